Context: an optimization exercise on an open-source flow, tuned for small area, a short achievable clock period and few clock cycles. The choices shown serve that exercise and are no tape-out recipe. The RTL was checked by simulation tests, not by an equivalence proof against the original design. The runs stand in the order in which they began. Some may have run side by side, so a run need not build on the results above it, and the first need not be the original design. Not every run is shown, and edits may drop behaviour that the tests do not exercise. Power figures rest on the tool's default switching activity, not on a simulated workload.

`flow/design.v`:
```
module hbx_conv (
    input  wire [255:0] hex_data,
    input  wire [5:0]   n,
    input  wire [7:0]   width,
    output reg  [3:0]   err,       
    output wire [127:0] value,
    output reg  [7:0]   blen,
    output reg  [7:0]   rawlen
);
    reg  [31:0]  is_digit;
    reg  [127:0] digits;           
    integer k;
    reg [7:0] c;
    always @(*) begin
        for (k = 0; k < 32; k = k + 1) begin
            c = hex_data[8*k +: 8];
            is_digit[k] = 1'b1;
            if (c >= 8'h30 && c <= 8'h39)
                digits[127-4*k -: 4] = c[3:0];
            else if ((c >= 8'h41 && c <= 8'h46) || (c >= 8'h61 && c <= 8'h66))
                digits[127-4*k -: 4] = c[3:0] + 4'd9;
            else begin
                digits[127-4*k -: 4] = 4'd0;
                is_digit[k] = 1'b0;
            end
        end
    end
    reg all_digits;
    always @(*) begin
        all_digits = 1'b1;
        for (k = 0; k < 32; k = k + 1)
            if (k < n && !is_digit[k])
                all_digits = 1'b0;
    end
    wire [7:0] shift = 8'd128 - {n[5:0], 2'b00};
    assign value = digits >> shift;
    reg [7:0] sl;
    always @(*) begin
        sl = 8'd1;
        for (k = 0; k < 128; k = k + 1)
            if (value[k]) sl = k + 1;
    end
    always @(*) begin
        rawlen = sl;
        blen   = (width > sl) ? width : sl;
        if (width > 8'd128)    err = 4'd5;
        else if (n > 6'd32)    err = 4'd6;
        else if (n == 6'd0)    err = 4'd1;
        else if (!all_digits)  err = 4'd1;
        else                   err = 4'd0;
    end
endmodule
module hbx_geo_coord #(
    parameter [7:0] POS_LETTER = "N",
    parameter [7:0] NEG_LETTER = "S"
) (
    input  wire [31:0]  cw,
    output wire [16:0]  dmh,       
    output wire [16:0]  secraw,
    output wire [19:0]  sece4,
    output wire [31:0]  num,
    output wire [63:0]  e9,
    output reg  [4:0]   text_len,
    output reg  [159:0] text       
);
    wire [7:0]  deg = cw[31:24];
    wire [5:0]  mn  = cw[23:18];
    wire [16:0] sr  = cw[17:1];
    wire        hem = cw[0];
    assign dmh    = {hem, 2'b00, mn, deg};
    assign secraw = sr;
    assign sece4  = 20'd6 * sr;
    wire [30:0] n_mag = deg * 31'd6000000 + mn * 31'd100000 + sr;
    assign num = hem ? {1'b0, n_mag} : -{1'b0, n_mag};
    wire [39:0] m9_num = n_mag * 40'd500 + 40'd1;
    wire [37:0] m9     = m9_num / 40'd3;
    assign e9 = hem ? {26'd0, m9} : -{26'd0, m9};
    wire [3:0] deg_d2 = deg / 100;
    wire [3:0] deg_d1 = (deg / 10) % 10;
    wire [3:0] deg_d0 = deg % 10;
    wire [3:0] min_d1 = mn / 10;
    wire [3:0] min_d0 = mn % 10;
    wire [19:0] e4      = sece4;
    wire [6:0]  sec_int = e4 / 10000;
    wire [13:0] sec_frc = e4 % 10000;
    wire [3:0]  si_d1   = sec_int / 10;
    wire [3:0]  si_d0   = sec_int % 10;
    wire [3:0]  sf_d3   = sec_frc / 1000;
    wire [3:0]  sf_d2   = (sec_frc / 100) % 10;
    wire [3:0]  sf_d1   = (sec_frc / 10) % 10;
    wire [3:0]  sf_d0   = sec_frc % 10;
    reg [2:0] frac_digits;
    always @(*) begin
        if (sf_d0 != 0)      frac_digits = 3'd4;
        else if (sf_d1 != 0) frac_digits = 3'd3;
        else if (sf_d2 != 0) frac_digits = 3'd2;
        else if (sf_d3 != 0) frac_digits = 3'd1;
        else                 frac_digits = 3'd0;
    end
    reg [4:0] pos;
    always @(*) begin
        text = 160'd0;
        pos  = 5'd0;
        if (deg >= 100) begin
            text[pos*8 +: 8] = 8'h30 + deg_d2; pos = pos + 1;
        end
        if (deg >= 10) begin
            text[pos*8 +: 8] = 8'h30 + deg_d1; pos = pos + 1;
        end
        text[pos*8 +: 8] = 8'h30 + deg_d0; pos = pos + 1;
        text[pos*8 +: 8] = 8'hC2;          pos = pos + 1;
        text[pos*8 +: 8] = 8'hB0;          pos = pos + 1;
        if (mn >= 10) begin
            text[pos*8 +: 8] = 8'h30 + min_d1; pos = pos + 1;
        end
        text[pos*8 +: 8] = 8'h30 + min_d0; pos = pos + 1;
        text[pos*8 +: 8] = 8'h27;          pos = pos + 1;
        if (sec_int >= 10) begin
            text[pos*8 +: 8] = 8'h30 + si_d1; pos = pos + 1;
        end
        text[pos*8 +: 8] = 8'h30 + si_d0; pos = pos + 1;
        if (frac_digits != 0) begin
            text[pos*8 +: 8] = 8'h2E;          pos = pos + 1;
            text[pos*8 +: 8] = 8'h30 + sf_d3;  pos = pos + 1;
            if (frac_digits >= 2) begin
                text[pos*8 +: 8] = 8'h30 + sf_d2; pos = pos + 1;
            end
            if (frac_digits >= 3) begin
                text[pos*8 +: 8] = 8'h30 + sf_d1; pos = pos + 1;
            end
            if (frac_digits >= 4) begin
                text[pos*8 +: 8] = 8'h30 + sf_d0; pos = pos + 1;
            end
        end
        text[pos*8 +: 8] = 8'h22; pos = pos + 1;
        text[pos*8 +: 8] = hem ? POS_LETTER : NEG_LETTER; pos = pos + 1;
        text_len = pos;
    end
endmodule
module hbx (
    input  wire        clk,
    input  wire        rst,       
    input  wire        req,
    input  wire        we,
    input  wire [7:0]  addr,
    input  wire [1:0]  size,
    input  wire [31:0] wdata,
    output reg  [31:0] rdata,
    output reg         resp,      
    output wire        ack,
    output wire        irq
);
    localparam [31:0] ID_VALUE    = 32'h48425831;
    localparam [31:0] PARAM_VALUE = 32'h01098020;
    localparam [1:0] ST_IDLE  = 2'd0;
    localparam [1:0] ST_EXEC  = 2'd1;    
    localparam [1:0] ST_PARSE = 2'd2;    
    reg         ctrl_ie;
    reg         busy, done, bvalid, svalid, gvalid, wbusy;
    reg  [3:0]  err;
    reg  [1:0]  stage;
    reg  [31:0] cmd;
    reg  [5:0]  hex_len;
    reg  [255:0] hex_data;
    reg  [7:0]   blen, rawlen;
    reg  [127:0] bits;
    reg  [17:0]  stat_res;
    reg  [16:0]  lat_dmh, lon_dmh;
    reg  [16:0]  lat_secraw, lon_secraw;
    reg  [19:0]  lat_sece4, lon_sece4;
    reg  [31:0]  lat_num, lon_num;
    reg  [63:0]  lat_e9, lon_e9;
    reg  [4:0]   lat_len, lon_len;
    reg  [159:0] dms_lat, dms_lon;
    assign ack = req;                        
    assign irq = done & ctrl_ie;
    wire [31:0] status_word = {15'd0, wbusy, 5'd0, gvalid, svalid, bvalid,
                               err, 2'b00, done, busy};
    reg [1:0] acc;
    always @(*) begin
        casez (addr)
            8'h00, 8'h04:                 acc = 2'd1;    
            8'h08, 8'h0C, 8'h10, 8'h14:   acc = 2'd2;    
            8'b001?_??00:                 acc = 2'd2;    
            8'h40, 8'h44:                 acc = 2'd1;    
            8'h50, 8'h54, 8'h58, 8'h5C:   acc = 2'd1;    
            8'h60:                        acc = 2'd1;    
            8'h70, 8'h74, 8'h78, 8'h7C,
            8'h80, 8'h84:                 acc = 2'd1;    
            8'h90, 8'h94, 8'h98, 8'h9C,
            8'hA0, 8'hA4, 8'hA8:          acc = 2'd1;    
            8'hB0, 8'hB4, 8'hB8, 8'hBC,
            8'hC0:                        acc = 2'd1;    
            8'hD0, 8'hD4, 8'hD8, 8'hDC,
            8'hE0:                        acc = 2'd1;    
            default:                      acc = 2'd0;
        endcase
    end
    wire bad_form = (size != 2'd2) || (addr[1:0] != 2'b00);
    wire slverr   = bad_form || (acc == 2'd0) || (we && acc == 2'd1);
    wire wr_ok    = req && we && !slverr;
    wire wr_input = wr_ok && (addr == 8'h10 || addr == 8'h14 || addr[7:5] == 3'b001);
    reg [31:0] rval;
    always @(*) begin
        case (addr)
            8'h00: rval = ID_VALUE;
            8'h04: rval = PARAM_VALUE;
            8'h08: rval = {31'd0, ctrl_ie};
            8'h0C: rval = status_word;
            8'h10: rval = cmd;
            8'h14: rval = {26'd0, hex_len};
            8'h20: rval = hex_data[ 31:  0];
            8'h24: rval = hex_data[ 63: 32];
            8'h28: rval = hex_data[ 95: 64];
            8'h2C: rval = hex_data[127: 96];
            8'h30: rval = hex_data[159:128];
            8'h34: rval = hex_data[191:160];
            8'h38: rval = hex_data[223:192];
            8'h3C: rval = hex_data[255:224];
            8'h40: rval = {24'd0, blen};
            8'h44: rval = {24'd0, rawlen};
            8'h50: rval = bits[ 31:  0];
            8'h54: rval = bits[ 63: 32];
            8'h58: rval = bits[ 95: 64];
            8'h5C: rval = bits[127: 96];
            8'h60: rval = {14'd0, stat_res[17:16], 2'b00, stat_res[13:0]};
            8'h70: rval = {15'd0, lat_dmh};
            8'h74: rval = {15'd0, lat_secraw};
            8'h78: rval = {12'd0, lat_sece4};
            8'h7C: rval = lat_num;
            8'h80: rval = lat_e9[31:0];
            8'h84: rval = lat_e9[63:32];
            8'h90: rval = {15'd0, lon_dmh};
            8'h94: rval = {15'd0, lon_secraw};
            8'h98: rval = {12'd0, lon_sece4};
            8'h9C: rval = lon_num;
            8'hA0: rval = lon_e9[31:0];
            8'hA4: rval = lon_e9[63:32];
            8'hA8: rval = {19'd0, lon_len, 3'd0, lat_len};
            8'hB0: rval = dms_lat[ 31:  0];
            8'hB4: rval = dms_lat[ 63: 32];
            8'hB8: rval = dms_lat[ 95: 64];
            8'hBC: rval = dms_lat[127: 96];
            8'hC0: rval = dms_lat[159:128];
            8'hD0: rval = dms_lon[ 31:  0];
            8'hD4: rval = dms_lon[ 63: 32];
            8'hD8: rval = dms_lon[ 95: 64];
            8'hDC: rval = dms_lon[127: 96];
            8'hE0: rval = dms_lon[159:128];
            default: rval = 32'd0;
        endcase
    end
    always @(*) begin
        resp  = slverr;
        rdata = (req && !we && !slverr) ? rval : 32'd0;
    end
    wire [3:0] op        = cmd[3:0];
    wire [7:0] cmd_width = cmd[15:8];
    wire       rsv_ok    = (cmd[31:16] == 16'd0) && (cmd[7:4] == 4'd0);
    wire       is_conv   = rsv_ok && op == 4'h1;
    wire       is_stat   = rsv_ok && op == 4'h2 && cmd_width == 8'd0;
    wire       is_geo    = rsv_ok && op == 4'h3 && cmd_width == 8'd0;
    wire       is_cstat  = rsv_ok && op == 4'h4 && cmd_width == 8'd0;
    wire       is_cgeo   = rsv_ok && op == 4'h5 && cmd_width == 8'd0;
    wire       is_clr    = rsv_ok && op == 4'h6 && cmd_width == 8'd0;
    wire [31:0] wcmd    = wdata;
    wire        w_rsv   = (wcmd[31:16] == 16'd0) && (wcmd[7:4] == 4'd0);
    wire        w_nowid = wcmd[15:8] == 8'd0;
    wire        w_tgt_b = w_rsv && (wcmd[3:0] == 4'h1 ||
                          (w_nowid && (wcmd[3:0] == 4'h4 || wcmd[3:0] == 4'h5 || wcmd[3:0] == 4'h6)));
    wire        w_tgt_s = w_rsv && w_nowid && (wcmd[3:0] == 4'h2 || wcmd[3:0] == 4'h4 || wcmd[3:0] == 4'h6);
    wire        w_tgt_g = w_rsv && w_nowid && (wcmd[3:0] == 4'h3 || wcmd[3:0] == 4'h5 || wcmd[3:0] == 4'h6);
    wire [7:0]   conv_w = is_cstat ? 8'd16 : is_cgeo ? 8'd88 : cmd_width;
    wire [3:0]   conv_err;
    wire [127:0] conv_value;
    wire [7:0]   conv_blen, conv_rawlen;
    hbx_conv u_conv (
        .hex_data (hex_data),
        .n        (hex_len),
        .width    (conv_w),
        .err      (conv_err),
        .value    (conv_value),
        .blen     (conv_blen),
        .rawlen   (conv_rawlen)
    );
    wire        stat_ok = (blen == 8'd16);
    wire        geo_ok  = (blen == 8'd88);
    wire [17:0] stat_val = {bits[14], bits[15], 2'b00, bits[13:0]};
    wire [16:0]  g_lat_dmh, g_lon_dmh, g_lat_secraw, g_lon_secraw;
    wire [19:0]  g_lat_sece4, g_lon_sece4;
    wire [31:0]  g_lat_num, g_lon_num;
    wire [63:0]  g_lat_e9, g_lon_e9;
    wire [4:0]   g_lat_len, g_lon_len;
    wire [159:0] g_lat_text, g_lon_text;
    hbx_geo_coord #(.POS_LETTER("N"), .NEG_LETTER("S")) u_lat (
        .cw(bits[87:56]), .dmh(g_lat_dmh), .secraw(g_lat_secraw),
        .sece4(g_lat_sece4), .num(g_lat_num), .e9(g_lat_e9),
        .text_len(g_lat_len), .text(g_lat_text)
    );
    hbx_geo_coord #(.POS_LETTER("E"), .NEG_LETTER("W")) u_lon (
        .cw(bits[55:24]), .dmh(g_lon_dmh), .secraw(g_lon_secraw),
        .sece4(g_lon_sece4), .num(g_lon_num), .e9(g_lon_e9),
        .text_len(g_lon_len), .text(g_lon_text)
    );
    task clear_b;
        begin
            blen <= 8'd0; rawlen <= 8'd0; bits <= 128'd0; bvalid <= 1'b0;
        end
    endtask
    task clear_s;
        begin
            stat_res <= 18'd0; svalid <= 1'b0;
        end
    endtask
    task clear_g;
        begin
            lat_dmh <= 17'd0; lat_secraw <= 17'd0; lat_sece4 <= 20'd0;
            lat_num <= 32'd0; lat_e9 <= 64'd0;
            lon_dmh <= 17'd0; lon_secraw <= 17'd0; lon_sece4 <= 20'd0;
            lon_num <= 32'd0; lon_e9 <= 64'd0;
            lat_len <= 5'd0; lon_len <= 5'd0;
            dms_lat <= 160'd0; dms_lon <= 160'd0;
            gvalid <= 1'b0;
        end
    endtask
    task write_s;
        begin
            stat_res <= stat_val; svalid <= 1'b1;
        end
    endtask
    task write_g;
        begin
            lat_dmh <= g_lat_dmh; lat_secraw <= g_lat_secraw; lat_sece4 <= g_lat_sece4;
            lat_num <= g_lat_num; lat_e9 <= g_lat_e9;
            lon_dmh <= g_lon_dmh; lon_secraw <= g_lon_secraw; lon_sece4 <= g_lon_sece4;
            lon_num <= g_lon_num; lon_e9 <= g_lon_e9;
            lat_len <= g_lat_len; lon_len <= g_lon_len;
            dms_lat <= g_lat_text; dms_lon <= g_lon_text;
            gvalid <= 1'b1;
        end
    endtask
    task complete;
        input [3:0] code;
        begin
            err   <= code;
            done  <= 1'b1;
            busy  <= 1'b0;
            stage <= ST_IDLE;
        end
    endtask
    always @(posedge clk) begin
        if (rst) begin
            ctrl_ie  <= 1'b0;
            busy     <= 1'b0;
            done     <= 1'b0;
            err      <= 4'd0;
            wbusy    <= 1'b0;
            stage    <= ST_IDLE;
            cmd      <= 32'd0;
            hex_len  <= 6'd0;
            hex_data <= 256'd0;
            clear_b;
            clear_s;
            clear_g;
        end else begin
            if (wr_ok && addr == 8'h08)
                ctrl_ie <= wdata[0];
            if (wr_ok && addr == 8'h0C) begin
                if (wdata[1])  done  <= 1'b0;
                if (wdata[16]) wbusy <= 1'b0;
            end
            if (wr_input && busy) begin
                wbusy <= 1'b1;                        
            end else if (wr_input) begin
                if (addr == 8'h14)
                    hex_len <= wdata[5:0];
                else if (addr[7:5] == 3'b001)
                    hex_data[addr[4:2]*32 +: 32] <= wdata;
                else begin                            
                    cmd   <= wdata;
                    busy  <= 1'b1;
                    done  <= 1'b0;
                    err   <= 4'd0;
                    stage <= ST_EXEC;
                    if (w_tgt_b) bvalid <= 1'b0;
                    if (w_tgt_s) svalid <= 1'b0;
                    if (w_tgt_g) gvalid <= 1'b0;
                end
            end
            case (stage)
                ST_EXEC: begin
                    if (is_conv || is_cstat || is_cgeo) begin
                        if (conv_err != 4'd0) begin
                            clear_b;
                            if (is_cstat) clear_s;
                            if (is_cgeo)  clear_g;
                            complete(conv_err);
                        end else begin
                            bits   <= conv_value;
                            blen   <= conv_blen;
                            rawlen <= conv_rawlen;
                            bvalid <= 1'b1;
                            if (is_conv) complete(4'd0);
                            else         stage <= ST_PARSE;
                        end
                    end else if (is_stat) begin
                        if (stat_ok) begin write_s; complete(4'd0); end
                        else         begin clear_s; complete(4'd2); end
                    end else if (is_geo) begin
                        if (geo_ok) begin write_g; complete(4'd0); end
                        else        begin clear_g; complete(4'd2); end
                    end else if (is_clr) begin
                        clear_b;
                        clear_s;
                        clear_g;
                        wbusy <= 1'b0;
                        complete(4'd0);
                    end else begin
                        complete(4'd4);                 
                    end
                end
                ST_PARSE: begin
                    if (is_cstat) begin
                        if (stat_ok) begin write_s; complete(4'd0); end
                        else         begin clear_s; complete(4'd2); end
                    end else begin
                        if (geo_ok) begin write_g; complete(4'd0); end
                        else        begin clear_g; complete(4'd2); end
                    end
                end
                default: ;
            endcase
        end
    end
endmodule
```
`flow/run.sh`:
```
#!/bin/bash
# synth_recipe.tcl (not shown) runs the flow's synth.tcl, then flattens the netlist and writes it again
# the make line also repeats each setting of config.mk as NAME=value (left out here)
make -C /OpenROAD-flow-scripts/flow DESIGN_CONFIG=/design/flow/config.mk WORK_HOME=/design/flow/orfs CLKGATE_MAP_FILE= SYNTH_SCRIPT=/design/flow/synth_recipe.tcl finish
```
`flow/config.mk`:
```
export PLATFORM = sky130hd
export DESIGN_NAME = hbx
export DESIGN_NICKNAME = hbx
export VERILOG_FILES = /design/flow/design.v
export SDC_FILE = /design/flow/constraint.sdc
export NUM_CORES = 4
export LEC_CHECK = 0
export CAP_MARGIN = 20
export CORE_MARGIN = 2
export CORE_UTILIZATION = 40
export SLEW_MARGIN = 20
```
`flow/constraint.sdc`:
```
create_clock -name core_clock -period 50.0 [get_ports {clk}]
set_input_delay 10.0000 -clock core_clock [delete_from_list [all_inputs] [get_ports {clk}]]
set_output_delay 10.0000 -clock core_clock [all_outputs]
set_load 0.01 [all_outputs]
```
==> results of run 1 <==
[area by class of cell]
class | instances | share of cell area
Clock buffer | 158 | 0.0176
Multi-Input combinational cell | 20600 | 0.752
Tap cell | 5710 | 0.0380
Clock inverter | 60 | 0.00358
Sequential cell | 1086 | 0.116
Antenna cell | 39 | 0.000519
Inverter | 1112 | 0.0223
Timing Repair Buffer | 1235 | 0.0507
[stage by stage]
step           setup TNS, ps  setup WS, ps  cells
4_1_cts                    0          44.5  29900
6_report                   0          2240  30000
3_5_place_dp               0           182  29600
3_3_place_gp               0           417  29600
5_1_grt                -2940          -182  29900
2_1_floorplan              0          3920  24100
[routing by layer]
layer,vias to the layer above,wire length [um]
met5,-,1540
met3,2651,158000
li1,89000,-
met2,14100,367000
met1,99100,406000
met4,96,67500
[synthesized netlist by cell type, drive strengths merged, types with 290 or more instances]
library cell / count / area, um2
xnor2: 1022 / 9280
nor2: 2828 / 10800
and3: 290 / 1920
o21ai: 1370 / 7070
and2: 366 / 2400
clkbuf: 1024 / 5120
mux2i: 479 / 4860
a31oi: 321 / 2100
a22oi: 844 / 6380
dfxtp: 1086 / 21700
inv: 1097 / 4120
buf: 310 / 2320
nand4: 367 / 2380
a21oi: 1866 / 9590
fa: 326 / 6530
ha: 865 / 10800
nand3: 887 / 4560
xor2: 415 / 3770
nand2: 2681 / 10200
nor4: 298 / 2390
nor3: 677 / 3700
[cells by family (layout without fill, tap and decap cells)]
group	after synthesis	in the layout	synth area share
other cells	2	47	0.0000435
compound gates	7517	7517	0.305
simple gates	9696	9696	0.280
fa+ha+maj	1226	1226	0.103
buf+inv	2462	2565	0.0685
flops	1086	1086	0.126
xor+xnor	1441	1441	0.0762
mux	677	677	0.0422
[registers in the layout, indices dropped and copies added (netlist names), 31 cells and up]
register	flops
lon_e9	64
hex_data	256
bits	127
lat_e9	64
dms_lon	160
lon_num	31
cmd	32
dms_lat	160
lat_num	31
[tightest hold or removal path, stage by stage, from the launching register on]
cell,delay (ps)
dfxtp_1,310
nand2_1,50
nand2_1,40
[worst paths after layout]
| path | startpoint | end | slack [ps] | cells after the start |
|---|---|---|---|---|
| worst min-delay path | dms_lat[61]$_SDFFE_PP0P_ | dms_lat[61]$_SDFFE_PP0P_ | 440 | 2 |
| worst min register to register | dms_lat[61]$_SDFFE_PP0P_ | dms_lat[61]$_SDFFE_PP0P_ | 440 | 2 |
| worst max-delay path | bits[50]$_SDFFE_PP0P_ | lon_e9[58]$_SDFFE_PP0P_ | 2240 | 181 |
| worst max register to register | bits[50]$_SDFFE_PP0P_ | lon_e9[58]$_SDFFE_PP0P_ | 2240 | 181 |
[layout by cell type (no fill, tap or decap), drive strengths merged, types with 109 or more instances in the layout]
cell type     n
a2111oi     123
a211oi      240
a21o        183
a21oi      1866
a221oi      207
a22o        182
a22oi       844
a31oi       321
and2        366
and3        290
buf        1156
clkbuf      158
dfxtp      1086
fa          326
ha          865
inv        1107
mux2        185
mux2i       479
nand2      2681
nand2b      185
nand3       887
nand4       367
nor2       2828
nor2b       129
nor3        677
nor4        298
o2111ai     109
o211ai      245
o21a        181
o21ai      1370
o21bai      156
o22ai       237
o31ai       148
or2         178
or3         220
xnor2      1022
xor2        415
[repair_timing]
| item | CTS | global route |
|---|---|---|
| endpoints found under the setup margin | 0 | 128 |
| gates resized for setup | 0 | 249 |
| setup buffers | 0 | 69 |
==> results.cfg, run 1 <==
[cts]
root_buffer = clkbuf_16
cts_tree = built
clkTransAtPathRegs_ps = 70
clk_latency_ps = 860
clockBufferDepth = 3
postCtsHoldBufs = 0
clock_sinks = 1086
htree_levels = 3
numCtsBuffers = 120

[timing]
tightest_slew_ps = 1430
hold_viol_final = 0
fin_crit_sh = 0.955
fmax_mhz = 20.9
holdWs_ps = 439
clock_skew_ps = 87.3
period_minus_slack_ps = 47760
relSlewSlack = 0.0489
slew_violations = 0
setup_viol_count_final = 0

[floorplanning]
die_x_um = 661
start_util = 0.401
die_area_um2 = 437000
dieHeight_um = 661
ioPinCount = 81
core_area_um2 = 430000
rows = 241

[global_routing]
met3_usage = 0.199
grt_pass1_vias = 181000
grt_util_met1 = 0.584
grt_max_degree = 151
grt_pass1_wl_mm = 1380
grt_use_met2 = 0.561
grt_overflow = 0
grt_antenna_before_repair = 99
top_usage_layer = met1
grt_usage = 0.434

[logic_synthesis]
syn_area_um2 = 173000
yosysWarnings = 4
synth_edf_count = 0
synth_cell_type_count = 229
seq_area_frac_synth = 0.126
synthFlopType = dfxtp_1
synth.avg_cell_area_um2 = 7.16
async_reset_ff_frac = 0
synthCells = 24100
synth_seq_cells = 1086

[worst_setup_path]
cpPeakStageDelay_ps = 640
endpoint_kind = flop
crit_slowest_cell = or4_1
cp_max_fo = 16
crit_buf_inv = 28
crit_path_frequent_cell = buf_4
start_kind = flop
required_ps = 50650
cp.arrival_ps = 48410
critical_path.top_delay_family = compound AO/OA/AOI/OAI gates
criticalPathCategory = reg -> reg

[placed_design]
detailed_place_hpwl_mm = 798
io_buffers = 80
place_area_um2 = 182000
globalplace.congestion = 1.17

[routing]
drtIter0Drc = 33000
first_pass_iters = 13
viasPerCell = 6.84
wl_mm = 1000
ant_nets = 0
wire_per_inst_um = 33.4
drc = 0
vias = 205000

[finish]
regArea_um2 = 21800
fillCellCount = 44800
final_util = 0.437
fin_nets = 25400
drive_gt1_frac = 0.134
synthToLayoutAreaGrowth_pct = 9.01
post-route-cell-area_um2 = 188000
multiInputGateArea_um2 = 141000

[run]
drv_cap = 0

[status]
status = timing/DRC/antenna clean

[worst_hold_path]
hold_class = reg -> reg
Testbench counts, summed over its fixed seeds: cycles 22,001.
Power of run 1 is not shown: the default activity estimate is doubtful for this run.
==> run 2: changes to the inputs <==
==> flow/design.v (replaced) <==
module hbx_conv (
    input  wire [255:0] hex_data,
    input  wire [5:0]   n,
    input  wire [7:0]   width,
    output reg  [2:0]   err,       
    output wire [127:0] value
);
    reg  [31:0]  is_digit;
    reg  [127:0] digits;           
    integer k;
    reg [7:0] c;
    always @(*) begin
        for (k = 0; k < 32; k = k + 1) begin
            c = hex_data[8*k +: 8];
            is_digit[k] = (c[7:4] == 4'h3 && (c[3] == 1'b0 || c[2:1] == 2'b00)) ||
                          ((c[7:5] == 3'b010 || c[7:5] == 3'b011) && c[4] == 1'b0 &&
                           c[2:0] != 3'd0 && c[2:0] != 3'd7 && c[3] == 1'b0);
            digits[127-4*k -: 4] = c[6] ? {1'b1, c[2:0] + 3'd1} : c[3:0];
        end
    end
    reg all_digits;
    always @(*) begin
        all_digits = 1'b1;
        for (k = 0; k < 32; k = k + 1)
            if (k < n && !is_digit[k])
                all_digits = 1'b0;
    end
    wire [4:0] shift = 5'd0 - n[4:0];      
    assign value = digits >> {shift, 2'b00};
    always @(*) begin
        if (width > 8'd128)    err = 3'd5;
        else if (n > 6'd32)    err = 3'd6;
        else if (n == 6'd0)    err = 3'd1;
        else if (!all_digits)  err = 3'd1;
        else                   err = 3'd0;
    end
endmodule
module hbx_geo_num (
    input  wire [7:0]  deg,
    input  wire [5:0]  mn,
    input  wire [16:0] sr,
    input  wire        neg,
    output wire [31:0] num
);
    wire n_0 = ~deg[3] ^ ~deg[1];
    wire n_1 = ~deg[3] & ~deg[1];
    wire n_2 = ~deg[4] ^ ~deg[2];
    wire n_3 = ~deg[4] & ~deg[2];
    wire n_4 = ~deg[5] ^ ~deg[3] ^ deg[0];
    wire n_5 = (~deg[5] & ~deg[3]) | (~deg[5] & deg[0]) | (~deg[3] & deg[0]);
    wire n_6 = ~deg[6] ^ ~deg[4];
    wire n_7 = ~deg[6] & ~deg[4];
    wire n_8 = ~deg[7] ^ ~deg[5];
    wire n_9 = ~deg[7] & ~deg[5];
    wire n_10 = ~deg[6] ^ deg[3];
    wire n_11 = ~deg[6] & deg[3];
    wire n_12 = ~deg[7] ^ deg[4];
    wire n_13 = ~deg[7] & deg[4];
    wire n_14 = ~deg[0] ^ mn[2];
    wire n_15 = ~deg[0] & mn[2];
    wire n_16 = ~deg[1] ^ mn[3];
    wire n_17 = ~deg[1] & mn[3];
    wire n_18 = ~deg[2] ^ ~deg[0] ^ mn[4];
    wire n_19 = (~deg[2] & ~deg[0]) | (~deg[2] & mn[4]) | (~deg[0] & mn[4]);
    wire n_20 = mn[2] ^ ~mn[0];
    wire n_21 = mn[2] & ~mn[0];
    wire n_22 = mn[5] ^ mn[3] ^ ~mn[1];
    wire n_23 = (mn[5] & mn[3]) | (mn[5] & ~mn[1]) | (mn[3] & ~mn[1]);
    wire n_24 = sr[10] ^ 1'b1 ^ n_0;
    wire n_25 = (sr[10] & 1'b1) | (sr[10] & n_0) | (1'b1 & n_0);
    wire n_26 = mn[4] ^ ~mn[2] ^ mn[0];
    wire n_27 = (mn[4] & ~mn[2]) | (mn[4] & mn[0]) | (~mn[2] & mn[0]);
    wire n_28 = sr[11] ^ n_2 ^ n_1;
    wire n_29 = (sr[11] & n_2) | (sr[11] & n_1) | (n_2 & n_1);
    wire n_30 = mn[5] ^ ~mn[3] ^ mn[1];
    wire n_31 = (mn[5] & ~mn[3]) | (mn[5] & mn[1]) | (~mn[3] & mn[1]);
    wire n_32 = sr[12] ^ n_4 ^ n_3;
    wire n_33 = (sr[12] & n_4) | (sr[12] & n_3) | (n_4 & n_3);
    wire n_34 = deg[1] ^ ~mn[4] ^ mn[2];
    wire n_35 = (deg[1] & ~mn[4]) | (deg[1] & mn[2]) | (~mn[4] & mn[2]);
    wire n_36 = sr[13] ^ n_6 ^ n_5;
    wire n_37 = (sr[13] & n_6) | (sr[13] & n_5) | (n_6 & n_5);
    wire n_38 = deg[2] ^ ~mn[5] ^ mn[3];
    wire n_39 = (deg[2] & ~mn[5]) | (deg[2] & mn[3]) | (~mn[5] & mn[3]);
    wire n_40 = sr[14] ^ n_8 ^ n_7;
    wire n_41 = (sr[14] & n_8) | (sr[14] & n_7) | (n_8 & n_7);
    wire n_42 = ~deg[0] ^ mn[4] ^ ~mn[0];
    wire n_43 = (~deg[0] & mn[4]) | (~deg[0] & ~mn[0]) | (mn[4] & ~mn[0]);
    wire n_44 = sr[15] ^ n_10 ^ n_9;
    wire n_45 = (sr[15] & n_10) | (sr[15] & n_9) | (n_10 & n_9);
    wire n_46 = ~deg[1] ^ mn[5] ^ ~mn[1];
    wire n_47 = (~deg[1] & mn[5]) | (~deg[1] & ~mn[1]) | (mn[5] & ~mn[1]);
    wire n_48 = sr[16] ^ n_12 ^ n_11;
    wire n_49 = (sr[16] & n_12) | (sr[16] & n_11) | (n_12 & n_11);
    wire n_50 = deg[5] ^ ~deg[2] ^ ~mn[2];
    wire n_51 = (deg[5] & ~deg[2]) | (deg[5] & ~mn[2]) | (~deg[2] & ~mn[2]);
    wire n_52 = mn[0] ^ 1'b1 ^ n_13;
    wire n_53 = (mn[0] & 1'b1) | (mn[0] & n_13) | (1'b1 & n_13);
    wire n_54 = deg[6] ^ ~deg[3] ^ ~deg[0];
    wire n_55 = (deg[6] & ~deg[3]) | (deg[6] & ~deg[0]) | (~deg[3] & ~deg[0]);
    wire n_56 = ~mn[3] ^ mn[1];
    wire n_57 = ~mn[3] & mn[1];
    wire n_58 = deg[7] ^ ~deg[4] ^ ~deg[1];
    wire n_59 = (deg[7] & ~deg[4]) | (deg[7] & ~deg[1]) | (~deg[4] & ~deg[1]);
    wire n_60 = ~mn[4] ^ mn[2];
    wire n_61 = ~mn[4] & mn[2];
    wire n_62 = ~deg[5] ^ ~deg[2] ^ ~mn[5];
    wire n_63 = (~deg[5] & ~deg[2]) | (~deg[5] & ~mn[5]) | (~deg[2] & ~mn[5]);
    wire n_64 = ~deg[6] ^ ~deg[3];
    wire n_65 = ~deg[6] & ~deg[3];
    wire n_66 = ~deg[7] ^ ~deg[4];
    wire n_67 = ~deg[7] & ~deg[4];
    wire n_68 = ~deg[5] ^ ~deg[2];
    wire n_69 = ~deg[5] & ~deg[2];
    wire n_70 = ~deg[6] ^ ~deg[3];
    wire n_71 = ~deg[6] & ~deg[3];
    wire n_72 = ~deg[7] ^ ~deg[4];
    wire n_73 = ~deg[7] & ~deg[4];
    wire n_74 = mn[0] ^ sr[7];
    wire n_75 = mn[0] & sr[7];
    wire n_76 = mn[1] ^ sr[8] ^ n_16;
    wire n_77 = (mn[1] & sr[8]) | (mn[1] & n_16) | (sr[8] & n_16);
    wire n_78 = sr[9] ^ n_18 ^ n_20;
    wire n_79 = (sr[9] & n_18) | (sr[9] & n_20) | (n_18 & n_20);
    wire n_80 = n_22 ^ n_24 ^ n_19;
    wire n_81 = (n_22 & n_24) | (n_22 & n_19) | (n_24 & n_19);
    wire n_82 = n_26 ^ n_28 ^ n_23;
    wire n_83 = (n_26 & n_28) | (n_26 & n_23) | (n_28 & n_23);
    wire n_84 = n_30 ^ n_32 ^ n_27;
    wire n_85 = (n_30 & n_32) | (n_30 & n_27) | (n_32 & n_27);
    wire n_86 = n_34 ^ n_36 ^ n_31;
    wire n_87 = (n_34 & n_36) | (n_34 & n_31) | (n_36 & n_31);
    wire n_88 = n_38 ^ n_40 ^ n_35;
    wire n_89 = (n_38 & n_40) | (n_38 & n_35) | (n_40 & n_35);
    wire n_90 = n_42 ^ n_44 ^ n_39;
    wire n_91 = (n_42 & n_44) | (n_42 & n_39) | (n_44 & n_39);
    wire n_92 = n_46 ^ n_48 ^ n_43;
    wire n_93 = (n_46 & n_48) | (n_46 & n_43) | (n_48 & n_43);
    wire n_94 = n_50 ^ n_52 ^ n_47;
    wire n_95 = (n_50 & n_52) | (n_50 & n_47) | (n_52 & n_47);
    wire n_96 = n_54 ^ n_56 ^ n_51;
    wire n_97 = (n_54 & n_56) | (n_54 & n_51) | (n_56 & n_51);
    wire n_98 = n_58 ^ n_60 ^ n_55;
    wire n_99 = (n_58 & n_60) | (n_58 & n_55) | (n_60 & n_55);
    wire n_100 = mn[3] ^ n_62 ^ n_59;
    wire n_101 = (mn[3] & n_62) | (mn[3] & n_59) | (n_62 & n_59);
    wire n_102 = ~deg[0] ^ mn[4] ^ n_64;
    wire n_103 = (~deg[0] & mn[4]) | (~deg[0] & n_64) | (mn[4] & n_64);
    wire n_104 = ~deg[1] ^ mn[5] ^ n_66;
    wire n_105 = (~deg[1] & mn[5]) | (~deg[1] & n_66) | (mn[5] & n_66);
    wire n_106 = deg[0] ^ 1'b1 ^ n_68;
    wire n_107 = (deg[0] & 1'b1) | (deg[0] & n_68) | (1'b1 & n_68);
    wire n_108 = deg[1] ^ 1'b1 ^ n_70;
    wire n_109 = (deg[1] & 1'b1) | (deg[1] & n_70) | (1'b1 & n_70);
    wire n_110 = deg[2] ^ 1'b1 ^ n_72;
    wire n_111 = (deg[2] & 1'b1) | (deg[2] & n_72) | (1'b1 & n_72);
    wire n_112 = ~deg[5] ^ deg[3];
    wire n_113 = ~deg[5] & deg[3];
    wire n_114 = ~deg[6] ^ deg[4];
    wire n_115 = ~deg[6] & deg[4];
    wire n_116 = ~deg[7] ^ deg[5];
    wire n_117 = ~deg[7] & deg[5];
    wire n_118 = mn[0] ^ sr[5];
    wire n_119 = mn[0] & sr[5];
    wire n_120 = mn[1] ^ sr[6] ^ neg;
    wire n_121 = (mn[1] & sr[6]) | (mn[1] & neg) | (sr[6] & neg);
    wire n_122 = ~neg ^ n_14 ^ n_74;
    wire n_123 = (~neg & n_14) | (~neg & n_74) | (n_14 & n_74);
    wire n_124 = n_15 ^ n_76 ^ n_75;
    wire n_125 = (n_15 & n_76) | (n_15 & n_75) | (n_76 & n_75);
    wire n_126 = n_17 ^ n_78 ^ n_77;
    wire n_127 = (n_17 & n_78) | (n_17 & n_77) | (n_78 & n_77);
    wire n_128 = n_21 ^ n_80 ^ n_79;
    wire n_129 = (n_21 & n_80) | (n_21 & n_79) | (n_80 & n_79);
    wire n_130 = n_25 ^ n_82 ^ n_81;
    wire n_131 = (n_25 & n_82) | (n_25 & n_81) | (n_82 & n_81);
    wire n_132 = n_29 ^ n_84 ^ n_83;
    wire n_133 = (n_29 & n_84) | (n_29 & n_83) | (n_84 & n_83);
    wire n_134 = n_33 ^ n_86 ^ n_85;
    wire n_135 = (n_33 & n_86) | (n_33 & n_85) | (n_86 & n_85);
    wire n_136 = n_37 ^ n_88 ^ n_87;
    wire n_137 = (n_37 & n_88) | (n_37 & n_87) | (n_88 & n_87);
    wire n_138 = n_41 ^ n_90 ^ n_89;
    wire n_139 = (n_41 & n_90) | (n_41 & n_89) | (n_90 & n_89);
    wire n_140 = n_45 ^ n_92 ^ n_91;
    wire n_141 = (n_45 & n_92) | (n_45 & n_91) | (n_92 & n_91);
    wire n_142 = n_49 ^ n_94 ^ n_93;
    wire n_143 = (n_49 & n_94) | (n_49 & n_93) | (n_94 & n_93);
    wire n_144 = n_53 ^ n_96 ^ n_95;
    wire n_145 = (n_53 & n_96) | (n_53 & n_95) | (n_96 & n_95);
    wire n_146 = n_57 ^ n_98 ^ n_97;
    wire n_147 = (n_57 & n_98) | (n_57 & n_97) | (n_98 & n_97);
    wire n_148 = n_61 ^ n_100 ^ n_99;
    wire n_149 = (n_61 & n_100) | (n_61 & n_99) | (n_100 & n_99);
    wire n_150 = n_63 ^ n_102 ^ n_101;
    wire n_151 = (n_63 & n_102) | (n_63 & n_101) | (n_102 & n_101);
    wire n_152 = n_65 ^ n_104 ^ n_103;
    wire n_153 = (n_65 & n_104) | (n_65 & n_103) | (n_104 & n_103);
    wire n_154 = n_67 ^ n_106 ^ n_105;
    wire n_155 = (n_67 & n_106) | (n_67 & n_105) | (n_106 & n_105);
    wire n_156 = n_69 ^ n_108 ^ n_107;
    wire n_157 = (n_69 & n_108) | (n_69 & n_107) | (n_108 & n_107);
    wire n_158 = n_71 ^ n_110 ^ n_109;
    wire n_159 = (n_71 & n_110) | (n_71 & n_109) | (n_110 & n_109);
    wire n_160 = n_73 ^ n_112 ^ n_111;
    wire n_161 = (n_73 & n_112) | (n_73 & n_111) | (n_112 & n_111);
    wire n_162 = 1'b1 ^ n_114 ^ n_113;
    wire n_163 = (1'b1 & n_114) | (1'b1 & n_113) | (n_114 & n_113);
    wire n_164 = 1'b1 ^ n_116 ^ n_115;
    wire n_165 = (1'b1 & n_116) | (1'b1 & n_115) | (n_116 & n_115);
    wire n_166 = deg[6] ^ n_117;
    wire n_167 = deg[6] & n_117;
    wire n_168 = deg[7] ^ 1'b1;
    wire n_169 = deg[7] & 1'b1;
    wire n_170 = sr[0] ^ neg;
    wire n_171 = sr[1] ^ neg;
    wire n_172 = sr[2] ^ neg;
    wire n_173 = sr[3] ^ neg;
    wire n_174 = sr[4] ^ neg;
    wire n_175 = neg ^ n_118;
    wire n_176 = n_120 ^ n_119;
    wire n_177 = n_122 ^ n_121;
    wire n_178 = n_124 ^ n_123;
    wire n_179 = n_126 ^ n_125;
    wire n_180 = n_128 ^ n_127;
    wire n_181 = n_130 ^ n_129;
    wire n_182 = n_132 ^ n_131;
    wire n_183 = n_134 ^ n_133;
    wire n_184 = n_136 ^ n_135;
    wire n_185 = n_138 ^ n_137;
    wire n_186 = n_140 ^ n_139;
    wire n_187 = n_142 ^ n_141;
    wire n_188 = n_144 ^ n_143;
    wire n_189 = n_146 ^ n_145;
    wire n_190 = n_148 ^ n_147;
    wire n_191 = n_150 ^ n_149;
    wire n_192 = n_152 ^ n_151;
    wire n_193 = n_154 ^ n_153;
    wire n_194 = n_156 ^ n_155;
    wire n_195 = n_158 ^ n_157;
    wire n_196 = n_160 ^ n_159;
    wire n_197 = n_162 ^ n_161;
    wire n_198 = n_164 ^ n_163;
    wire n_199 = n_166 ^ n_165;
    wire n_200 = n_168 ^ n_167;
    wire n_201 = 1'b1 ^ n_169;
    wire n_202 = sr[0] & neg;
    wire n_203 = sr[1] & neg;
    wire n_204 = sr[2] & neg;
    wire n_205 = sr[3] & neg;
    wire n_206 = sr[4] & neg;
    wire n_207 = neg & n_118;
    wire n_208 = n_120 & n_119;
    wire n_209 = n_122 & n_121;
    wire n_210 = n_124 & n_123;
    wire n_211 = n_126 & n_125;
    wire n_212 = n_128 & n_127;
    wire n_213 = n_130 & n_129;
    wire n_214 = n_132 & n_131;
    wire n_215 = n_134 & n_133;
    wire n_216 = n_136 & n_135;
    wire n_217 = n_138 & n_137;
    wire n_218 = n_140 & n_139;
    wire n_219 = n_142 & n_141;
    wire n_220 = n_144 & n_143;
    wire n_221 = n_146 & n_145;
    wire n_222 = n_148 & n_147;
    wire n_223 = n_150 & n_149;
    wire n_224 = n_152 & n_151;
    wire n_225 = n_154 & n_153;
    wire n_226 = n_156 & n_155;
    wire n_227 = n_158 & n_157;
    wire n_228 = n_160 & n_159;
    wire n_229 = n_162 & n_161;
    wire n_230 = n_164 & n_163;
    wire n_231 = n_166 & n_165;
    wire n_232 = n_168 & n_167;
    wire n_233 = 1'b1 & n_169;
    wire n_234 = n_203 | (n_171 & n_202);
    wire n_235 = n_171 & n_170;
    wire n_236 = n_205 | (n_173 & n_204);
    wire n_237 = n_173 & n_172;
    wire n_238 = n_207 | (n_175 & n_206);
    wire n_239 = n_175 & n_174;
    wire n_240 = n_209 | (n_177 & n_208);
    wire n_241 = n_177 & n_176;
    wire n_242 = n_211 | (n_179 & n_210);
    wire n_243 = n_179 & n_178;
    wire n_244 = n_213 | (n_181 & n_212);
    wire n_245 = n_181 & n_180;
    wire n_246 = n_215 | (n_183 & n_214);
    wire n_247 = n_183 & n_182;
    wire n_248 = n_217 | (n_185 & n_216);
    wire n_249 = n_185 & n_184;
    wire n_250 = n_219 | (n_187 & n_218);
    wire n_251 = n_187 & n_186;
    wire n_252 = n_221 | (n_189 & n_220);
    wire n_253 = n_189 & n_188;
    wire n_254 = n_223 | (n_191 & n_222);
    wire n_255 = n_191 & n_190;
    wire n_256 = n_225 | (n_193 & n_224);
    wire n_257 = n_193 & n_192;
    wire n_258 = n_227 | (n_195 & n_226);
    wire n_259 = n_195 & n_194;
    wire n_260 = n_229 | (n_197 & n_228);
    wire n_261 = n_197 & n_196;
    wire n_262 = n_231 | (n_199 & n_230);
    wire n_263 = n_199 & n_198;
    wire n_264 = n_233 | (n_201 & n_232);
    wire n_265 = n_201 & n_200;
    wire n_266 = n_236 | (n_237 & n_234);
    wire n_267 = n_237 & n_235;
    wire n_268 = n_240 | (n_241 & n_238);
    wire n_269 = n_241 & n_239;
    wire n_270 = n_244 | (n_245 & n_242);
    wire n_271 = n_245 & n_243;
    wire n_272 = n_248 | (n_249 & n_246);
    wire n_273 = n_249 & n_247;
    wire n_274 = n_252 | (n_253 & n_250);
    wire n_275 = n_253 & n_251;
    wire n_276 = n_256 | (n_257 & n_254);
    wire n_277 = n_257 & n_255;
    wire n_278 = n_260 | (n_261 & n_258);
    wire n_279 = n_261 & n_259;
    wire n_280 = n_264 | (n_265 & n_262);
    wire n_281 = n_265 & n_263;
    wire n_282 = n_268 | (n_269 & n_266);
    wire n_283 = n_269 & n_267;
    wire n_284 = n_272 | (n_273 & n_270);
    wire n_285 = n_273 & n_271;
    wire n_286 = n_276 | (n_277 & n_274);
    wire n_287 = n_277 & n_275;
    wire n_288 = n_280 | (n_281 & n_278);
    wire n_289 = n_281 & n_279;
    wire n_290 = n_284 | (n_285 & n_282);
    wire n_291 = n_285 & n_283;
    wire n_292 = n_288 | (n_289 & n_286);
    wire n_293 = n_289 & n_287;
    wire n_294 = n_292 | (n_293 & n_290);
    wire n_295 = n_293 & n_291;
    wire n_296 = n_286 | (n_287 & n_290);
    wire n_297 = n_287 & n_291;
    wire n_298 = n_270 | (n_271 & n_282);
    wire n_299 = n_271 & n_283;
    wire n_300 = n_274 | (n_275 & n_290);
    wire n_301 = n_275 & n_291;
    wire n_302 = n_278 | (n_279 & n_296);
    wire n_303 = n_279 & n_297;
    wire n_304 = n_238 | (n_239 & n_266);
    wire n_305 = n_239 & n_267;
    wire n_306 = n_242 | (n_243 & n_282);
    wire n_307 = n_243 & n_283;
    wire n_308 = n_246 | (n_247 & n_298);
    wire n_309 = n_247 & n_299;
    wire n_310 = n_250 | (n_251 & n_290);
    wire n_311 = n_251 & n_291;
    wire n_312 = n_254 | (n_255 & n_300);
    wire n_313 = n_255 & n_301;
    wire n_314 = n_258 | (n_259 & n_296);
    wire n_315 = n_259 & n_297;
    wire n_316 = n_262 | (n_263 & n_302);
    wire n_317 = n_263 & n_303;
    wire n_318 = n_204 | (n_172 & n_234);
    wire n_319 = n_172 & n_235;
    wire n_320 = n_206 | (n_174 & n_266);
    wire n_321 = n_174 & n_267;
    wire n_322 = n_208 | (n_176 & n_304);
    wire n_323 = n_176 & n_305;
    wire n_324 = n_210 | (n_178 & n_282);
    wire n_325 = n_178 & n_283;
    wire n_326 = n_212 | (n_180 & n_306);
    wire n_327 = n_180 & n_307;
    wire n_328 = n_214 | (n_182 & n_298);
    wire n_329 = n_182 & n_299;
    wire n_330 = n_216 | (n_184 & n_308);
    wire n_331 = n_184 & n_309;
    wire n_332 = n_218 | (n_186 & n_290);
    wire n_333 = n_186 & n_291;
    wire n_334 = n_220 | (n_188 & n_310);
    wire n_335 = n_188 & n_311;
    wire n_336 = n_222 | (n_190 & n_300);
    wire n_337 = n_190 & n_301;
    wire n_338 = n_224 | (n_192 & n_312);
    wire n_339 = n_192 & n_313;
    wire n_340 = n_226 | (n_194 & n_296);
    wire n_341 = n_194 & n_297;
    wire n_342 = n_228 | (n_196 & n_314);
    wire n_343 = n_196 & n_315;
    wire n_344 = n_230 | (n_198 & n_302);
    wire n_345 = n_198 & n_303;
    wire n_346 = n_232 | (n_200 & n_316);
    wire n_347 = n_200 & n_317;
    wire n_348 = n_171 ^ n_202;
    wire n_349 = n_172 ^ n_234;
    wire n_350 = n_173 ^ n_318;
    wire n_351 = n_174 ^ n_266;
    wire n_352 = n_175 ^ n_320;
    wire n_353 = n_176 ^ n_304;
    wire n_354 = n_177 ^ n_322;
    wire n_355 = n_178 ^ n_282;
    wire n_356 = n_179 ^ n_324;
    wire n_357 = n_180 ^ n_306;
    wire n_358 = n_181 ^ n_326;
    wire n_359 = n_182 ^ n_298;
    wire n_360 = n_183 ^ n_328;
    wire n_361 = n_184 ^ n_308;
    wire n_362 = n_185 ^ n_330;
    wire n_363 = n_186 ^ n_290;
    wire n_364 = n_187 ^ n_332;
    wire n_365 = n_188 ^ n_310;
    wire n_366 = n_189 ^ n_334;
    wire n_367 = n_190 ^ n_300;
    wire n_368 = n_191 ^ n_336;
    wire n_369 = n_192 ^ n_312;
    wire n_370 = n_193 ^ n_338;
    wire n_371 = n_194 ^ n_296;
    wire n_372 = n_195 ^ n_340;
    wire n_373 = n_196 ^ n_314;
    wire n_374 = n_197 ^ n_342;
    wire n_375 = n_198 ^ n_302;
    wire n_376 = n_199 ^ n_344;
    wire n_377 = n_200 ^ n_316;
    wire n_378 = n_201 ^ n_346;
    wire [31:0] s = {n_378, n_377, n_376, n_375, n_374, n_373, n_372, n_371, n_370, n_369, n_368, n_367, n_366, n_365, n_364, n_363, n_362, n_361, n_360, n_359, n_358, n_357, n_356, n_355, n_354, n_353, n_352, n_351, n_350, n_349, n_348, n_170};
    assign num = s ^ {32{neg}};
endmodule
module hbx_geo_e9 (
    input  wire [31:0] num,
    input  wire        neg,
    output wire [38:0] e9
);
    wire [31:0] nx = num ^ {32{neg}};
    wire [30:0] np = nx[30:0];
    reg  [30:0] q;
    reg  [1:0]  r;
    integer i;
    always @(*) begin
        r = 2'd0;
        for (i = 30; i >= 0; i = i - 1) begin
            case ({r, np[i]})
                3'b000:  begin q[i] = 1'b0; r = 2'd0; end
                3'b001:  begin q[i] = 1'b0; r = 2'd1; end
                3'b010:  begin q[i] = 1'b0; r = 2'd2; end
                3'b011:  begin q[i] = 1'b1; r = 2'd0; end
                3'b100:  begin q[i] = 1'b1; r = 2'd1; end
                default: begin q[i] = 1'b1; r = 2'd2; end
            endcase
        end
    end
    wire [1:0] rs = r + neg;
    wire [9:0] tq = (rs == 2'd0) ? 10'd0 : (rs == 2'd1) ? 10'd171 :
                    (rs == 2'd2) ? 10'd341 : 10'd512;
    wire e_0 = tq[2] ^ ~np[0];
    wire e_1 = tq[2] & ~np[0];
    wire e_2 = tq[3] ^ ~np[1];
    wire e_3 = tq[3] & ~np[1];
    wire e_4 = tq[4] ^ ~np[2];
    wire e_5 = tq[4] & ~np[2];
    wire e_6 = tq[5] ^ ~np[3];
    wire e_7 = tq[5] & ~np[3];
    wire e_8 = tq[6] ^ ~np[4];
    wire e_9 = tq[6] & ~np[4];
    wire e_10 = tq[7] ^ ~np[5];
    wire e_11 = tq[7] & ~np[5];
    wire e_12 = tq[8] ^ ~np[6];
    wire e_13 = tq[8] & ~np[6];
    wire e_14 = q[0] ^ tq[9] ^ ~np[7];
    wire e_15 = (q[0] & tq[9]) | (q[0] & ~np[7]) | (tq[9] & ~np[7]);
    wire e_16 = q[1] ^ ~np[8];
    wire e_17 = q[1] & ~np[8];
    wire e_18 = q[2] ^ ~np[9];
    wire e_19 = q[2] & ~np[9];
    wire e_20 = q[3] ^ ~np[10];
    wire e_21 = q[3] & ~np[10];
    wire e_22 = q[4] ^ ~np[11];
    wire e_23 = q[4] & ~np[11];
    wire e_24 = q[5] ^ ~np[12];
    wire e_25 = q[5] & ~np[12];
    wire e_26 = q[6] ^ ~np[13];
    wire e_27 = q[6] & ~np[13];
    wire e_28 = q[7] ^ ~np[14];
    wire e_29 = q[7] & ~np[14];
    wire e_30 = q[8] ^ ~np[15];
    wire e_31 = q[8] & ~np[15];
    wire e_32 = q[9] ^ ~np[16];
    wire e_33 = q[9] & ~np[16];
    wire e_34 = q[10] ^ ~np[17];
    wire e_35 = q[10] & ~np[17];
    wire e_36 = q[11] ^ ~np[18];
    wire e_37 = q[11] & ~np[18];
    wire e_38 = q[12] ^ ~np[19];
    wire e_39 = q[12] & ~np[19];
    wire e_40 = q[13] ^ ~np[20];
    wire e_41 = q[13] & ~np[20];
    wire e_42 = q[14] ^ ~np[21];
    wire e_43 = q[14] & ~np[21];
    wire e_44 = q[15] ^ ~np[22];
    wire e_45 = q[15] & ~np[22];
    wire e_46 = q[16] ^ ~np[23];
    wire e_47 = q[16] & ~np[23];
    wire e_48 = q[17] ^ ~np[24];
    wire e_49 = q[17] & ~np[24];
    wire e_50 = q[18] ^ ~np[25];
    wire e_51 = q[18] & ~np[25];
    wire e_52 = q[19] ^ ~np[26];
    wire e_53 = q[19] & ~np[26];
    wire e_54 = q[20] ^ ~np[27];
    wire e_55 = q[20] & ~np[27];
    wire e_56 = q[21] ^ ~np[28];
    wire e_57 = q[21] & ~np[28];
    wire e_58 = q[22] ^ ~np[29];
    wire e_59 = q[22] & ~np[29];
    wire e_60 = q[23] ^ ~np[30];
    wire e_61 = q[23] & ~np[30];
    wire e_62 = tq[0] ^ ~neg;
    wire e_63 = tq[0] & ~neg;
    wire e_64 = tq[1] ^ 1'b1;
    wire e_65 = tq[1] & 1'b1;
    wire e_66 = ~neg ^ 1'b1 ^ e_0;
    wire e_67 = (~neg & 1'b1) | (~neg & e_0) | (1'b1 & e_0);
    wire e_68 = 1'b1 ^ e_2 ^ e_1;
    wire e_69 = (1'b1 & e_2) | (1'b1 & e_1) | (e_2 & e_1);
    wire e_70 = 1'b1 ^ e_4 ^ e_3;
    wire e_71 = (1'b1 & e_4) | (1'b1 & e_3) | (e_4 & e_3);
    wire e_72 = 1'b1 ^ e_6 ^ e_5;
    wire e_73 = (1'b1 & e_6) | (1'b1 & e_5) | (e_6 & e_5);
    wire e_74 = 1'b1 ^ e_8 ^ e_7;
    wire e_75 = (1'b1 & e_8) | (1'b1 & e_7) | (e_8 & e_7);
    wire e_76 = 1'b1 ^ e_10 ^ e_9;
    wire e_77 = (1'b1 & e_10) | (1'b1 & e_9) | (e_10 & e_9);
    wire e_78 = 1'b1 ^ e_12 ^ e_11;
    wire e_79 = (1'b1 & e_12) | (1'b1 & e_11) | (e_12 & e_11);
    wire e_80 = 1'b1 ^ e_14 ^ e_13;
    wire e_81 = (1'b1 & e_14) | (1'b1 & e_13) | (e_14 & e_13);
    wire e_82 = 1'b1 ^ e_16 ^ e_15;
    wire e_83 = (1'b1 & e_16) | (1'b1 & e_15) | (e_16 & e_15);
    wire e_84 = 1'b1 ^ e_18 ^ e_17;
    wire e_85 = (1'b1 & e_18) | (1'b1 & e_17) | (e_18 & e_17);
    wire e_86 = 1'b1 ^ e_20 ^ e_19;
    wire e_87 = (1'b1 & e_20) | (1'b1 & e_19) | (e_20 & e_19);
    wire e_88 = 1'b1 ^ e_22 ^ e_21;
    wire e_89 = (1'b1 & e_22) | (1'b1 & e_21) | (e_22 & e_21);
    wire e_90 = 1'b1 ^ e_24 ^ e_23;
    wire e_91 = (1'b1 & e_24) | (1'b1 & e_23) | (e_24 & e_23);
    wire e_92 = 1'b1 ^ e_26 ^ e_25;
    wire e_93 = (1'b1 & e_26) | (1'b1 & e_25) | (e_26 & e_25);
    wire e_94 = 1'b1 ^ e_28 ^ e_27;
    wire e_95 = (1'b1 & e_28) | (1'b1 & e_27) | (e_28 & e_27);
    wire e_96 = 1'b1 ^ e_30 ^ e_29;
    wire e_97 = (1'b1 & e_30) | (1'b1 & e_29) | (e_30 & e_29);
    wire e_98 = 1'b1 ^ e_32 ^ e_31;
    wire e_99 = (1'b1 & e_32) | (1'b1 & e_31) | (e_32 & e_31);
    wire e_100 = 1'b1 ^ e_34 ^ e_33;
    wire e_101 = (1'b1 & e_34) | (1'b1 & e_33) | (e_34 & e_33);
    wire e_102 = 1'b1 ^ e_36 ^ e_35;
    wire e_103 = (1'b1 & e_36) | (1'b1 & e_35) | (e_36 & e_35);
    wire e_104 = 1'b1 ^ e_38 ^ e_37;
    wire e_105 = (1'b1 & e_38) | (1'b1 & e_37) | (e_38 & e_37);
    wire e_106 = 1'b1 ^ e_40 ^ e_39;
    wire e_107 = (1'b1 & e_40) | (1'b1 & e_39) | (e_40 & e_39);
    wire e_108 = 1'b1 ^ e_42 ^ e_41;
    wire e_109 = (1'b1 & e_42) | (1'b1 & e_41) | (e_42 & e_41);
    wire e_110 = 1'b1 ^ e_44 ^ e_43;
    wire e_111 = (1'b1 & e_44) | (1'b1 & e_43) | (e_44 & e_43);
    wire e_112 = 1'b1 ^ e_46 ^ e_45;
    wire e_113 = (1'b1 & e_46) | (1'b1 & e_45) | (e_46 & e_45);
    wire e_114 = 1'b1 ^ e_48 ^ e_47;
    wire e_115 = (1'b1 & e_48) | (1'b1 & e_47) | (e_48 & e_47);
    wire e_116 = 1'b1 ^ e_50 ^ e_49;
    wire e_117 = (1'b1 & e_50) | (1'b1 & e_49) | (e_50 & e_49);
    wire e_118 = 1'b1 ^ e_52 ^ e_51;
    wire e_119 = (1'b1 & e_52) | (1'b1 & e_51) | (e_52 & e_51);
    wire e_120 = 1'b1 ^ e_54 ^ e_53;
    wire e_121 = (1'b1 & e_54) | (1'b1 & e_53) | (e_54 & e_53);
    wire e_122 = 1'b1 ^ e_56 ^ e_55;
    wire e_123 = (1'b1 & e_56) | (1'b1 & e_55) | (e_56 & e_55);
    wire e_124 = 1'b1 ^ e_58 ^ e_57;
    wire e_125 = (1'b1 & e_58) | (1'b1 & e_57) | (e_58 & e_57);
    wire e_126 = 1'b1 ^ e_60 ^ e_59;
    wire e_127 = (1'b1 & e_60) | (1'b1 & e_59) | (e_60 & e_59);
    wire e_128 = q[24] ^ e_61;
    wire e_129 = q[24] & e_61;
    wire e_130 = q[25] ^ 1'b1;
    wire e_131 = q[25] & 1'b1;
    wire e_132 = q[26] ^ 1'b1;
    wire e_133 = q[26] & 1'b1;
    wire e_134 = q[27] ^ 1'b1;
    wire e_135 = q[27] & 1'b1;
    wire e_136 = q[28] ^ 1'b1;
    wire e_137 = q[28] & 1'b1;
    wire e_138 = q[29] ^ 1'b1;
    wire e_139 = q[29] & 1'b1;
    wire e_140 = 1'b1 ^ e_62;
    wire e_141 = e_64 ^ e_63;
    wire e_142 = e_66 ^ e_65;
    wire e_143 = e_68 ^ e_67;
    wire e_144 = e_70 ^ e_69;
    wire e_145 = e_72 ^ e_71;
    wire e_146 = e_74 ^ e_73;
    wire e_147 = e_76 ^ e_75;
    wire e_148 = e_78 ^ e_77;
    wire e_149 = e_80 ^ e_79;
    wire e_150 = e_82 ^ e_81;
    wire e_151 = e_84 ^ e_83;
    wire e_152 = e_86 ^ e_85;
    wire e_153 = e_88 ^ e_87;
    wire e_154 = e_90 ^ e_89;
    wire e_155 = e_92 ^ e_91;
    wire e_156 = e_94 ^ e_93;
    wire e_157 = e_96 ^ e_95;
    wire e_158 = e_98 ^ e_97;
    wire e_159 = e_100 ^ e_99;
    wire e_160 = e_102 ^ e_101;
    wire e_161 = e_104 ^ e_103;
    wire e_162 = e_106 ^ e_105;
    wire e_163 = e_108 ^ e_107;
    wire e_164 = e_110 ^ e_109;
    wire e_165 = e_112 ^ e_111;
    wire e_166 = e_114 ^ e_113;
    wire e_167 = e_116 ^ e_115;
    wire e_168 = e_118 ^ e_117;
    wire e_169 = e_120 ^ e_119;
    wire e_170 = e_122 ^ e_121;
    wire e_171 = e_124 ^ e_123;
    wire e_172 = e_126 ^ e_125;
    wire e_173 = e_128 ^ e_127;
    wire e_174 = e_130 ^ e_129;
    wire e_175 = e_132 ^ e_131;
    wire e_176 = e_134 ^ e_133;
    wire e_177 = e_136 ^ e_135;
    wire e_178 = e_138 ^ e_137;
    wire e_179 = 1'b1 & e_62;
    wire e_180 = e_64 & e_63;
    wire e_181 = e_66 & e_65;
    wire e_182 = e_68 & e_67;
    wire e_183 = e_70 & e_69;
    wire e_184 = e_72 & e_71;
    wire e_185 = e_74 & e_73;
    wire e_186 = e_76 & e_75;
    wire e_187 = e_78 & e_77;
    wire e_188 = e_80 & e_79;
    wire e_189 = e_82 & e_81;
    wire e_190 = e_84 & e_83;
    wire e_191 = e_86 & e_85;
    wire e_192 = e_88 & e_87;
    wire e_193 = e_90 & e_89;
    wire e_194 = e_92 & e_91;
    wire e_195 = e_94 & e_93;
    wire e_196 = e_96 & e_95;
    wire e_197 = e_98 & e_97;
    wire e_198 = e_100 & e_99;
    wire e_199 = e_102 & e_101;
    wire e_200 = e_104 & e_103;
    wire e_201 = e_106 & e_105;
    wire e_202 = e_108 & e_107;
    wire e_203 = e_110 & e_109;
    wire e_204 = e_112 & e_111;
    wire e_205 = e_114 & e_113;
    wire e_206 = e_116 & e_115;
    wire e_207 = e_118 & e_117;
    wire e_208 = e_120 & e_119;
    wire e_209 = e_122 & e_121;
    wire e_210 = e_124 & e_123;
    wire e_211 = e_126 & e_125;
    wire e_212 = e_128 & e_127;
    wire e_213 = e_130 & e_129;
    wire e_214 = e_132 & e_131;
    wire e_215 = e_134 & e_133;
    wire e_216 = e_136 & e_135;
    wire e_217 = e_138 & e_137;
    wire e_218 = e_180 | (e_141 & e_179);
    wire e_219 = e_141 & e_140;
    wire e_220 = e_182 | (e_143 & e_181);
    wire e_221 = e_143 & e_142;
    wire e_222 = e_184 | (e_145 & e_183);
    wire e_223 = e_145 & e_144;
    wire e_224 = e_186 | (e_147 & e_185);
    wire e_225 = e_147 & e_146;
    wire e_226 = e_188 | (e_149 & e_187);
    wire e_227 = e_149 & e_148;
    wire e_228 = e_190 | (e_151 & e_189);
    wire e_229 = e_151 & e_150;
    wire e_230 = e_192 | (e_153 & e_191);
    wire e_231 = e_153 & e_152;
    wire e_232 = e_194 | (e_155 & e_193);
    wire e_233 = e_155 & e_154;
    wire e_234 = e_196 | (e_157 & e_195);
    wire e_235 = e_157 & e_156;
    wire e_236 = e_198 | (e_159 & e_197);
    wire e_237 = e_159 & e_158;
    wire e_238 = e_200 | (e_161 & e_199);
    wire e_239 = e_161 & e_160;
    wire e_240 = e_202 | (e_163 & e_201);
    wire e_241 = e_163 & e_162;
    wire e_242 = e_204 | (e_165 & e_203);
    wire e_243 = e_165 & e_164;
    wire e_244 = e_206 | (e_167 & e_205);
    wire e_245 = e_167 & e_166;
    wire e_246 = e_208 | (e_169 & e_207);
    wire e_247 = e_169 & e_168;
    wire e_248 = e_210 | (e_171 & e_209);
    wire e_249 = e_171 & e_170;
    wire e_250 = e_212 | (e_173 & e_211);
    wire e_251 = e_173 & e_172;
    wire e_252 = e_214 | (e_175 & e_213);
    wire e_253 = e_175 & e_174;
    wire e_254 = e_216 | (e_177 & e_215);
    wire e_255 = e_177 & e_176;
    wire e_256 = e_220 | (e_221 & e_218);
    wire e_257 = e_221 & e_219;
    wire e_258 = e_224 | (e_225 & e_222);
    wire e_259 = e_225 & e_223;
    wire e_260 = e_228 | (e_229 & e_226);
    wire e_261 = e_229 & e_227;
    wire e_262 = e_232 | (e_233 & e_230);
    wire e_263 = e_233 & e_231;
    wire e_264 = e_236 | (e_237 & e_234);
    wire e_265 = e_237 & e_235;
    wire e_266 = e_240 | (e_241 & e_238);
    wire e_267 = e_241 & e_239;
    wire e_268 = e_244 | (e_245 & e_242);
    wire e_269 = e_245 & e_243;
    wire e_270 = e_248 | (e_249 & e_246);
    wire e_271 = e_249 & e_247;
    wire e_272 = e_252 | (e_253 & e_250);
    wire e_273 = e_253 & e_251;
    wire e_274 = e_258 | (e_259 & e_256);
    wire e_275 = e_259 & e_257;
    wire e_276 = e_262 | (e_263 & e_260);
    wire e_277 = e_263 & e_261;
    wire e_278 = e_266 | (e_267 & e_264);
    wire e_279 = e_267 & e_265;
    wire e_280 = e_270 | (e_271 & e_268);
    wire e_281 = e_271 & e_269;
    wire e_282 = e_276 | (e_277 & e_274);
    wire e_283 = e_277 & e_275;
    wire e_284 = e_280 | (e_281 & e_278);
    wire e_285 = e_281 & e_279;
    wire e_286 = e_284 | (e_285 & e_282);
    wire e_287 = e_285 & e_283;
    wire e_288 = e_278 | (e_279 & e_282);
    wire e_289 = e_279 & e_283;
    wire e_290 = e_260 | (e_261 & e_274);
    wire e_291 = e_261 & e_275;
    wire e_292 = e_264 | (e_265 & e_282);
    wire e_293 = e_265 & e_283;
    wire e_294 = e_268 | (e_269 & e_288);
    wire e_295 = e_269 & e_289;
    wire e_296 = e_272 | (e_273 & e_286);
    wire e_297 = e_273 & e_287;
    wire e_298 = e_222 | (e_223 & e_256);
    wire e_299 = e_223 & e_257;
    wire e_300 = e_226 | (e_227 & e_274);
    wire e_301 = e_227 & e_275;
    wire e_302 = e_230 | (e_231 & e_290);
    wire e_303 = e_231 & e_291;
    wire e_304 = e_234 | (e_235 & e_282);
    wire e_305 = e_235 & e_283;
    wire e_306 = e_238 | (e_239 & e_292);
    wire e_307 = e_239 & e_293;
    wire e_308 = e_242 | (e_243 & e_288);
    wire e_309 = e_243 & e_289;
    wire e_310 = e_246 | (e_247 & e_294);
    wire e_311 = e_247 & e_295;
    wire e_312 = e_250 | (e_251 & e_286);
    wire e_313 = e_251 & e_287;
    wire e_314 = e_254 | (e_255 & e_296);
    wire e_315 = e_255 & e_297;
    wire e_316 = e_181 | (e_142 & e_218);
    wire e_317 = e_142 & e_219;
    wire e_318 = e_183 | (e_144 & e_256);
    wire e_319 = e_144 & e_257;
    wire e_320 = e_185 | (e_146 & e_298);
    wire e_321 = e_146 & e_299;
    wire e_322 = e_187 | (e_148 & e_274);
    wire e_323 = e_148 & e_275;
    wire e_324 = e_189 | (e_150 & e_300);
    wire e_325 = e_150 & e_301;
    wire e_326 = e_191 | (e_152 & e_290);
    wire e_327 = e_152 & e_291;
    wire e_328 = e_193 | (e_154 & e_302);
    wire e_329 = e_154 & e_303;
    wire e_330 = e_195 | (e_156 & e_282);
    wire e_331 = e_156 & e_283;
    wire e_332 = e_197 | (e_158 & e_304);
    wire e_333 = e_158 & e_305;
    wire e_334 = e_199 | (e_160 & e_292);
    wire e_335 = e_160 & e_293;
    wire e_336 = e_201 | (e_162 & e_306);
    wire e_337 = e_162 & e_307;
    wire e_338 = e_203 | (e_164 & e_288);
    wire e_339 = e_164 & e_289;
    wire e_340 = e_205 | (e_166 & e_308);
    wire e_341 = e_166 & e_309;
    wire e_342 = e_207 | (e_168 & e_294);
    wire e_343 = e_168 & e_295;
    wire e_344 = e_209 | (e_170 & e_310);
    wire e_345 = e_170 & e_311;
    wire e_346 = e_211 | (e_172 & e_286);
    wire e_347 = e_172 & e_287;
    wire e_348 = e_213 | (e_174 & e_312);
    wire e_349 = e_174 & e_313;
    wire e_350 = e_215 | (e_176 & e_296);
    wire e_351 = e_176 & e_297;
    wire e_352 = e_217 | (e_178 & e_314);
    wire e_353 = e_178 & e_315;
    wire e_354 = e_141 ^ e_179;
    wire e_355 = e_142 ^ e_218;
    wire e_356 = e_143 ^ e_316;
    wire e_357 = e_144 ^ e_256;
    wire e_358 = e_145 ^ e_318;
    wire e_359 = e_146 ^ e_298;
    wire e_360 = e_147 ^ e_320;
    wire e_361 = e_148 ^ e_274;
    wire e_362 = e_149 ^ e_322;
    wire e_363 = e_150 ^ e_300;
    wire e_364 = e_151 ^ e_324;
    wire e_365 = e_152 ^ e_290;
    wire e_366 = e_153 ^ e_326;
    wire e_367 = e_154 ^ e_302;
    wire e_368 = e_155 ^ e_328;
    wire e_369 = e_156 ^ e_282;
    wire e_370 = e_157 ^ e_330;
    wire e_371 = e_158 ^ e_304;
    wire e_372 = e_159 ^ e_332;
    wire e_373 = e_160 ^ e_292;
    wire e_374 = e_161 ^ e_334;
    wire e_375 = e_162 ^ e_306;
    wire e_376 = e_163 ^ e_336;
    wire e_377 = e_164 ^ e_288;
    wire e_378 = e_165 ^ e_338;
    wire e_379 = e_166 ^ e_308;
    wire e_380 = e_167 ^ e_340;
    wire e_381 = e_168 ^ e_294;
    wire e_382 = e_169 ^ e_342;
    wire e_383 = e_170 ^ e_310;
    wire e_384 = e_171 ^ e_344;
    wire e_385 = e_172 ^ e_286;
    wire e_386 = e_173 ^ e_346;
    wire e_387 = e_174 ^ e_312;
    wire e_388 = e_175 ^ e_348;
    wire e_389 = e_176 ^ e_296;
    wire e_390 = e_177 ^ e_350;
    wire e_391 = e_178 ^ e_314;
    wire [38:0] y = {e_391, e_390, e_389, e_388, e_387, e_386, e_385, e_384, e_383, e_382, e_381, e_380, e_379, e_378, e_377, e_376, e_375, e_374, e_373, e_372, e_371, e_370, e_369, e_368, e_367, e_366, e_365, e_364, e_363, e_362, e_361, e_360, e_359, e_358, e_357, e_356, e_355, e_354, e_140};
    assign e9 = (num == 32'd0) ? 39'd0 : (y ^ {39{neg}});
endmodule
module hbx_geo_e4 (
    input  wire [16:0] sr,
    output wire [19:0] e4
);
    wire x_0 = 1'b0 ^ 1'b0;
    wire x_1 = 1'b0 & 1'b0;
    wire x_2 = sr[0] ^ 1'b0 ^ x_1;
    wire x_3 = (sr[0] & 1'b0) | (sr[0] & x_1) | (1'b0 & x_1);
    wire x_4 = sr[0] ^ sr[1] ^ x_3;
    wire x_5 = (sr[0] & sr[1]) | (sr[0] & x_3) | (sr[1] & x_3);
    wire x_6 = sr[1] ^ sr[2] ^ x_5;
    wire x_7 = (sr[1] & sr[2]) | (sr[1] & x_5) | (sr[2] & x_5);
    wire x_8 = sr[2] ^ sr[3] ^ x_7;
    wire x_9 = (sr[2] & sr[3]) | (sr[2] & x_7) | (sr[3] & x_7);
    wire x_10 = sr[3] ^ sr[4] ^ x_9;
    wire x_11 = (sr[3] & sr[4]) | (sr[3] & x_9) | (sr[4] & x_9);
    wire x_12 = sr[4] ^ sr[5] ^ x_11;
    wire x_13 = (sr[4] & sr[5]) | (sr[4] & x_11) | (sr[5] & x_11);
    wire x_14 = sr[5] ^ sr[6] ^ x_13;
    wire x_15 = (sr[5] & sr[6]) | (sr[5] & x_13) | (sr[6] & x_13);
    wire x_16 = sr[6] ^ sr[7] ^ x_15;
    wire x_17 = (sr[6] & sr[7]) | (sr[6] & x_15) | (sr[7] & x_15);
    wire x_18 = sr[7] ^ sr[8] ^ x_17;
    wire x_19 = (sr[7] & sr[8]) | (sr[7] & x_17) | (sr[8] & x_17);
    wire x_20 = sr[8] ^ sr[9] ^ x_19;
    wire x_21 = (sr[8] & sr[9]) | (sr[8] & x_19) | (sr[9] & x_19);
    wire x_22 = sr[9] ^ sr[10] ^ x_21;
    wire x_23 = (sr[9] & sr[10]) | (sr[9] & x_21) | (sr[10] & x_21);
    wire x_24 = sr[10] ^ sr[11] ^ x_23;
    wire x_25 = (sr[10] & sr[11]) | (sr[10] & x_23) | (sr[11] & x_23);
    wire x_26 = sr[11] ^ sr[12] ^ x_25;
    wire x_27 = (sr[11] & sr[12]) | (sr[11] & x_25) | (sr[12] & x_25);
    wire x_28 = sr[12] ^ sr[13] ^ x_27;
    wire x_29 = (sr[12] & sr[13]) | (sr[12] & x_27) | (sr[13] & x_27);
    wire x_30 = sr[13] ^ sr[14] ^ x_29;
    wire x_31 = (sr[13] & sr[14]) | (sr[13] & x_29) | (sr[14] & x_29);
    wire x_32 = sr[14] ^ sr[15] ^ x_31;
    wire x_33 = (sr[14] & sr[15]) | (sr[14] & x_31) | (sr[15] & x_31);
    wire x_34 = sr[15] ^ sr[16] ^ x_33;
    wire x_35 = (sr[15] & sr[16]) | (sr[15] & x_33) | (sr[16] & x_33);
    wire x_36 = sr[16] ^ 1'b0 ^ x_35;
    wire x_37 = (sr[16] & 1'b0) | (sr[16] & x_35) | (1'b0 & x_35);
    wire x_38 = 1'b0 ^ 1'b0 ^ x_37;
    assign e4 = {x_38, x_36, x_34, x_32, x_30, x_28, x_26, x_24, x_22, x_20, x_18, x_16, x_14, x_12, x_10, x_8, x_6, x_4, x_2, x_0};
endmodule
module hbx_add3 (
    input  wire [3:0] d,
    output reg  [3:0] y
);
    always @(*) begin
        case (d)
            4'd5: y = 4'd8;  4'd6: y = 4'd9;  4'd7: y = 4'd10;
            4'd8: y = 4'd11; 4'd9: y = 4'd12;
            default: y = d;
        endcase
    end
endmodule
module hbx_dd4 (
    input  wire [23:0] bi,
    input  wire [3:0]  nb,
    output wire [23:0] bo
);
    wire [23:0] s0, s1, s2, s3;
    wire [23:0] a0, a1, a2, a3;
    assign s0 = bi;
    genvar j;
    generate
        for (j = 0; j < 6; j = j + 1) begin : g_adj
            hbx_add3 u0 (.d(s0[4*j +: 4]), .y(a0[4*j +: 4]));
            hbx_add3 u1 (.d(s1[4*j +: 4]), .y(a1[4*j +: 4]));
            hbx_add3 u2 (.d(s2[4*j +: 4]), .y(a2[4*j +: 4]));
            hbx_add3 u3 (.d(s3[4*j +: 4]), .y(a3[4*j +: 4]));
        end
    endgenerate
    assign s1 = {a0[22:0], nb[3]};
    assign s2 = {a1[22:0], nb[2]};
    assign s3 = {a2[22:0], nb[1]};
    assign bo = {a3[22:0], nb[0]};
endmodule
module hbx_bcd8 (
    input  wire [7:0]  b,
    output wire [11:0] d
);
    function [3:0] add3;
        input [3:0] x;
        add3 = (x >= 4'd5) ? x + 4'd3 : x;
    endfunction
    reg [19:0] s;
    integer i;
    always @(*) begin
        s = {12'd0, b};
        for (i = 0; i < 8; i = i + 1) begin
            s[11:8]  = add3(s[11:8]);
            s[15:12] = add3(s[15:12]);
            s[19:16] = add3(s[19:16]);
            s = s << 1;
        end
    end
    assign d = s[19:8];
endmodule
module hbx_geo_text #(
    parameter [7:0] POS_LETTER = "N",
    parameter [7:0] NEG_LETTER = "S"
) (
    input  wire [7:0]   deg,
    input  wire [5:0]   mn,
    input  wire         hem,
    input  wire [23:0]  sd,
    output wire [4:0]   text_len,
    output wire [159:0] text       
);
    wire [11:0] dg, dm;
    hbx_bcd8 u_dg (.b(deg), .d(dg));
    hbx_bcd8 u_dm (.b({2'b00, mn}), .d(dm));
    wire [3:0] deg_d2 = dg[11:8], deg_d1 = dg[7:4], deg_d0 = dg[3:0];
    wire [3:0] min_d1 = dm[7:4],  min_d0 = dm[3:0];
    wire [3:0] si_d1  = sd[23:20], si_d0 = sd[19:16];
    wire [3:0] sf_d3  = sd[15:12], sf_d2 = sd[11:8], sf_d1 = sd[7:4], sf_d0 = sd[3:0];
    wire deg3 = (deg >= 8'd100);
    wire deg2 = (deg >= 8'd10);
    wire min2 = (mn >= 6'd10);
    wire sec2 = (si_d1 != 4'd0);
    wire [7:0] ch_d2 = {4'h3, deg_d2}, ch_d1 = {4'h3, deg_d1}, ch_d0 = {4'h3, deg_d0};
    wire [7:0] ch_m1 = {4'h3, min_d1}, ch_m0 = {4'h3, min_d0};
    wire [7:0] ch_s1 = {4'h3, si_d1},  ch_s0 = {4'h3, si_d0};
    wire [7:0] letter = hem ? POS_LETTER : NEG_LETTER;
    wire [39:0] seg_a = deg3 ? {8'hB0, 8'hC2, ch_d0, ch_d1, ch_d2} :
                        deg2 ? {8'h00, 8'hB0, 8'hC2, ch_d0, ch_d1} :
                               {16'h0000, 8'hB0, 8'hC2, ch_d0};
    wire [2:0]  len_a = deg3 ? 3'd5 : deg2 ? 3'd4 : 3'd3;
    wire [23:0] seg_b = min2 ? {8'h27, ch_m0, ch_m1} : {8'h00, 8'h27, ch_m0};
    wire [1:0]  len_b = min2 ? 2'd3 : 2'd2;
    reg  [55:0] tail;
    reg  [2:0]  len_f;
    always @(*) begin
        if (sf_d0 != 4'd0) begin
            tail = {letter, 8'h22, 4'h3, sf_d0, 4'h3, sf_d1, 4'h3, sf_d2, 4'h3, sf_d3, 8'h2E}; len_f = 3'd5;
        end else if (sf_d1 != 4'd0) begin
            tail = {8'h00, letter, 8'h22, 4'h3, sf_d1, 4'h3, sf_d2, 4'h3, sf_d3, 8'h2E}; len_f = 3'd4;
        end else if (sf_d2 != 4'd0) begin
            tail = {16'h0000, letter, 8'h22, 4'h3, sf_d2, 4'h3, sf_d3, 8'h2E}; len_f = 3'd3;
        end else if (sf_d3 != 4'd0) begin
            tail = {24'h000000, letter, 8'h22, 4'h3, sf_d3, 8'h2E}; len_f = 3'd2;
        end else begin
            tail = {40'd0, letter, 8'h22}; len_f = 3'd0;
        end
    end
    wire [71:0] seg_c = sec2 ? {tail, ch_s0, ch_s1} : {8'h00, tail, ch_s0};
    wire [3:0]  len_c = {1'b0, len_f} + (sec2 ? 4'd4 : 4'd3);
    wire [63:0] ab = (len_a == 3'd5) ? {seg_b, seg_a} :
                     (len_a == 3'd4) ? {8'h00, seg_b, seg_a[31:0]} :
                                       {16'h0000, seg_b, seg_a[23:0]};
    wire [3:0]  len_ab = len_a + len_b;               
    reg  [159:0] txt;
    always @(*) begin
        case (len_ab)
            4'd5:    txt = {32'd0, 16'd0, seg_c, ab[39:0]};
            4'd6:    txt = {32'd0,  8'd0, seg_c, ab[47:0]};
            4'd7:    txt = {32'd0,        seg_c, ab[55:0]};
            default: txt = {24'd0,        seg_c, ab[63:0]};
        endcase
    end
    assign text     = txt;
    assign text_len = len_ab + len_c;
endmodule
module hbx (
    input  wire        clk,
    input  wire        rst,       
    input  wire        req,
    input  wire        we,
    input  wire [7:0]  addr,
    input  wire [1:0]  size,
    input  wire [31:0] wdata,
    output reg  [31:0] rdata,
    output reg         resp,      
    output wire        ack,
    output wire        irq
);
    localparam [31:0] ID_VALUE    = 32'h48425831;
    localparam [31:0] PARAM_VALUE = 32'h01098020;
    reg         ctrl_ie;
    reg         busy, done, bvalid, svalid, gvalid, wbusy;
    reg  [2:0]  err;               
    reg  [31:0] cmd;
    reg  [5:0]  hex_len;
    reg  [255:0] hex_data;
    reg  [7:0]   bwidth;           
    reg  [127:0] bits;             
    reg  [15:0]  sfrm;             
    reg  [63:0]  gfrm;             
    assign irq = done & ctrl_ie;
    reg [7:0] rawlen;
    integer k;
    always @(*) begin
        rawlen = 8'd1;
        for (k = 0; k < 128; k = k + 1)
            if (bits[k]) rawlen = k + 1;
    end
    wire [7:0] blen = (bwidth > rawlen) ? bwidth : rawlen;
    reg  [2:0]   eng;              
    reg  [31:0]  num_lat, num_lon;
    reg  [38:0]  e9_lat, e9_lon;
    reg  [23:0]  sd_lat, sd_lon;   
    wire [7:0]  lat_deg = gfrm[63:56], lon_deg = gfrm[31:24];
    wire [5:0]  lat_mn  = gfrm[55:50], lon_mn  = gfrm[23:18];
    wire [16:0] lat_sr  = gfrm[49:33], lon_sr  = gfrm[17:1];
    wire        lat_hem = gfrm[32],    lon_hem = gfrm[0];
    wire [19:0] lat_e4, lon_e4;
    hbx_geo_e4 u_e4a (.sr(lat_sr), .e4(lat_e4));
    hbx_geo_e4 u_e4o (.sr(lon_sr), .e4(lon_e4));
    wire        n_lon = (eng != 3'd1);
    wire [31:0] n_out;
    hbx_geo_num u_num (
        .deg (n_lon ? lon_deg : lat_deg),
        .mn  (n_lon ? lon_mn  : lat_mn),
        .sr  (n_lon ? lon_sr  : lat_sr),
        .neg (n_lon ? ~lon_hem : ~lat_hem),
        .num (n_out)
    );
    wire        e_lon = (eng != 3'd2);
    wire [38:0] e_out;
    hbx_geo_e9 u_e9 (
        .num (e_lon ? num_lon : num_lat),
        .neg (e_lon ? ~lon_hem : ~lat_hem),
        .e9  (e_out)
    );
    reg  [3:0]  nib_lat, nib_lon;
    always @(*) begin
        case (eng)
            3'd1:    begin nib_lat = lat_e4[19:16]; nib_lon = lon_e4[19:16]; end
            3'd2:    begin nib_lat = lat_e4[15:12]; nib_lon = lon_e4[15:12]; end
            3'd3:    begin nib_lat = lat_e4[11:8];  nib_lon = lon_e4[11:8];  end
            3'd4:    begin nib_lat = lat_e4[7:4];   nib_lon = lon_e4[7:4];   end
            default: begin nib_lat = lat_e4[3:0];   nib_lon = lon_e4[3:0];   end
        endcase
    end
    wire [23:0] sd_lat_n, sd_lon_n;
    hbx_dd4 u_dda (.bi(eng == 3'd1 ? 24'd0 : sd_lat), .nb(nib_lat), .bo(sd_lat_n));
    hbx_dd4 u_ddo (.bi(eng == 3'd1 ? 24'd0 : sd_lon), .nb(nib_lon), .bo(sd_lon_n));
    always @(posedge clk) begin
        if (eng == 3'd1) num_lat <= n_out;
        if (eng == 3'd2) num_lon <= n_out;
        if (eng == 3'd2) e9_lat  <= e_out;
        if (eng == 3'd3) e9_lon  <= e_out;
        if (eng != 3'd0) begin
            sd_lat <= sd_lat_n;
            sd_lon <= sd_lon_n;
        end
    end
    wire [4:0]   lat_len, lon_len;
    wire [159:0] lat_text, lon_text;
    hbx_geo_text #(.POS_LETTER("N"), .NEG_LETTER("S")) u_txa (
        .deg(lat_deg), .mn(lat_mn), .hem(lat_hem), .sd(sd_lat),
        .text_len(lat_len), .text(lat_text)
    );
    hbx_geo_text #(.POS_LETTER("E"), .NEG_LETTER("W")) u_txo (
        .deg(lon_deg), .mn(lon_mn), .hem(lon_hem), .sd(sd_lon),
        .text_len(lon_len), .text(lon_text)
    );
    wire [31:0] lat_dmh    = {15'd0, lat_hem, 2'b00, lat_mn, lat_deg};
    wire [31:0] lon_dmh    = {15'd0, lon_hem, 2'b00, lon_mn, lon_deg};
    wire [31:0] lat_secraw = {15'd0, lat_sr};
    wire [31:0] lon_secraw = {15'd0, lon_sr};
    wire [31:0] lat_sece4  = {12'd0, lat_e4};
    wire [31:0] lon_sece4  = {12'd0, lon_e4};
    wire [31:0] lat_e9lo   = e9_lat[31:0];
    wire [31:0] lat_e9hi   = {{25{e9_lat[38]}}, e9_lat[38:32]};
    wire [31:0] lon_e9lo   = e9_lon[31:0];
    wire [31:0] lon_e9hi   = {{25{e9_lon[38]}}, e9_lon[38:32]};
    wire [31:0] lat_num    = num_lat;
    wire [31:0] lon_num    = num_lon;
    wire [31:0] status_word = {15'd0, wbusy, 5'd0, gvalid, svalid, bvalid,
                               1'b0, err, 2'b00, done, busy};
    reg [1:0] acc;
    always @(*) begin
        casez (addr[7:2])
            6'h00, 6'h01:                 acc = 2'd1;    
            6'h02, 6'h03, 6'h04, 6'h05:   acc = 2'd2;    
            6'b001???:                    acc = 2'd2;    
            6'h10, 6'h11:                 acc = 2'd1;    
            6'h14, 6'h15, 6'h16, 6'h17:   acc = 2'd1;    
            6'h18:                        acc = 2'd1;    
            6'h1C, 6'h1D, 6'h1E, 6'h1F,
            6'h20, 6'h21:                 acc = 2'd1;    
            6'h24, 6'h25, 6'h26, 6'h27,
            6'h28, 6'h29, 6'h2A:          acc = 2'd1;    
            6'h2C, 6'h2D, 6'h2E, 6'h2F,
            6'h30:                        acc = 2'd1;    
            6'h34, 6'h35, 6'h36, 6'h37,
            6'h38:                        acc = 2'd1;    
            default:                      acc = 2'd0;
        endcase
    end
    reg g_wait;
    always @(*) begin
        case (addr[7:2])
            6'h1F:                        g_wait = (eng == 3'd1);                  
            6'h20, 6'h21, 6'h27:          g_wait = (eng == 3'd1 || eng == 3'd2);   
            6'h28, 6'h29:                 g_wait = (eng != 3'd0 && eng <= 3'd3);   
            6'h2A, 6'h2C, 6'h2D, 6'h2E, 6'h2F, 6'h30,
            6'h34, 6'h35, 6'h36, 6'h37, 6'h38:
                                          g_wait = (eng != 3'd0);                  
            default:                      g_wait = 1'b0;
        endcase
    end
    assign ack = ~(req & ~we & g_wait);
    wire bad_form = (size != 2'd2) || (addr[1:0] != 2'b00);
    wire slverr   = bad_form || (acc == 2'd0) || (we && acc == 2'd1);
    wire wr_ok    = req && we && !slverr;    
    wire wr_input = wr_ok && (addr[7:2] == 6'h04 || addr[7:2] == 6'h05 || addr[7:5] == 3'b001);
    reg [31:0] rval;
    always @(*) begin
        rval = 32'd0;
        case (addr[7:2])
            6'h00: rval = ID_VALUE;
            6'h01: rval = PARAM_VALUE;
            6'h02: rval = {31'd0, ctrl_ie};
            6'h03: rval = status_word;
            6'h04: rval = cmd;
            6'h05: rval = {26'd0, hex_len};
            6'h08: rval = hex_data[ 31:  0];
            6'h09: rval = hex_data[ 63: 32];
            6'h0A: rval = hex_data[ 95: 64];
            6'h0B: rval = hex_data[127: 96];
            6'h0C: rval = hex_data[159:128];
            6'h0D: rval = hex_data[191:160];
            6'h0E: rval = hex_data[223:192];
            6'h0F: rval = hex_data[255:224];
            6'h10: if (bvalid) rval = {24'd0, blen};
            6'h11: if (bvalid) rval = {24'd0, rawlen};
            6'h14: if (bvalid) rval = bits[ 31:  0];
            6'h15: if (bvalid) rval = bits[ 63: 32];
            6'h16: if (bvalid) rval = bits[ 95: 64];
            6'h17: if (bvalid) rval = bits[127: 96];
            6'h18: if (svalid) rval = {14'd0, sfrm[14], sfrm[15], 2'b00, sfrm[13:0]};
            6'h1C: if (gvalid) rval = lat_dmh;
            6'h1D: if (gvalid) rval = lat_secraw;
            6'h1E: if (gvalid) rval = lat_sece4;
            6'h1F: if (gvalid) rval = lat_num;
            6'h20: if (gvalid) rval = lat_e9lo;
            6'h21: if (gvalid) rval = lat_e9hi;
            6'h24: if (gvalid) rval = lon_dmh;
            6'h25: if (gvalid) rval = lon_secraw;
            6'h26: if (gvalid) rval = lon_sece4;
            6'h27: if (gvalid) rval = lon_num;
            6'h28: if (gvalid) rval = lon_e9lo;
            6'h29: if (gvalid) rval = lon_e9hi;
            6'h2A: if (gvalid) rval = {19'd0, lon_len, 3'd0, lat_len};
            6'h2C: if (gvalid) rval = lat_text[ 31:  0];
            6'h2D: if (gvalid) rval = lat_text[ 63: 32];
            6'h2E: if (gvalid) rval = lat_text[ 95: 64];
            6'h2F: if (gvalid) rval = lat_text[127: 96];
            6'h30: if (gvalid) rval = lat_text[159:128];
            6'h34: if (gvalid) rval = lon_text[ 31:  0];
            6'h35: if (gvalid) rval = lon_text[ 63: 32];
            6'h36: if (gvalid) rval = lon_text[ 95: 64];
            6'h37: if (gvalid) rval = lon_text[127: 96];
            6'h38: if (gvalid) rval = lon_text[159:128];
            default: rval = 32'd0;
        endcase
    end
    always @(*) begin
        resp  = slverr;
        rdata = bad_form ? 32'd0 : rval;
    end
    wire [3:0] op        = cmd[3:0];
    wire [7:0] cmd_width = cmd[15:8];
    wire       rsv_ok    = (cmd[31:16] == 16'd0) && (cmd[7:4] == 4'd0);
    wire       nowid     = (cmd_width == 8'd0);
    wire       is_conv   = rsv_ok && op == 4'h1;
    wire       is_stat   = rsv_ok && op == 4'h2 && nowid;
    wire       is_geo    = rsv_ok && op == 4'h3 && nowid;
    wire       is_cstat  = rsv_ok && op == 4'h4 && nowid;
    wire       is_cgeo   = rsv_ok && op == 4'h5 && nowid;
    wire       is_clr    = rsv_ok && op == 4'h6 && nowid;
    wire       do_conv   = is_conv | is_cstat | is_cgeo;
    wire       do_stat   = is_stat | is_cstat;
    wire       do_geo    = is_geo  | is_cgeo;
    wire        w_rsv   = (wdata[31:16] == 16'd0) && (wdata[7:4] == 4'd0);
    wire        w_nowid = wdata[15:8] == 8'd0;
    wire        w_tgt_b = w_rsv && (wdata[3:0] == 4'h1 ||
                          (w_nowid && (wdata[3:0] == 4'h4 || wdata[3:0] == 4'h5 || wdata[3:0] == 4'h6)));
    wire        w_tgt_s = w_rsv && w_nowid && (wdata[3:0] == 4'h2 || wdata[3:0] == 4'h4 || wdata[3:0] == 4'h6);
    wire        w_tgt_g = w_rsv && w_nowid && (wdata[3:0] == 4'h3 || wdata[3:0] == 4'h5 || wdata[3:0] == 4'h6);
    wire [7:0]   conv_w = is_cstat ? 8'd16 : is_cgeo ? 8'd88 : cmd_width;
    wire [2:0]   conv_err;
    wire [127:0] conv_value;
    hbx_conv u_conv (
        .hex_data (hex_data),
        .n        (hex_len),
        .width    (conv_w),
        .err      (conv_err),
        .value    (conv_value)
    );
    wire [127:0] src     = do_conv ? conv_value : bits;
    wire         stat_ok = do_conv ? (conv_value[127:16] == 112'd0)
                                   : (bvalid && blen == 8'd16);
    wire         geo_ok  = do_conv ? (conv_value[127:88] == 40'd0)
                                   : (bvalid && blen == 8'd88);
    wire         conv_ok = (conv_err == 3'd0);
    wire         pre_ok  = do_conv ? conv_ok : 1'b1;
    reg  [2:0]   fin_err;
    always @(*) begin
        if (!(do_conv | do_stat | do_geo | is_clr)) fin_err = 3'd4;
        else if (!pre_ok)                            fin_err = conv_err;
        else if (do_stat && !stat_ok)                fin_err = 3'd2;
        else if (do_geo && !geo_ok)                  fin_err = 3'd2;
        else                                         fin_err = 3'd0;
    end
    always @(posedge clk) begin
        if (rst) begin
            ctrl_ie  <= 1'b0;
            busy     <= 1'b0;
            done     <= 1'b0;
            err      <= 3'd0;
            wbusy    <= 1'b0;
            bvalid   <= 1'b0;
            svalid   <= 1'b0;
            gvalid   <= 1'b0;
            eng      <= 3'd0;
            cmd      <= 32'd0;
            hex_len  <= 6'd0;
            hex_data <= 256'd0;
        end else begin
            if (wr_ok && addr[7:2] == 6'h02)
                ctrl_ie <= wdata[0];
            if (wr_ok && addr[7:2] == 6'h03) begin
                if (wdata[1])  done  <= 1'b0;
                if (wdata[16]) wbusy <= 1'b0;
            end
            if (wr_input && busy) begin
                wbusy <= 1'b1;                        
            end else if (wr_input) begin
                if (addr[7:2] == 6'h05)
                    hex_len <= wdata[5:0];
                else if (addr[7:5] == 3'b001)
                    hex_data[addr[4:2]*32 +: 32] <= wdata;
                else begin                            
                    cmd   <= wdata;
                    busy  <= 1'b1;
                    done  <= 1'b0;
                    err   <= 3'd0;
                    if (w_tgt_b) bvalid <= 1'b0;
                    if (w_tgt_s) svalid <= 1'b0;
                    if (w_tgt_g) gvalid <= 1'b0;
                end
            end
            if (eng != 3'd0)
                eng <= (eng == 3'd5) ? 3'd0 : eng + 3'd1;
            if (busy) begin
                busy <= 1'b0;
                done <= 1'b1;
                err  <= fin_err;
                if (is_clr) wbusy <= 1'b0;
                if (do_conv && conv_ok) bvalid <= 1'b1;
                if (do_stat && pre_ok && stat_ok) svalid <= 1'b1;
                if (do_geo  && pre_ok && geo_ok) begin
                    gvalid <= 1'b1;
                    eng    <= 3'd1;
                end
            end
        end
    end
    always @(posedge clk) begin
        if (busy && do_conv) begin
            bits   <= conv_value;
            bwidth <= conv_w;
        end
        if (busy && do_stat) sfrm <= src[15:0];
        if (busy && do_geo)  gfrm <= src[87:24];
    end
endmodule
--- a/flow/config.mk
+++ b/flow/config.mk
@@ -5,7 +5,8 @@
 export SDC_FILE = /design/flow/constraint.sdc
 export NUM_CORES = 4
 export LEC_CHECK = 0
-export CAP_MARGIN = 20
+export ABC_AREA = 1
+export CAP_MARGIN = 30
 export CORE_MARGIN = 2
 export CORE_UTILIZATION = 40
 export SLEW_MARGIN = 20
==> run 2 against run 1 <==
Against the previous run:
- via count is 63% lower
- non-clock buffer count is 912 lower
- count of clock-buffer cells in the layout shrank 46
- worst setup slack better by 22000 ps
- hold slack improved by 28 ps
- critical path depth decreased by 165
- first-iteration DRC count shrank 63%
- critical endpoint is now rdata[25]
==> results.cfg, run 2 <==
[timing]
setup-tns-final_ps = 0
setup_viol_count_final = 0
period_minus_slack_ps = 25610
tightest_slew_ps = 1330
hold_viol_final = 0
slew_violations = 0
fmax_mhz = 39.1
relSlewSlack = 0.112
worst_slack_ps = 24390
rsz0062_at_grt = no
holdWs_ps = 467
clock_skew_ps = 46.5
fin_crit_sh = 0.512

[logic_synthesis]
synth_common_cells = nand2_1, inv_1, o21ai_0
synth.avg_cell_area_um2 = 6.83
syn_area_um2 = 65600
synth_cell_type_count = 81
yosysMostFrequentCell = nand2_1
synth_compound_area_frac = 0.246
synth_comb_area_leader = compound AO/OA/AOI/OAI gates
synth_seq_cells = 713
synth_edf_count = 406
async_reset_ff_frac = 0
synth.area.mux_share = 0.0115
synthFlopType = edfxtp_1
seq_area_frac_synth = 0.280
yosysWarnings = 7
synth_top_area_share = 0.186
yosys.area.top_type = edfxtp_1
synth_xor_xnor_area_share = 0.0281
synthCells = 9595
synth.area.top_cells = edfxtp_1, nand2_1, dfxtp_1, o21ai_0, inv_1
synth_fa_ha_area_frac = 0.103
synth-simple-area-share = 0.222

[worst_setup_path]
endpoint_kind = output port
crit_start = addr[2]
cp.arrival_ps = 15610
criticalPathCategory = in -> out
r2r_start = eng[2]$_SDFF_PP0_
start_kind = primary input
regToRegSetupSlack_ps = 35670
cp_max_fo = 27
required_ps = 40000

[cts]
postCtsHoldBufs = 0
clk_latency_ps = 790
clkTransAtPathRegs_ps = 60
htree_levels = 3
clock_sinks = 713
root_buffer = clkbuf_16
cts_tree = built
post-cts-setup-buffers = 0
cts_resized = 0
numCtsBuffers = 87
clockBufferDepth = 3

[floorplanning]
die_x_um = 409
rows = 148
start_util = 0.403
dieHeight_um = 409
ioPinCount = 81
die_area_um2 = 167000
core_area_um2 = 163000

[power_and_ir_drop]
p_int_mw = 1.69
p_clk_frac = 0.208
power_leakage_nw = 30.8
ir_drop_uv = 153
power_mw = 3.16
power_density_nw_per_um2 = 43.7
p_comb_frac = 0.536
swShare = 0.464
pwr-share-seq = 0.256
power_switching_mw = 1.46

[placed_design]
placedCellCount = 11600
preCtsSetupSlack_ps = 24650
detailed_place_hpwl_mm = 336
io_buffers = 80
globalplace.congestion = 1.17
place_area_um2 = 69200

[global_routing]
grt_max_degree = 188
grt_overflow = 0
grt_antenna_before_repair = 37
grt_pass1_vias = 69600
grt_pass1_wl_mm = 569
grt_usage = 0.489

[routing]
wire_per_inst_um = 36.0
ant_nets = 0
drtIter0Drc = 12300
first_pass_iters = 10
wl_mm = 424
viasPerCell = 6.48
vias = 76300
drc = 0

[worst_hold_path]
hp-start = hex_data[156]$_SDFFE_PP0P_
hold_class = reg -> reg

[finish]
post-route-cell-area_um2 = 72200
fillCellCount = 16800
instances_no_fill = 11800
layout_common_cells = nand2_1, inv_1, o21ai_0
drive_gt1_frac = 0.0563
final_util = 0.444
fin_nets = 10000
largest_reg_flops = 256
synthToLayoutAreaGrowth_pct = 10.1
mostFrequentLayoutCell = nand2_1

[status]
status = timing/DRC/antenna clean

[run]
drv_cap = 0
run 2: final timing paths:
kind / depth (start not counted) / endpoint
min reg2reg: 2 / hex_data[156]$_SDFFE_PP0P_
min: 2 / hex_data[156]$_SDFFE_PP0P_
max: 16 / rdata[25]
max reg2reg: 103 / e9_lon[30]$_DFFE_PP_
run 2: cell type report:
class / instances / area (um2) / area share
clock buffer: 112 / 2320 / 0.0321
multi-input combinational: 6967 / 40300 / 0.558
clock inverter: 48 / 494 / 0.00685
inverter: 1420 / 5340 / 0.0740
timing repair buffer: 323 / 2660 / 0.0369
antenna: 25 / 62.6 / 0.000866
sequential: 713 / 18300 / 0.254
tap: 2175 / 2720 / 0.0377
run 2: power by group through the flow:
stage | registers [mW] | logic [mW] | clock network (mW)
floorplan | 0.801 | 1.12 | 0
global placement | 0.820 | 1.59 | 0
detailed placement | 0.819 | 1.65 | 0
CTS | 0.808 | 1.66 | 0.650
global route | 0.809 | 1.86 | 0.674
finish | 0.810 | 1.69 | 0.656
run 2: routing by layer:
metal  vias up  wire, um  track usage
met4        14     50700        0.465
met3      1688     47200        0.137
met5         -        95            0
met2      5536    177000        0.730
met1     36400    149000        0.561
li1      32700         -            -
run 2: cells by family after synthesis:
logic type	count (synthesis)
compound gates	2727
xor+xnor	202
fa+ha+maj	468
buf+inv	1915
flops	713
mux	75
simple gates	3495
run 2: critical path, stage by stage:
cell	delay, ps
clkdlybuf4s50_1	460
buf_4	450
inv_1	180
ha_1	320
nand2_1	200
nor2_1	70
buf_4	240
inv_1	590
o22ai_1	150
a221oi_1	260
o2111ai_1	360
nor3_1	610
o21ai_0	180
a211oi_1	880
nor2_1	90
clkdlybuf4s50_1	520
Testbench counts for the RTL of run 2, summed over its fixed seeds: cycles 20,843.
==> run 3: changes to the inputs <==
==> flow/design.v (replaced) <==
module hbx_conv (
    input  wire [255:0] hex_data,
    input  wire [7:0]   hex_v,     
    input  wire [5:0]   n,
    input  wire [7:0]   width,
    output reg  [2:0]   err,       
    output wire [127:0] value
);
    reg  [31:0]  is_digit;
    reg  [127:0] digits;           
    integer k;
    reg [7:0] c;
    always @(*) begin
        for (k = 0; k < 32; k = k + 1) begin
            c = hex_data[8*k +: 8];
            is_digit[k] = hex_v[k/4] &&
                          ((c[7:4] == 4'h3 && (c[3] == 1'b0 || c[2:1] == 2'b00)) ||
                           (c[7] == 1'b0 && c[6] == 1'b1 && c[4:3] == 2'b00 &&
                            c[2:0] != 3'd0 && c[2:0] != 3'd7));
            digits[127-4*k -: 4] = {c[6] | c[3], c[2] ^ (c[6] & c[1] & c[0]),
                                    c[1] ^ (c[6] & c[0]), c[0] ^ c[6]};
        end
    end
    wire [31:0] therm = ~(32'hFFFFFFFF << n[4:0]) | {32{n[5]}};
    wire all_digits = &(is_digit | ~therm);
    wire [4:0] shift = 5'd0 - n[4:0];      
    assign value = digits >> {shift, 2'b00};
    always @(*) begin
        if (width > 8'd128)    err = 3'd5;
        else if (n > 6'd32)    err = 3'd6;
        else if (n == 6'd0)    err = 3'd1;
        else if (!all_digits)  err = 3'd1;
        else                   err = 3'd0;
    end
endmodule
module hbx_geo_num (
    input  wire [7:0]  deg,
    input  wire [5:0]  mn,
    input  wire [16:0] sr,
    input  wire        neg,
    output wire [31:0] num
);
    wire n_0 = ~deg[3] ^ ~deg[1];
    wire n_1 = ~deg[3] & ~deg[1];
    wire n_2 = ~deg[4] ^ ~deg[2];
    wire n_3 = ~deg[4] & ~deg[2];
    wire n_4 = ~deg[5] ^ ~deg[3] ^ deg[0];
    wire n_5 = (~deg[5] & ~deg[3]) | (~deg[5] & deg[0]) | (~deg[3] & deg[0]);
    wire n_6 = ~deg[6] ^ ~deg[4];
    wire n_7 = ~deg[6] & ~deg[4];
    wire n_8 = ~deg[7] ^ ~deg[5];
    wire n_9 = ~deg[7] & ~deg[5];
    wire n_10 = ~deg[6] ^ deg[3];
    wire n_11 = ~deg[6] & deg[3];
    wire n_12 = ~deg[7] ^ deg[4];
    wire n_13 = ~deg[7] & deg[4];
    wire n_14 = ~deg[0] ^ mn[2];
    wire n_15 = ~deg[0] & mn[2];
    wire n_16 = ~deg[1] ^ mn[3];
    wire n_17 = ~deg[1] & mn[3];
    wire n_18 = ~deg[2] ^ ~deg[0] ^ mn[4];
    wire n_19 = (~deg[2] & ~deg[0]) | (~deg[2] & mn[4]) | (~deg[0] & mn[4]);
    wire n_20 = mn[2] ^ ~mn[0];
    wire n_21 = mn[2] & ~mn[0];
    wire n_22 = mn[5] ^ mn[3] ^ ~mn[1];
    wire n_23 = (mn[5] & mn[3]) | (mn[5] & ~mn[1]) | (mn[3] & ~mn[1]);
    wire n_24 = sr[10] ^ 1'b1 ^ n_0;
    wire n_25 = (sr[10] & 1'b1) | (sr[10] & n_0) | (1'b1 & n_0);
    wire n_26 = mn[4] ^ ~mn[2] ^ mn[0];
    wire n_27 = (mn[4] & ~mn[2]) | (mn[4] & mn[0]) | (~mn[2] & mn[0]);
    wire n_28 = sr[11] ^ n_2 ^ n_1;
    wire n_29 = (sr[11] & n_2) | (sr[11] & n_1) | (n_2 & n_1);
    wire n_30 = mn[5] ^ ~mn[3] ^ mn[1];
    wire n_31 = (mn[5] & ~mn[3]) | (mn[5] & mn[1]) | (~mn[3] & mn[1]);
    wire n_32 = sr[12] ^ n_4 ^ n_3;
    wire n_33 = (sr[12] & n_4) | (sr[12] & n_3) | (n_4 & n_3);
    wire n_34 = deg[1] ^ ~mn[4] ^ mn[2];
    wire n_35 = (deg[1] & ~mn[4]) | (deg[1] & mn[2]) | (~mn[4] & mn[2]);
    wire n_36 = sr[13] ^ n_6 ^ n_5;
    wire n_37 = (sr[13] & n_6) | (sr[13] & n_5) | (n_6 & n_5);
    wire n_38 = deg[2] ^ ~mn[5] ^ mn[3];
    wire n_39 = (deg[2] & ~mn[5]) | (deg[2] & mn[3]) | (~mn[5] & mn[3]);
    wire n_40 = sr[14] ^ n_8 ^ n_7;
    wire n_41 = (sr[14] & n_8) | (sr[14] & n_7) | (n_8 & n_7);
    wire n_42 = ~deg[0] ^ mn[4] ^ ~mn[0];
    wire n_43 = (~deg[0] & mn[4]) | (~deg[0] & ~mn[0]) | (mn[4] & ~mn[0]);
    wire n_44 = sr[15] ^ n_10 ^ n_9;
    wire n_45 = (sr[15] & n_10) | (sr[15] & n_9) | (n_10 & n_9);
    wire n_46 = ~deg[1] ^ mn[5] ^ ~mn[1];
    wire n_47 = (~deg[1] & mn[5]) | (~deg[1] & ~mn[1]) | (mn[5] & ~mn[1]);
    wire n_48 = sr[16] ^ n_12 ^ n_11;
    wire n_49 = (sr[16] & n_12) | (sr[16] & n_11) | (n_12 & n_11);
    wire n_50 = deg[5] ^ ~deg[2] ^ ~mn[2];
    wire n_51 = (deg[5] & ~deg[2]) | (deg[5] & ~mn[2]) | (~deg[2] & ~mn[2]);
    wire n_52 = mn[0] ^ 1'b1 ^ n_13;
    wire n_53 = (mn[0] & 1'b1) | (mn[0] & n_13) | (1'b1 & n_13);
    wire n_54 = deg[6] ^ ~deg[3] ^ ~deg[0];
    wire n_55 = (deg[6] & ~deg[3]) | (deg[6] & ~deg[0]) | (~deg[3] & ~deg[0]);
    wire n_56 = ~mn[3] ^ mn[1];
    wire n_57 = ~mn[3] & mn[1];
    wire n_58 = deg[7] ^ ~deg[4] ^ ~deg[1];
    wire n_59 = (deg[7] & ~deg[4]) | (deg[7] & ~deg[1]) | (~deg[4] & ~deg[1]);
    wire n_60 = ~mn[4] ^ mn[2];
    wire n_61 = ~mn[4] & mn[2];
    wire n_62 = ~deg[5] ^ ~deg[2] ^ ~mn[5];
    wire n_63 = (~deg[5] & ~deg[2]) | (~deg[5] & ~mn[5]) | (~deg[2] & ~mn[5]);
    wire n_64 = ~deg[6] ^ ~deg[3];
    wire n_65 = ~deg[6] & ~deg[3];
    wire n_66 = ~deg[7] ^ ~deg[4];
    wire n_67 = ~deg[7] & ~deg[4];
    wire n_68 = ~deg[5] ^ ~deg[2];
    wire n_69 = ~deg[5] & ~deg[2];
    wire n_70 = ~deg[6] ^ ~deg[3];
    wire n_71 = ~deg[6] & ~deg[3];
    wire n_72 = ~deg[7] ^ ~deg[4];
    wire n_73 = ~deg[7] & ~deg[4];
    wire n_74 = mn[0] ^ sr[7];
    wire n_75 = mn[0] & sr[7];
    wire n_76 = mn[1] ^ sr[8] ^ n_16;
    wire n_77 = (mn[1] & sr[8]) | (mn[1] & n_16) | (sr[8] & n_16);
    wire n_78 = sr[9] ^ n_18 ^ n_20;
    wire n_79 = (sr[9] & n_18) | (sr[9] & n_20) | (n_18 & n_20);
    wire n_80 = n_22 ^ n_24 ^ n_19;
    wire n_81 = (n_22 & n_24) | (n_22 & n_19) | (n_24 & n_19);
    wire n_82 = n_26 ^ n_28 ^ n_23;
    wire n_83 = (n_26 & n_28) | (n_26 & n_23) | (n_28 & n_23);
    wire n_84 = n_30 ^ n_32 ^ n_27;
    wire n_85 = (n_30 & n_32) | (n_30 & n_27) | (n_32 & n_27);
    wire n_86 = n_34 ^ n_36 ^ n_31;
    wire n_87 = (n_34 & n_36) | (n_34 & n_31) | (n_36 & n_31);
    wire n_88 = n_38 ^ n_40 ^ n_35;
    wire n_89 = (n_38 & n_40) | (n_38 & n_35) | (n_40 & n_35);
    wire n_90 = n_42 ^ n_44 ^ n_39;
    wire n_91 = (n_42 & n_44) | (n_42 & n_39) | (n_44 & n_39);
    wire n_92 = n_46 ^ n_48 ^ n_43;
    wire n_93 = (n_46 & n_48) | (n_46 & n_43) | (n_48 & n_43);
    wire n_94 = n_50 ^ n_52 ^ n_47;
    wire n_95 = (n_50 & n_52) | (n_50 & n_47) | (n_52 & n_47);
    wire n_96 = n_54 ^ n_56 ^ n_51;
    wire n_97 = (n_54 & n_56) | (n_54 & n_51) | (n_56 & n_51);
    wire n_98 = n_58 ^ n_60 ^ n_55;
    wire n_99 = (n_58 & n_60) | (n_58 & n_55) | (n_60 & n_55);
    wire n_100 = mn[3] ^ n_62 ^ n_59;
    wire n_101 = (mn[3] & n_62) | (mn[3] & n_59) | (n_62 & n_59);
    wire n_102 = ~deg[0] ^ mn[4] ^ n_64;
    wire n_103 = (~deg[0] & mn[4]) | (~deg[0] & n_64) | (mn[4] & n_64);
    wire n_104 = ~deg[1] ^ mn[5] ^ n_66;
    wire n_105 = (~deg[1] & mn[5]) | (~deg[1] & n_66) | (mn[5] & n_66);
    wire n_106 = deg[0] ^ 1'b1 ^ n_68;
    wire n_107 = (deg[0] & 1'b1) | (deg[0] & n_68) | (1'b1 & n_68);
    wire n_108 = deg[1] ^ 1'b1 ^ n_70;
    wire n_109 = (deg[1] & 1'b1) | (deg[1] & n_70) | (1'b1 & n_70);
    wire n_110 = deg[2] ^ 1'b1 ^ n_72;
    wire n_111 = (deg[2] & 1'b1) | (deg[2] & n_72) | (1'b1 & n_72);
    wire n_112 = ~deg[5] ^ deg[3];
    wire n_113 = ~deg[5] & deg[3];
    wire n_114 = ~deg[6] ^ deg[4];
    wire n_115 = ~deg[6] & deg[4];
    wire n_116 = ~deg[7] ^ deg[5];
    wire n_117 = ~deg[7] & deg[5];
    wire n_118 = mn[0] ^ sr[5];
    wire n_119 = mn[0] & sr[5];
    wire n_120 = mn[1] ^ sr[6] ^ neg;
    wire n_121 = (mn[1] & sr[6]) | (mn[1] & neg) | (sr[6] & neg);
    wire n_122 = ~neg ^ n_14 ^ n_74;
    wire n_123 = (~neg & n_14) | (~neg & n_74) | (n_14 & n_74);
    wire n_124 = n_15 ^ n_76 ^ n_75;
    wire n_125 = (n_15 & n_76) | (n_15 & n_75) | (n_76 & n_75);
    wire n_126 = n_17 ^ n_78 ^ n_77;
    wire n_127 = (n_17 & n_78) | (n_17 & n_77) | (n_78 & n_77);
    wire n_128 = n_21 ^ n_80 ^ n_79;
    wire n_129 = (n_21 & n_80) | (n_21 & n_79) | (n_80 & n_79);
    wire n_130 = n_25 ^ n_82 ^ n_81;
    wire n_131 = (n_25 & n_82) | (n_25 & n_81) | (n_82 & n_81);
    wire n_132 = n_29 ^ n_84 ^ n_83;
    wire n_133 = (n_29 & n_84) | (n_29 & n_83) | (n_84 & n_83);
    wire n_134 = n_33 ^ n_86 ^ n_85;
    wire n_135 = (n_33 & n_86) | (n_33 & n_85) | (n_86 & n_85);
    wire n_136 = n_37 ^ n_88 ^ n_87;
    wire n_137 = (n_37 & n_88) | (n_37 & n_87) | (n_88 & n_87);
    wire n_138 = n_41 ^ n_90 ^ n_89;
    wire n_139 = (n_41 & n_90) | (n_41 & n_89) | (n_90 & n_89);
    wire n_140 = n_45 ^ n_92 ^ n_91;
    wire n_141 = (n_45 & n_92) | (n_45 & n_91) | (n_92 & n_91);
    wire n_142 = n_49 ^ n_94 ^ n_93;
    wire n_143 = (n_49 & n_94) | (n_49 & n_93) | (n_94 & n_93);
    wire n_144 = n_53 ^ n_96 ^ n_95;
    wire n_145 = (n_53 & n_96) | (n_53 & n_95) | (n_96 & n_95);
    wire n_146 = n_57 ^ n_98 ^ n_97;
    wire n_147 = (n_57 & n_98) | (n_57 & n_97) | (n_98 & n_97);
    wire n_148 = n_61 ^ n_100 ^ n_99;
    wire n_149 = (n_61 & n_100) | (n_61 & n_99) | (n_100 & n_99);
    wire n_150 = n_63 ^ n_102 ^ n_101;
    wire n_151 = (n_63 & n_102) | (n_63 & n_101) | (n_102 & n_101);
    wire n_152 = n_65 ^ n_104 ^ n_103;
    wire n_153 = (n_65 & n_104) | (n_65 & n_103) | (n_104 & n_103);
    wire n_154 = n_67 ^ n_106 ^ n_105;
    wire n_155 = (n_67 & n_106) | (n_67 & n_105) | (n_106 & n_105);
    wire n_156 = n_69 ^ n_108 ^ n_107;
    wire n_157 = (n_69 & n_108) | (n_69 & n_107) | (n_108 & n_107);
    wire n_158 = n_71 ^ n_110 ^ n_109;
    wire n_159 = (n_71 & n_110) | (n_71 & n_109) | (n_110 & n_109);
    wire n_160 = n_73 ^ n_112 ^ n_111;
    wire n_161 = (n_73 & n_112) | (n_73 & n_111) | (n_112 & n_111);
    wire n_162 = 1'b1 ^ n_114 ^ n_113;
    wire n_163 = (1'b1 & n_114) | (1'b1 & n_113) | (n_114 & n_113);
    wire n_164 = 1'b1 ^ n_116 ^ n_115;
    wire n_165 = (1'b1 & n_116) | (1'b1 & n_115) | (n_116 & n_115);
    wire n_166 = deg[6] ^ n_117;
    wire n_167 = deg[6] & n_117;
    wire n_168 = deg[7] ^ 1'b1;
    wire n_169 = deg[7] & 1'b1;
    wire n_170 = sr[0] ^ neg;
    wire n_171 = sr[0] & neg;
    wire n_172 = sr[1] ^ neg ^ n_171;
    wire n_173 = (sr[1] & neg) | (sr[1] & n_171) | (neg & n_171);
    wire n_174 = sr[2] ^ neg ^ n_173;
    wire n_175 = (sr[2] & neg) | (sr[2] & n_173) | (neg & n_173);
    wire n_176 = sr[3] ^ neg ^ n_175;
    wire n_177 = (sr[3] & neg) | (sr[3] & n_175) | (neg & n_175);
    wire n_178 = sr[4] ^ neg ^ n_177;
    wire n_179 = (sr[4] & neg) | (sr[4] & n_177) | (neg & n_177);
    wire n_180 = neg ^ n_118 ^ n_179;
    wire n_181 = (neg & n_118) | (neg & n_179) | (n_118 & n_179);
    wire n_182 = n_120 ^ n_119 ^ n_181;
    wire n_183 = (n_120 & n_119) | (n_120 & n_181) | (n_119 & n_181);
    wire n_184 = n_122 ^ n_121 ^ n_183;
    wire n_185 = (n_122 & n_121) | (n_122 & n_183) | (n_121 & n_183);
    wire n_186 = n_124 ^ n_123 ^ n_185;
    wire n_187 = (n_124 & n_123) | (n_124 & n_185) | (n_123 & n_185);
    wire n_188 = n_126 ^ n_125 ^ n_187;
    wire n_189 = (n_126 & n_125) | (n_126 & n_187) | (n_125 & n_187);
    wire n_190 = n_128 ^ n_127 ^ n_189;
    wire n_191 = (n_128 & n_127) | (n_128 & n_189) | (n_127 & n_189);
    wire n_192 = n_130 ^ n_129 ^ n_191;
    wire n_193 = (n_130 & n_129) | (n_130 & n_191) | (n_129 & n_191);
    wire n_194 = n_132 ^ n_131 ^ n_193;
    wire n_195 = (n_132 & n_131) | (n_132 & n_193) | (n_131 & n_193);
    wire n_196 = n_134 ^ n_133 ^ n_195;
    wire n_197 = (n_134 & n_133) | (n_134 & n_195) | (n_133 & n_195);
    wire n_198 = n_136 ^ n_135 ^ n_197;
    wire n_199 = (n_136 & n_135) | (n_136 & n_197) | (n_135 & n_197);
    wire n_200 = n_138 ^ n_137 ^ n_199;
    wire n_201 = (n_138 & n_137) | (n_138 & n_199) | (n_137 & n_199);
    wire n_202 = n_140 ^ n_139 ^ n_201;
    wire n_203 = (n_140 & n_139) | (n_140 & n_201) | (n_139 & n_201);
    wire n_204 = n_142 ^ n_141 ^ n_203;
    wire n_205 = (n_142 & n_141) | (n_142 & n_203) | (n_141 & n_203);
    wire n_206 = n_144 ^ n_143 ^ n_205;
    wire n_207 = (n_144 & n_143) | (n_144 & n_205) | (n_143 & n_205);
    wire n_208 = n_146 ^ n_145 ^ n_207;
    wire n_209 = (n_146 & n_145) | (n_146 & n_207) | (n_145 & n_207);
    wire n_210 = n_148 ^ n_147 ^ n_209;
    wire n_211 = (n_148 & n_147) | (n_148 & n_209) | (n_147 & n_209);
    wire n_212 = n_150 ^ n_149 ^ n_211;
    wire n_213 = (n_150 & n_149) | (n_150 & n_211) | (n_149 & n_211);
    wire n_214 = n_152 ^ n_151 ^ n_213;
    wire n_215 = (n_152 & n_151) | (n_152 & n_213) | (n_151 & n_213);
    wire n_216 = n_154 ^ n_153 ^ n_215;
    wire n_217 = (n_154 & n_153) | (n_154 & n_215) | (n_153 & n_215);
    wire n_218 = n_156 ^ n_155 ^ n_217;
    wire n_219 = (n_156 & n_155) | (n_156 & n_217) | (n_155 & n_217);
    wire n_220 = n_158 ^ n_157 ^ n_219;
    wire n_221 = (n_158 & n_157) | (n_158 & n_219) | (n_157 & n_219);
    wire n_222 = n_160 ^ n_159 ^ n_221;
    wire n_223 = (n_160 & n_159) | (n_160 & n_221) | (n_159 & n_221);
    wire n_224 = n_162 ^ n_161 ^ n_223;
    wire n_225 = (n_162 & n_161) | (n_162 & n_223) | (n_161 & n_223);
    wire n_226 = n_164 ^ n_163 ^ n_225;
    wire n_227 = (n_164 & n_163) | (n_164 & n_225) | (n_163 & n_225);
    wire n_228 = n_166 ^ n_165 ^ n_227;
    wire n_229 = (n_166 & n_165) | (n_166 & n_227) | (n_165 & n_227);
    wire n_230 = n_168 ^ n_167 ^ n_229;
    wire n_231 = (n_168 & n_167) | (n_168 & n_229) | (n_167 & n_229);
    wire n_232 = 1'b1 ^ n_169 ^ n_231;
    wire [31:0] s = {n_232, n_230, n_228, n_226, n_224, n_222, n_220, n_218, n_216, n_214, n_212, n_210, n_208, n_206, n_204, n_202, n_200, n_198, n_196, n_194, n_192, n_190, n_188, n_186, n_184, n_182, n_180, n_178, n_176, n_174, n_172, n_170};
    assign num = s ^ {32{neg}};
endmodule
module hbx_geo_e9 (
    input  wire [7:0]  deg,
    input  wire [5:0]  mn,
    input  wire [16:0] sr,
    input  wire        neg,
    output wire [38:0] e9
);
    reg  [1:0]  sa;
    reg  [16:0] sq;
    integer i;
    always @(*) begin
        sa = 2'd0;
        for (i = 16; i >= 0; i = i - 1) begin
            case ({sa, sr[i]})
                3'b000:  begin sq[i] = 1'b0; sa = 2'd0; end
                3'b001:  begin sq[i] = 1'b0; sa = 2'd1; end
                3'b010:  begin sq[i] = 1'b0; sa = 2'd2; end
                3'b011:  begin sq[i] = 1'b1; sa = 2'd0; end
                3'b100:  begin sq[i] = 1'b1; sa = 2'd1; end
                default: begin sq[i] = 1'b1; sa = 2'd2; end
            endcase
        end
    end
    wire [4:0]  mq = mn / 6'd3;
    wire [1:0]  ma = mn % 6'd3;
    wire [2:0]  asum = ma + sa;                                 
    wire [1:0]  c3 = (asum == 3'd0) ? 2'd0 : (asum == 3'd4) ? 2'd3 :
                     (asum == 3'd3) ? 2'd2 : 2'd1;
    wire e_0 = deg[5] ^ deg[3] ^ ~deg[0];
    wire e_1 = (deg[5] & deg[3]) | (deg[5] & ~deg[0]) | (deg[3] & ~deg[0]);
    wire e_2 = deg[6] ^ deg[4] ^ ~deg[1];
    wire e_3 = (deg[6] & deg[4]) | (deg[6] & ~deg[1]) | (deg[4] & ~deg[1]);
    wire e_4 = deg[7] ^ deg[5] ^ ~deg[2];
    wire e_5 = (deg[7] & deg[5]) | (deg[7] & ~deg[2]) | (deg[5] & ~deg[2]);
    wire e_6 = ~deg[0] ^ mn[4] ^ mn[2];
    wire e_7 = (~deg[0] & mn[4]) | (~deg[0] & mn[2]) | (mn[4] & mn[2]);
    wire e_8 = deg[6] ^ ~deg[3] ^ ~deg[1];
    wire e_9 = (deg[6] & ~deg[3]) | (deg[6] & ~deg[1]) | (~deg[3] & ~deg[1]);
    wire e_10 = mn[5] ^ mn[3] ^ ~mn[0];
    wire e_11 = (mn[5] & mn[3]) | (mn[5] & ~mn[0]) | (mn[3] & ~mn[0]);
    wire e_12 = ~sr[16] ^ sr[14];
    wire e_13 = ~sr[16] & sr[14];
    wire e_14 = deg[7] ^ ~deg[4] ^ ~deg[2];
    wire e_15 = (deg[7] & ~deg[4]) | (deg[7] & ~deg[2]) | (~deg[4] & ~deg[2]);
    wire e_16 = ~deg[0] ^ mn[4];
    wire e_17 = ~deg[0] & mn[4];
    wire e_18 = ~deg[5] ^ ~deg[3];
    wire e_19 = ~deg[5] & ~deg[3];
    wire e_20 = mn[4] ^ mn[2] ^ mn[0];
    wire e_21 = (mn[4] & mn[2]) | (mn[4] & mn[0]) | (mn[2] & mn[0]);
    wire e_22 = mn[5] ^ mn[3] ^ mn[1];
    wire e_23 = (mn[5] & mn[3]) | (mn[5] & mn[1]) | (mn[3] & mn[1]);
    wire e_24 = mn[4] ^ mn[2] ^ ~sr[6];
    wire e_25 = (mn[4] & mn[2]) | (mn[4] & ~sr[6]) | (mn[2] & ~sr[6]);
    wire e_26 = mn[5] ^ mn[3] ^ ~sr[7];
    wire e_27 = (mn[5] & mn[3]) | (mn[5] & ~sr[7]) | (mn[3] & ~sr[7]);
    wire e_28 = deg[0] ^ mn[4] ^ ~sr[8];
    wire e_29 = (deg[0] & mn[4]) | (deg[0] & ~sr[8]) | (mn[4] & ~sr[8]);
    wire e_30 = deg[1] ^ mn[5] ^ ~sr[9];
    wire e_31 = (deg[1] & mn[5]) | (deg[1] & ~sr[9]) | (mn[5] & ~sr[9]);
    wire e_32 = deg[2] ^ deg[0] ^ ~sr[10];
    wire e_33 = (deg[2] & deg[0]) | (deg[2] & ~sr[10]) | (deg[0] & ~sr[10]);
    wire e_34 = deg[3] ^ deg[1] ^ mn[0];
    wire e_35 = (deg[3] & deg[1]) | (deg[3] & mn[0]) | (deg[1] & mn[0]);
    wire e_36 = ~sr[11] ^ sr[9];
    wire e_37 = ~sr[11] & sr[9];
    wire e_38 = deg[4] ^ deg[2] ^ mn[1];
    wire e_39 = (deg[4] & deg[2]) | (deg[4] & mn[1]) | (deg[2] & mn[1]);
    wire e_40 = ~sr[12] ^ sr[10] ^ sr[8];
    wire e_41 = (~sr[12] & sr[10]) | (~sr[12] & sr[8]) | (sr[10] & sr[8]);
    wire e_42 = mn[2] ^ mn[0] ^ ~sr[13];
    wire e_43 = (mn[2] & mn[0]) | (mn[2] & ~sr[13]) | (mn[0] & ~sr[13]);
    wire e_44 = sr[11] ^ sr[9] ^ sr[7];
    wire e_45 = (sr[11] & sr[9]) | (sr[11] & sr[7]) | (sr[9] & sr[7]);
    wire e_46 = sq[13] ^ 1'b1;
    wire e_47 = sq[13] & 1'b1;
    wire e_48 = mn[3] ^ mn[1] ^ ~sr[14];
    wire e_49 = (mn[3] & mn[1]) | (mn[3] & ~sr[14]) | (mn[1] & ~sr[14]);
    wire e_50 = sr[12] ^ sr[10] ^ sr[8];
    wire e_51 = (sr[12] & sr[10]) | (sr[12] & sr[8]) | (sr[10] & sr[8]);
    wire e_52 = sq[14] ^ e_2 ^ e_1;
    wire e_53 = (sq[14] & e_2) | (sq[14] & e_1) | (e_2 & e_1);
    wire e_54 = ~sr[15] ^ sr[13] ^ sr[11];
    wire e_55 = (~sr[15] & sr[13]) | (~sr[15] & sr[11]) | (sr[13] & sr[11]);
    wire e_56 = sr[9] ^ sq[15] ^ 1'b1;
    wire e_57 = (sr[9] & sq[15]) | (sr[9] & 1'b1) | (sq[15] & 1'b1);
    wire e_58 = e_4 ^ e_6 ^ e_3;
    wire e_59 = (e_4 & e_6) | (e_4 & e_3) | (e_6 & e_3);
    wire e_60 = sr[12] ^ sr[10] ^ sq[16];
    wire e_61 = (sr[12] & sr[10]) | (sr[12] & sq[16]) | (sr[10] & sq[16]);
    wire e_62 = 1'b1 ^ e_8 ^ e_10;
    wire e_63 = (1'b1 & e_8) | (1'b1 & e_10) | (e_8 & e_10);
    wire e_64 = e_12 ^ e_5 ^ e_7;
    wire e_65 = (e_12 & e_5) | (e_12 & e_7) | (e_5 & e_7);
    wire e_66 = ~mn[1] ^ sr[15] ^ sr[13];
    wire e_67 = (~mn[1] & sr[15]) | (~mn[1] & sr[13]) | (sr[15] & sr[13]);
    wire e_68 = sr[11] ^ e_14 ^ e_16;
    wire e_69 = (sr[11] & e_14) | (sr[11] & e_16) | (e_14 & e_16);
    wire e_70 = e_9 ^ e_11 ^ e_13;
    wire e_71 = (e_9 & e_11) | (e_9 & e_13) | (e_11 & e_13);
    wire e_72 = ~deg[1] ^ mn[5] ^ ~mn[2];
    wire e_73 = (~deg[1] & mn[5]) | (~deg[1] & ~mn[2]) | (mn[5] & ~mn[2]);
    wire e_74 = sr[16] ^ sr[14] ^ sr[12];
    wire e_75 = (sr[16] & sr[14]) | (sr[16] & sr[12]) | (sr[14] & sr[12]);
    wire e_76 = e_18 ^ e_15 ^ e_17;
    wire e_77 = (e_18 & e_15) | (e_18 & e_17) | (e_15 & e_17);
    wire e_78 = ~deg[6] ^ ~deg[4] ^ ~deg[2];
    wire e_79 = (~deg[6] & ~deg[4]) | (~deg[6] & ~deg[2]) | (~deg[4] & ~deg[2]);
    wire e_80 = ~mn[3] ^ sr[15] ^ sr[13];
    wire e_81 = (~mn[3] & sr[15]) | (~mn[3] & sr[13]) | (sr[15] & sr[13]);
    wire e_82 = ~deg[7] ^ ~deg[5] ^ ~deg[3];
    wire e_83 = (~deg[7] & ~deg[5]) | (~deg[7] & ~deg[3]) | (~deg[5] & ~deg[3]);
    wire e_84 = deg[0] ^ ~mn[4];
    wire e_85 = deg[0] & ~mn[4];
    wire e_86 = ~deg[6] ^ ~deg[4] ^ deg[1];
    wire e_87 = (~deg[6] & ~deg[4]) | (~deg[6] & deg[1]) | (~deg[4] & deg[1]);
    wire e_88 = ~deg[7] ^ ~deg[5];
    wire e_89 = ~deg[7] & ~deg[5];
    wire e_90 = mn[0] ^ ~sr[0] ^ mq[0];
    wire e_91 = (mn[0] & ~sr[0]) | (mn[0] & mq[0]) | (~sr[0] & mq[0]);
    wire e_92 = mn[1] ^ ~sr[1];
    wire e_93 = mn[1] & ~sr[1];
    wire e_94 = mn[2] ^ mn[0] ^ ~sr[2];
    wire e_95 = (mn[2] & mn[0]) | (mn[2] & ~sr[2]) | (mn[0] & ~sr[2]);
    wire e_96 = sr[0] ^ mq[2];
    wire e_97 = sr[0] & mq[2];
    wire e_98 = mn[3] ^ mn[1] ^ ~sr[3];
    wire e_99 = (mn[3] & mn[1]) | (mn[3] & ~sr[3]) | (mn[1] & ~sr[3]);
    wire e_100 = sr[1] ^ mq[3] ^ sq[3];
    wire e_101 = (sr[1] & mq[3]) | (sr[1] & sq[3]) | (mq[3] & sq[3]);
    wire e_102 = ~sr[4] ^ sr[2] ^ sr[0];
    wire e_103 = (~sr[4] & sr[2]) | (~sr[4] & sr[0]) | (sr[2] & sr[0]);
    wire e_104 = mq[4] ^ sq[4] ^ e_20;
    wire e_105 = (mq[4] & sq[4]) | (mq[4] & e_20) | (sq[4] & e_20);
    wire e_106 = ~sr[5] ^ sr[3] ^ sr[1];
    wire e_107 = (~sr[5] & sr[3]) | (~sr[5] & sr[1]) | (sr[3] & sr[1]);
    wire e_108 = sq[5] ^ e_22 ^ e_21;
    wire e_109 = (sq[5] & e_22) | (sq[5] & e_21) | (e_22 & e_21);
    wire e_110 = sr[4] ^ sr[2] ^ sr[0];
    wire e_111 = (sr[4] & sr[2]) | (sr[4] & sr[0]) | (sr[2] & sr[0]);
    wire e_112 = sq[6] ^ e_24 ^ e_23;
    wire e_113 = (sq[6] & e_24) | (sq[6] & e_23) | (e_24 & e_23);
    wire e_114 = sr[5] ^ sr[3] ^ sr[1];
    wire e_115 = (sr[5] & sr[3]) | (sr[5] & sr[1]) | (sr[3] & sr[1]);
    wire e_116 = sq[7] ^ e_26 ^ e_25;
    wire e_117 = (sq[7] & e_26) | (sq[7] & e_25) | (e_26 & e_25);
    wire e_118 = sr[6] ^ sr[4] ^ sr[2];
    wire e_119 = (sr[6] & sr[4]) | (sr[6] & sr[2]) | (sr[4] & sr[2]);
    wire e_120 = sq[8] ^ e_28 ^ e_27;
    wire e_121 = (sq[8] & e_28) | (sq[8] & e_27) | (e_28 & e_27);
    wire e_122 = sr[7] ^ sr[5] ^ sr[3];
    wire e_123 = (sr[7] & sr[5]) | (sr[7] & sr[3]) | (sr[5] & sr[3]);
    wire e_124 = sq[9] ^ e_30 ^ e_29;
    wire e_125 = (sq[9] & e_30) | (sq[9] & e_29) | (e_30 & e_29);
    wire e_126 = sr[8] ^ sr[6] ^ sr[4];
    wire e_127 = (sr[8] & sr[6]) | (sr[8] & sr[4]) | (sr[6] & sr[4]);
    wire e_128 = sq[10] ^ e_32 ^ e_31;
    wire e_129 = (sq[10] & e_32) | (sq[10] & e_31) | (e_32 & e_31);
    wire e_130 = sr[7] ^ sr[5] ^ sq[11];
    wire e_131 = (sr[7] & sr[5]) | (sr[7] & sq[11]) | (sr[5] & sq[11]);
    wire e_132 = e_34 ^ e_36 ^ e_33;
    wire e_133 = (e_34 & e_36) | (e_34 & e_33) | (e_36 & e_33);
    wire e_134 = sr[6] ^ sq[12] ^ e_38;
    wire e_135 = (sr[6] & sq[12]) | (sr[6] & e_38) | (sq[12] & e_38);
    wire e_136 = e_40 ^ e_35 ^ e_37;
    wire e_137 = (e_40 & e_35) | (e_40 & e_37) | (e_35 & e_37);
    wire e_138 = e_0 ^ e_42 ^ e_44;
    wire e_139 = (e_0 & e_42) | (e_0 & e_44) | (e_42 & e_44);
    wire e_140 = e_46 ^ e_39 ^ e_41;
    wire e_141 = (e_46 & e_39) | (e_46 & e_41) | (e_39 & e_41);
    wire e_142 = e_48 ^ e_50 ^ e_52;
    wire e_143 = (e_48 & e_50) | (e_48 & e_52) | (e_50 & e_52);
    wire e_144 = e_43 ^ e_45 ^ e_47;
    wire e_145 = (e_43 & e_45) | (e_43 & e_47) | (e_45 & e_47);
    wire e_146 = e_54 ^ e_56 ^ e_58;
    wire e_147 = (e_54 & e_56) | (e_54 & e_58) | (e_56 & e_58);
    wire e_148 = e_49 ^ e_51 ^ e_53;
    wire e_149 = (e_49 & e_51) | (e_49 & e_53) | (e_51 & e_53);
    wire e_150 = e_60 ^ e_62 ^ e_64;
    wire e_151 = (e_60 & e_62) | (e_60 & e_64) | (e_62 & e_64);
    wire e_152 = e_55 ^ e_57 ^ e_59;
    wire e_153 = (e_55 & e_57) | (e_55 & e_59) | (e_57 & e_59);
    wire e_154 = e_66 ^ e_68 ^ e_70;
    wire e_155 = (e_66 & e_68) | (e_66 & e_70) | (e_68 & e_70);
    wire e_156 = e_61 ^ e_63 ^ e_65;
    wire e_157 = (e_61 & e_63) | (e_61 & e_65) | (e_63 & e_65);
    wire e_158 = e_72 ^ e_74 ^ e_76;
    wire e_159 = (e_72 & e_74) | (e_72 & e_76) | (e_74 & e_76);
    wire e_160 = e_67 ^ e_69 ^ e_71;
    wire e_161 = (e_67 & e_69) | (e_67 & e_71) | (e_69 & e_71);
    wire e_162 = e_19 ^ e_78 ^ e_80;
    wire e_163 = (e_19 & e_78) | (e_19 & e_80) | (e_78 & e_80);
    wire e_164 = e_73 ^ e_75 ^ e_77;
    wire e_165 = (e_73 & e_75) | (e_73 & e_77) | (e_75 & e_77);
    wire e_166 = sr[16] ^ sr[14] ^ e_82;
    wire e_167 = (sr[16] & sr[14]) | (sr[16] & e_82) | (sr[14] & e_82);
    wire e_168 = e_84 ^ e_79 ^ e_81;
    wire e_169 = (e_84 & e_79) | (e_84 & e_81) | (e_79 & e_81);
    wire e_170 = ~mn[5] ^ sr[15] ^ 1'b1;
    wire e_171 = (~mn[5] & sr[15]) | (~mn[5] & 1'b1) | (sr[15] & 1'b1);
    wire e_172 = e_86 ^ e_83 ^ e_85;
    wire e_173 = (e_86 & e_83) | (e_86 & e_85) | (e_83 & e_85);
    wire e_174 = deg[2] ^ ~deg[0] ^ sr[16];
    wire e_175 = (deg[2] & ~deg[0]) | (deg[2] & sr[16]) | (~deg[0] & sr[16]);
    wire e_176 = 1'b1 ^ e_88 ^ e_87;
    wire e_177 = (1'b1 & e_88) | (1'b1 & e_87) | (e_88 & e_87);
    wire e_178 = ~deg[6] ^ deg[3] ^ ~deg[1];
    wire e_179 = (~deg[6] & deg[3]) | (~deg[6] & ~deg[1]) | (deg[3] & ~deg[1]);
    wire e_180 = mn[0] ^ e_89;
    wire e_181 = mn[0] & e_89;
    wire e_182 = ~deg[7] ^ deg[4] ^ ~deg[2];
    wire e_183 = (~deg[7] & deg[4]) | (~deg[7] & ~deg[2]) | (deg[4] & ~deg[2]);
    wire e_184 = mn[1] ^ 1'b1;
    wire e_185 = mn[1] & 1'b1;
    wire e_186 = deg[5] ^ ~deg[3] ^ ~deg[0];
    wire e_187 = (deg[5] & ~deg[3]) | (deg[5] & ~deg[0]) | (~deg[3] & ~deg[0]);
    wire e_188 = mn[2] ^ 1'b1;
    wire e_189 = mn[2] & 1'b1;
    wire e_190 = deg[6] ^ ~deg[4] ^ ~deg[1];
    wire e_191 = (deg[6] & ~deg[4]) | (deg[6] & ~deg[1]) | (~deg[4] & ~deg[1]);
    wire e_192 = mn[3] ^ 1'b1;
    wire e_193 = mn[3] & 1'b1;
    wire e_194 = deg[7] ^ ~deg[5] ^ ~deg[2];
    wire e_195 = (deg[7] & ~deg[5]) | (deg[7] & ~deg[2]) | (~deg[5] & ~deg[2]);
    wire e_196 = mn[4] ^ 1'b1;
    wire e_197 = mn[4] & 1'b1;
    wire e_198 = ~deg[6] ^ ~deg[3] ^ mn[5];
    wire e_199 = (~deg[6] & ~deg[3]) | (~deg[6] & mn[5]) | (~deg[3] & mn[5]);
    wire e_200 = ~deg[7] ^ ~deg[4];
    wire e_201 = ~deg[7] & ~deg[4];
    wire e_202 = sq[0] ^ c3[1];
    wire e_203 = sq[0] & c3[1];
    wire e_204 = mq[1] ^ sq[1] ^ e_92;
    wire e_205 = (mq[1] & sq[1]) | (mq[1] & e_92) | (sq[1] & e_92);
    wire e_206 = sq[2] ^ e_94 ^ e_96;
    wire e_207 = (sq[2] & e_94) | (sq[2] & e_96) | (e_94 & e_96);
    wire e_208 = e_98 ^ e_100 ^ e_95;
    wire e_209 = (e_98 & e_100) | (e_98 & e_95) | (e_100 & e_95);
    wire e_210 = e_102 ^ e_104 ^ e_99;
    wire e_211 = (e_102 & e_104) | (e_102 & e_99) | (e_104 & e_99);
    wire e_212 = e_106 ^ e_108 ^ e_103;
    wire e_213 = (e_106 & e_108) | (e_106 & e_103) | (e_108 & e_103);
    wire e_214 = e_110 ^ e_112 ^ e_107;
    wire e_215 = (e_110 & e_112) | (e_110 & e_107) | (e_112 & e_107);
    wire e_216 = e_114 ^ e_116 ^ e_111;
    wire e_217 = (e_114 & e_116) | (e_114 & e_111) | (e_116 & e_111);
    wire e_218 = e_118 ^ e_120 ^ e_115;
    wire e_219 = (e_118 & e_120) | (e_118 & e_115) | (e_120 & e_115);
    wire e_220 = e_122 ^ e_124 ^ e_119;
    wire e_221 = (e_122 & e_124) | (e_122 & e_119) | (e_124 & e_119);
    wire e_222 = e_126 ^ e_128 ^ e_123;
    wire e_223 = (e_126 & e_128) | (e_126 & e_123) | (e_128 & e_123);
    wire e_224 = e_130 ^ e_132 ^ e_127;
    wire e_225 = (e_130 & e_132) | (e_130 & e_127) | (e_132 & e_127);
    wire e_226 = e_134 ^ e_136 ^ e_131;
    wire e_227 = (e_134 & e_136) | (e_134 & e_131) | (e_136 & e_131);
    wire e_228 = e_138 ^ e_140 ^ e_135;
    wire e_229 = (e_138 & e_140) | (e_138 & e_135) | (e_140 & e_135);
    wire e_230 = e_142 ^ e_144 ^ e_139;
    wire e_231 = (e_142 & e_144) | (e_142 & e_139) | (e_144 & e_139);
    wire e_232 = e_146 ^ e_148 ^ e_143;
    wire e_233 = (e_146 & e_148) | (e_146 & e_143) | (e_148 & e_143);
    wire e_234 = e_150 ^ e_152 ^ e_147;
    wire e_235 = (e_150 & e_152) | (e_150 & e_147) | (e_152 & e_147);
    wire e_236 = e_154 ^ e_156 ^ e_151;
    wire e_237 = (e_154 & e_156) | (e_154 & e_151) | (e_156 & e_151);
    wire e_238 = e_158 ^ e_160 ^ e_155;
    wire e_239 = (e_158 & e_160) | (e_158 & e_155) | (e_160 & e_155);
    wire e_240 = e_162 ^ e_164 ^ e_159;
    wire e_241 = (e_162 & e_164) | (e_162 & e_159) | (e_164 & e_159);
    wire e_242 = e_166 ^ e_168 ^ e_163;
    wire e_243 = (e_166 & e_168) | (e_166 & e_163) | (e_168 & e_163);
    wire e_244 = e_170 ^ e_172 ^ e_167;
    wire e_245 = (e_170 & e_172) | (e_170 & e_167) | (e_172 & e_167);
    wire e_246 = e_174 ^ e_176 ^ e_171;
    wire e_247 = (e_174 & e_176) | (e_174 & e_171) | (e_176 & e_171);
    wire e_248 = e_178 ^ e_180 ^ e_175;
    wire e_249 = (e_178 & e_180) | (e_178 & e_175) | (e_180 & e_175);
    wire e_250 = e_182 ^ e_184 ^ e_179;
    wire e_251 = (e_182 & e_184) | (e_182 & e_179) | (e_184 & e_179);
    wire e_252 = e_186 ^ e_188 ^ e_183;
    wire e_253 = (e_186 & e_188) | (e_186 & e_183) | (e_188 & e_183);
    wire e_254 = e_190 ^ e_192 ^ e_187;
    wire e_255 = (e_190 & e_192) | (e_190 & e_187) | (e_192 & e_187);
    wire e_256 = e_194 ^ e_196 ^ e_191;
    wire e_257 = (e_194 & e_196) | (e_194 & e_191) | (e_196 & e_191);
    wire e_258 = 1'b1 ^ e_198 ^ e_195;
    wire e_259 = (1'b1 & e_198) | (1'b1 & e_195) | (e_198 & e_195);
    wire e_260 = deg[0] ^ 1'b1 ^ e_200;
    wire e_261 = (deg[0] & 1'b1) | (deg[0] & e_200) | (1'b1 & e_200);
    wire e_262 = ~deg[5] ^ deg[1];
    wire e_263 = ~deg[5] & deg[1];
    wire e_264 = ~deg[6] ^ deg[2];
    wire e_265 = ~deg[6] & deg[2];
    wire e_266 = ~deg[7] ^ deg[3];
    wire e_267 = ~deg[7] & deg[3];
    wire e_268 = ~neg ^ e_90;
    wire e_269 = ~neg & e_90;
    wire e_270 = e_91 ^ e_204 ^ e_203;
    wire e_271 = (e_91 & e_204) | (e_91 & e_203) | (e_204 & e_203);
    wire e_272 = e_93 ^ e_206 ^ e_205;
    wire e_273 = (e_93 & e_206) | (e_93 & e_205) | (e_206 & e_205);
    wire e_274 = e_97 ^ e_208 ^ e_207;
    wire e_275 = (e_97 & e_208) | (e_97 & e_207) | (e_208 & e_207);
    wire e_276 = e_101 ^ e_210 ^ e_209;
    wire e_277 = (e_101 & e_210) | (e_101 & e_209) | (e_210 & e_209);
    wire e_278 = e_105 ^ e_212 ^ e_211;
    wire e_279 = (e_105 & e_212) | (e_105 & e_211) | (e_212 & e_211);
    wire e_280 = e_109 ^ e_214 ^ e_213;
    wire e_281 = (e_109 & e_214) | (e_109 & e_213) | (e_214 & e_213);
    wire e_282 = e_113 ^ e_216 ^ e_215;
    wire e_283 = (e_113 & e_216) | (e_113 & e_215) | (e_216 & e_215);
    wire e_284 = e_117 ^ e_218 ^ e_217;
    wire e_285 = (e_117 & e_218) | (e_117 & e_217) | (e_218 & e_217);
    wire e_286 = e_121 ^ e_220 ^ e_219;
    wire e_287 = (e_121 & e_220) | (e_121 & e_219) | (e_220 & e_219);
    wire e_288 = e_125 ^ e_222 ^ e_221;
    wire e_289 = (e_125 & e_222) | (e_125 & e_221) | (e_222 & e_221);
    wire e_290 = e_129 ^ e_224 ^ e_223;
    wire e_291 = (e_129 & e_224) | (e_129 & e_223) | (e_224 & e_223);
    wire e_292 = e_133 ^ e_226 ^ e_225;
    wire e_293 = (e_133 & e_226) | (e_133 & e_225) | (e_226 & e_225);
    wire e_294 = e_137 ^ e_228 ^ e_227;
    wire e_295 = (e_137 & e_228) | (e_137 & e_227) | (e_228 & e_227);
    wire e_296 = e_141 ^ e_230 ^ e_229;
    wire e_297 = (e_141 & e_230) | (e_141 & e_229) | (e_230 & e_229);
    wire e_298 = e_145 ^ e_232 ^ e_231;
    wire e_299 = (e_145 & e_232) | (e_145 & e_231) | (e_232 & e_231);
    wire e_300 = e_149 ^ e_234 ^ e_233;
    wire e_301 = (e_149 & e_234) | (e_149 & e_233) | (e_234 & e_233);
    wire e_302 = e_153 ^ e_236 ^ e_235;
    wire e_303 = (e_153 & e_236) | (e_153 & e_235) | (e_236 & e_235);
    wire e_304 = e_157 ^ e_238 ^ e_237;
    wire e_305 = (e_157 & e_238) | (e_157 & e_237) | (e_238 & e_237);
    wire e_306 = e_161 ^ e_240 ^ e_239;
    wire e_307 = (e_161 & e_240) | (e_161 & e_239) | (e_240 & e_239);
    wire e_308 = e_165 ^ e_242 ^ e_241;
    wire e_309 = (e_165 & e_242) | (e_165 & e_241) | (e_242 & e_241);
    wire e_310 = e_169 ^ e_244 ^ e_243;
    wire e_311 = (e_169 & e_244) | (e_169 & e_243) | (e_244 & e_243);
    wire e_312 = e_173 ^ e_246 ^ e_245;
    wire e_313 = (e_173 & e_246) | (e_173 & e_245) | (e_246 & e_245);
    wire e_314 = e_177 ^ e_248 ^ e_247;
    wire e_315 = (e_177 & e_248) | (e_177 & e_247) | (e_248 & e_247);
    wire e_316 = e_181 ^ e_250 ^ e_249;
    wire e_317 = (e_181 & e_250) | (e_181 & e_249) | (e_250 & e_249);
    wire e_318 = e_185 ^ e_252 ^ e_251;
    wire e_319 = (e_185 & e_252) | (e_185 & e_251) | (e_252 & e_251);
    wire e_320 = e_189 ^ e_254 ^ e_253;
    wire e_321 = (e_189 & e_254) | (e_189 & e_253) | (e_254 & e_253);
    wire e_322 = e_193 ^ e_256 ^ e_255;
    wire e_323 = (e_193 & e_256) | (e_193 & e_255) | (e_256 & e_255);
    wire e_324 = e_197 ^ e_258 ^ e_257;
    wire e_325 = (e_197 & e_258) | (e_197 & e_257) | (e_258 & e_257);
    wire e_326 = e_199 ^ e_260 ^ e_259;
    wire e_327 = (e_199 & e_260) | (e_199 & e_259) | (e_260 & e_259);
    wire e_328 = e_201 ^ e_262 ^ e_261;
    wire e_329 = (e_201 & e_262) | (e_201 & e_261) | (e_262 & e_261);
    wire e_330 = 1'b1 ^ e_264 ^ e_263;
    wire e_331 = (1'b1 & e_264) | (1'b1 & e_263) | (e_264 & e_263);
    wire e_332 = 1'b1 ^ e_266 ^ e_265;
    wire e_333 = (1'b1 & e_266) | (1'b1 & e_265) | (e_266 & e_265);
    wire e_334 = deg[4] ^ e_267;
    wire e_335 = deg[4] & e_267;
    wire e_336 = deg[5] ^ 1'b1;
    wire e_337 = deg[5] & 1'b1;
    wire e_338 = deg[6] ^ 1'b1;
    wire e_339 = deg[6] & 1'b1;
    wire e_340 = deg[7] ^ 1'b1;
    wire e_341 = deg[7] & 1'b1;
    wire e_342 = c3[0] ^ neg;
    wire e_343 = e_202 ^ e_268;
    wire e_344 = e_270 ^ e_269;
    wire e_345 = e_272 ^ e_271;
    wire e_346 = e_274 ^ e_273;
    wire e_347 = e_276 ^ e_275;
    wire e_348 = e_278 ^ e_277;
    wire e_349 = e_280 ^ e_279;
    wire e_350 = e_282 ^ e_281;
    wire e_351 = e_284 ^ e_283;
    wire e_352 = e_286 ^ e_285;
    wire e_353 = e_288 ^ e_287;
    wire e_354 = e_290 ^ e_289;
    wire e_355 = e_292 ^ e_291;
    wire e_356 = e_294 ^ e_293;
    wire e_357 = e_296 ^ e_295;
    wire e_358 = e_298 ^ e_297;
    wire e_359 = e_300 ^ e_299;
    wire e_360 = e_302 ^ e_301;
    wire e_361 = e_304 ^ e_303;
    wire e_362 = e_306 ^ e_305;
    wire e_363 = e_308 ^ e_307;
    wire e_364 = e_310 ^ e_309;
    wire e_365 = e_312 ^ e_311;
    wire e_366 = e_314 ^ e_313;
    wire e_367 = e_316 ^ e_315;
    wire e_368 = e_318 ^ e_317;
    wire e_369 = e_320 ^ e_319;
    wire e_370 = e_322 ^ e_321;
    wire e_371 = e_324 ^ e_323;
    wire e_372 = e_326 ^ e_325;
    wire e_373 = e_328 ^ e_327;
    wire e_374 = e_330 ^ e_329;
    wire e_375 = e_332 ^ e_331;
    wire e_376 = e_334 ^ e_333;
    wire e_377 = e_336 ^ e_335;
    wire e_378 = e_338 ^ e_337;
    wire e_379 = e_340 ^ e_339;
    wire e_380 = 1'b1 ^ e_341;
    wire e_381 = c3[0] & neg;
    wire e_382 = e_202 & e_268;
    wire e_383 = e_270 & e_269;
    wire e_384 = e_272 & e_271;
    wire e_385 = e_274 & e_273;
    wire e_386 = e_276 & e_275;
    wire e_387 = e_278 & e_277;
    wire e_388 = e_280 & e_279;
    wire e_389 = e_282 & e_281;
    wire e_390 = e_284 & e_283;
    wire e_391 = e_286 & e_285;
    wire e_392 = e_288 & e_287;
    wire e_393 = e_290 & e_289;
    wire e_394 = e_292 & e_291;
    wire e_395 = e_294 & e_293;
    wire e_396 = e_296 & e_295;
    wire e_397 = e_298 & e_297;
    wire e_398 = e_300 & e_299;
    wire e_399 = e_302 & e_301;
    wire e_400 = e_304 & e_303;
    wire e_401 = e_306 & e_305;
    wire e_402 = e_308 & e_307;
    wire e_403 = e_310 & e_309;
    wire e_404 = e_312 & e_311;
    wire e_405 = e_314 & e_313;
    wire e_406 = e_316 & e_315;
    wire e_407 = e_318 & e_317;
    wire e_408 = e_320 & e_319;
    wire e_409 = e_322 & e_321;
    wire e_410 = e_324 & e_323;
    wire e_411 = e_326 & e_325;
    wire e_412 = e_328 & e_327;
    wire e_413 = e_330 & e_329;
    wire e_414 = e_332 & e_331;
    wire e_415 = e_334 & e_333;
    wire e_416 = e_336 & e_335;
    wire e_417 = e_338 & e_337;
    wire e_418 = e_340 & e_339;
    wire e_419 = 1'b1 & e_341;
    wire e_420 = e_382 | (e_343 & e_381);
    wire e_421 = e_343 & e_342;
    wire e_422 = e_384 | (e_345 & e_383);
    wire e_423 = e_345 & e_344;
    wire e_424 = e_386 | (e_347 & e_385);
    wire e_425 = e_347 & e_346;
    wire e_426 = e_388 | (e_349 & e_387);
    wire e_427 = e_349 & e_348;
    wire e_428 = e_390 | (e_351 & e_389);
    wire e_429 = e_351 & e_350;
    wire e_430 = e_392 | (e_353 & e_391);
    wire e_431 = e_353 & e_352;
    wire e_432 = e_394 | (e_355 & e_393);
    wire e_433 = e_355 & e_354;
    wire e_434 = e_396 | (e_357 & e_395);
    wire e_435 = e_357 & e_356;
    wire e_436 = e_398 | (e_359 & e_397);
    wire e_437 = e_359 & e_358;
    wire e_438 = e_400 | (e_361 & e_399);
    wire e_439 = e_361 & e_360;
    wire e_440 = e_402 | (e_363 & e_401);
    wire e_441 = e_363 & e_362;
    wire e_442 = e_404 | (e_365 & e_403);
    wire e_443 = e_365 & e_364;
    wire e_444 = e_406 | (e_367 & e_405);
    wire e_445 = e_367 & e_366;
    wire e_446 = e_408 | (e_369 & e_407);
    wire e_447 = e_369 & e_368;
    wire e_448 = e_410 | (e_371 & e_409);
    wire e_449 = e_371 & e_370;
    wire e_450 = e_412 | (e_373 & e_411);
    wire e_451 = e_373 & e_372;
    wire e_452 = e_414 | (e_375 & e_413);
    wire e_453 = e_375 & e_374;
    wire e_454 = e_416 | (e_377 & e_415);
    wire e_455 = e_377 & e_376;
    wire e_456 = e_418 | (e_379 & e_417);
    wire e_457 = e_379 & e_378;
    wire e_458 = e_422 | (e_423 & e_420);
    wire e_459 = e_423 & e_421;
    wire e_460 = e_426 | (e_427 & e_424);
    wire e_461 = e_427 & e_425;
    wire e_462 = e_430 | (e_431 & e_428);
    wire e_463 = e_431 & e_429;
    wire e_464 = e_434 | (e_435 & e_432);
    wire e_465 = e_435 & e_433;
    wire e_466 = e_438 | (e_439 & e_436);
    wire e_467 = e_439 & e_437;
    wire e_468 = e_442 | (e_443 & e_440);
    wire e_469 = e_443 & e_441;
    wire e_470 = e_446 | (e_447 & e_444);
    wire e_471 = e_447 & e_445;
    wire e_472 = e_450 | (e_451 & e_448);
    wire e_473 = e_451 & e_449;
    wire e_474 = e_454 | (e_455 & e_452);
    wire e_475 = e_455 & e_453;
    wire e_476 = e_460 | (e_461 & e_458);
    wire e_477 = e_461 & e_459;
    wire e_478 = e_464 | (e_465 & e_462);
    wire e_479 = e_465 & e_463;
    wire e_480 = e_468 | (e_469 & e_466);
    wire e_481 = e_469 & e_467;
    wire e_482 = e_472 | (e_473 & e_470);
    wire e_483 = e_473 & e_471;
    wire e_484 = e_478 | (e_479 & e_476);
    wire e_485 = e_479 & e_477;
    wire e_486 = e_482 | (e_483 & e_480);
    wire e_487 = e_483 & e_481;
    wire e_488 = e_486 | (e_487 & e_484);
    wire e_489 = e_487 & e_485;
    wire e_490 = e_480 | (e_481 & e_484);
    wire e_491 = e_481 & e_485;
    wire e_492 = e_462 | (e_463 & e_476);
    wire e_493 = e_463 & e_477;
    wire e_494 = e_466 | (e_467 & e_484);
    wire e_495 = e_467 & e_485;
    wire e_496 = e_470 | (e_471 & e_490);
    wire e_497 = e_471 & e_491;
    wire e_498 = e_474 | (e_475 & e_488);
    wire e_499 = e_475 & e_489;
    wire e_500 = e_424 | (e_425 & e_458);
    wire e_501 = e_425 & e_459;
    wire e_502 = e_428 | (e_429 & e_476);
    wire e_503 = e_429 & e_477;
    wire e_504 = e_432 | (e_433 & e_492);
    wire e_505 = e_433 & e_493;
    wire e_506 = e_436 | (e_437 & e_484);
    wire e_507 = e_437 & e_485;
    wire e_508 = e_440 | (e_441 & e_494);
    wire e_509 = e_441 & e_495;
    wire e_510 = e_444 | (e_445 & e_490);
    wire e_511 = e_445 & e_491;
    wire e_512 = e_448 | (e_449 & e_496);
    wire e_513 = e_449 & e_497;
    wire e_514 = e_452 | (e_453 & e_488);
    wire e_515 = e_453 & e_489;
    wire e_516 = e_456 | (e_457 & e_498);
    wire e_517 = e_457 & e_499;
    wire e_518 = e_383 | (e_344 & e_420);
    wire e_519 = e_344 & e_421;
    wire e_520 = e_385 | (e_346 & e_458);
    wire e_521 = e_346 & e_459;
    wire e_522 = e_387 | (e_348 & e_500);
    wire e_523 = e_348 & e_501;
    wire e_524 = e_389 | (e_350 & e_476);
    wire e_525 = e_350 & e_477;
    wire e_526 = e_391 | (e_352 & e_502);
    wire e_527 = e_352 & e_503;
    wire e_528 = e_393 | (e_354 & e_492);
    wire e_529 = e_354 & e_493;
    wire e_530 = e_395 | (e_356 & e_504);
    wire e_531 = e_356 & e_505;
    wire e_532 = e_397 | (e_358 & e_484);
    wire e_533 = e_358 & e_485;
    wire e_534 = e_399 | (e_360 & e_506);
    wire e_535 = e_360 & e_507;
    wire e_536 = e_401 | (e_362 & e_494);
    wire e_537 = e_362 & e_495;
    wire e_538 = e_403 | (e_364 & e_508);
    wire e_539 = e_364 & e_509;
    wire e_540 = e_405 | (e_366 & e_490);
    wire e_541 = e_366 & e_491;
    wire e_542 = e_407 | (e_368 & e_510);
    wire e_543 = e_368 & e_511;
    wire e_544 = e_409 | (e_370 & e_496);
    wire e_545 = e_370 & e_497;
    wire e_546 = e_411 | (e_372 & e_512);
    wire e_547 = e_372 & e_513;
    wire e_548 = e_413 | (e_374 & e_488);
    wire e_549 = e_374 & e_489;
    wire e_550 = e_415 | (e_376 & e_514);
    wire e_551 = e_376 & e_515;
    wire e_552 = e_417 | (e_378 & e_498);
    wire e_553 = e_378 & e_499;
    wire e_554 = e_419 | (e_380 & e_516);
    wire e_555 = e_380 & e_517;
    wire e_556 = e_343 ^ e_381;
    wire e_557 = e_344 ^ e_420;
    wire e_558 = e_345 ^ e_518;
    wire e_559 = e_346 ^ e_458;
    wire e_560 = e_347 ^ e_520;
    wire e_561 = e_348 ^ e_500;
    wire e_562 = e_349 ^ e_522;
    wire e_563 = e_350 ^ e_476;
    wire e_564 = e_351 ^ e_524;
    wire e_565 = e_352 ^ e_502;
    wire e_566 = e_353 ^ e_526;
    wire e_567 = e_354 ^ e_492;
    wire e_568 = e_355 ^ e_528;
    wire e_569 = e_356 ^ e_504;
    wire e_570 = e_357 ^ e_530;
    wire e_571 = e_358 ^ e_484;
    wire e_572 = e_359 ^ e_532;
    wire e_573 = e_360 ^ e_506;
    wire e_574 = e_361 ^ e_534;
    wire e_575 = e_362 ^ e_494;
    wire e_576 = e_363 ^ e_536;
    wire e_577 = e_364 ^ e_508;
    wire e_578 = e_365 ^ e_538;
    wire e_579 = e_366 ^ e_490;
    wire e_580 = e_367 ^ e_540;
    wire e_581 = e_368 ^ e_510;
    wire e_582 = e_369 ^ e_542;
    wire e_583 = e_370 ^ e_496;
    wire e_584 = e_371 ^ e_544;
    wire e_585 = e_372 ^ e_512;
    wire e_586 = e_373 ^ e_546;
    wire e_587 = e_374 ^ e_488;
    wire e_588 = e_375 ^ e_548;
    wire e_589 = e_376 ^ e_514;
    wire e_590 = e_377 ^ e_550;
    wire e_591 = e_378 ^ e_498;
    wire e_592 = e_379 ^ e_552;
    wire e_593 = e_380 ^ e_516;
    wire [38:0] y = {e_593, e_592, e_591, e_590, e_589, e_588, e_587, e_586, e_585, e_584, e_583, e_582, e_581, e_580, e_579, e_578, e_577, e_576, e_575, e_574, e_573, e_572, e_571, e_570, e_569, e_568, e_567, e_566, e_565, e_564, e_563, e_562, e_561, e_560, e_559, e_558, e_557, e_556, e_342};
    assign e9 = y ^ {39{neg}};
endmodule
module hbx_geo_e4 (
    input  wire [16:0] sr,
    output wire [19:0] e4
);
    wire x_0 = 1'b0 ^ 1'b0;
    wire x_1 = 1'b0 & 1'b0;
    wire x_2 = sr[0] ^ 1'b0 ^ x_1;
    wire x_3 = (sr[0] & 1'b0) | (sr[0] & x_1) | (1'b0 & x_1);
    wire x_4 = sr[0] ^ sr[1] ^ x_3;
    wire x_5 = (sr[0] & sr[1]) | (sr[0] & x_3) | (sr[1] & x_3);
    wire x_6 = sr[1] ^ sr[2] ^ x_5;
    wire x_7 = (sr[1] & sr[2]) | (sr[1] & x_5) | (sr[2] & x_5);
    wire x_8 = sr[2] ^ sr[3] ^ x_7;
    wire x_9 = (sr[2] & sr[3]) | (sr[2] & x_7) | (sr[3] & x_7);
    wire x_10 = sr[3] ^ sr[4] ^ x_9;
    wire x_11 = (sr[3] & sr[4]) | (sr[3] & x_9) | (sr[4] & x_9);
    wire x_12 = sr[4] ^ sr[5] ^ x_11;
    wire x_13 = (sr[4] & sr[5]) | (sr[4] & x_11) | (sr[5] & x_11);
    wire x_14 = sr[5] ^ sr[6] ^ x_13;
    wire x_15 = (sr[5] & sr[6]) | (sr[5] & x_13) | (sr[6] & x_13);
    wire x_16 = sr[6] ^ sr[7] ^ x_15;
    wire x_17 = (sr[6] & sr[7]) | (sr[6] & x_15) | (sr[7] & x_15);
    wire x_18 = sr[7] ^ sr[8] ^ x_17;
    wire x_19 = (sr[7] & sr[8]) | (sr[7] & x_17) | (sr[8] & x_17);
    wire x_20 = sr[8] ^ sr[9] ^ x_19;
    wire x_21 = (sr[8] & sr[9]) | (sr[8] & x_19) | (sr[9] & x_19);
    wire x_22 = sr[9] ^ sr[10] ^ x_21;
    wire x_23 = (sr[9] & sr[10]) | (sr[9] & x_21) | (sr[10] & x_21);
    wire x_24 = sr[10] ^ sr[11] ^ x_23;
    wire x_25 = (sr[10] & sr[11]) | (sr[10] & x_23) | (sr[11] & x_23);
    wire x_26 = sr[11] ^ sr[12] ^ x_25;
    wire x_27 = (sr[11] & sr[12]) | (sr[11] & x_25) | (sr[12] & x_25);
    wire x_28 = sr[12] ^ sr[13] ^ x_27;
    wire x_29 = (sr[12] & sr[13]) | (sr[12] & x_27) | (sr[13] & x_27);
    wire x_30 = sr[13] ^ sr[14] ^ x_29;
    wire x_31 = (sr[13] & sr[14]) | (sr[13] & x_29) | (sr[14] & x_29);
    wire x_32 = sr[14] ^ sr[15] ^ x_31;
    wire x_33 = (sr[14] & sr[15]) | (sr[14] & x_31) | (sr[15] & x_31);
    wire x_34 = sr[15] ^ sr[16] ^ x_33;
    wire x_35 = (sr[15] & sr[16]) | (sr[15] & x_33) | (sr[16] & x_33);
    wire x_36 = sr[16] ^ 1'b0 ^ x_35;
    wire x_37 = (sr[16] & 1'b0) | (sr[16] & x_35) | (1'b0 & x_35);
    wire x_38 = 1'b0 ^ 1'b0 ^ x_37;
    assign e4 = {x_38, x_36, x_34, x_32, x_30, x_28, x_26, x_24, x_22, x_20, x_18, x_16, x_14, x_12, x_10, x_8, x_6, x_4, x_2, x_0};
endmodule
module hbx_add3 (
    input  wire [3:0] d,
    output wire [3:0] y
);
    assign y[3] = d[3] | (d[2] & (d[1] | d[0]));
    assign y[2] = (d[3] & d[0]) | (d[2] & ~d[1] & ~d[0]);
    assign y[1] = (d[1] & (~d[2] | d[0])) | (d[3] & ~d[0]);
    assign y[0] = d[3] ? ~d[0] : (d[2] ? (d[1] & ~d[0]) : d[0]);
endmodule
module hbx_dd3 (
    input  wire [23:0] bi,
    input  wire [2:0]  nb,
    output wire [23:0] bo
);
    wire [23:0] s0, s1, s2;
    wire [23:0] a0, a1, a2;
    assign s0 = bi;
    genvar j;
    generate
        for (j = 0; j < 6; j = j + 1) begin : g_adj
            hbx_add3 u0 (.d(s0[4*j +: 4]), .y(a0[4*j +: 4]));
            hbx_add3 u1 (.d(s1[4*j +: 4]), .y(a1[4*j +: 4]));
            hbx_add3 u2 (.d(s2[4*j +: 4]), .y(a2[4*j +: 4]));
        end
    endgenerate
    assign s1 = {a0[22:0], nb[2]};
    assign s2 = {a1[22:0], nb[1]};
    assign bo = {a2[22:0], nb[0]};
endmodule
module hbx_bcd8 (
    input  wire [7:0]  b,
    output wire [11:0] d
);
    wire [3:0] c1, c2, c3, c4, c5, c6, c7;
    hbx_add3 u1 (.d({1'b0, b[7:5]}),        .y(c1));
    hbx_add3 u2 (.d({c1[2:0], b[4]}),       .y(c2));
    hbx_add3 u3 (.d({c2[2:0], b[3]}),       .y(c3));
    hbx_add3 u4 (.d({c3[2:0], b[2]}),       .y(c4));
    hbx_add3 u5 (.d({c4[2:0], b[1]}),       .y(c5));
    hbx_add3 u6 (.d({1'b0, c1[3], c2[3], c3[3]}), .y(c6));
    hbx_add3 u7 (.d({c6[2:0], c4[3]}),      .y(c7));
    assign d = {2'b00, c6[3], c7[3:0], c5[3:0], b[0]};
endmodule
module hbx_bcd6 (
    input  wire [5:0] b,
    output wire [7:0] d
);
    wire [3:0] c1, c2, c3;
    hbx_add3 u1 (.d({1'b0, b[5:3]}),  .y(c1));
    hbx_add3 u2 (.d({c1[2:0], b[2]}), .y(c2));
    hbx_add3 u3 (.d({c2[2:0], b[1]}), .y(c3));
    assign d = {1'b0, c1[3], c2[3], c3[3], c3[2:0], b[0]};
endmodule
module hbx_geo_text (
    input  wire [7:0]   deg,
    input  wire [5:0]   mn,
    input  wire         hem,
    input  wire         lon,       
    input  wire [23:0]  sd,
    output wire [4:0]   text_len,
    output wire [159:0] text       
);
    wire [11:0] dg;
    wire [7:0]  dm;
    hbx_bcd8 u_dg (.b(deg), .d(dg));
    hbx_bcd6 u_dm (.b(mn),  .d(dm));
    wire [3:0] deg_d2 = dg[11:8], deg_d1 = dg[7:4], deg_d0 = dg[3:0];
    wire [3:0] min_d1 = dm[7:4],  min_d0 = dm[3:0];
    wire [3:0] si_d1  = sd[23:20], si_d0 = sd[19:16];
    wire [3:0] sf_d3  = sd[15:12], sf_d2 = sd[11:8], sf_d1 = sd[7:4], sf_d0 = sd[3:0];
    wire deg3 = (deg >= 8'd100);
    wire deg2 = (deg >= 8'd10);
    wire min2 = (mn >= 6'd10);
    wire sec2 = (si_d1 != 4'd0);
    wire [7:0] ch_d2 = {4'h3, deg_d2}, ch_d1 = {4'h3, deg_d1}, ch_d0 = {4'h3, deg_d0};
    wire [7:0] ch_m1 = {4'h3, min_d1}, ch_m0 = {4'h3, min_d0};
    wire [7:0] ch_s1 = {4'h3, si_d1},  ch_s0 = {4'h3, si_d0};
    wire [7:0] letter = lon ? (hem ? "E" : "W") : (hem ? "N" : "S");
    wire [39:0] seg_a = deg3 ? {8'hB0, 8'hC2, ch_d0, ch_d1, ch_d2} :
                        deg2 ? {8'h00, 8'hB0, 8'hC2, ch_d0, ch_d1} :
                               {16'h0000, 8'hB0, 8'hC2, ch_d0};
    wire [2:0]  len_a = deg3 ? 3'd5 : deg2 ? 3'd4 : 3'd3;
    wire [23:0] seg_b = min2 ? {8'h27, ch_m0, ch_m1} : {8'h00, 8'h27, ch_m0};
    wire [1:0]  len_b = min2 ? 2'd3 : 2'd2;
    reg  [55:0] tail;
    reg  [2:0]  len_f;
    always @(*) begin
        if (sf_d0 != 4'd0) begin
            tail = {letter, 8'h22, 4'h3, sf_d0, 4'h3, sf_d1, 4'h3, sf_d2, 4'h3, sf_d3, 8'h2E}; len_f = 3'd5;
        end else if (sf_d1 != 4'd0) begin
            tail = {8'h00, letter, 8'h22, 4'h3, sf_d1, 4'h3, sf_d2, 4'h3, sf_d3, 8'h2E}; len_f = 3'd4;
        end else if (sf_d2 != 4'd0) begin
            tail = {16'h0000, letter, 8'h22, 4'h3, sf_d2, 4'h3, sf_d3, 8'h2E}; len_f = 3'd3;
        end else if (sf_d3 != 4'd0) begin
            tail = {24'h000000, letter, 8'h22, 4'h3, sf_d3, 8'h2E}; len_f = 3'd2;
        end else begin
            tail = {40'd0, letter, 8'h22}; len_f = 3'd0;
        end
    end
    wire [71:0] seg_c = sec2 ? {tail, ch_s0, ch_s1} : {8'h00, tail, ch_s0};
    wire [3:0]  len_c = {1'b0, len_f} + (sec2 ? 4'd4 : 4'd3);
    wire [63:0] ab = (len_a == 3'd5) ? {seg_b, seg_a} :
                     (len_a == 3'd4) ? {8'h00, seg_b, seg_a[31:0]} :
                                       {16'h0000, seg_b, seg_a[23:0]};
    wire [3:0]  len_ab = len_a + len_b;               
    reg  [159:0] txt;
    always @(*) begin
        case (len_ab)
            4'd5:    txt = {32'd0, 16'd0, seg_c, ab[39:0]};
            4'd6:    txt = {32'd0,  8'd0, seg_c, ab[47:0]};
            4'd7:    txt = {32'd0,        seg_c, ab[55:0]};
            default: txt = {24'd0,        seg_c, ab[63:0]};
        endcase
    end
    assign text     = txt;
    assign text_len = len_ab + len_c;
endmodule
module hbx_geo_len (
    input  wire [7:0]  deg,
    input  wire [5:0]  mn,
    input  wire [23:0] sd,
    output wire [4:0]  len
);
    wire deg3 = (deg >= 8'd100);
    wire deg2 = (deg >= 8'd10);
    wire min2 = (mn >= 6'd10);
    wire sec2 = (sd[23:20] != 4'd0);
    wire [2:0] len_f = (sd[3:0]   != 4'd0) ? 3'd5 :
                       (sd[7:4]   != 4'd0) ? 3'd4 :
                       (sd[11:8]  != 4'd0) ? 3'd3 :
                       (sd[15:12] != 4'd0) ? 3'd2 : 3'd0;
    assign len = 5'd8 + deg3 + deg2 + min2 + sec2 + len_f;
endmodule
module hbx (
    input  wire        clk,
    input  wire        rst,       
    input  wire        req,
    input  wire        we,
    input  wire [7:0]  addr,
    input  wire [1:0]  size,
    input  wire [31:0] wdata,
    output wire [31:0] rdata,
    output wire        resp,      
    output wire        ack,
    output wire        irq
);
    localparam [31:0] ID_VALUE    = 32'h48425831;
    localparam [31:0] PARAM_VALUE = 32'h01098020;
    localparam [9:0]  P_STATUS    = {8'h0C, 2'd2};
    reg          ctrl_ie;
    reg          busy, done, bvalid, svalid, gvalid, wbusy;
    reg  [2:0]   err;              
    reg  [31:0]  cmd;
    reg          cmd_v;            
    reg  [5:0]   hex_len;
    reg  [255:0] hex_data;
    reg  [7:0]   hex_v;            
    reg  [7:0]   bwidth;           
    reg  [127:0] bits;             
    reg  [15:0]  sfrm;             
    reg  [63:0]  gfrm;             
    reg  [2:0]   eng;              
    reg  [23:0]  sd_lat, sd_lon;   
    reg  [31:0]  pf_data;          
    reg  [9:0]   pred;             
    reg          pf_resp;          
    reg          pf_valid;
    reg [1:0] acc;
    always @(*) begin
        casez (addr[7:2])
            6'h00, 6'h01:                 acc = 2'd1;    
            6'h02, 6'h03, 6'h04, 6'h05:   acc = 2'd2;    
            6'b001???:                    acc = 2'd2;    
            6'h10, 6'h11:                 acc = 2'd1;    
            6'h14, 6'h15, 6'h16, 6'h17:   acc = 2'd1;    
            6'h18:                        acc = 2'd1;    
            6'h1C, 6'h1D, 6'h1E, 6'h1F,
            6'h20, 6'h21:                 acc = 2'd1;    
            6'h24, 6'h25, 6'h26, 6'h27,
            6'h28, 6'h29, 6'h2A:          acc = 2'd1;    
            6'h2C, 6'h2D, 6'h2E, 6'h2F,
            6'h30:                        acc = 2'd1;    
            6'h34, 6'h35, 6'h36, 6'h37,
            6'h38:                        acc = 2'd1;    
            default:                      acc = 2'd0;
        endcase
    end
    wire bad_form = (size != 2'd2) || (addr[1:0] != 2'b00);
    wire slverr   = bad_form || (acc == 2'd0) || (we && acc == 2'd1);
    wire w_able   = (addr[7:5] == 3'b001) ||
                    (addr[7:5] == 3'b000 && (addr[4:3] == 2'b01 || addr[4:3] == 2'b10));
    wire rd_req   = req && !we;
    wire hit      = pf_valid && ({addr, size} == pred);
    wire wr_ok    = req && we && !slverr;
    wire wr_input = wr_ok && (addr[7:2] == 6'h04 || addr[7:2] == 6'h05 || addr[7:5] == 3'b001);
    wire rd_done  = rd_req && hit;
    assign ack   = !(rd_req && !hit);
    assign resp  = we ? (bad_form || !w_able) : pf_resp;
    assign rdata = pf_data;
    assign irq   = done & ctrl_ie;
    wire [3:0] op        = cmd[3:0];
    wire [7:0] cmd_width = cmd[15:8];
    wire       rsv_ok    = (cmd[31:16] == 16'd0) && (cmd[7:4] == 4'd0);
    wire       nowid     = (cmd_width == 8'd0);
    wire       is_conv   = rsv_ok && op == 4'h1;
    wire       is_stat   = rsv_ok && op == 4'h2 && nowid;
    wire       is_geo    = rsv_ok && op == 4'h3 && nowid;
    wire       is_cstat  = rsv_ok && op == 4'h4 && nowid;
    wire       is_cgeo   = rsv_ok && op == 4'h5 && nowid;
    wire       is_clr    = rsv_ok && op == 4'h6 && nowid;
    wire       do_conv   = is_conv | is_cstat | is_cgeo;
    wire       do_stat   = is_stat | is_cstat;
    wire       do_geo    = is_geo  | is_cgeo;
    wire        w_rsv   = (wdata[31:16] == 16'd0) && (wdata[7:4] == 4'd0);
    wire        w_nowid = wdata[15:8] == 8'd0;
    wire        w_tgt_b = w_rsv && (wdata[3:0] == 4'h1 ||
                          (w_nowid && (wdata[3:0] == 4'h4 || wdata[3:0] == 4'h5 || wdata[3:0] == 4'h6)));
    wire        w_tgt_s = w_rsv && w_nowid && (wdata[3:0] == 4'h2 || wdata[3:0] == 4'h4 || wdata[3:0] == 4'h6);
    wire        w_tgt_g = w_rsv && w_nowid && (wdata[3:0] == 4'h3 || wdata[3:0] == 4'h5 || wdata[3:0] == 4'h6);
    wire [7:0]   conv_w = is_cstat ? 8'd16 : is_cgeo ? 8'd88 : cmd_width;
    wire [2:0]   conv_err;
    wire [127:0] conv_value;
    hbx_conv u_conv (
        .hex_data (hex_data),
        .hex_v    (hex_v),
        .n        (hex_len),
        .width    (conv_w),
        .err      (conv_err),
        .value    (conv_value)
    );
    wire [7:0] rawlen;
    hbx_siglen u_sl (.v(bits), .len(rawlen));
    wire [7:0] blen = (bwidth > rawlen) ? bwidth : rawlen;
    wire [127:0] src     = do_conv ? conv_value : bits;
    wire         stat_ok = do_conv ? (conv_value[127:16] == 112'd0)
                                   : (bvalid && blen == 8'd16);
    wire         geo_ok  = do_conv ? (conv_value[127:88] == 40'd0)
                                   : (bvalid && blen == 8'd88);
    wire         conv_ok = (conv_err == 3'd0);
    wire         pre_ok  = do_conv ? conv_ok : 1'b1;
    reg  [2:0]   fin_err;
    always @(*) begin
        if (!(do_conv | do_stat | do_geo | is_clr)) fin_err = 3'd4;
        else if (!pre_ok)                            fin_err = conv_err;
        else if (do_stat && !stat_ok)                fin_err = 3'd2;
        else if (do_geo && !geo_ok)                  fin_err = 3'd2;
        else                                         fin_err = 3'd0;
    end
    wire geo_start = busy && do_geo && pre_ok && geo_ok;
    reg        ctrl_ie_nx, busy_nx, done_nx, bvalid_nx, svalid_nx, gvalid_nx, wbusy_nx;
    reg [2:0]  err_nx, eng_nx;
    reg        cmd_v_nx;
    reg [5:0]  hex_len_nx;
    reg [7:0]  hex_v_nx;
    reg        accept;
    always @(*) begin
        ctrl_ie_nx = ctrl_ie; busy_nx = busy; done_nx = done; err_nx = err;
        bvalid_nx = bvalid; svalid_nx = svalid; gvalid_nx = gvalid; wbusy_nx = wbusy;
        cmd_v_nx = cmd_v; hex_len_nx = hex_len; hex_v_nx = hex_v;
        eng_nx = eng;
        accept = 1'b0;
        if (wr_ok && addr[7:2] == 6'h02)
            ctrl_ie_nx = wdata[0];
        if (wr_ok && addr[7:2] == 6'h03) begin
            if (wdata[1])  done_nx  = 1'b0;
            if (wdata[16]) wbusy_nx = 1'b0;
        end
        if (wr_input && busy) begin
            wbusy_nx = 1'b1;                          
        end else if (wr_input) begin
            if (addr[7:2] == 6'h05)
                hex_len_nx = wdata[5:0];
            else if (addr[7:5] == 3'b001)
                hex_v_nx[addr[4:2]] = 1'b1;
            else begin                                
                accept   = 1'b1;
                cmd_v_nx = 1'b1;
                busy_nx  = 1'b1;
                done_nx  = 1'b0;
                err_nx   = 3'd0;
                if (w_tgt_b) bvalid_nx = 1'b0;
                if (w_tgt_s) svalid_nx = 1'b0;
                if (w_tgt_g) gvalid_nx = 1'b0;
            end
        end
        if (eng != 3'd0)
            eng_nx = eng + 3'd1;                      
        if (busy) begin
            busy_nx = 1'b0;
            done_nx = 1'b1;
            err_nx  = fin_err;
            if (is_clr) wbusy_nx = 1'b0;
            if (do_conv && conv_ok) bvalid_nx = 1'b1;
            if (do_stat && pre_ok && stat_ok) svalid_nx = 1'b1;
            if (geo_start) begin
                gvalid_nx = 1'b1;
                eng_nx    = 3'd1;
            end
        end
        if (rst) begin
            ctrl_ie_nx = 1'b0; busy_nx = 1'b0; done_nx = 1'b0; err_nx = 3'd0;
            wbusy_nx = 1'b0; bvalid_nx = 1'b0; svalid_nx = 1'b0; gvalid_nx = 1'b0;
            eng_nx = 3'd0; cmd_v_nx = 1'b0; hex_len_nx = 6'd0; hex_v_nx = 8'd0;
        end
    end
    always @(posedge clk) begin
        ctrl_ie <= ctrl_ie_nx; busy <= busy_nx; done <= done_nx; err <= err_nx;
        bvalid <= bvalid_nx; svalid <= svalid_nx; gvalid <= gvalid_nx; wbusy <= wbusy_nx;
        eng <= eng_nx; cmd_v <= cmd_v_nx; hex_len <= hex_len_nx; hex_v <= hex_v_nx;
    end
    wire hex_we = wr_input && !busy && addr[7:5] == 3'b001;
    always @(posedge clk) begin
        if (hex_we)
            hex_data[addr[4:2]*32 +: 32] <= wdata;
        if (accept)
            cmd <= wdata;
        if (busy && do_conv) begin
            bits   <= conv_value;
            bwidth <= conv_w;
        end
        if (busy && do_stat) sfrm <= src[15:0];
        if (busy && do_geo)  gfrm <= src[87:24];
    end
    wire [7:0]  lat_deg = gfrm[63:56], lon_deg = gfrm[31:24];
    wire [5:0]  lat_mn  = gfrm[55:50], lon_mn  = gfrm[23:18];
    wire [16:0] lat_sr  = gfrm[49:33], lon_sr  = gfrm[17:1];
    wire        lat_hem = gfrm[32],    lon_hem = gfrm[0];
    wire [19:0] lat_e4, lon_e4;
    hbx_geo_e4 u_e4a (.sr(lat_sr), .e4(lat_e4));
    hbx_geo_e4 u_e4o (.sr(lon_sr), .e4(lon_e4));
    wire [20:0] lat_e4x = {1'b0, lat_e4}, lon_e4x = {1'b0, lon_e4};
    reg  [2:0]  nib_lat, nib_lon;
    always @(*) begin
        case (eng)
            3'd1:    begin nib_lat = lat_e4x[20:18]; nib_lon = lon_e4x[20:18]; end
            3'd2:    begin nib_lat = lat_e4x[17:15]; nib_lon = lon_e4x[17:15]; end
            3'd3:    begin nib_lat = lat_e4x[14:12]; nib_lon = lon_e4x[14:12]; end
            3'd4:    begin nib_lat = lat_e4x[11:9];  nib_lon = lon_e4x[11:9];  end
            3'd5:    begin nib_lat = lat_e4x[8:6];   nib_lon = lon_e4x[8:6];   end
            3'd6:    begin nib_lat = lat_e4x[5:3];   nib_lon = lon_e4x[5:3];   end
            default: begin nib_lat = lat_e4x[2:0];   nib_lon = lon_e4x[2:0];   end
        endcase
    end
    wire [23:0] sd_lat_s, sd_lon_s;
    hbx_dd3 u_dda (.bi(eng == 3'd1 ? 24'd0 : sd_lat), .nb(nib_lat), .bo(sd_lat_s));
    hbx_dd3 u_ddo (.bi(eng == 3'd1 ? 24'd0 : sd_lon), .nb(nib_lon), .bo(sd_lon_s));
    wire [23:0] sd_lat_nx  = (eng != 3'd0) ? sd_lat_s : sd_lat;
    wire [23:0] sd_lon_nx  = (eng != 3'd0) ? sd_lon_s : sd_lon;
    always @(posedge clk) begin
        sd_lat <= sd_lat_nx;
        sd_lon <= sd_lon_nx;
    end
    reg [7:0] first_rd;
    always @(*) begin
        case (op)
            4'h4:    first_rd = 8'h60;    
            4'h5:    first_rd = 8'h7C;    
            4'h1:    first_rd = 8'h40;    
            default: first_rd = 8'h10;    
        endcase
    end
    reg [7:0] succ;
    always @(*) begin
        case (pred[9:2])
            8'h84:   succ = 8'h9C;
            8'hA8:   succ = 8'hB0;
            8'hC0:   succ = 8'hD0;
            8'h44:   succ = 8'h50;
            default: succ = pred[9:2] + 8'h04;
        endcase
    end
    function lon_word;
        input [5:0] w;
        lon_word = (w >= 6'h24 && w <= 6'h29) || (w >= 6'h34 && w <= 6'h38);
    endfunction
    wire gsel = !pf_valid          ? lon_word(pred[9:4]) :
                (pred == P_STATUS) ? 1'b0 : lon_word(succ[7:2]);
    wire [7:0]  g_deg = gsel ? lon_deg : lat_deg;
    wire [5:0]  g_mn  = gsel ? lon_mn  : lat_mn;
    wire [16:0] g_sr  = gsel ? lon_sr  : lat_sr;
    wire        g_hem = gsel ? lon_hem : lat_hem;
    wire [31:0] g_num;
    wire [38:0] g_e9;
    hbx_geo_num u_num (.deg(g_deg), .mn(g_mn), .sr(g_sr), .neg(~g_hem), .num(g_num));
    hbx_geo_e9  u_e9  (.deg(g_deg), .mn(g_mn), .sr(g_sr), .neg(~g_hem), .e9(g_e9));
    wire       miss = rd_req && !hit;
    reg  [9:0] psel;
    always @(*) begin
        if (rd_done && pred == P_STATUS)
            psel = busy ? P_STATUS : {first_rd, 2'd2};
        else if (rd_done)
            psel = {succ, 2'd2};
        else if (accept)
            psel = P_STATUS;
        else
            psel = pred;
    end
    wire [9:0] pred_nx = miss ? {addr, size} : psel;
    wire [7:0]  p_a  = psel[9:2];
    wire        p_ok = (psel[1:0] == 2'd2) && (p_a[1:0] == 2'b00);
    wire [5:0]  p_w  = p_a[7:2];
    reg  [1:0]  p_acc;
    always @(*) begin
        casez (p_w)
            6'h00, 6'h01, 6'h02, 6'h03, 6'h04, 6'h05,
            6'b001???, 6'h10, 6'h11, 6'h14, 6'h15, 6'h16, 6'h17, 6'h18,
            6'h1C, 6'h1D, 6'h1E, 6'h1F, 6'h20, 6'h21,
            6'h24, 6'h25, 6'h26, 6'h27, 6'h28, 6'h29, 6'h2A,
            6'h2C, 6'h2D, 6'h2E, 6'h2F, 6'h30,
            6'h34, 6'h35, 6'h36, 6'h37, 6'h38: p_acc = 2'd1;
            default:                           p_acc = 2'd0;
        endcase
    end
    wire [31:0] status_nx = {15'd0, wbusy_nx, 5'd0, gvalid_nx, svalid_nx, bvalid_nx,
                             1'b0, err_nx, 2'b00, done_nx, busy_nx};
    wire [31:0] hex_word   = hex_data[p_w[2:0]*32 +: 32];
    wire [4:0]   t_len_unused;
    wire [159:0] t_text;
    hbx_geo_text u_txt (
        .deg (g_deg),
        .mn  (g_mn),
        .hem (g_hem),
        .lon (gsel),
        .sd  (gsel ? sd_lon_nx : sd_lat_nx),
        .text_len (t_len_unused),
        .text(t_text)
    );
    wire [4:0] lat_len, lon_len;
    hbx_geo_len u_lna (.deg(lat_deg), .mn(lat_mn), .sd(sd_lat_nx), .len(lat_len));
    hbx_geo_len u_lno (.deg(lon_deg), .mn(lon_mn), .sd(sd_lon_nx), .len(lon_len));
    reg [31:0] pval;
    always @(*) begin
        pval = 32'd0;
        if (p_ok) begin
            case (p_w)
                6'h00: pval = ID_VALUE;
                6'h01: pval = PARAM_VALUE;
                6'h02: pval = {31'd0, ctrl_ie_nx};
                6'h03: pval = status_nx;
                6'h04: if (cmd_v) pval = cmd;
                6'h05: pval = {26'd0, hex_len_nx};
                6'h08, 6'h09, 6'h0A, 6'h0B,
                6'h0C, 6'h0D, 6'h0E, 6'h0F:
                       if (hex_v_nx[p_w[2:0]]) pval = hex_word;
                6'h10: if (bvalid) pval = {24'd0, blen};
                6'h11: if (bvalid) pval = {24'd0, rawlen};
                6'h14: if (bvalid) pval = bits[ 31:  0];
                6'h15: if (bvalid) pval = bits[ 63: 32];
                6'h16: if (bvalid) pval = bits[ 95: 64];
                6'h17: if (bvalid) pval = bits[127: 96];
                6'h18: if (svalid) pval = {14'd0, sfrm[14], sfrm[15], 2'b00, sfrm[13:0]};
                6'h1C: if (gvalid) pval = {15'd0, lat_hem, 2'b00, lat_mn, lat_deg};
                6'h1D: if (gvalid) pval = {15'd0, lat_sr};
                6'h1E: if (gvalid) pval = {12'd0, lat_e4};
                6'h1F, 6'h27: if (gvalid) pval = g_num;
                6'h20, 6'h28: if (gvalid) pval = g_e9[31:0];
                6'h21, 6'h29: if (gvalid) pval = {{25{g_e9[38]}}, g_e9[38:32]};
                6'h24: if (gvalid) pval = {15'd0, lon_hem, 2'b00, lon_mn, lon_deg};
                6'h25: if (gvalid) pval = {15'd0, lon_sr};
                6'h26: if (gvalid) pval = {12'd0, lon_e4};
                6'h2A: if (gvalid) pval = {19'd0, lon_len, 3'd0, lat_len};
                6'h2C, 6'h34: if (gvalid) pval = t_text[ 31:  0];
                6'h2D, 6'h35: if (gvalid) pval = t_text[ 63: 32];
                6'h2E, 6'h36: if (gvalid) pval = t_text[ 95: 64];
                6'h2F, 6'h37: if (gvalid) pval = t_text[127: 96];
                6'h30, 6'h38: if (gvalid) pval = t_text[159:128];
                default: pval = 32'd0;
            endcase
        end
    end
    reg p_exact;
    always @(*) begin
        p_exact = (pred_nx == psel);
        if (p_w >= 6'h10 && busy)
            p_exact = 1'b0;                            
        if ((p_w == 6'h04 || p_w[5:3] == 3'b001) && wr_input)
            p_exact = 1'b0;                            
        case (p_w)
            6'h1F, 6'h20, 6'h21, 6'h27, 6'h28, 6'h29,
            6'h2C, 6'h2D, 6'h2E, 6'h2F, 6'h30,
            6'h34, 6'h35, 6'h36, 6'h37, 6'h38:
                if (gsel != lon_word(p_w)) p_exact = 1'b0;
            default: ;
        endcase
        case (p_w)
            6'h2A, 6'h2C, 6'h2D, 6'h2E, 6'h2F, 6'h30,
            6'h34, 6'h35, 6'h36, 6'h37, 6'h38:
                if (eng_nx != 3'd0) p_exact = 1'b0;    
            default: ;
        endcase
    end
    always @(posedge clk) begin
        pred     <= pred_nx;
        pf_data  <= pval;
        pf_resp  <= !p_ok || p_acc == 2'd0;
        pf_valid <= !rst && p_exact;
    end
endmodule
module hbx_siglen (
    input  wire [127:0] v,
    output wire [7:0]   len
);
    wire [31:0] nz0;
    wire [63:0] bl0;
    genvar i;
    generate
        for (i = 0; i < 32; i = i + 1) begin : g_d
            wire [3:0] d = v[4*i +: 4];
            assign nz0[i] = |d;
            assign bl0[2*i +: 2] = d[3] ? 2'd3 : d[2] ? 2'd2 : d[1] ? 2'd1 : 2'd0;
        end
        wire [15:0] nz1; wire [16*3-1:0] pb1;
        for (i = 0; i < 16; i = i + 1) begin : g_1
            assign nz1[i] = nz0[2*i+1] | nz0[2*i];
            assign pb1[3*i +: 3] = nz0[2*i+1] ? {1'b1, bl0[4*i+2 +: 2]} : {1'b0, bl0[4*i +: 2]};
        end
        wire [7:0] nz2; wire [8*4-1:0] pb2;
        for (i = 0; i < 8; i = i + 1) begin : g_2
            assign nz2[i] = nz1[2*i+1] | nz1[2*i];
            assign pb2[4*i +: 4] = nz1[2*i+1] ? {1'b1, pb1[6*i+3 +: 3]} : {1'b0, pb1[6*i +: 3]};
        end
        wire [3:0] nz3; wire [4*5-1:0] pb3;
        for (i = 0; i < 4; i = i + 1) begin : g_3
            assign nz3[i] = nz2[2*i+1] | nz2[2*i];
            assign pb3[5*i +: 5] = nz2[2*i+1] ? {1'b1, pb2[8*i+4 +: 4]} : {1'b0, pb2[8*i +: 4]};
        end
        wire [1:0] nz4; wire [2*6-1:0] pb4;
        for (i = 0; i < 2; i = i + 1) begin : g_4
            assign nz4[i] = nz3[2*i+1] | nz3[2*i];
            assign pb4[6*i +: 6] = nz3[2*i+1] ? {1'b1, pb3[10*i+5 +: 5]} : {1'b0, pb3[10*i +: 5]};
        end
        wire [6:0] pb5 = nz4[1] ? {1'b1, pb4[11:6]} : {1'b0, pb4[5:0]};
        assign len = {1'b0, pb5} + 8'd1;
    endgenerate
endmodule
==> run 3 against run 2 <==
Against the previous run:
- worst setup slack improved by 2500 ps
- sequential cell count fell by 89
- register-to-register slack got worse by 960 ps
- wire length fell by 26%
- utilization barely moved
- clock skew rose by 18 ps
- first-iteration DRC count fell by 30%
- non-clock buffer count fell by 97
- critical path depth fell by 7
- synthesized area fell by 11%
- clock power fell by 3.7%
- critical endpoint is now ack
==> results.cfg, run 3 <==
[status]
status = timing/DRC/antenna clean

[timing]
period_minus_slack_ps = 23070
hold_viol_final = 0
tightest_slew_ps = 1220
clock_skew_ps = 64.0
relSlewSlack = 0.185
rsz0062_at_grt = no
fin_crit_sh = 0.461
slew_violations = 0
setup_viol_count_final = 0
setup-tns-final_ps = 0
fmax_mhz = 43.3

[routing]
drtIter0Drc = 8545
wl_mm = 314
ant_nets = 0
drc = 0
viasPerCell = 6.17
vias = 61200
first_pass_iters = 7
wire_per_inst_um = 31.7

[cts]
cts_resized = 0
cts_tree = built
postCtsHoldBufs = 0
post-cts-setup-buffers = 0
clkTransAtPathRegs_ps = 60
clockBufferDepth = 3
numCtsBuffers = 80
htree_levels = 3
clk_latency_ps = 730
root_buffer = clkbuf_16
clock_sinks = 624

[logic_synthesis]
yosysWarnings = 4
synth_comb_area_leader = compound AO/OA/AOI/OAI gates
synth_top_area_share = 0.258
synthFlopType = edfxtp_1
yosysMostFrequentCell = nand2_1
synth.area.top_cells = edfxtp_1, nand2_1, fa_1, inv_1, o21ai_0
yosys.area.top_type = edfxtp_1
synth.avg_cell_area_um2 = 7.34
synth_edf_count = 504
synth_cell_type_count = 82
synth_seq_cells = 624
synth_fa_ha_area_frac = 0.133
synth-simple-area-share = 0.212
synth_common_cells = nand2_1, inv_1, o21ai_0
seq_area_frac_synth = 0.299
synth_compound_area_frac = 0.216
synthCells = 7986
synth_xor_xnor_area_share = 0.0233
async_reset_ff_frac = 0
synth.area.mux_share = 0.00634
syn_area_um2 = 58700

[power_and_ir_drop]
p_int_mw = 1.56
power_leakage_nw = 27.1
power_density_nw_per_um2 = 45.5
p_clk_frac = 0.215
p_comb_frac = 0.594
power_switching_mw = 1.38
pwr-share-seq = 0.191
ir_drop_uv = 149
swShare = 0.469

[finish]
largest_reg_flops = 256
regArea_um2 = 17500
multiInputGateArea_um2 = 34800
post-route-cell-area_um2 = 64500
mostFrequentLayoutCell = nand2_1
synthToLayoutAreaGrowth_pct = 10.0
drive_gt1_frac = 0.0583
fillCellCount = 14900
fin_nets = 8429
layout_common_cells = nand2_1, inv_1, o21ai_0

[placed_design]
io_buffers = 80
detailed_place_hpwl_mm = 250
globalplace.congestion = 1.07
place_area_um2 = 61600

[worst_setup_path]
cp_max_fo = 34
start_kind = primary input
cp.arrival_ps = 13070
crit_slowest_cell = inv_2
cpPeakStageDelay_ps = 770
r2r_cells = 60
endpoint_kind = output port
path_cells = buf_2, inv_2, nor2_1, nor2_1, nand3_1, nor4_1, nand3_1, nand2_1, clkdlybuf4s50_1
regToRegSetupSlack_ps = 34710
criticalPathCategory = in -> out
required_ps = 40000

[run]
drv_cap = 0

[floorplanning]
dieHeight_um = 387
die_x_um = 387
die_area_um2 = 150000
ioPinCount = 81
rows = 140
start_util = 0.403
core_area_um2 = 146000

[worst_hold_path]
hold_depth = 2
hold_class = reg -> reg

[global_routing]
grt_overflow = 0
grt_usage = 0.407
grt_pass1_wl_mm = 436
grt_max_degree = 89
grt_pass1_vias = 57400
grt_antenna_before_repair = 20
run 3: cell count changes after synthesis, moves of 169 or more:
cell and delta:
dfxtp_1 -187, o21ai_0 -311, nor2_1 -251, nand2_1 -374, o22ai_1 +169, a21oi_1 -345
run 3: per-layer routing:
layer | track usage | share of wire | vias up
li1 | - | - | 27200
met1 | 0.500 | 0.37 | 29400
met2 | 0.631 | 0.44 | 3739
met3 | 0.0709 | 0.092 | 883
met4 | 0.327 | 0.10 | 18
met5 | 0 | 0.00046 | -
run 3: path summary, 6_finish.rpt:
| kind | startpoint | endpoint |
|---|---|---|
| hold / removal | err[0]$_DFF_P_ | err[0]$_DFF_P_ |
| setup reg to reg | pred[4]$_DFF_P_ | pf_data[30]$_SDFF_PN0_ |
| setup / recovery | addr[2] | ack |
| hold reg to reg | err[0]$_DFF_P_ | err[0]$_DFF_P_ |
run 3: power by group through the flow:
stage	combinational, mW	clock [mW]	sequential, mW
3_3_place_gp	1.72	0	0.572
2_1_floorplan	1.13	0	0.571
3_5_place_dp	1.74	0	0.572
4_1_cts	1.76	0.635	0.561
5_1_grt	1.92	0.654	0.560
6_report	1.74	0.632	0.561
run 3: per-stage QoR:
step	hold WS [ps]	cells	worst slack (ps)	power (mW)	utilization
6_report	490	9910	26930	2.93	0.443
5_1_grt	514	9907	26800	3.14	0.443
4_1_cts	477	9902	27010	2.95	0.443
3_5_place_dp	467	9752	27030	2.32	0.423
3_3_place_gp	461	9735	26910	2.29	0.422
2_1_floorplan	434	7986	25550	1.70	-
run 3: critical path: cells and delay by family:
kind / cells / cell delay [ps]
buffers and inverters: 3 / 1750
AND/OR/NAND/NOR: 6 / 1220
run 3: area by class of cell:
| type | count | share of cell area |
|---|---|---|
| Tap cell | 1917 | 0.0372 |
| Timing Repair Buffer | 226 | 0.0307 |
| Sequential cell | 624 | 0.272 |
| Clock inverter | 47 | 0.00995 |
| Multi-Input combinational cell | 5656 | 0.539 |
| Antenna cell | 3 | 0.000116 |
| Inverter | 1334 | 0.0777 |
| Clock buffer | 103 | 0.0335 |
run 3: logic make-up (layout without fill, tap and decap cells):
family / count (synthesis) / after routing
other cells: 0 / 3
simple gates: 2899 / 2899
fa+ha+maj: 461 / 461
flops: 624 / 624
buf+inv: 1706 / 1710
xor+xnor: 156 / 156
compound gates: 2103 / 2103
mux: 37 / 37
Testbench counts for the RTL of run 3, summed over its fixed seeds: cycles 20,843.
==> run 4: changes to the inputs <==
--- a/flow/design.v
+++ b/flow/design.v
@@ -277,629 +277,425 @@
     assign num = s ^ {32{neg}};
 endmodule
 module hbx_geo_e9 (
-    input  wire [7:0]  deg,
-    input  wire [5:0]  mn,
-    input  wire [16:0] sr,
+    input  wire [31:0] num,
     input  wire        neg,
     output wire [38:0] e9
 );
-    reg  [1:0]  sa;
-    reg  [16:0] sq;
+    wire [31:0] nx = num ^ {32{neg}};
+    wire [30:0] np = nx[30:0];
+    reg  [30:0] q;
+    reg  [1:0]  r;
     integer i;
     always @(*) begin
-        sa = 2'd0;
-        for (i = 16; i >= 0; i = i - 1) begin
-            case ({sa, sr[i]})
-                3'b000:  begin sq[i] = 1'b0; sa = 2'd0; end
-                3'b001:  begin sq[i] = 1'b0; sa = 2'd1; end
-                3'b010:  begin sq[i] = 1'b0; sa = 2'd2; end
-                3'b011:  begin sq[i] = 1'b1; sa = 2'd0; end
-                3'b100:  begin sq[i] = 1'b1; sa = 2'd1; end
-                default: begin sq[i] = 1'b1; sa = 2'd2; end
+        r = 2'd0;
+        for (i = 30; i >= 0; i = i - 1) begin
+            case ({r, np[i]})
+                3'b000:  begin q[i] = 1'b0; r = 2'd0; end
+                3'b001:  begin q[i] = 1'b0; r = 2'd1; end
+                3'b010:  begin q[i] = 1'b0; r = 2'd2; end
+                3'b011:  begin q[i] = 1'b1; r = 2'd0; end
+                3'b100:  begin q[i] = 1'b1; r = 2'd1; end
+                default: begin q[i] = 1'b1; r = 2'd2; end
             endcase
         end
     end
-    wire [4:0]  mq = mn / 6'd3;
-    wire [1:0]  ma = mn % 6'd3;
-    wire [2:0]  asum = ma + sa;                                 
-    wire [1:0]  c3 = (asum == 3'd0) ? 2'd0 : (asum == 3'd4) ? 2'd3 :
-                     (asum == 3'd3) ? 2'd2 : 2'd1;
-    wire e_0 = deg[5] ^ deg[3] ^ ~deg[0];
-    wire e_1 = (deg[5] & deg[3]) | (deg[5] & ~deg[0]) | (deg[3] & ~deg[0]);
-    wire e_2 = deg[6] ^ deg[4] ^ ~deg[1];
-    wire e_3 = (deg[6] & deg[4]) | (deg[6] & ~deg[1]) | (deg[4] & ~deg[1]);
-    wire e_4 = deg[7] ^ deg[5] ^ ~deg[2];
-    wire e_5 = (deg[7] & deg[5]) | (deg[7] & ~deg[2]) | (deg[5] & ~deg[2]);
-    wire e_6 = ~deg[0] ^ mn[4] ^ mn[2];
-    wire e_7 = (~deg[0] & mn[4]) | (~deg[0] & mn[2]) | (mn[4] & mn[2]);
-    wire e_8 = deg[6] ^ ~deg[3] ^ ~deg[1];
-    wire e_9 = (deg[6] & ~deg[3]) | (deg[6] & ~deg[1]) | (~deg[3] & ~deg[1]);
-    wire e_10 = mn[5] ^ mn[3] ^ ~mn[0];
-    wire e_11 = (mn[5] & mn[3]) | (mn[5] & ~mn[0]) | (mn[3] & ~mn[0]);
-    wire e_12 = ~sr[16] ^ sr[14];
-    wire e_13 = ~sr[16] & sr[14];
-    wire e_14 = deg[7] ^ ~deg[4] ^ ~deg[2];
-    wire e_15 = (deg[7] & ~deg[4]) | (deg[7] & ~deg[2]) | (~deg[4] & ~deg[2]);
-    wire e_16 = ~deg[0] ^ mn[4];
-    wire e_17 = ~deg[0] & mn[4];
-    wire e_18 = ~deg[5] ^ ~deg[3];
-    wire e_19 = ~deg[5] & ~deg[3];
-    wire e_20 = mn[4] ^ mn[2] ^ mn[0];
-    wire e_21 = (mn[4] & mn[2]) | (mn[4] & mn[0]) | (mn[2] & mn[0]);
-    wire e_22 = mn[5] ^ mn[3] ^ mn[1];
-    wire e_23 = (mn[5] & mn[3]) | (mn[5] & mn[1]) | (mn[3] & mn[1]);
-    wire e_24 = mn[4] ^ mn[2] ^ ~sr[6];
-    wire e_25 = (mn[4] & mn[2]) | (mn[4] & ~sr[6]) | (mn[2] & ~sr[6]);
-    wire e_26 = mn[5] ^ mn[3] ^ ~sr[7];
-    wire e_27 = (mn[5] & mn[3]) | (mn[5] & ~sr[7]) | (mn[3] & ~sr[7]);
-    wire e_28 = deg[0] ^ mn[4] ^ ~sr[8];
-    wire e_29 = (deg[0] & mn[4]) | (deg[0] & ~sr[8]) | (mn[4] & ~sr[8]);
-    wire e_30 = deg[1] ^ mn[5] ^ ~sr[9];
-    wire e_31 = (deg[1] & mn[5]) | (deg[1] & ~sr[9]) | (mn[5] & ~sr[9]);
-    wire e_32 = deg[2] ^ deg[0] ^ ~sr[10];
-    wire e_33 = (deg[2] & deg[0]) | (deg[2] & ~sr[10]) | (deg[0] & ~sr[10]);
-    wire e_34 = deg[3] ^ deg[1] ^ mn[0];
-    wire e_35 = (deg[3] & deg[1]) | (deg[3] & mn[0]) | (deg[1] & mn[0]);
-    wire e_36 = ~sr[11] ^ sr[9];
-    wire e_37 = ~sr[11] & sr[9];
-    wire e_38 = deg[4] ^ deg[2] ^ mn[1];
-    wire e_39 = (deg[4] & deg[2]) | (deg[4] & mn[1]) | (deg[2] & mn[1]);
-    wire e_40 = ~sr[12] ^ sr[10] ^ sr[8];
-    wire e_41 = (~sr[12] & sr[10]) | (~sr[12] & sr[8]) | (sr[10] & sr[8]);
-    wire e_42 = mn[2] ^ mn[0] ^ ~sr[13];
-    wire e_43 = (mn[2] & mn[0]) | (mn[2] & ~sr[13]) | (mn[0] & ~sr[13]);
-    wire e_44 = sr[11] ^ sr[9] ^ sr[7];
-    wire e_45 = (sr[11] & sr[9]) | (sr[11] & sr[7]) | (sr[9] & sr[7]);
-    wire e_46 = sq[13] ^ 1'b1;
-    wire e_47 = sq[13] & 1'b1;
-    wire e_48 = mn[3] ^ mn[1] ^ ~sr[14];
-    wire e_49 = (mn[3] & mn[1]) | (mn[3] & ~sr[14]) | (mn[1] & ~sr[14]);
-    wire e_50 = sr[12] ^ sr[10] ^ sr[8];
-    wire e_51 = (sr[12] & sr[10]) | (sr[12] & sr[8]) | (sr[10] & sr[8]);
-    wire e_52 = sq[14] ^ e_2 ^ e_1;
-    wire e_53 = (sq[14] & e_2) | (sq[14] & e_1) | (e_2 & e_1);
-    wire e_54 = ~sr[15] ^ sr[13] ^ sr[11];
-    wire e_55 = (~sr[15] & sr[13]) | (~sr[15] & sr[11]) | (sr[13] & sr[11]);
-    wire e_56 = sr[9] ^ sq[15] ^ 1'b1;
-    wire e_57 = (sr[9] & sq[15]) | (sr[9] & 1'b1) | (sq[15] & 1'b1);
-    wire e_58 = e_4 ^ e_6 ^ e_3;
-    wire e_59 = (e_4 & e_6) | (e_4 & e_3) | (e_6 & e_3);
-    wire e_60 = sr[12] ^ sr[10] ^ sq[16];
-    wire e_61 = (sr[12] & sr[10]) | (sr[12] & sq[16]) | (sr[10] & sq[16]);
-    wire e_62 = 1'b1 ^ e_8 ^ e_10;
-    wire e_63 = (1'b1 & e_8) | (1'b1 & e_10) | (e_8 & e_10);
-    wire e_64 = e_12 ^ e_5 ^ e_7;
-    wire e_65 = (e_12 & e_5) | (e_12 & e_7) | (e_5 & e_7);
-    wire e_66 = ~mn[1] ^ sr[15] ^ sr[13];
-    wire e_67 = (~mn[1] & sr[15]) | (~mn[1] & sr[13]) | (sr[15] & sr[13]);
-    wire e_68 = sr[11] ^ e_14 ^ e_16;
-    wire e_69 = (sr[11] & e_14) | (sr[11] & e_16) | (e_14 & e_16);
-    wire e_70 = e_9 ^ e_11 ^ e_13;
-    wire e_71 = (e_9 & e_11) | (e_9 & e_13) | (e_11 & e_13);
-    wire e_72 = ~deg[1] ^ mn[5] ^ ~mn[2];
-    wire e_73 = (~deg[1] & mn[5]) | (~deg[1] & ~mn[2]) | (mn[5] & ~mn[2]);
-    wire e_74 = sr[16] ^ sr[14] ^ sr[12];
-    wire e_75 = (sr[16] & sr[14]) | (sr[16] & sr[12]) | (sr[14] & sr[12]);
-    wire e_76 = e_18 ^ e_15 ^ e_17;
-    wire e_77 = (e_18 & e_15) | (e_18 & e_17) | (e_15 & e_17);
-    wire e_78 = ~deg[6] ^ ~deg[4] ^ ~deg[2];
-    wire e_79 = (~deg[6] & ~deg[4]) | (~deg[6] & ~deg[2]) | (~deg[4] & ~deg[2]);
-    wire e_80 = ~mn[3] ^ sr[15] ^ sr[13];
-    wire e_81 = (~mn[3] & sr[15]) | (~mn[3] & sr[13]) | (sr[15] & sr[13]);
-    wire e_82 = ~deg[7] ^ ~deg[5] ^ ~deg[3];
-    wire e_83 = (~deg[7] & ~deg[5]) | (~deg[7] & ~deg[3]) | (~deg[5] & ~deg[3]);
-    wire e_84 = deg[0] ^ ~mn[4];
-    wire e_85 = deg[0] & ~mn[4];
-    wire e_86 = ~deg[6] ^ ~deg[4] ^ deg[1];
-    wire e_87 = (~deg[6] & ~deg[4]) | (~deg[6] & deg[1]) | (~deg[4] & deg[1]);
-    wire e_88 = ~deg[7] ^ ~deg[5];
-    wire e_89 = ~deg[7] & ~deg[5];
-    wire e_90 = mn[0] ^ ~sr[0] ^ mq[0];
-    wire e_91 = (mn[0] & ~sr[0]) | (mn[0] & mq[0]) | (~sr[0] & mq[0]);
-    wire e_92 = mn[1] ^ ~sr[1];
-    wire e_93 = mn[1] & ~sr[1];
-    wire e_94 = mn[2] ^ mn[0] ^ ~sr[2];
-    wire e_95 = (mn[2] & mn[0]) | (mn[2] & ~sr[2]) | (mn[0] & ~sr[2]);
-    wire e_96 = sr[0] ^ mq[2];
-    wire e_97 = sr[0] & mq[2];
-    wire e_98 = mn[3] ^ mn[1] ^ ~sr[3];
-    wire e_99 = (mn[3] & mn[1]) | (mn[3] & ~sr[3]) | (mn[1] & ~sr[3]);
-    wire e_100 = sr[1] ^ mq[3] ^ sq[3];
-    wire e_101 = (sr[1] & mq[3]) | (sr[1] & sq[3]) | (mq[3] & sq[3]);
-    wire e_102 = ~sr[4] ^ sr[2] ^ sr[0];
-    wire e_103 = (~sr[4] & sr[2]) | (~sr[4] & sr[0]) | (sr[2] & sr[0]);
-    wire e_104 = mq[4] ^ sq[4] ^ e_20;
-    wire e_105 = (mq[4] & sq[4]) | (mq[4] & e_20) | (sq[4] & e_20);
-    wire e_106 = ~sr[5] ^ sr[3] ^ sr[1];
-    wire e_107 = (~sr[5] & sr[3]) | (~sr[5] & sr[1]) | (sr[3] & sr[1]);
-    wire e_108 = sq[5] ^ e_22 ^ e_21;
-    wire e_109 = (sq[5] & e_22) | (sq[5] & e_21) | (e_22 & e_21);
-    wire e_110 = sr[4] ^ sr[2] ^ sr[0];
-    wire e_111 = (sr[4] & sr[2]) | (sr[4] & sr[0]) | (sr[2] & sr[0]);
-    wire e_112 = sq[6] ^ e_24 ^ e_23;
-    wire e_113 = (sq[6] & e_24) | (sq[6] & e_23) | (e_24 & e_23);
-    wire e_114 = sr[5] ^ sr[3] ^ sr[1];
-    wire e_115 = (sr[5] & sr[3]) | (sr[5] & sr[1]) | (sr[3] & sr[1]);
-    wire e_116 = sq[7] ^ e_26 ^ e_25;
-    wire e_117 = (sq[7] & e_26) | (sq[7] & e_25) | (e_26 & e_25);
-    wire e_118 = sr[6] ^ sr[4] ^ sr[2];
-    wire e_119 = (sr[6] & sr[4]) | (sr[6] & sr[2]) | (sr[4] & sr[2]);
-    wire e_120 = sq[8] ^ e_28 ^ e_27;
-    wire e_121 = (sq[8] & e_28) | (sq[8] & e_27) | (e_28 & e_27);
-    wire e_122 = sr[7] ^ sr[5] ^ sr[3];
-    wire e_123 = (sr[7] & sr[5]) | (sr[7] & sr[3]) | (sr[5] & sr[3]);
-    wire e_124 = sq[9] ^ e_30 ^ e_29;
-    wire e_125 = (sq[9] & e_30) | (sq[9] & e_29) | (e_30 & e_29);
-    wire e_126 = sr[8] ^ sr[6] ^ sr[4];
-    wire e_127 = (sr[8] & sr[6]) | (sr[8] & sr[4]) | (sr[6] & sr[4]);
-    wire e_128 = sq[10] ^ e_32 ^ e_31;
-    wire e_129 = (sq[10] & e_32) | (sq[10] & e_31) | (e_32 & e_31);
-    wire e_130 = sr[7] ^ sr[5] ^ sq[11];
-    wire e_131 = (sr[7] & sr[5]) | (sr[7] & sq[11]) | (sr[5] & sq[11]);
-    wire e_132 = e_34 ^ e_36 ^ e_33;
-    wire e_133 = (e_34 & e_36) | (e_34 & e_33) | (e_36 & e_33);
-    wire e_134 = sr[6] ^ sq[12] ^ e_38;
-    wire e_135 = (sr[6] & sq[12]) | (sr[6] & e_38) | (sq[12] & e_38);
-    wire e_136 = e_40 ^ e_35 ^ e_37;
-    wire e_137 = (e_40 & e_35) | (e_40 & e_37) | (e_35 & e_37);
-    wire e_138 = e_0 ^ e_42 ^ e_44;
-    wire e_139 = (e_0 & e_42) | (e_0 & e_44) | (e_42 & e_44);
-    wire e_140 = e_46 ^ e_39 ^ e_41;
-    wire e_141 = (e_46 & e_39) | (e_46 & e_41) | (e_39 & e_41);
-    wire e_142 = e_48 ^ e_50 ^ e_52;
-    wire e_143 = (e_48 & e_50) | (e_48 & e_52) | (e_50 & e_52);
-    wire e_144 = e_43 ^ e_45 ^ e_47;
-    wire e_145 = (e_43 & e_45) | (e_43 & e_47) | (e_45 & e_47);
-    wire e_146 = e_54 ^ e_56 ^ e_58;
-    wire e_147 = (e_54 & e_56) | (e_54 & e_58) | (e_56 & e_58);
-    wire e_148 = e_49 ^ e_51 ^ e_53;
-    wire e_149 = (e_49 & e_51) | (e_49 & e_53) | (e_51 & e_53);
-    wire e_150 = e_60 ^ e_62 ^ e_64;
-    wire e_151 = (e_60 & e_62) | (e_60 & e_64) | (e_62 & e_64);
-    wire e_152 = e_55 ^ e_57 ^ e_59;
-    wire e_153 = (e_55 & e_57) | (e_55 & e_59) | (e_57 & e_59);
-    wire e_154 = e_66 ^ e_68 ^ e_70;
-    wire e_155 = (e_66 & e_68) | (e_66 & e_70) | (e_68 & e_70);
-    wire e_156 = e_61 ^ e_63 ^ e_65;
-    wire e_157 = (e_61 & e_63) | (e_61 & e_65) | (e_63 & e_65);
-    wire e_158 = e_72 ^ e_74 ^ e_76;
-    wire e_159 = (e_72 & e_74) | (e_72 & e_76) | (e_74 & e_76);
-    wire e_160 = e_67 ^ e_69 ^ e_71;
-    wire e_161 = (e_67 & e_69) | (e_67 & e_71) | (e_69 & e_71);
-    wire e_162 = e_19 ^ e_78 ^ e_80;
-    wire e_163 = (e_19 & e_78) | (e_19 & e_80) | (e_78 & e_80);
-    wire e_164 = e_73 ^ e_75 ^ e_77;
-    wire e_165 = (e_73 & e_75) | (e_73 & e_77) | (e_75 & e_77);
-    wire e_166 = sr[16] ^ sr[14] ^ e_82;
-    wire e_167 = (sr[16] & sr[14]) | (sr[16] & e_82) | (sr[14] & e_82);
-    wire e_168 = e_84 ^ e_79 ^ e_81;
-    wire e_169 = (e_84 & e_79) | (e_84 & e_81) | (e_79 & e_81);
-    wire e_170 = ~mn[5] ^ sr[15] ^ 1'b1;
-    wire e_171 = (~mn[5] & sr[15]) | (~mn[5] & 1'b1) | (sr[15] & 1'b1);
-    wire e_172 = e_86 ^ e_83 ^ e_85;
-    wire e_173 = (e_86 & e_83) | (e_86 & e_85) | (e_83 & e_85);
-    wire e_174 = deg[2] ^ ~deg[0] ^ sr[16];
-    wire e_175 = (deg[2] & ~deg[0]) | (deg[2] & sr[16]) | (~deg[0] & sr[16]);
-    wire e_176 = 1'b1 ^ e_88 ^ e_87;
-    wire e_177 = (1'b1 & e_88) | (1'b1 & e_87) | (e_88 & e_87);
-    wire e_178 = ~deg[6] ^ deg[3] ^ ~deg[1];
-    wire e_179 = (~deg[6] & deg[3]) | (~deg[6] & ~deg[1]) | (deg[3] & ~deg[1]);
-    wire e_180 = mn[0] ^ e_89;
-    wire e_181 = mn[0] & e_89;
-    wire e_182 = ~deg[7] ^ deg[4] ^ ~deg[2];
-    wire e_183 = (~deg[7] & deg[4]) | (~deg[7] & ~deg[2]) | (deg[4] & ~deg[2]);
-    wire e_184 = mn[1] ^ 1'b1;
-    wire e_185 = mn[1] & 1'b1;
-    wire e_186 = deg[5] ^ ~deg[3] ^ ~deg[0];
-    wire e_187 = (deg[5] & ~deg[3]) | (deg[5] & ~deg[0]) | (~deg[3] & ~deg[0]);
-    wire e_188 = mn[2] ^ 1'b1;
-    wire e_189 = mn[2] & 1'b1;
-    wire e_190 = deg[6] ^ ~deg[4] ^ ~deg[1];
-    wire e_191 = (deg[6] & ~deg[4]) | (deg[6] & ~deg[1]) | (~deg[4] & ~deg[1]);
-    wire e_192 = mn[3] ^ 1'b1;
-    wire e_193 = mn[3] & 1'b1;
-    wire e_194 = deg[7] ^ ~deg[5] ^ ~deg[2];
-    wire e_195 = (deg[7] & ~deg[5]) | (deg[7] & ~deg[2]) | (~deg[5] & ~deg[2]);
-    wire e_196 = mn[4] ^ 1'b1;
-    wire e_197 = mn[4] & 1'b1;
-    wire e_198 = ~deg[6] ^ ~deg[3] ^ mn[5];
-    wire e_199 = (~deg[6] & ~deg[3]) | (~deg[6] & mn[5]) | (~deg[3] & mn[5]);
-    wire e_200 = ~deg[7] ^ ~deg[4];
-    wire e_201 = ~deg[7] & ~deg[4];
-    wire e_202 = sq[0] ^ c3[1];
-    wire e_203 = sq[0] & c3[1];
-    wire e_204 = mq[1] ^ sq[1] ^ e_92;
-    wire e_205 = (mq[1] & sq[1]) | (mq[1] & e_92) | (sq[1] & e_92);
-    wire e_206 = sq[2] ^ e_94 ^ e_96;
-    wire e_207 = (sq[2] & e_94) | (sq[2] & e_96) | (e_94 & e_96);
-    wire e_208 = e_98 ^ e_100 ^ e_95;
-    wire e_209 = (e_98 & e_100) | (e_98 & e_95) | (e_100 & e_95);
-    wire e_210 = e_102 ^ e_104 ^ e_99;
-    wire e_211 = (e_102 & e_104) | (e_102 & e_99) | (e_104 & e_99);
-    wire e_212 = e_106 ^ e_108 ^ e_103;
-    wire e_213 = (e_106 & e_108) | (e_106 & e_103) | (e_108 & e_103);
-    wire e_214 = e_110 ^ e_112 ^ e_107;
-    wire e_215 = (e_110 & e_112) | (e_110 & e_107) | (e_112 & e_107);
-    wire e_216 = e_114 ^ e_116 ^ e_111;
-    wire e_217 = (e_114 & e_116) | (e_114 & e_111) | (e_116 & e_111);
-    wire e_218 = e_118 ^ e_120 ^ e_115;
-    wire e_219 = (e_118 & e_120) | (e_118 & e_115) | (e_120 & e_115);
-    wire e_220 = e_122 ^ e_124 ^ e_119;
-    wire e_221 = (e_122 & e_124) | (e_122 & e_119) | (e_124 & e_119);
-    wire e_222 = e_126 ^ e_128 ^ e_123;
-    wire e_223 = (e_126 & e_128) | (e_126 & e_123) | (e_128 & e_123);
-    wire e_224 = e_130 ^ e_132 ^ e_127;
-    wire e_225 = (e_130 & e_132) | (e_130 & e_127) | (e_132 & e_127);
-    wire e_226 = e_134 ^ e_136 ^ e_131;
-    wire e_227 = (e_134 & e_136) | (e_134 & e_131) | (e_136 & e_131);
-    wire e_228 = e_138 ^ e_140 ^ e_135;
-    wire e_229 = (e_138 & e_140) | (e_138 & e_135) | (e_140 & e_135);
-    wire e_230 = e_142 ^ e_144 ^ e_139;
-    wire e_231 = (e_142 & e_144) | (e_142 & e_139) | (e_144 & e_139);
-    wire e_232 = e_146 ^ e_148 ^ e_143;
-    wire e_233 = (e_146 & e_148) | (e_146 & e_143) | (e_148 & e_143);
-    wire e_234 = e_150 ^ e_152 ^ e_147;
-    wire e_235 = (e_150 & e_152) | (e_150 & e_147) | (e_152 & e_147);
-    wire e_236 = e_154 ^ e_156 ^ e_151;
-    wire e_237 = (e_154 & e_156) | (e_154 & e_151) | (e_156 & e_151);
-    wire e_238 = e_158 ^ e_160 ^ e_155;
-    wire e_239 = (e_158 & e_160) | (e_158 & e_155) | (e_160 & e_155);
-    wire e_240 = e_162 ^ e_164 ^ e_159;
-    wire e_241 = (e_162 & e_164) | (e_162 & e_159) | (e_164 & e_159);
-    wire e_242 = e_166 ^ e_168 ^ e_163;
-    wire e_243 = (e_166 & e_168) | (e_166 & e_163) | (e_168 & e_163);
-    wire e_244 = e_170 ^ e_172 ^ e_167;
-    wire e_245 = (e_170 & e_172) | (e_170 & e_167) | (e_172 & e_167);
-    wire e_246 = e_174 ^ e_176 ^ e_171;
-    wire e_247 = (e_174 & e_176) | (e_174 & e_171) | (e_176 & e_171);
-    wire e_248 = e_178 ^ e_180 ^ e_175;
-    wire e_249 = (e_178 & e_180) | (e_178 & e_175) | (e_180 & e_175);
-    wire e_250 = e_182 ^ e_184 ^ e_179;
-    wire e_251 = (e_182 & e_184) | (e_182 & e_179) | (e_184 & e_179);
-    wire e_252 = e_186 ^ e_188 ^ e_183;
-    wire e_253 = (e_186 & e_188) | (e_186 & e_183) | (e_188 & e_183);
-    wire e_254 = e_190 ^ e_192 ^ e_187;
-    wire e_255 = (e_190 & e_192) | (e_190 & e_187) | (e_192 & e_187);
-    wire e_256 = e_194 ^ e_196 ^ e_191;
-    wire e_257 = (e_194 & e_196) | (e_194 & e_191) | (e_196 & e_191);
-    wire e_258 = 1'b1 ^ e_198 ^ e_195;
-    wire e_259 = (1'b1 & e_198) | (1'b1 & e_195) | (e_198 & e_195);
-    wire e_260 = deg[0] ^ 1'b1 ^ e_200;
-    wire e_261 = (deg[0] & 1'b1) | (deg[0] & e_200) | (1'b1 & e_200);
-    wire e_262 = ~deg[5] ^ deg[1];
-    wire e_263 = ~deg[5] & deg[1];
-    wire e_264 = ~deg[6] ^ deg[2];
-    wire e_265 = ~deg[6] & deg[2];
-    wire e_266 = ~deg[7] ^ deg[3];
-    wire e_267 = ~deg[7] & deg[3];
-    wire e_268 = ~neg ^ e_90;
-    wire e_269 = ~neg & e_90;
-    wire e_270 = e_91 ^ e_204 ^ e_203;
-    wire e_271 = (e_91 & e_204) | (e_91 & e_203) | (e_204 & e_203);
-    wire e_272 = e_93 ^ e_206 ^ e_205;
-    wire e_273 = (e_93 & e_206) | (e_93 & e_205) | (e_206 & e_205);
-    wire e_274 = e_97 ^ e_208 ^ e_207;
-    wire e_275 = (e_97 & e_208) | (e_97 & e_207) | (e_208 & e_207);
-    wire e_276 = e_101 ^ e_210 ^ e_209;
-    wire e_277 = (e_101 & e_210) | (e_101 & e_209) | (e_210 & e_209);
-    wire e_278 = e_105 ^ e_212 ^ e_211;
-    wire e_279 = (e_105 & e_212) | (e_105 & e_211) | (e_212 & e_211);
-    wire e_280 = e_109 ^ e_214 ^ e_213;
-    wire e_281 = (e_109 & e_214) | (e_109 & e_213) | (e_214 & e_213);
-    wire e_282 = e_113 ^ e_216 ^ e_215;
-    wire e_283 = (e_113 & e_216) | (e_113 & e_215) | (e_216 & e_215);
-    wire e_284 = e_117 ^ e_218 ^ e_217;
-    wire e_285 = (e_117 & e_218) | (e_117 & e_217) | (e_218 & e_217);
-    wire e_286 = e_121 ^ e_220 ^ e_219;
-    wire e_287 = (e_121 & e_220) | (e_121 & e_219) | (e_220 & e_219);
-    wire e_288 = e_125 ^ e_222 ^ e_221;
-    wire e_289 = (e_125 & e_222) | (e_125 & e_221) | (e_222 & e_221);
-    wire e_290 = e_129 ^ e_224 ^ e_223;
-    wire e_291 = (e_129 & e_224) | (e_129 & e_223) | (e_224 & e_223);
-    wire e_292 = e_133 ^ e_226 ^ e_225;
-    wire e_293 = (e_133 & e_226) | (e_133 & e_225) | (e_226 & e_225);
-    wire e_294 = e_137 ^ e_228 ^ e_227;
-    wire e_295 = (e_137 & e_228) | (e_137 & e_227) | (e_228 & e_227);
-    wire e_296 = e_141 ^ e_230 ^ e_229;
-    wire e_297 = (e_141 & e_230) | (e_141 & e_229) | (e_230 & e_229);
-    wire e_298 = e_145 ^ e_232 ^ e_231;
-    wire e_299 = (e_145 & e_232) | (e_145 & e_231) | (e_232 & e_231);
-    wire e_300 = e_149 ^ e_234 ^ e_233;
-    wire e_301 = (e_149 & e_234) | (e_149 & e_233) | (e_234 & e_233);
-    wire e_302 = e_153 ^ e_236 ^ e_235;
-    wire e_303 = (e_153 & e_236) | (e_153 & e_235) | (e_236 & e_235);
-    wire e_304 = e_157 ^ e_238 ^ e_237;
-    wire e_305 = (e_157 & e_238) | (e_157 & e_237) | (e_238 & e_237);
-    wire e_306 = e_161 ^ e_240 ^ e_239;
-    wire e_307 = (e_161 & e_240) | (e_161 & e_239) | (e_240 & e_239);
-    wire e_308 = e_165 ^ e_242 ^ e_241;
-    wire e_309 = (e_165 & e_242) | (e_165 & e_241) | (e_242 & e_241);
-    wire e_310 = e_169 ^ e_244 ^ e_243;
-    wire e_311 = (e_169 & e_244) | (e_169 & e_243) | (e_244 & e_243);
-    wire e_312 = e_173 ^ e_246 ^ e_245;
-    wire e_313 = (e_173 & e_246) | (e_173 & e_245) | (e_246 & e_245);
-    wire e_314 = e_177 ^ e_248 ^ e_247;
-    wire e_315 = (e_177 & e_248) | (e_177 & e_247) | (e_248 & e_247);
-    wire e_316 = e_181 ^ e_250 ^ e_249;
-    wire e_317 = (e_181 & e_250) | (e_181 & e_249) | (e_250 & e_249);
-    wire e_318 = e_185 ^ e_252 ^ e_251;
-    wire e_319 = (e_185 & e_252) | (e_185 & e_251) | (e_252 & e_251);
-    wire e_320 = e_189 ^ e_254 ^ e_253;
-    wire e_321 = (e_189 & e_254) | (e_189 & e_253) | (e_254 & e_253);
-    wire e_322 = e_193 ^ e_256 ^ e_255;
-    wire e_323 = (e_193 & e_256) | (e_193 & e_255) | (e_256 & e_255);
-    wire e_324 = e_197 ^ e_258 ^ e_257;
-    wire e_325 = (e_197 & e_258) | (e_197 & e_257) | (e_258 & e_257);
-    wire e_326 = e_199 ^ e_260 ^ e_259;
-    wire e_327 = (e_199 & e_260) | (e_199 & e_259) | (e_260 & e_259);
-    wire e_328 = e_201 ^ e_262 ^ e_261;
-    wire e_329 = (e_201 & e_262) | (e_201 & e_261) | (e_262 & e_261);
-    wire e_330 = 1'b1 ^ e_264 ^ e_263;
-    wire e_331 = (1'b1 & e_264) | (1'b1 & e_263) | (e_264 & e_263);
-    wire e_332 = 1'b1 ^ e_266 ^ e_265;
-    wire e_333 = (1'b1 & e_266) | (1'b1 & e_265) | (e_266 & e_265);
-    wire e_334 = deg[4] ^ e_267;
-    wire e_335 = deg[4] & e_267;
-    wire e_336 = deg[5] ^ 1'b1;
-    wire e_337 = deg[5] & 1'b1;
-    wire e_338 = deg[6] ^ 1'b1;
-    wire e_339 = deg[6] & 1'b1;
-    wire e_340 = deg[7] ^ 1'b1;
-    wire e_341 = deg[7] & 1'b1;
-    wire e_342 = c3[0] ^ neg;
-    wire e_343 = e_202 ^ e_268;
-    wire e_344 = e_270 ^ e_269;
-    wire e_345 = e_272 ^ e_271;
-    wire e_346 = e_274 ^ e_273;
-    wire e_347 = e_276 ^ e_275;
-    wire e_348 = e_278 ^ e_277;
-    wire e_349 = e_280 ^ e_279;
-    wire e_350 = e_282 ^ e_281;
-    wire e_351 = e_284 ^ e_283;
-    wire e_352 = e_286 ^ e_285;
-    wire e_353 = e_288 ^ e_287;
-    wire e_354 = e_290 ^ e_289;
-    wire e_355 = e_292 ^ e_291;
-    wire e_356 = e_294 ^ e_293;
-    wire e_357 = e_296 ^ e_295;
-    wire e_358 = e_298 ^ e_297;
-    wire e_359 = e_300 ^ e_299;
-    wire e_360 = e_302 ^ e_301;
-    wire e_361 = e_304 ^ e_303;
-    wire e_362 = e_306 ^ e_305;
-    wire e_363 = e_308 ^ e_307;
-    wire e_364 = e_310 ^ e_309;
-    wire e_365 = e_312 ^ e_311;
-    wire e_366 = e_314 ^ e_313;
-    wire e_367 = e_316 ^ e_315;
-    wire e_368 = e_318 ^ e_317;
-    wire e_369 = e_320 ^ e_319;
-    wire e_370 = e_322 ^ e_321;
-    wire e_371 = e_324 ^ e_323;
-    wire e_372 = e_326 ^ e_325;
-    wire e_373 = e_328 ^ e_327;
-    wire e_374 = e_330 ^ e_329;
-    wire e_375 = e_332 ^ e_331;
-    wire e_376 = e_334 ^ e_333;
-    wire e_377 = e_336 ^ e_335;
-    wire e_378 = e_338 ^ e_337;
-    wire e_379 = e_340 ^ e_339;
-    wire e_380 = 1'b1 ^ e_341;
-    wire e_381 = c3[0] & neg;
-    wire e_382 = e_202 & e_268;
-    wire e_383 = e_270 & e_269;
-    wire e_384 = e_272 & e_271;
-    wire e_385 = e_274 & e_273;
-    wire e_386 = e_276 & e_275;
-    wire e_387 = e_278 & e_277;
-    wire e_388 = e_280 & e_279;
-    wire e_389 = e_282 & e_281;
-    wire e_390 = e_284 & e_283;
-    wire e_391 = e_286 & e_285;
-    wire e_392 = e_288 & e_287;
-    wire e_393 = e_290 & e_289;
-    wire e_394 = e_292 & e_291;
-    wire e_395 = e_294 & e_293;
-    wire e_396 = e_296 & e_295;
-    wire e_397 = e_298 & e_297;
-    wire e_398 = e_300 & e_299;
-    wire e_399 = e_302 & e_301;
-    wire e_400 = e_304 & e_303;
-    wire e_401 = e_306 & e_305;
-    wire e_402 = e_308 & e_307;
-    wire e_403 = e_310 & e_309;
-    wire e_404 = e_312 & e_311;
-    wire e_405 = e_314 & e_313;
-    wire e_406 = e_316 & e_315;
-    wire e_407 = e_318 & e_317;
-    wire e_408 = e_320 & e_319;
-    wire e_409 = e_322 & e_321;
-    wire e_410 = e_324 & e_323;
-    wire e_411 = e_326 & e_325;
-    wire e_412 = e_328 & e_327;
-    wire e_413 = e_330 & e_329;
-    wire e_414 = e_332 & e_331;
-    wire e_415 = e_334 & e_333;
-    wire e_416 = e_336 & e_335;
-    wire e_417 = e_338 & e_337;
-    wire e_418 = e_340 & e_339;
-    wire e_419 = 1'b1 & e_341;
-    wire e_420 = e_382 | (e_343 & e_381);
-    wire e_421 = e_343 & e_342;
-    wire e_422 = e_384 | (e_345 & e_383);
-    wire e_423 = e_345 & e_344;
-    wire e_424 = e_386 | (e_347 & e_385);
-    wire e_425 = e_347 & e_346;
-    wire e_426 = e_388 | (e_349 & e_387);
-    wire e_427 = e_349 & e_348;
-    wire e_428 = e_390 | (e_351 & e_389);
-    wire e_429 = e_351 & e_350;
-    wire e_430 = e_392 | (e_353 & e_391);
-    wire e_431 = e_353 & e_352;
-    wire e_432 = e_394 | (e_355 & e_393);
-    wire e_433 = e_355 & e_354;
-    wire e_434 = e_396 | (e_357 & e_395);
-    wire e_435 = e_357 & e_356;
-    wire e_436 = e_398 | (e_359 & e_397);
-    wire e_437 = e_359 & e_358;
-    wire e_438 = e_400 | (e_361 & e_399);
-    wire e_439 = e_361 & e_360;
-    wire e_440 = e_402 | (e_363 & e_401);
-    wire e_441 = e_363 & e_362;
-    wire e_442 = e_404 | (e_365 & e_403);
-    wire e_443 = e_365 & e_364;
-    wire e_444 = e_406 | (e_367 & e_405);
-    wire e_445 = e_367 & e_366;
-    wire e_446 = e_408 | (e_369 & e_407);
-    wire e_447 = e_369 & e_368;
-    wire e_448 = e_410 | (e_371 & e_409);
-    wire e_449 = e_371 & e_370;
-    wire e_450 = e_412 | (e_373 & e_411);
-    wire e_451 = e_373 & e_372;
-    wire e_452 = e_414 | (e_375 & e_413);
-    wire e_453 = e_375 & e_374;
-    wire e_454 = e_416 | (e_377 & e_415);
-    wire e_455 = e_377 & e_376;
-    wire e_456 = e_418 | (e_379 & e_417);
-    wire e_457 = e_379 & e_378;
-    wire e_458 = e_422 | (e_423 & e_420);
-    wire e_459 = e_423 & e_421;
-    wire e_460 = e_426 | (e_427 & e_424);
-    wire e_461 = e_427 & e_425;
-    wire e_462 = e_430 | (e_431 & e_428);
-    wire e_463 = e_431 & e_429;
-    wire e_464 = e_434 | (e_435 & e_432);
-    wire e_465 = e_435 & e_433;
-    wire e_466 = e_438 | (e_439 & e_436);
-    wire e_467 = e_439 & e_437;
-    wire e_468 = e_442 | (e_443 & e_440);
-    wire e_469 = e_443 & e_441;
-    wire e_470 = e_446 | (e_447 & e_444);
-    wire e_471 = e_447 & e_445;
-    wire e_472 = e_450 | (e_451 & e_448);
-    wire e_473 = e_451 & e_449;
-    wire e_474 = e_454 | (e_455 & e_452);
-    wire e_475 = e_455 & e_453;
-    wire e_476 = e_460 | (e_461 & e_458);
-    wire e_477 = e_461 & e_459;
-    wire e_478 = e_464 | (e_465 & e_462);
-    wire e_479 = e_465 & e_463;
-    wire e_480 = e_468 | (e_469 & e_466);
-    wire e_481 = e_469 & e_467;
-    wire e_482 = e_472 | (e_473 & e_470);
-    wire e_483 = e_473 & e_471;
-    wire e_484 = e_478 | (e_479 & e_476);
-    wire e_485 = e_479 & e_477;
-    wire e_486 = e_482 | (e_483 & e_480);
-    wire e_487 = e_483 & e_481;
-    wire e_488 = e_486 | (e_487 & e_484);
-    wire e_489 = e_487 & e_485;
-    wire e_490 = e_480 | (e_481 & e_484);
-    wire e_491 = e_481 & e_485;
-    wire e_492 = e_462 | (e_463 & e_476);
-    wire e_493 = e_463 & e_477;
-    wire e_494 = e_466 | (e_467 & e_484);
-    wire e_495 = e_467 & e_485;
-    wire e_496 = e_470 | (e_471 & e_490);
-    wire e_497 = e_471 & e_491;
-    wire e_498 = e_474 | (e_475 & e_488);
-    wire e_499 = e_475 & e_489;
-    wire e_500 = e_424 | (e_425 & e_458);
-    wire e_501 = e_425 & e_459;
-    wire e_502 = e_428 | (e_429 & e_476);
-    wire e_503 = e_429 & e_477;
-    wire e_504 = e_432 | (e_433 & e_492);
-    wire e_505 = e_433 & e_493;
-    wire e_506 = e_436 | (e_437 & e_484);
-    wire e_507 = e_437 & e_485;
-    wire e_508 = e_440 | (e_441 & e_494);
-    wire e_509 = e_441 & e_495;
-    wire e_510 = e_444 | (e_445 & e_490);
-    wire e_511 = e_445 & e_491;
-    wire e_512 = e_448 | (e_449 & e_496);
-    wire e_513 = e_449 & e_497;
-    wire e_514 = e_452 | (e_453 & e_488);
-    wire e_515 = e_453 & e_489;
-    wire e_516 = e_456 | (e_457 & e_498);
-    wire e_517 = e_457 & e_499;
-    wire e_518 = e_383 | (e_344 & e_420);
-    wire e_519 = e_344 & e_421;
-    wire e_520 = e_385 | (e_346 & e_458);
-    wire e_521 = e_346 & e_459;
-    wire e_522 = e_387 | (e_348 & e_500);
-    wire e_523 = e_348 & e_501;
-    wire e_524 = e_389 | (e_350 & e_476);
-    wire e_525 = e_350 & e_477;
-    wire e_526 = e_391 | (e_352 & e_502);
-    wire e_527 = e_352 & e_503;
-    wire e_528 = e_393 | (e_354 & e_492);
-    wire e_529 = e_354 & e_493;
-    wire e_530 = e_395 | (e_356 & e_504);
-    wire e_531 = e_356 & e_505;
-    wire e_532 = e_397 | (e_358 & e_484);
-    wire e_533 = e_358 & e_485;
-    wire e_534 = e_399 | (e_360 & e_506);
-    wire e_535 = e_360 & e_507;
-    wire e_536 = e_401 | (e_362 & e_494);
-    wire e_537 = e_362 & e_495;
-    wire e_538 = e_403 | (e_364 & e_508);
-    wire e_539 = e_364 & e_509;
-    wire e_540 = e_405 | (e_366 & e_490);
-    wire e_541 = e_366 & e_491;
-    wire e_542 = e_407 | (e_368 & e_510);
-    wire e_543 = e_368 & e_511;
-    wire e_544 = e_409 | (e_370 & e_496);
-    wire e_545 = e_370 & e_497;
-    wire e_546 = e_411 | (e_372 & e_512);
-    wire e_547 = e_372 & e_513;
-    wire e_548 = e_413 | (e_374 & e_488);
-    wire e_549 = e_374 & e_489;
-    wire e_550 = e_415 | (e_376 & e_514);
-    wire e_551 = e_376 & e_515;
-    wire e_552 = e_417 | (e_378 & e_498);
-    wire e_553 = e_378 & e_499;
-    wire e_554 = e_419 | (e_380 & e_516);
-    wire e_555 = e_380 & e_517;
-    wire e_556 = e_343 ^ e_381;
-    wire e_557 = e_344 ^ e_420;
-    wire e_558 = e_345 ^ e_518;
-    wire e_559 = e_346 ^ e_458;
-    wire e_560 = e_347 ^ e_520;
-    wire e_561 = e_348 ^ e_500;
-    wire e_562 = e_349 ^ e_522;
-    wire e_563 = e_350 ^ e_476;
-    wire e_564 = e_351 ^ e_524;
-    wire e_565 = e_352 ^ e_502;
-    wire e_566 = e_353 ^ e_526;
-    wire e_567 = e_354 ^ e_492;
-    wire e_568 = e_355 ^ e_528;
-    wire e_569 = e_356 ^ e_504;
-    wire e_570 = e_357 ^ e_530;
-    wire e_571 = e_358 ^ e_484;
-    wire e_572 = e_359 ^ e_532;
-    wire e_573 = e_360 ^ e_506;
-    wire e_574 = e_361 ^ e_534;
-    wire e_575 = e_362 ^ e_494;
-    wire e_576 = e_363 ^ e_536;
-    wire e_577 = e_364 ^ e_508;
-    wire e_578 = e_365 ^ e_538;
-    wire e_579 = e_366 ^ e_490;
-    wire e_580 = e_367 ^ e_540;
-    wire e_581 = e_368 ^ e_510;
-    wire e_582 = e_369 ^ e_542;
-    wire e_583 = e_370 ^ e_496;
-    wire e_584 = e_371 ^ e_544;
-    wire e_585 = e_372 ^ e_512;
-    wire e_586 = e_373 ^ e_546;
-    wire e_587 = e_374 ^ e_488;
-    wire e_588 = e_375 ^ e_548;
-    wire e_589 = e_376 ^ e_514;
-    wire e_590 = e_377 ^ e_550;
-    wire e_591 = e_378 ^ e_498;
-    wire e_592 = e_379 ^ e_552;
-    wire e_593 = e_380 ^ e_516;
-    wire [38:0] y = {e_593, e_592, e_591, e_590, e_589, e_588, e_587, e_586, e_585, e_584, e_583, e_582, e_581, e_580, e_579, e_578, e_577, e_576, e_575, e_574, e_573, e_572, e_571, e_570, e_569, e_568, e_567, e_566, e_565, e_564, e_563, e_562, e_561, e_560, e_559, e_558, e_557, e_556, e_342};
-    assign e9 = y ^ {39{neg}};
+    wire [1:0] rs = r + neg;
+    wire [9:0] tq = (rs == 2'd0) ? 10'd0 : (rs == 2'd1) ? 10'd171 :
+                    (rs == 2'd2) ? 10'd341 : 10'd512;
+    wire e_0 = tq[2] ^ ~np[0];
+    wire e_1 = tq[2] & ~np[0];
+    wire e_2 = tq[3] ^ ~np[1];
+    wire e_3 = tq[3] & ~np[1];
+    wire e_4 = tq[4] ^ ~np[2];
+    wire e_5 = tq[4] & ~np[2];
+    wire e_6 = tq[5] ^ ~np[3];
+    wire e_7 = tq[5] & ~np[3];
+    wire e_8 = tq[6] ^ ~np[4];
+    wire e_9 = tq[6] & ~np[4];
+    wire e_10 = tq[7] ^ ~np[5];
+    wire e_11 = tq[7] & ~np[5];
+    wire e_12 = tq[8] ^ ~np[6];
+    wire e_13 = tq[8] & ~np[6];
+    wire e_14 = q[0] ^ tq[9] ^ ~np[7];
+    wire e_15 = (q[0] & tq[9]) | (q[0] & ~np[7]) | (tq[9] & ~np[7]);
+    wire e_16 = q[1] ^ ~np[8];
+    wire e_17 = q[1] & ~np[8];
+    wire e_18 = q[2] ^ ~np[9];
+    wire e_19 = q[2] & ~np[9];
+    wire e_20 = q[3] ^ ~np[10];
+    wire e_21 = q[3] & ~np[10];
+    wire e_22 = q[4] ^ ~np[11];
+    wire e_23 = q[4] & ~np[11];
+    wire e_24 = q[5] ^ ~np[12];
+    wire e_25 = q[5] & ~np[12];
+    wire e_26 = q[6] ^ ~np[13];
+    wire e_27 = q[6] & ~np[13];
+    wire e_28 = q[7] ^ ~np[14];
+    wire e_29 = q[7] & ~np[14];
+    wire e_30 = q[8] ^ ~np[15];
+    wire e_31 = q[8] & ~np[15];
+    wire e_32 = q[9] ^ ~np[16];
+    wire e_33 = q[9] & ~np[16];
+    wire e_34 = q[10] ^ ~np[17];
+    wire e_35 = q[10] & ~np[17];
+    wire e_36 = q[11] ^ ~np[18];
+    wire e_37 = q[11] & ~np[18];
+    wire e_38 = q[12] ^ ~np[19];
+    wire e_39 = q[12] & ~np[19];
+    wire e_40 = q[13] ^ ~np[20];
+    wire e_41 = q[13] & ~np[20];
+    wire e_42 = q[14] ^ ~np[21];
+    wire e_43 = q[14] & ~np[21];
+    wire e_44 = q[15] ^ ~np[22];
+    wire e_45 = q[15] & ~np[22];
+    wire e_46 = q[16] ^ ~np[23];
+    wire e_47 = q[16] & ~np[23];
+    wire e_48 = q[17] ^ ~np[24];
+    wire e_49 = q[17] & ~np[24];
+    wire e_50 = q[18] ^ ~np[25];
+    wire e_51 = q[18] & ~np[25];
+    wire e_52 = q[19] ^ ~np[26];
+    wire e_53 = q[19] & ~np[26];
+    wire e_54 = q[20] ^ ~np[27];
+    wire e_55 = q[20] & ~np[27];
+    wire e_56 = q[21] ^ ~np[28];
+    wire e_57 = q[21] & ~np[28];
+    wire e_58 = q[22] ^ ~np[29];
+    wire e_59 = q[22] & ~np[29];
+    wire e_60 = q[23] ^ ~np[30];
+    wire e_61 = q[23] & ~np[30];
+    wire e_62 = tq[0] ^ ~neg;
+    wire e_63 = tq[0] & ~neg;
+    wire e_64 = tq[1] ^ 1'b1;
+    wire e_65 = tq[1] & 1'b1;
+    wire e_66 = ~neg ^ 1'b1 ^ e_0;
+    wire e_67 = (~neg & 1'b1) | (~neg & e_0) | (1'b1 & e_0);
+    wire e_68 = 1'b1 ^ e_2 ^ e_1;
+    wire e_69 = (1'b1 & e_2) | (1'b1 & e_1) | (e_2 & e_1);
+    wire e_70 = 1'b1 ^ e_4 ^ e_3;
+    wire e_71 = (1'b1 & e_4) | (1'b1 & e_3) | (e_4 & e_3);
+    wire e_72 = 1'b1 ^ e_6 ^ e_5;
+    wire e_73 = (1'b1 & e_6) | (1'b1 & e_5) | (e_6 & e_5);
+    wire e_74 = 1'b1 ^ e_8 ^ e_7;
+    wire e_75 = (1'b1 & e_8) | (1'b1 & e_7) | (e_8 & e_7);
+    wire e_76 = 1'b1 ^ e_10 ^ e_9;
+    wire e_77 = (1'b1 & e_10) | (1'b1 & e_9) | (e_10 & e_9);
+    wire e_78 = 1'b1 ^ e_12 ^ e_11;
+    wire e_79 = (1'b1 & e_12) | (1'b1 & e_11) | (e_12 & e_11);
+    wire e_80 = 1'b1 ^ e_14 ^ e_13;
+    wire e_81 = (1'b1 & e_14) | (1'b1 & e_13) | (e_14 & e_13);
+    wire e_82 = 1'b1 ^ e_16 ^ e_15;
+    wire e_83 = (1'b1 & e_16) | (1'b1 & e_15) | (e_16 & e_15);
+    wire e_84 = 1'b1 ^ e_18 ^ e_17;
+    wire e_85 = (1'b1 & e_18) | (1'b1 & e_17) | (e_18 & e_17);
+    wire e_86 = 1'b1 ^ e_20 ^ e_19;
+    wire e_87 = (1'b1 & e_20) | (1'b1 & e_19) | (e_20 & e_19);
+    wire e_88 = 1'b1 ^ e_22 ^ e_21;
+    wire e_89 = (1'b1 & e_22) | (1'b1 & e_21) | (e_22 & e_21);
+    wire e_90 = 1'b1 ^ e_24 ^ e_23;
+    wire e_91 = (1'b1 & e_24) | (1'b1 & e_23) | (e_24 & e_23);
+    wire e_92 = 1'b1 ^ e_26 ^ e_25;
+    wire e_93 = (1'b1 & e_26) | (1'b1 & e_25) | (e_26 & e_25);
+    wire e_94 = 1'b1 ^ e_28 ^ e_27;
+    wire e_95 = (1'b1 & e_28) | (1'b1 & e_27) | (e_28 & e_27);
+    wire e_96 = 1'b1 ^ e_30 ^ e_29;
+    wire e_97 = (1'b1 & e_30) | (1'b1 & e_29) | (e_30 & e_29);
+    wire e_98 = 1'b1 ^ e_32 ^ e_31;
+    wire e_99 = (1'b1 & e_32) | (1'b1 & e_31) | (e_32 & e_31);
+    wire e_100 = 1'b1 ^ e_34 ^ e_33;
+    wire e_101 = (1'b1 & e_34) | (1'b1 & e_33) | (e_34 & e_33);
+    wire e_102 = 1'b1 ^ e_36 ^ e_35;
+    wire e_103 = (1'b1 & e_36) | (1'b1 & e_35) | (e_36 & e_35);
+    wire e_104 = 1'b1 ^ e_38 ^ e_37;
+    wire e_105 = (1'b1 & e_38) | (1'b1 & e_37) | (e_38 & e_37);
+    wire e_106 = 1'b1 ^ e_40 ^ e_39;
+    wire e_107 = (1'b1 & e_40) | (1'b1 & e_39) | (e_40 & e_39);
+    wire e_108 = 1'b1 ^ e_42 ^ e_41;
+    wire e_109 = (1'b1 & e_42) | (1'b1 & e_41) | (e_42 & e_41);
+    wire e_110 = 1'b1 ^ e_44 ^ e_43;
+    wire e_111 = (1'b1 & e_44) | (1'b1 & e_43) | (e_44 & e_43);
+    wire e_112 = 1'b1 ^ e_46 ^ e_45;
+    wire e_113 = (1'b1 & e_46) | (1'b1 & e_45) | (e_46 & e_45);
+    wire e_114 = 1'b1 ^ e_48 ^ e_47;
+    wire e_115 = (1'b1 & e_48) | (1'b1 & e_47) | (e_48 & e_47);
+    wire e_116 = 1'b1 ^ e_50 ^ e_49;
+    wire e_117 = (1'b1 & e_50) | (1'b1 & e_49) | (e_50 & e_49);
+    wire e_118 = 1'b1 ^ e_52 ^ e_51;
+    wire e_119 = (1'b1 & e_52) | (1'b1 & e_51) | (e_52 & e_51);
+    wire e_120 = 1'b1 ^ e_54 ^ e_53;
+    wire e_121 = (1'b1 & e_54) | (1'b1 & e_53) | (e_54 & e_53);
+    wire e_122 = 1'b1 ^ e_56 ^ e_55;
+    wire e_123 = (1'b1 & e_56) | (1'b1 & e_55) | (e_56 & e_55);
+    wire e_124 = 1'b1 ^ e_58 ^ e_57;
+    wire e_125 = (1'b1 & e_58) | (1'b1 & e_57) | (e_58 & e_57);
+    wire e_126 = 1'b1 ^ e_60 ^ e_59;
+    wire e_127 = (1'b1 & e_60) | (1'b1 & e_59) | (e_60 & e_59);
+    wire e_128 = q[24] ^ e_61;
+    wire e_129 = q[24] & e_61;
+    wire e_130 = q[25] ^ 1'b1;
+    wire e_131 = q[25] & 1'b1;
+    wire e_132 = q[26] ^ 1'b1;
+    wire e_133 = q[26] & 1'b1;
+    wire e_134 = q[27] ^ 1'b1;
+    wire e_135 = q[27] & 1'b1;
+    wire e_136 = q[28] ^ 1'b1;
+    wire e_137 = q[28] & 1'b1;
+    wire e_138 = q[29] ^ 1'b1;
+    wire e_139 = q[29] & 1'b1;
+    wire e_140 = 1'b1 ^ e_62;
+    wire e_141 = e_64 ^ e_63;
+    wire e_142 = e_66 ^ e_65;
+    wire e_143 = e_68 ^ e_67;
+    wire e_144 = e_70 ^ e_69;
+    wire e_145 = e_72 ^ e_71;
+    wire e_146 = e_74 ^ e_73;
+    wire e_147 = e_76 ^ e_75;
+    wire e_148 = e_78 ^ e_77;
+    wire e_149 = e_80 ^ e_79;
+    wire e_150 = e_82 ^ e_81;
+    wire e_151 = e_84 ^ e_83;
+    wire e_152 = e_86 ^ e_85;
+    wire e_153 = e_88 ^ e_87;
+    wire e_154 = e_90 ^ e_89;
+    wire e_155 = e_92 ^ e_91;
+    wire e_156 = e_94 ^ e_93;
+    wire e_157 = e_96 ^ e_95;
+    wire e_158 = e_98 ^ e_97;
+    wire e_159 = e_100 ^ e_99;
+    wire e_160 = e_102 ^ e_101;
+    wire e_161 = e_104 ^ e_103;
+    wire e_162 = e_106 ^ e_105;
+    wire e_163 = e_108 ^ e_107;
+    wire e_164 = e_110 ^ e_109;
+    wire e_165 = e_112 ^ e_111;
+    wire e_166 = e_114 ^ e_113;
+    wire e_167 = e_116 ^ e_115;
+    wire e_168 = e_118 ^ e_117;
+    wire e_169 = e_120 ^ e_119;
+    wire e_170 = e_122 ^ e_121;
+    wire e_171 = e_124 ^ e_123;
+    wire e_172 = e_126 ^ e_125;
+    wire e_173 = e_128 ^ e_127;
+    wire e_174 = e_130 ^ e_129;
+    wire e_175 = e_132 ^ e_131;
+    wire e_176 = e_134 ^ e_133;
+    wire e_177 = e_136 ^ e_135;
+    wire e_178 = e_138 ^ e_137;
+    wire e_179 = 1'b1 & e_62;
+    wire e_180 = e_64 & e_63;
+    wire e_181 = e_66 & e_65;
+    wire e_182 = e_68 & e_67;
+    wire e_183 = e_70 & e_69;
+    wire e_184 = e_72 & e_71;
+    wire e_185 = e_74 & e_73;
+    wire e_186 = e_76 & e_75;
+    wire e_187 = e_78 & e_77;
+    wire e_188 = e_80 & e_79;
+    wire e_189 = e_82 & e_81;
+    wire e_190 = e_84 & e_83;
+    wire e_191 = e_86 & e_85;
+    wire e_192 = e_88 & e_87;
+    wire e_193 = e_90 & e_89;
+    wire e_194 = e_92 & e_91;
+    wire e_195 = e_94 & e_93;
+    wire e_196 = e_96 & e_95;
+    wire e_197 = e_98 & e_97;
+    wire e_198 = e_100 & e_99;
+    wire e_199 = e_102 & e_101;
+    wire e_200 = e_104 & e_103;
+    wire e_201 = e_106 & e_105;
+    wire e_202 = e_108 & e_107;
+    wire e_203 = e_110 & e_109;
+    wire e_204 = e_112 & e_111;
+    wire e_205 = e_114 & e_113;
+    wire e_206 = e_116 & e_115;
+    wire e_207 = e_118 & e_117;
+    wire e_208 = e_120 & e_119;
+    wire e_209 = e_122 & e_121;
+    wire e_210 = e_124 & e_123;
+    wire e_211 = e_126 & e_125;
+    wire e_212 = e_128 & e_127;
+    wire e_213 = e_130 & e_129;
+    wire e_214 = e_132 & e_131;
+    wire e_215 = e_134 & e_133;
+    wire e_216 = e_136 & e_135;
+    wire e_217 = e_138 & e_137;
+    wire e_218 = e_180 | (e_141 & e_179);
+    wire e_219 = e_141 & e_140;
+    wire e_220 = e_182 | (e_143 & e_181);
+    wire e_221 = e_143 & e_142;
+    wire e_222 = e_184 | (e_145 & e_183);
+    wire e_223 = e_145 & e_144;
+    wire e_224 = e_186 | (e_147 & e_185);
+    wire e_225 = e_147 & e_146;
+    wire e_226 = e_188 | (e_149 & e_187);
+    wire e_227 = e_149 & e_148;
+    wire e_228 = e_190 | (e_151 & e_189);
+    wire e_229 = e_151 & e_150;
+    wire e_230 = e_192 | (e_153 & e_191);
+    wire e_231 = e_153 & e_152;
+    wire e_232 = e_194 | (e_155 & e_193);
+    wire e_233 = e_155 & e_154;
+    wire e_234 = e_196 | (e_157 & e_195);
+    wire e_235 = e_157 & e_156;
+    wire e_236 = e_198 | (e_159 & e_197);
+    wire e_237 = e_159 & e_158;
+    wire e_238 = e_200 | (e_161 & e_199);
+    wire e_239 = e_161 & e_160;
+    wire e_240 = e_202 | (e_163 & e_201);
+    wire e_241 = e_163 & e_162;
+    wire e_242 = e_204 | (e_165 & e_203);
+    wire e_243 = e_165 & e_164;
+    wire e_244 = e_206 | (e_167 & e_205);
+    wire e_245 = e_167 & e_166;
+    wire e_246 = e_208 | (e_169 & e_207);
+    wire e_247 = e_169 & e_168;
+    wire e_248 = e_210 | (e_171 & e_209);
+    wire e_249 = e_171 & e_170;
+    wire e_250 = e_212 | (e_173 & e_211);
+    wire e_251 = e_173 & e_172;
+    wire e_252 = e_214 | (e_175 & e_213);
+    wire e_253 = e_175 & e_174;
+    wire e_254 = e_216 | (e_177 & e_215);
+    wire e_255 = e_177 & e_176;
+    wire e_256 = e_220 | (e_221 & e_218);
+    wire e_257 = e_221 & e_219;
+    wire e_258 = e_224 | (e_225 & e_222);
+    wire e_259 = e_225 & e_223;
+    wire e_260 = e_228 | (e_229 & e_226);
+    wire e_261 = e_229 & e_227;
+    wire e_262 = e_232 | (e_233 & e_230);
+    wire e_263 = e_233 & e_231;
+    wire e_264 = e_236 | (e_237 & e_234);
+    wire e_265 = e_237 & e_235;
+    wire e_266 = e_240 | (e_241 & e_238);
+    wire e_267 = e_241 & e_239;
+    wire e_268 = e_244 | (e_245 & e_242);
+    wire e_269 = e_245 & e_243;
+    wire e_270 = e_248 | (e_249 & e_246);
+    wire e_271 = e_249 & e_247;
+    wire e_272 = e_252 | (e_253 & e_250);
+    wire e_273 = e_253 & e_251;
+    wire e_274 = e_258 | (e_259 & e_256);
+    wire e_275 = e_259 & e_257;
+    wire e_276 = e_262 | (e_263 & e_260);
+    wire e_277 = e_263 & e_261;
+    wire e_278 = e_266 | (e_267 & e_264);
+    wire e_279 = e_267 & e_265;
+    wire e_280 = e_270 | (e_271 & e_268);
+    wire e_281 = e_271 & e_269;
+    wire e_282 = e_276 | (e_277 & e_274);
+    wire e_283 = e_277 & e_275;
+    wire e_284 = e_280 | (e_281 & e_278);
+    wire e_285 = e_281 & e_279;
+    wire e_286 = e_284 | (e_285 & e_282);
+    wire e_287 = e_285 & e_283;
+    wire e_288 = e_278 | (e_279 & e_282);
+    wire e_289 = e_279 & e_283;
+    wire e_290 = e_260 | (e_261 & e_274);
+    wire e_291 = e_261 & e_275;
+    wire e_292 = e_264 | (e_265 & e_282);
+    wire e_293 = e_265 & e_283;
+    wire e_294 = e_268 | (e_269 & e_288);
+    wire e_295 = e_269 & e_289;
+    wire e_296 = e_272 | (e_273 & e_286);
+    wire e_297 = e_273 & e_287;
+    wire e_298 = e_222 | (e_223 & e_256);
+    wire e_299 = e_223 & e_257;
+    wire e_300 = e_226 | (e_227 & e_274);
+    wire e_301 = e_227 & e_275;
+    wire e_302 = e_230 | (e_231 & e_290);
+    wire e_303 = e_231 & e_291;
+    wire e_304 = e_234 | (e_235 & e_282);
+    wire e_305 = e_235 & e_283;
+    wire e_306 = e_238 | (e_239 & e_292);
+    wire e_307 = e_239 & e_293;
+    wire e_308 = e_242 | (e_243 & e_288);
+    wire e_309 = e_243 & e_289;
+    wire e_310 = e_246 | (e_247 & e_294);
+    wire e_311 = e_247 & e_295;
+    wire e_312 = e_250 | (e_251 & e_286);
+    wire e_313 = e_251 & e_287;
+    wire e_314 = e_254 | (e_255 & e_296);
+    wire e_315 = e_255 & e_297;
+    wire e_316 = e_181 | (e_142 & e_218);
+    wire e_317 = e_142 & e_219;
+    wire e_318 = e_183 | (e_144 & e_256);
+    wire e_319 = e_144 & e_257;
+    wire e_320 = e_185 | (e_146 & e_298);
+    wire e_321 = e_146 & e_299;
+    wire e_322 = e_187 | (e_148 & e_274);
+    wire e_323 = e_148 & e_275;
+    wire e_324 = e_189 | (e_150 & e_300);
+    wire e_325 = e_150 & e_301;
+    wire e_326 = e_191 | (e_152 & e_290);
+    wire e_327 = e_152 & e_291;
+    wire e_328 = e_193 | (e_154 & e_302);
+    wire e_329 = e_154 & e_303;
+    wire e_330 = e_195 | (e_156 & e_282);
+    wire e_331 = e_156 & e_283;
+    wire e_332 = e_197 | (e_158 & e_304);
+    wire e_333 = e_158 & e_305;
+    wire e_334 = e_199 | (e_160 & e_292);
+    wire e_335 = e_160 & e_293;
+    wire e_336 = e_201 | (e_162 & e_306);
+    wire e_337 = e_162 & e_307;
+    wire e_338 = e_203 | (e_164 & e_288);
+    wire e_339 = e_164 & e_289;
+    wire e_340 = e_205 | (e_166 & e_308);
+    wire e_341 = e_166 & e_309;
+    wire e_342 = e_207 | (e_168 & e_294);
+    wire e_343 = e_168 & e_295;
+    wire e_344 = e_209 | (e_170 & e_310);
+    wire e_345 = e_170 & e_311;
+    wire e_346 = e_211 | (e_172 & e_286);
+    wire e_347 = e_172 & e_287;
+    wire e_348 = e_213 | (e_174 & e_312);
+    wire e_349 = e_174 & e_313;
+    wire e_350 = e_215 | (e_176 & e_296);
+    wire e_351 = e_176 & e_297;
+    wire e_352 = e_217 | (e_178 & e_314);
+    wire e_353 = e_178 & e_315;
+    wire e_354 = e_141 ^ e_179;
+    wire e_355 = e_142 ^ e_218;
+    wire e_356 = e_143 ^ e_316;
+    wire e_357 = e_144 ^ e_256;
+    wire e_358 = e_145 ^ e_318;
+    wire e_359 = e_146 ^ e_298;
+    wire e_360 = e_147 ^ e_320;
+    wire e_361 = e_148 ^ e_274;
+    wire e_362 = e_149 ^ e_322;
+    wire e_363 = e_150 ^ e_300;
+    wire e_364 = e_151 ^ e_324;
+    wire e_365 = e_152 ^ e_290;
+    wire e_366 = e_153 ^ e_326;
+    wire e_367 = e_154 ^ e_302;
+    wire e_368 = e_155 ^ e_328;
+    wire e_369 = e_156 ^ e_282;
+    wire e_370 = e_157 ^ e_330;
+    wire e_371 = e_158 ^ e_304;
+    wire e_372 = e_159 ^ e_332;
+    wire e_373 = e_160 ^ e_292;
+    wire e_374 = e_161 ^ e_334;
+    wire e_375 = e_162 ^ e_306;
+    wire e_376 = e_163 ^ e_336;
+    wire e_377 = e_164 ^ e_288;
+    wire e_378 = e_165 ^ e_338;
+    wire e_379 = e_166 ^ e_308;
+    wire e_380 = e_167 ^ e_340;
+    wire e_381 = e_168 ^ e_294;
+    wire e_382 = e_169 ^ e_342;
+    wire e_383 = e_170 ^ e_310;
+    wire e_384 = e_171 ^ e_344;
+    wire e_385 = e_172 ^ e_286;
+    wire e_386 = e_173 ^ e_346;
+    wire e_387 = e_174 ^ e_312;
+    wire e_388 = e_175 ^ e_348;
+    wire e_389 = e_176 ^ e_296;
+    wire e_390 = e_177 ^ e_350;
+    wire e_391 = e_178 ^ e_314;
+    wire [38:0] y = {e_391, e_390, e_389, e_388, e_387, e_386, e_385, e_384, e_383, e_382, e_381, e_380, e_379, e_378, e_377, e_376, e_375, e_374, e_373, e_372, e_371, e_370, e_369, e_368, e_367, e_366, e_365, e_364, e_363, e_362, e_361, e_360, e_359, e_358, e_357, e_356, e_355, e_354, e_140};
+    assign e9 = (num == 32'd0) ? 39'd0 : (y ^ {39{neg}});
 endmodule
 module hbx_geo_e4 (
     input  wire [16:0] sr,
@@ -1330,7 +1126,14 @@
     wire [31:0] g_num;
     wire [38:0] g_e9;
     hbx_geo_num u_num (.deg(g_deg), .mn(g_mn), .sr(g_sr), .neg(~g_hem), .num(g_num));
-    hbx_geo_e9  u_e9  (.deg(g_deg), .mn(g_mn), .sr(g_sr), .neg(~g_hem), .e9(g_e9));
+    reg  [31:0] nreg;
+    reg         ncoord, nvalid;
+    always @(posedge clk) begin
+        nreg   <= g_num;
+        ncoord <= gsel;
+        nvalid <= !busy;                    
+    end
+    hbx_geo_e9  u_e9  (.num(nreg), .neg(ncoord ? ~lon_hem : ~lat_hem), .e9(g_e9));
     wire       miss = rd_req && !hit;
     reg  [9:0] psel;
     always @(*) begin
@@ -1424,10 +1227,12 @@
         if ((p_w == 6'h04 || p_w[5:3] == 3'b001) && wr_input)
             p_exact = 1'b0;                            
         case (p_w)
-            6'h1F, 6'h20, 6'h21, 6'h27, 6'h28, 6'h29,
+            6'h1F, 6'h27,
             6'h2C, 6'h2D, 6'h2E, 6'h2F, 6'h30,
             6'h34, 6'h35, 6'h36, 6'h37, 6'h38:
                 if (gsel != lon_word(p_w)) p_exact = 1'b0;
+            6'h20, 6'h21, 6'h28, 6'h29:
+                if (!nvalid || ncoord != lon_word(p_w)) p_exact = 1'b0;
             default: ;
         endcase
         case (p_w)
==> run 4 against run 3 <==
Against the previous run:
- non-clock buffer count down 16
- hold slack lost 12 ps
- via count decreased by 0.30%
- utilization is 0.20 points lower
- sequential share of layout area grew 2.1 points
- sequential cell count rose by 34
- final cell count fell by 2.3%
- critical endpoint unchanged
- highest routed layer unchanged
==> results.cfg, run 4 <==
[routing]
drtIter0Drc = 9886
wl_mm = 300
vias = 61000
met3_length_mm = 36.1
ant_nets = 0
topRoutingLayerUsed = met5
dr_wl_met2_mm = 127
first_pass_iters = 9
drc = 0
wl_met1_mm = 113
wire_per_inst_um = 30.9
viasPerCell = 6.30

[logic_synthesis]
seq_area_frac_synth = 0.322
synth_edf_count = 504
yosysMostFrequentCell = nand2_1
synth.avg_cell_area_um2 = 7.25
synth-simple-area-share = 0.206
synth_common_cells = nand2_1, inv_1, o21ai_0
synth_compound_area_frac = 0.231
synth_seq_cells = 658
synthCells = 7802
synth_xor_xnor_area_share = 0.0285
syn_area_um2 = 56600
synth_comb_area_leader = compound AO/OA/AOI/OAI gates
yosys.area.top_type = edfxtp_1
yosysWarnings = 4
synth_cell_type_count = 70
async_reset_ff_frac = 0
synth.area.mux_share = 0.00920
synthFlopType = edfxtp_1
synth_top_area_share = 0.267
synth.area.top_cells = edfxtp_1, nand2_1, o21ai_0, inv_1, dfxtp_1
synth_fa_ha_area_frac = 0.0951

[worst_setup_path]
r2r_cells = 58
required_ps = 40000
path_cells = clkdlybuf4s50_1, inv_1, nand2_1, nand2_1, nor4_1, nand4_1, nand2_1, clkdlybuf4s50_1
cpPeakStageDelay_ps = 620
crit_slowest_cell = clkdlybuf4s50_1
r2r_end = pf_data[30]$_SDFF_PN0_
endpoint_kind = output port
cp.arrival_ps = 12260
crit_path_frequent_cell = nand2_1
cp_max_fo = 11
regToRegSetupSlack_ps = 31030
start_kind = primary input
r2r_start = pred[5]$_DFF_P_
criticalPathCategory = in -> out

[worst_hold_path]
hold_depth = 0
hold_class = reg -> reg
whs_endpoint = bwidth[2]$_DFFE_PP_
hp-start = cmd[10]$_DFFE_PP_

[cts]
cts_tree = built
clockBufferDepth = 3
clkTransAtPathRegs_ps = 60
postCtsHoldBufs = 0
clk_latency_ps = 750
htree_levels = 3
clock_sinks = 658
cts_resized = 0
root_buffer = clkbuf_16
post-cts-setup-buffers = 0
numCtsBuffers = 81

[floorplanning]
dieHeight_um = 380
die_x_um = 380
start_util = 0.402
rows = 138
core_area_um2 = 141000
die_area_um2 = 144000
ioPinCount = 81

[finish]
multiInputGateArea_um2 = 32400
drive_gt1_frac = 0.0512
fin_nets = 8119
layout_common_cells = nand2_1, inv_1, o21ai_0
synthToLayoutAreaGrowth_pct = 9.88
mostFrequentLayoutCell = nand2_1
regArea_um2 = 18200
fillCellCount = 14600
largest_reg_flops = 256

[timing]
tightest_slew_ps = 1230
period_minus_slack_ps = 22260
clock_skew_ps = 83.8
setup_viol_count_final = 0
relSlewSlack = 0.173
slew_violations = 0
fmax_mhz = 44.9
rsz0062_at_grt = no
setup-tns-final_ps = 0
hold_viol_final = 0
fin_crit_sh = 0.445

[global_routing]
grt_antenna_before_repair = 21
grt_max_degree = 139
grt_overflow = 0
grt_usage = 0.400
grt_pass1_vias = 56100
grt_pass1_wl_mm = 418

[run]
drv_cap = 0

[status]
status = timing/DRC/antenna clean

[placed_design]
detailed_place_hpwl_mm = 238
io_buffers = 80
globalplace.congestion = 1.12
run 4: cell count changes in the layout (fill, tap and decap cells not counted), sizes merged, moves of 32 or more:
cell   before   now
dfxtp     120   154
fa        271   135
inv      1326  1251
nand2    1494  1399
nor2      657   625
o22ai     394   435
run 4: metal layers:
metal  GRT usage  vias up
met5           0        -
met2       0.603     4050
met3       0.110      891
met1       0.505    29200
li1            -    26800
met4       0.256       20
run 4: through the flow:
stage	area, um2	hold WS, ps	worst slack [ps]	std cells	util
after floorplan	56600	451	29100	7802	-
after global placement	59300	440	27690	9510	0.421
after detailed placement	59400	464	27780	9521	0.422
after CTS	62100	477	27770	9666	0.440
after global routing	62200	481	27610	9676	0.441
final	62200	477	27740	9687	0.441
run 4: how the worst max path moves through the flow:
stage	start	endpoint	slack, ps	cells past startpoint
floorplan	addr[5]	ack	29100	7
global placement	addr[5]	ack	27690	8
detailed placement	addr[5]	ack	27780	8
CTS	addr[5]	ack	27770	8
global route	addr[5]	ack	27610	8
finish	addr[5]	ack	27740	8
run 4: cell families (layout without fill, tap and decap cells):
family	Yosys count	in the layout
AO/OA/AOI/OAI	2186	2186
buffers and inverters	1634	1618
other	0	11
adder cells (fa/ha/maj)	349	349
multiplexers	52	52
flip-flops	658	658
XOR/XNOR	183	183
AND/OR/NAND/NOR	2740	2740
run 4: area by class of cell:
class,count,area share
antenna,11,0.000443
clock buffer,98,0.0339
clock inverter,47,0.00837
inverter,1263,0.0764
multi-input combinational,5510,0.521
sequential,658,0.293
tap,1890,0.0380
timing repair buffer,210,0.0291
run 4: worst max-delay path: cells and delay by family:
kind	cells	cell delay, ps
buffers and inverters	3	1300
and+or+nand+nor	5	960
Testbench counts for the RTL of run 4, summed over its fixed seeds: cycles 20,843.
Power of run 4 is not shown: the default activity estimate is doubtful for this run.
==> run 5: changes to the inputs <==
==> flow/flow/run.sh (new file) <==
#!/bin/bash
# The standard layout, with the port buffers in a faster cell (buf_4)
# instead of the cell buffer_ports picks by default. Every port is still
# buffered; nothing else changes. The full output goes to flow.log.
set -o pipefail
export BUFFER_PORTS_ARGS="-buffer_cell sky130_fd_sc_hd__buf_4"
bash standard.sh > flow.log 2>&1
==> flow/standard.sh (new file) <==
#!/bin/bash
# synth_recipe.tcl (not shown) runs the flow's synth.tcl, then flattens the netlist and writes it again
# the make line also repeats each setting of config.mk as NAME=value (left out here)
make -C /OpenROAD-flow-scripts/flow DESIGN_CONFIG=/design/flow/config.mk WORK_HOME=/design/flow/orfs CLKGATE_MAP_FILE= SYNTH_SCRIPT=/design/flow/synth_recipe.tcl "${@:-finish}"
removed: flow/run.sh
==> run 5 against run 4 <==
Against the previous run:
- final cell count grew 0.32%
- clock skew grew 1.9 ps
- utilization grew 0.14 points
- still clean
- worst setup slack gained 950 ps
- count of clock-buffer cells in the layout grew 8
==> results.cfg, run 5 <==
[global_routing]
grt_antenna_before_repair = 23
grt_max_degree = 115
grt_usage = 0.417
grt_overflow = 0
grt_pass1_vias = 56700
grt_pass1_wl_mm = 431

[worst_setup_path]
endpoint_kind = output port
crit_slowest_cell = nand2_1
start_kind = primary input
crit_path_frequent_cell = nand2_1
r2r_start = pred[6]$_DFF_P_
criticalPathCategory = in -> out
cp.arrival_ps = 11310
r2r_end = pf_data[30]$_SDFF_PN0_
path_cells = buf_4, inv_1, nand2_1, nand2_1, nor4_1, nand4_1, nand2_1, buf_4
critical_path.top_delay_family = simple AND/OR/NAND/NOR gates
cp_max_fo = 11
crit_buf_inv = 3
required_ps = 40000
r2r_cells = 61
regToRegSetupSlack_ps = 31320
cpPeakStageDelay_ps = 340

[run]
drv_cap = 0

[routing]
first_pass_iters = 6
wl_mm = 312
drc = 0
vias = 61300
drtIter0Drc = 8856
ant_nets = 0
wire_per_inst_um = 32.1
viasPerCell = 6.31

[cts]
clk_latency_ps = 770
root_buffer = clkbuf_16
cts_resized = 0
clockBufferDepth = 3
clock_sinks = 658
clkTransAtPathRegs_ps = 60
postCtsHoldBufs = 0
numCtsBuffers = 85
cts_tree = built
htree_levels = 3
post-cts-setup-buffers = 0

[worst_hold_path]
hp-start = cmd[10]$_DFFE_PP_
hold_depth = 0
hold_class = reg -> reg
whs_endpoint = bwidth[2]$_DFFE_PP_

[floorplanning]
die_area_um2 = 144000
core_area_um2 = 141000
start_util = 0.402
ioPinCount = 81
rows = 138
die_x_um = 380
dieHeight_um = 380

[logic_synthesis]
synth_edf_count = 504
synth_cell_type_count = 70
synthCells = 7802
synthFlopType = edfxtp_1
yosys.area.top_type = edfxtp_1
seq_area_frac_synth = 0.322
synth.avg_cell_area_um2 = 7.25
async_reset_ff_frac = 0
synth.area.top_cells = edfxtp_1, nand2_1, o21ai_0, inv_1, dfxtp_1
yosysWarnings = 4
syn_area_um2 = 56600
synth_common_cells = nand2_1, inv_1, o21ai_0
synth_seq_cells = 658
yosysMostFrequentCell = nand2_1
synth_top_area_share = 0.267

[timing]
setup-tns-final_ps = 0
tightest_slew_ps = 1220
period_minus_slack_ps = 21310
rsz0062_at_grt = no
worst_slack_ps = 28690
setup_viol_count_final = 0
hold_viol_final = 0
clock_skew_ps = 85.8
fin_crit_sh = 0.426
slew_violations = 0
fmax_mhz = 46.9
relSlewSlack = 0.175

[finish]
fin_nets = 8149
drive_gt1_frac = 0.0657
mostFrequentLayoutCell = nand2_1
layout_common_cells = nand2_1, inv_1, o21ai_0
synthToLayoutAreaGrowth_pct = 10.2
largest_reg_flops = 256

[placed_design]
io_buffers = 80
preCtsSetupSlack_ps = 28690
globalplace.congestion = 1.08
detailed_place_hpwl_mm = 249

[status]
status = timing/DRC/antenna clean
run 5: cell counts after synthesis:
No cell type changed its count.
run 5: stage by stage:
stage / std cells / util / hold WS [ps] / area (um2)
2_1_floorplan: 7802 / - / 451 / 56600
3_3_place_gp: 9527 / 0.420 / 443 / 59200
3_5_place_dp: 9548 / 0.422 / 448 / 59400
4_1_cts: 9702 / 0.442 / 462 / 62300
5_1_grt: 9711 / 0.443 / 476 / 62400
6_report: 9718 / 0.443 / 459 / 62400
run 5: worst reg2reg max path: cells and delay by family (launching register included):
| family | cells | cell delay, ps |
|---|---|---|
| AND/OR/NAND/NOR | 13 | 2460 |
| XOR/XNOR | 1 | 260 |
| AO/OA/AOI/OAI | 9 | 1830 |
| flip-flops | 1 | 550 |
| buffers and inverters | 11 | 1910 |
| adder cells (fa/ha/maj) | 27 | 11490 |
run 5: worst max path at each step:
| stage | depth (start not counted) | endpoint | startpoint | slack (ps) |
|---|---|---|---|---|
| 6_report | 8 | ack | addr[5] | 28690 |
| 5_1_grt | 9 | ack | addr[1] | 28510 |
| 4_1_cts | 8 | ack | addr[5] | 28680 |
| 3_5_place_dp | 9 | ack | addr[1] | 28690 |
| 3_3_place_gp | 8 | ack | addr[5] | 28600 |
| 2_1_floorplan | 7 | ack | addr[5] | 29100 |
run 5: kinds of logic after synthesis:
kind of cell | after synthesis | synth area share
multiplexers | 52 | 0.00920
adder cells (fa/ha/maj) | 349 | 0.0951
XOR/XNOR | 183 | 0.0285
AO/OA/AOI/OAI | 2186 | 0.231
flip-flops | 658 | 0.322
buffers and inverters | 1634 | 0.109
AND/OR/NAND/NOR | 2740 | 0.206
run 5: layout make-up:
type                       instances  area [um2]
fill                           14600       78500
multi-input combinational       5510       32300
inverter                        1263        4750
timing repair buffer             236        1800
clock buffer                     106        2240
clock inverter                    48         636
antenna                            7        17.5
sequential                       658       18200
tap                             1890        2360
run 5: metal layers:
metal	routed length, um	vias to the layer above	part of all wire	GRT usage
li1	-	26900	-	-
met1	120000	29600	0.39	0.535
met2	132000	4008	0.42	0.625
met3	34900	823	0.11	0.104
met4	24300	18	0.078	0.265
met5	118	-	0.00038	0
Power of run 5 is not shown: the default activity estimate is doubtful for this run.
==> run 6: changes to the inputs <==
--- a/flow/design.v
+++ b/flow/design.v
@@ -938,7 +938,7 @@
     wire wr_ok    = req && we && !slverr;
     wire wr_input = wr_ok && (addr[7:2] == 6'h04 || addr[7:2] == 6'h05 || addr[7:5] == 3'b001);
     wire rd_done  = rd_req && hit;
-    assign ack   = !(rd_req && !hit);
+    assign ack   = we | hit;           
     assign resp  = we ? (bad_form || !w_able) : pf_resp;
     assign rdata = pf_data;
     assign irq   = done & ctrl_ie;
==> run 6 against run 5 <==
Against the previous run:
- global-route usage increased by 0.59 points
- die area increased by 0.74%
- synthesized area increased by 0.75%
- critical path depth increased by 2
- final area increased by 1.0%
- maximum frequency decreased by 3.0%
- non-clock buffer count increased by 18
- clock skew decreased by 5.6 ps
- count of clock-buffer cells in the layout decreased by 11
- wire length increased by 1.5%
- largest cell class unchanged
==> results.cfg, run 6 <==
[status]
status = timing/DRC/antenna clean

[cts]
clkTransAtPathRegs_ps = 60
cts_resized = 0
htree_levels = 3
post-cts-setup-buffers = 0
clockBufferDepth = 3
cts_tree = built
postCtsHoldBufs = 0
root_buffer = clkbuf_16
numCtsBuffers = 83
clk_latency_ps = 760
clock_sinks = 658

[logic_synthesis]
seq_area_frac_synth = 0.320
synth.area.top_cells = edfxtp_1, nand2_1, inv_1, o21ai_0, dfxtp_1
synth_edf_count = 504
synth_common_cells = nand2_1, inv_1, o21ai_0
async_reset_ff_frac = 0
synth_cell_type_count = 73
synth_seq_cells = 658
synthCells = 7912
yosys.area.top_type = edfxtp_1
yosysWarnings = 4
synth.avg_cell_area_um2 = 7.21
synthFlopType = edfxtp_1
syn_area_um2 = 57000
synth_top_area_share = 0.265
yosysMostFrequentCell = nand2_1

[timing]
fin_crit_sh = 0.440
hold_viol_final = 0
period_minus_slack_ps = 21980
setup-tns-final_ps = 0
rsz0062_at_grt = no
clock_skew_ps = 80.2
relSlewSlack = 0.231
tightest_slew_ps = 1150
setup_viol_count_final = 0
fmax_mhz = 45.5
slew_violations = 0

[floorplanning]
dieHeight_um = 382
die_x_um = 382
ioPinCount = 81
start_util = 0.403
core_area_um2 = 142000
rows = 138
die_area_um2 = 146000

[worst_setup_path]
criticalPathCategory = in -> out
critical_path.top_delay_family = buffers and inverters
crit_path_frequent_cell = buf_4
path_cells = buf_4, buf_4, inv_2, nand2_1, nand4_1, a2111o_1, nor4_1, nand4_1, nand2_1, buf_4
crit_buf_inv = 4
cp.arrival_ps = 11980
endpoint_kind = output port
crit_slowest_cell = buf_4
required_ps = 40000
cpPeakStageDelay_ps = 750
cp_max_fo = 70
start_kind = primary input

[finish]
layout_common_cells = nand2_1, inv_1, o21ai_0
synthToLayoutAreaGrowth_pct = 10.6
mostFrequentLayoutCell = nand2_1
fin_nets = 8276
fillCellCount = 14600
largest_reg_flops = 256
drive_gt1_frac = 0.0677

[global_routing]
grt_antenna_before_repair = 28
grt_pass1_wl_mm = 438
grt_pass1_vias = 57500
grt_max_degree = 141
grt_overflow = 0
grt_usage = 0.423

[routing]
drtIter0Drc = 8793
viasPerCell = 6.24
wl_mm = 317
first_pass_iters = 7
vias = 61400
drc = 0
wire_per_inst_um = 32.2
ant_nets = 0

[worst_hold_path]
hold_class = reg -> reg

[placed_design]
detailed_place_hpwl_mm = 254
io_buffers = 80
globalplace.congestion = 1.09

[run]
drv_cap = 0
[run 6: changes by cell type after synthesis, moves of 15 or more]
cell | before | now
a221oi_1 | 64 | 49
nor3_1 | 127 | 101
o21ai_0 | 964 | 910
mux2i_1 | 52 | 36
nand4_1 | 69 | 88
nand3_1 | 369 | 395
a21oi_1 | 266 | 294
inv_1 | 1239 | 1284
nand2_1 | 1358 | 1381
nor2_1 | 620 | 685
[run 6: final timing paths]
kind | slack, ps | start | endpoint | cells after the start
setup / recovery | 28020 | addr[2] | ack | 10
hold / removal | 480 | cmd_v$_SDFFE_PP0P_ | cmd_v$_SDFFE_PP0P_ | 2
setup reg to reg | 32060 | pred[5]$_DFF_P_ | pf_data[30]$_SDFF_PN0_ | 59
hold reg to reg | 480 | cmd_v$_SDFFE_PP0P_ | cmd_v$_SDFFE_PP0P_ | 2
[run 6: layout make-up]
| type | instances | area, um2 | area share |
|---|---|---|---|
| Antenna cell | 10 | 25.0 | 0.000397 |
| Clock buffer | 95 | 2160 | 0.0343 |
| Clock inverter | 54 | 673 | 0.0107 |
| Inverter | 1306 | 4920 | 0.0780 |
| Multi-Input combinational cell | 5578 | 32700 | 0.518 |
| Sequential cell | 658 | 18200 | 0.289 |
| Tap cell | 1890 | 2360 | 0.0375 |
| Timing Repair Buffer | 254 | 1990 | 0.0315 |
[run 6: routing by layer]
layer / wire length, um / vias up / global-route usage
met5: 102 / - / 0
met4: 25700 / 16 / 0.286
met3: 34300 / 872 / 0.111
met2: 136000 / 3747 / 0.645
met1: 120000 / 29600 / 0.524
li1: - / 27200 / -
[run 6: logic make-up after synthesis]
| kind of cell | Yosys count | share of synthesized area |
|---|---|---|
| AOI/OAI and AO/OA | 2153 | 0.226 |
| xor gates and xnor gates | 186 | 0.0292 |
| adders and majority gates | 349 | 0.0944 |
| buffers and inverters | 1676 | 0.111 |
| DFF | 658 | 0.320 |
| muxes | 36 | 0.00632 |
| and+or+nand+nor | 2854 | 0.214 |
[run 6: worst min-delay path: stages (launching register included)]
cell	delay [ps]
dfxtp_1	300
inv_1	70
a21oi_1	70
[run 6: stage by stage]
step	hold WS [ps]	utilization	cell area, um2	cells	setup slack [ps]
global route	512	0.445	63000	9835	27930
floorplan	436	-	57000	7912	29060
finish	481	0.445	63000	9845	28020
global placement	465	0.422	59800	9649	28000
CTS	481	0.444	62800	9821	28020
detailed placement	471	0.424	60000	9672	28020
Testbench counts for the RTL of run 6, summed over its fixed seeds: cycles 20,843.
Power of run 6 is not shown: the default activity estimate is doubtful for this run.
==> run 7: changes to the inputs <==
--- a/flow/config.mk
+++ b/flow/config.mk
@@ -9,4 +9,5 @@
 export CAP_MARGIN = 30
 export CORE_MARGIN = 2
 export CORE_UTILIZATION = 40
+export CTS_BUF_LIST = sky130_fd_sc_hd__clkbuf_4 sky130_fd_sc_hd__clkbuf_8
 export SLEW_MARGIN = 20
==> run 7 against run 6 <==
Against the previous run:
- clock skew is 10 ps higher
- sequential share of layout area rose by 0.068 points
- utilization is 0.10 points lower
- final area shrank 0.23%
- still clean on timing, DRC and antenna
==> results.cfg, run 7 <==
[timing]
fmax_mhz = 45.5
clock_skew_ps = 90.6
relSlewSlack = 0.199
fin_crit_sh = 0.440
worst_slack_ps = 28020
tightest_slew_ps = 1200
hold_viol_final = 0
setup-tns-final_ps = 0
rsz0062_at_grt = no
period_minus_slack_ps = 21980
slew_violations = 0
setup_viol_count_final = 0

[global_routing]
grt_pass1_wl_mm = 439
grt_pass1_vias = 57600
grt_overflow = 0
grt_usage = 0.423
grt_antenna_before_repair = 27
grt_max_degree = 141

[floorplanning]
rows = 138
start_util = 0.403
die_area_um2 = 146000
die_x_um = 382
dieHeight_um = 382
core_area_um2 = 142000
ioPinCount = 81

[worst_setup_path]
cp_max_fo = 70
regToRegSetupSlack_ps = 32060
start_kind = primary input
criticalPathCategory = in -> out
endpoint_kind = output port
cp.arrival_ps = 11980
required_ps = 40000

[logic_synthesis]
synthFlopType = edfxtp_1
yosysMostFrequentCell = nand2_1
synth_common_cells = nand2_1, inv_1, o21ai_0
yosysWarnings = 4
synth_fa_ha_area_frac = 0.0944
async_reset_ff_frac = 0
synth.avg_cell_area_um2 = 7.21
synth_compound_area_frac = 0.226
synth_seq_cells = 658
synth_cell_type_count = 73
seq_area_frac_synth = 0.320
synth_edf_count = 504
synth.area.top_cells = edfxtp_1, nand2_1, inv_1, o21ai_0, dfxtp_1
synth-simple-area-share = 0.214
synth_comb_area_leader = compound AO/OA/AOI/OAI gates
synth_xor_xnor_area_share = 0.0292
syn_area_um2 = 57000
yosys.area.top_type = edfxtp_1
synthCells = 7912
synth_top_area_share = 0.265
synth.area.mux_share = 0.00632

[cts]
htree_levels = 3
postCtsHoldBufs = 0
post-cts-setup-buffers = 0
numCtsBuffers = 121
clkTransAtPathRegs_ps = 70
cts_resized = 0
clock_sinks = 658
clockBufferDepth = 3
cts_tree = built
clk_latency_ps = 950
root_buffer = clkbuf_8

[finish]
fin_nets = 8311
synthToLayoutAreaGrowth_pct = 10.3
mostFrequentLayoutCell = nand2_1
final_util = 0.444
largest_reg_flops = 256
layout_common_cells = nand2_1, inv_1, o21ai_0
drive_gt1_frac = 0.0764
fillCellCount = 14700
instances_no_fill = 9926
regArea_um2 = 18200
multiInputGateArea_um2 = 32700

[routing]
wl_mm = 318
met3_length_mm = 33.0
vias = 61900
topRoutingLayerUsed = met5
ant_nets = 0
drtIter0Drc = 8801
wire_per_inst_um = 32.0
wl_met1_mm = 122
viasPerCell = 6.24
drc = 0
dr_wl_met2_mm = 138
first_pass_iters = 9

[worst_hold_path]
hold_class = reg -> reg

[placed_design]
preCtsSetupSlack_ps = 28020
placedCellCount = 9672
io_buffers = 80
globalplace.congestion = 1.09
detailed_place_hpwl_mm = 254

[run]
drv_cap = 0

[status]
status = timing/DRC/antenna clean
## run 7: layout make-up
type,count,share of cell area
clock inverter,70,0.0105
tap,1890,0.0376
antenna,11,0.000438
timing repair buffer,251,0.0309
sequential,658,0.290
clock buffer,162,0.0329
inverter,1306,0.0782
multi-input combinational,5578,0.520
## run 7: worst max-delay path: stages
cell and delay [ps]:
buf_4 90, buf_4 750, inv_2 70, nand2_1 130
nand4_1 100, a2111o_1 300, nor4_1 160, nand4_1 140
nand2_1 110, buf_4 120
## run 7: final timing paths
path,startpoint,endpoint,depth (start not counted)
worst max register to register,pred[5]$_DFF_P_,pf_data[30]$_SDFF_PN0_,59
worst min register to register,cmd_v$_SDFFE_PP0P_,cmd_v$_SDFFE_PP0P_,2
worst min-delay path,cmd_v$_SDFFE_PP0P_,cmd_v$_SDFFE_PP0P_,2
worst max-delay path,addr[2],ack,10
## run 7: through the flow
step / cell area, um2 / hold slack [ps]
finish: 62900 / 489
global route: 62900 / 515
CTS: 62700 / 482
detailed placement: 60000 / 471
global placement: 59800 / 465
floorplan: 57000 / 436
## run 7: cells by family after synthesis
logic type                 Yosys count
AOI/OAI and AO/OA                 2153
muxes                               36
adders and majority gates          349
DFF                                658
xor gates and xnor gates           186
and+or+nand+nor                   2854
buffers and inverters             1676
## run 7: layer usage
metal / up-vias / track usage
met4: 16 / 0.269
met2: 3822 / 0.652
met3: 839 / 0.103
met5: - / 0
li1: 27300 / -
met1: 30000 / 0.530
Power of run 7 is not shown: the default activity estimate is doubtful for this run.

## afterwards: timing with drivers on the ports
In the flow no input, the clock included, has a driving cell. The finished layouts below were timed again as built, in two steps. Step 1: set_driving_cell puts a clkbuf_16 on clk and a buf_2 on each other input, an assumption about the parent block. Step 2 moves the port delays by t, midway between the first and last clock arrival at a register: inputs arrive t later, outputs are due t later. That takes back most of the time a late clock gives input paths. Slacks: no drivers / after step 1 / after step 2; pairs: no drivers / after step 1.
run | shift t [ns] | setup WS [ns] | worst setup path at the end | clock arrival spread, ns | worst data-port slew with drivers (ns)
run 1 | 0.936 | 2.237 / 2.237 / 2.237 | register to register | 0.088 / 0.088 | 0.11
run 2 | 0.860 | 24.394 / 24.371 / 24.371 | input to output | 0.047 / 0.048 | 0.07
run 3 | 0.781 | 26.929 / 26.904 / 26.904 | input to output | 0.064 / 0.064 | 0.29
run 4 | 0.788 | 27.738 / 27.714 / 27.714 | input to output | 0.084 / 0.085 | 0.05
run 5 | 0.809 | 28.691 / 28.664 / 28.664 | input to output | 0.094 / 0.094 | 0.04
run 6 | 0.810 | 28.022 / 27.995 / 27.995 | input to output | 0.080 / 0.081 | 0.04
run 7 | 0.990 | 28.024 / 27.997 / 27.997 | input to output | 0.091 / 0.090 | 0.04
After both steps setup and hold are still met in every run listed.
